From an optimization exercise on the open Yosys and OpenROAD flow, aimed at small area; shortcuts taken in it are not production practice. Where RTL was checked, it was by simulation tests only, not by an equivalence proof against the original. Runs are listed by start time; runs that overlapped did not see each other's results, and the first one shown may already differ from the original design. The series may have gaps, and a smaller design here may also do less where the tests do not look. Function not checked in runs 3 to 12, 18, 19 and 25: the RTL went through the layout flow alone. Power and IR drop assume default switching activity.

==> flow/design.v <==
module l2c_rx8 (
    input  wire       clk,
    input  wire       rst,
    input  wire       rx_valid,
    input  wire [2:0] rx_ch,
    input  wire       rx_level,
    output reg        rep_byte_valid,
    output reg  [7:0] rep_byte,
    output reg        rep_end_valid,
    output reg        rep_end_ok,
    output reg  [2:0] rep_ch
);
    localparam integer NCH        = 8;
    localparam [14:0]  RX_MAX_ACC = 15'd16390;    
    function [15:0] crc_byte;
        input [15:0] c;
        input [7:0]  b;
        integer i;
        reg [15:0] t;
        begin
            t = c ^ {8'h00, b};
            for (i = 0; i < 8; i = i + 1)
                t = t[0] ? ((t >> 1) ^ 16'h8408) : (t >> 1);
            crc_byte = t;
        end
    endfunction
    reg        s_lvl   [0:NCH-1];    
    reg [2:0]  s_ones  [0:NCH-1];    
    reg        s_sync  [0:NCH-1];    
    reg [14:0] s_len   [0:NCH-1];    
    reg [7:0]  s_shift [0:NCH-1];    
    reg [7:0]  s_y0    [0:NCH-1];    
    reg [7:0]  s_y1    [0:NCH-1];    
    reg [15:0] s_crc   [0:NCH-1];    
    wire        r_lvl   = s_lvl[rx_ch];
    wire [2:0]  r_ones  = s_ones[rx_ch];
    wire        r_sync  = s_sync[rx_ch];
    wire [14:0] r_len   = s_len[rx_ch];
    wire [7:0]  r_shift = s_shift[rx_ch];
    wire [7:0]  r_y0    = s_y0[rx_ch];
    wire [7:0]  r_y1    = s_y1[rx_ch];
    wire [15:0] r_crc   = s_crc[rx_ch];
    wire        r_bit   = (rx_level == r_lvl);       
    wire [2:0]  r_ones1 = (r_ones == 3'd7) ? 3'd7 : r_ones + 3'd1;
    wire [14:0] r_len1  = r_len + 15'd1;
    wire [7:0]  r_byte1 = {r_bit, r_shift[7:1]};
    wire        r_aligned = (r_len[2:0] == 3'd6);
    wire        r_enough  = (r_len[14:3] >= 12'd3);
    wire        r_fcs_ok  = ((r_crc ^ 16'hFFFF) == {r_y1, r_y0});
    wire        r_have    = (r_len >= 15'd8);        
    integer c;
    always @(posedge clk) begin
        if (rst) begin
            for (c = 0; c < NCH; c = c + 1) begin
                s_lvl[c]   <= 1'b0;
                s_ones[c]  <= 3'd0;
                s_sync[c]  <= 1'b0;
                s_len[c]   <= 15'd0;
                s_shift[c] <= 8'h00;
                s_y0[c]    <= 8'h00;
                s_y1[c]    <= 8'h00;
                s_crc[c]   <= 16'hFFFF;
            end
            rep_byte_valid <= 1'b0;
            rep_byte       <= 8'h00;
            rep_end_valid  <= 1'b0;
            rep_end_ok     <= 1'b0;
            rep_ch         <= 3'd0;
        end else begin
            rep_byte_valid <= 1'b0;
            rep_end_valid  <= 1'b0;
            if (rx_valid) begin
                rep_ch        <= rx_ch;
                s_lvl[rx_ch]  <= rx_level;
                if (r_bit) begin
                    s_ones[rx_ch] <= r_ones1;
                    if (r_ones1 == 3'd7) begin
                        if (r_sync && r_have) begin
                            rep_end_valid <= 1'b1;
                            rep_end_ok    <= 1'b0;
                        end
                        s_sync[rx_ch] <= 1'b0;
                        s_len[rx_ch]  <= 15'd0;
                        s_crc[rx_ch]  <= 16'hFFFF;
                    end else if (r_ones1 != 3'd6 && r_sync) begin
                        s_len[rx_ch]   <= r_len1;
                        s_shift[rx_ch] <= r_byte1;
                    end
                end else begin
                    s_ones[rx_ch] <= 3'd0;
                    if (r_ones == 3'd6) begin
                        if (r_sync && r_have) begin
                            rep_end_valid <= 1'b1;
                            rep_end_ok    <= r_aligned && r_enough && r_fcs_ok;
                        end
                        s_sync[rx_ch] <= 1'b1;
                        s_len[rx_ch]  <= 15'd0;
                        s_crc[rx_ch]  <= 16'hFFFF;
                    end else if (r_ones != 3'd5 && r_sync) begin
                        s_len[rx_ch]   <= r_len1;
                        s_shift[rx_ch] <= r_byte1;
                    end
                end
                if (r_sync && ((r_bit && r_ones1 < 3'd6) ||
                               (!r_bit && r_ones != 3'd6 && r_ones != 3'd5))) begin
                    if (r_len1[2:0] == 3'd0) begin
                        rep_byte_valid <= 1'b1;
                        rep_byte       <= r_byte1;
                        s_y0[rx_ch]    <= r_y1;
                        s_y1[rx_ch]    <= r_byte1;
                        if (r_len1 >= 15'd24)
                            s_crc[rx_ch] <= crc_byte(r_crc, r_y0);
                    end
                    if (r_len1 > RX_MAX_ACC) begin
                        rep_end_valid <= 1'b1;
                        rep_end_ok    <= 1'b0;
                        s_sync[rx_ch] <= 1'b0;
                        s_len[rx_ch]  <= 15'd0;
                        s_crc[rx_ch]  <= 16'hFFFF;
                    end
                end
            end
        end
    end
endmodule
==> flow/run.sh <==
#!/bin/bash
# synth_recipe.tcl (not shown) runs the flow's synth.tcl, then flattens the netlist and writes it again
# the make line also repeats each setting of config.mk as NAME=value (left out here)
make -C /OpenROAD-flow-scripts/flow DESIGN_CONFIG=/design/flow/config.mk WORK_HOME=/design/flow/orfs CLKGATE_MAP_FILE= SYNTH_SCRIPT=/design/flow/synth_recipe.tcl finish
==> flow/config.mk <==
export PLATFORM = sky130hd
export DESIGN_NAME = l2c_rx8
export DESIGN_NICKNAME = l2c_rx8
export VERILOG_FILES = /design/flow/design.v
export SDC_FILE = /design/flow/constraint.sdc
export NUM_CORES = 4
export LEC_CHECK = 0
export CAP_MARGIN = 20
export CORE_MARGIN = 2
export CORE_UTILIZATION = 40
export SLEW_MARGIN = 20
==> flow/constraint.sdc <==
create_clock -name core_clock -period 6.0 [get_ports {clk}]
set_input_delay 1.2000 -clock core_clock [delete_from_list [all_inputs] [get_ports {clk}]]
set_output_delay 1.2000 -clock core_clock [all_outputs]
set_load 0.01 [all_outputs]
==> impl_metrics.env, run 1 <==
export IMPL_outcome="complete, no violations"
export IMPL_dp_hpwl_mm=46.6
export IMPL_cp_data_required_time_ps=6320
export IMPL_dr_total_vias=16400
export IMPL_insertedDiodeCount=0
export IMPL_grt_pass1_vias=16100
export IMPL_cts_htree_levels=2
export IMPL_dominantRegCellSynth="edfxtp_1"
export IMPL_cp_cell_sequence="buf_4, buf_4, buf_4, mux2_2, a22o_1, or3_1, and2_1, mux2i_2, o41ai_2, o31ai_4, o211ai_1, buf_4"
export IMPL_postSynthRegisterBits=486
export IMPL_path_buf_inv=4
export IMPL_worst_slew_pin_transition_ps=1070
export IMPL_worst_setup_path_type="primary input to flip-flop"
export IMPL_postRouteWirelength_mm=72.7
export IMPL_maxSlewViolCount=0
export IMPL_syn_mean_instance_area_sq_um=12.9
export IMPL_fin_tns_setup_ps=0
export IMPL_max_clock_path_buffers=3
export IMPL_power_static_leakage_nw=8.70
export IMPL_seq_area_frac_synth=0.619
export IMPL_synthesis_yosys_warnings=1
export IMPL_critical_path_max_stage_delay_ps=630
export IMPL_grt_antenna_before_repair=0
export IMPL_die_w_um=246
export IMPL_cts_setup_buffers=0
export IMPL_detail_route_first_pass_iterations=7
export IMPL_post_drt_via_cell_ratio=6.18
export IMPL_buffer_ports_inserted=20
export IMPL_fp_coreArea_sq_mm=0.0577
export IMPL_finalSetupViolCount=0
export IMPL_fraction_of_the_cycle_the_final_worst_path_needs=0.820
export IMPL_tritoncts_num_sinks=486
export IMPL_cell_seen_most_often_among_critical_path_stages="buf_4"
export IMPL_max_slew_margin_rel=0.281
export IMPL_grt_use_total=0.241
export IMPL_synth_nets=1825
export IMPL_standard_cell_with_the_maximum_stage_delay_on_the_critical_path="o211ai_1"
export IMPL_fin_skew_ps=33.5
export IMPL_clk_pin_slew_worst_paths_ps=50
export IMPL_end_kind="flip-flop"
export IMPL_period_minus_slack_ps=4920
export IMPL_antenna_violating_nets_post_route=0
export IMPL_detail_route_drc_violations=0
export IMPL_placed_cell_area_sq_mm=0.0248
export IMPL_post_route_cell_area_sq_mm=0.0267
export IMPL_async_reset_ff_frac=0
export IMPL_drive_gt1_frac=0.192
export IMPL_cp_max_fo=28
export IMPL_synthesized_cell_area_sq_mm=0.0234
export IMPL_path_delay_family="compound AO/OA/AOI/OAI gates"
export IMPL_die_area_sq_mm=0.0604
export IMPL_vdd_drop_max_mv=0.230
export IMPL_cap_violations=0
export IMPL_report_final_hold_viol_count=0
export IMPL_drt_iter0_markers=2242
export IMPL_max_freq_ghz=0.203
export IMPL_hold_path_class="flip-flop to flip-flop"
export IMPL_drt_wirelength_per_cell_um=27.3
export IMPL_syn_to_final_growth_pct=14.2
export IMPL_post_synth_num_cell_types=94
export IMPL_globalRoute_totalOverflow=0
export IMPL_synth_cells=1811
export IMPL_top_level_ports=21
export IMPL_gp_congestion=0.951
export IMPL_hold_buffer_count_at_cts=0
export IMPL_rsz0062_at_grt="false"
export IMPL_synth_edf_count=472
export IMPL_insertion_delay_ps=620
export IMPL_grt_first_pass_wirelength_mm=107
export IMPL_crit_path_start_kind="primary input"
export IMPL_std_cell_rows=88
export IMPL_cts_root_buffer="clkbuf_16"
export IMPL_power_per_cell_area_mw_per_mm2=316
export IMPL_final_nets=1864
export IMPL_cts_tree="done"
export IMPL_cts_repair_resized=0
export IMPL_floorplan_initialDensity=0.405
export IMPL_critical_path_data_arrival_time_ps=5240
export IMPL_cts_inserted_buffers=53
export IMPL_grt_start_max_net_pins=129
export IMPL_die_y_um=246
[stage by stage]
step	utilization	hold slack (ps)	std cells	setup slack [ps]	total power, W
floorplan	-	520	1811	482	0.00454
global placement	0.430	484	2560	617	0.00493
detailed placement	0.430	486	2560	564	0.00494
CTS	0.463	505	2659	1190	0.00845
global route	0.463	525	2659	896	0.00867
finish	0.463	497	2659	1080	0.00843
[cell type report]
cell class,count,area [sq um]
Clock buffer,68,1530
Fill cell,5270,31000
Tap cell,765,957
Clock inverter,31,374
Timing Repair Buffer,151,1250
Multi-Input combinational cell,1146,8080
Inverter,12,45.0
Sequential cell,486,14500
[cells in the final DEF (no fill, tap or decap), types with 15 or more instances in the layout]
cell	instances
nand3_1	23
mux2_2	41
mux2i_1	46
nor3b_2	15
mux4_2	33
a21oi_1	23
a221oi_1	21
xnor2_1	22
clkdlybuf4s50_1	17
nor3_1	100
nand2_1	98
edfxtp_1	472
and3_1	29
clkbuf_16	56
a22o_1	19
nand4_1	120
a22oi_1	39
buf_4	127
nor2_1	266
[tightest hold or removal path, stage by stage (launching register included)]
cell and delay [ps]:
dfxtp_1 320, mux2i_1 60, nor2_1 70
[cells by family after synthesis]
group / count (synthesis) / synth area share
compound gates: 237 / 0.0841
fa+ha+maj: 8 / 0.00418
flops: 486 / 0.619
simple gates: 735 / 0.161
xor+xnor: 42 / 0.0187
buf+inv: 179 / 0.0393
mux: 124 / 0.0735
[flip-flops by register name, indices dropped and copies added (netlist names)]
register,flops
rep_byte,8
rep_byte_valid,1
rep_ch,3
rep_end_ok,1
rep_end_valid,1
s_crc,128
s_len,120
s_lvl,8
s_ones,24
s_shift,56
s_sync,8
s_y0,64
s_y1,64
[power breakdown]
| part | internal, W | total (W) | switching (W) | leakage, nW |
|---|---|---|---|---|
| registers | 0.00382 | 0.00385 | 0.0000338 | 4.54 |
| clock network | 0.00214 | 0.00354 | 0.00140 | 0.945 |
| logic | 0.000314 | 0.00104 | 0.000723 | 3.22 |
[synthesized netlist by cell type (14+ instances only)]
master    instances  area (sq um)
nand4_1         120           751
mux2_2           41           462
dfxtp_1          14           280
and3_1           29           181
nand2_1          98           368
a221oi_1         22           193
buf_2            48           240
edfxtp_1        472         14200
a21oi_1          23           115
buf_1            15          56.3
mux2i_1          46           460
clkbuf_1         77           289
nor3_1          101           505
a22o_1           19           166
a22oi_1          39           293
o211ai_1         14           105
buf_6            19           214
nand3_1          24           120
xnor2_1          22           193
mux4_2           33           743
nor2_1          266           998
nor3b_2          14           175
xor2_1           14           123
[layer usage]
metal  vias up  track usage  part of all wire  wire length, um
li1       7103            -                 -                -
met1      8292        0.329              0.41            29500
met2       883        0.375              0.46            33700
met3       157       0.0502             0.094             6800
met4         0       0.0957             0.037             2680
met5         -            0                 0                0
[final timing paths]
check / cells after the start / from / endpoint / slack, ps
max: 12 / rx_ch[2] / s_len[2][8] / 1080
min: 2 / rep_ch[0] / rep_ch[0] / 500
max reg2reg: 11 / s_len[7][0] / s_crc[0][3] / 1760
min reg2reg: 2 / rep_ch[0] / rep_ch[0] / 500
==> run 2: changes to the inputs <==
==> flow/design.v (replaced) <==
module l2c_rx8 (
    input  wire       clk,
    input  wire       rst,
    input  wire       rx_valid,
    input  wire [2:0] rx_ch,
    input  wire       rx_level,
    output wire       rep_byte_valid,
    output wire [7:0] rep_byte,
    output wire       rep_end_valid,
    output wire       rep_end_ok,
    output wire [2:0] rep_ch
);
    localparam integer NCH = 8;
    reg  [NCH-1:0] q_sel;       
    reg            q_level;
    always @(posedge clk) begin
        if (rst)
            q_sel <= {NCH{1'b0}};
        else
            q_sel <= {{(NCH-1){1'b0}}, rx_valid} << rx_ch;
        q_level <= rx_level;
    end
    wire q_valid = |q_sel;
    reg        s_lvl  [0:NCH-1];
    reg [2:0]  s_ones [0:NCH-1];
    reg [7:0]  s_sh   [0:NCH-1];
    reg [11:0] s_bc   [0:NCH-1];
    reg [15:0] s_crc  [0:NCH-1];
    reg         r_lvl;
    reg  [2:0]  r_ones;
    reg  [7:0]  r_sh;
    reg  [11:0] r_bc;
    reg  [15:0] r_crc;
    reg  [2:0]  r_ch;
    integer k;
    always @(*) begin
        r_lvl  = 1'b0;
        r_ones = 3'd0;
        r_sh   = 8'h00;
        r_bc   = 12'd0;
        r_crc  = 16'h0000;
        r_ch   = 3'd0;
        for (k = 0; k < NCH; k = k + 1) begin
            r_lvl  = r_lvl  | (s_lvl[k]  & q_sel[k]);
            r_ones = r_ones | (s_ones[k] & {3{q_sel[k]}});
            r_sh   = r_sh   | (s_sh[k]   & {8{q_sel[k]}});
            r_bc   = r_bc   | (s_bc[k]   & {12{q_sel[k]}});
            r_crc  = r_crc  | (s_crc[k]  & {16{q_sel[k]}});
            r_ch   = r_ch   | (k[2:0]    & {3{q_sel[k]}});
        end
    end
    wire        d      = (q_level == r_lvl);            
    wire        sync   = |r_sh;
    wire        ones5  = (r_ones == 3'd5);
    wire        ones6  = (r_ones == 3'd6);
    wire        abort  = d && r_ones[2] && r_ones[1];   
    wire        flag   = !d && ones6;
    wire        app    = sync && !abort && !flag && !ones5;
    wire        bytec  = app && r_sh[0];                
    wire        have   = |r_bc;                         
    wire        enough = |r_bc[11:2] || (r_bc[1] && r_bc[0]);
    wire        aligned = r_sh[1] && !r_sh[0];          
    wire        over   = app && r_bc[11] && aligned;    
    wire        fcs_ok = (r_crc == (r_sh[2] ? 16'hD92F : 16'h9F0B));
    wire [2:0]  n_ones = !d ? 3'd0 : (r_ones == 3'd7) ? 3'd7 : r_ones + 3'd1;
    wire [7:0]  n_sh   = (abort || over) ? 8'h00 :
                         (flag || bytec) ? 8'h80 :
                         app             ? {d, r_sh[7:1]} : r_sh;
    wire [11:0] n_bc   = flag  ? 12'd0 :
                         bytec ? r_bc + 12'd1 : r_bc;
    wire [15:0] n_crc  = flag ? 16'hFFFF :
                         app  ? ((r_crc >> 1) ^ ((r_crc[0] ^ d) ? 16'h8408 : 16'h0000)) :
                                r_crc;
    assign rep_byte       = {d, r_sh[7:1]};
    assign rep_byte_valid = q_valid && bytec;
    assign rep_end_valid  = q_valid && (((abort || flag) && sync && have) || over);
    assign rep_end_ok     = flag && aligned && enough && fcs_ok;
    assign rep_ch         = r_ch;
    wire        w_lvl  = rst ? 1'b0 : q_level;
    wire [2:0]  w_ones = rst ? 3'd0 : n_ones;
    wire [7:0]  w_sh   = rst ? 8'h00 : n_sh;
    integer c;
    always @(posedge clk) begin
        for (c = 0; c < NCH; c = c + 1) begin
            if (rst || q_sel[c]) begin
                s_lvl[c]  <= w_lvl;
                s_ones[c] <= w_ones;
                s_sh[c]   <= w_sh;
                s_bc[c]   <= n_bc;
                s_crc[c]  <= n_crc;
            end
        end
    end
endmodule
==> run 2 against run 1 <==
  * Flip-flop and latch count shrank 157
  * Global-route usage shrank 5.7 points
  * Utilization shrank 0.31 points
  * Combinational power shrank 63%
  * First-iteration DRC count shrank 68%
  * Clock power shrank about 40%
  * Count of clock-buffer cells in the layout shrank 25
  * Die area shrank 45%
  * Synthesized cell count shrank 58%
  * Critical path depth shrank 5
  * Non-clock buffer count shrank 110
==> impl_metrics.env, run 2 <==
export IMPL_final_instance_count_excl_fill=1223
export IMPL_drt_iter0_markers=725
export IMPL_worst_slew_pin_transition_ps=920
export IMPL_fin_skew_ps=19.7
export IMPL_die_area_sq_mm=0.0334
export IMPL_hp_start="q_level"
export IMPL_grt_antenna_before_repair=0
export IMPL_power_per_cell_area_mw_per_mm2=380
export IMPL_maxSlewViolCount=0
export IMPL_most_frequent_cells_in_the_layout="edfxtp_1, a22oi_1, nor2_1, clkbuf_16, nand4_1"
export IMPL_globalRoute_totalOverflow=0
export IMPL_tritoncts_num_sinks=329
export IMPL_critical_path_data_arrival_time_ps=4380
export IMPL_synth_most_common_cell="edfxtp_1"
export IMPL_cts_root_buffer="clkbuf_16"
export IMPL_final_common_cell="edfxtp_1"
export IMPL_worstHoldEndpoint="s_lvl[6]"
export IMPL_cts_repair_resized=0
export IMPL_crit_path_start_kind="flip-flop"
export IMPL_drive_gt1_frac=0.127
export IMPL_async_reset_ff_frac=0
export IMPL_synth_top_cells_by_count="edfxtp_1, a22oi_1, nor2_1"
export IMPL_regMostFlops="s_crc"
export IMPL_detail_route_first_pass_iterations=5
export IMPL_rsz0062_at_grt="false"
export IMPL_antenna_violating_nets_post_route=0
export IMPL_post_synth_num_cell_types=53
export IMPL_critical_path_max_stage_delay_ps=820
export IMPL_cap_violations=0
export IMPL_end_kind="output port"
export IMPL_post_route_worst_setup_slack_ps=421
export IMPL_postSynthRegisterBits=329
export IMPL_gp_congestion=0.769
export IMPL_placed_cell_area_sq_mm=0.0134
export IMPL_cts_tree="done"
export IMPL_vdd_drop_max_mv=0.208
export IMPL_buffer_ports_inserted=20
export IMPL_insertedDiodeCount=0
export IMPL_seq_power_share=0.546
export IMPL_worst_setup_path_startpoint="q_sel[4]"
export IMPL_seq_area_frac_synth=0.765
export IMPL_grt_pass1_vias=7353
export IMPL_clockPowerShare=0.385
export IMPL_r2r_start="q_sel[1]"
export IMPL_dp_hpwl_mm=17.4
export IMPL_die_y_um=183
export IMPL_floorplan_initialDensity=0.406
export IMPL_finalSetupViolCount=0
export IMPL_grt_start_max_net_pins=30
export IMPL_insertion_delay_ps=520
export IMPL_worst_setup_path_type="flip-flop to output port"
export IMPL_post_place_ws_ps=1050
export IMPL_cp_max_fo=27
export IMPL_reg2reg_path_depth=8
export IMPL_p_int_w=0.00427
export IMPL_cts_inserted_buffers=35
export IMPL_synthesis_yosys_warnings=6
export IMPL_netlist_top_cells_area="edfxtp_1, a22oi_1, nand4_1"
export IMPL_fp_coreArea_sq_mm=0.0316
export IMPL_fraction_of_the_cycle_the_final_worst_path_needs=0.930
export IMPL_period_minus_slack_ps=5580
export IMPL_post_route_cell_area_sq_mm=0.0145
export IMPL_switching_power_summed_over_all_nets_w=0.00124
export IMPL_synth_nets=779
export IMPL_post_drt_via_cell_ratio=5.97
export IMPL_top_level_ports=21
export IMPL_dominantRegCellSynth="edfxtp_1"
export IMPL_synthDominantAreaCellType="edfxtp_1"
export IMPL_report_final_hold_viol_count=0
export IMPL_number_of_cells_on_the_worst_hold_path=1
export IMPL_worstReg2RegEnd="s_crc[2][14]"
export IMPL_postRouteWirelength_mm=30.4
export IMPL_outcome="complete, no violations"
export IMPL_cts_htree_levels=2
export IMPL_die_w_um=183
export IMPL_grt_first_pass_wirelength_mm=46.2
export IMPL_biggestRegsByFlops="s_crc: 128 flops, s_bc: 96 flops, s_sh: 64 flops"
export IMPL_drt_wirelength_per_cell_um=24.9
export IMPL_comb_power_share=0.070
export IMPL_fin_tns_setup_ps=0
export IMPL_power_switching_fraction=0.226
export IMPL_hold_ws_ps=837
export IMPL_synth_edf_count=320
export IMPL_max_clock_path_buffers=3
export IMPL_hold_path_class="flip-flop to flip-flop"
export IMPL_cts_setup_buffers=0
export IMPL_synth_cells=767
export IMPL_syn_mean_instance_area_sq_um=16.7
export IMPL_dr_total_vias=7302
export IMPL_clk_pin_slew_worst_paths_ps=60
export IMPL_dp_cells=1160
export IMPL_largest_reg_flops=128
export IMPL_max_slew_margin_rel=0.382
export IMPL_standard_cell_with_the_maximum_stage_delay_on_the_critical_path="dfxtp_2"
export IMPL_synthesized_cell_area_sq_mm=0.0128
export IMPL_r2r_setup_slack_ps=2110
export IMPL_syn_to_final_growth_pct=13.3
export IMPL_cp_cell_sequence="a22oi_4, nand4_4, xor2_4, nand3_1, or4_1, a2111oi_2, clkdlybuf4s50_1"
export IMPL_hold_buffer_count_at_cts=0
export IMPL_max_freq_ghz=0.179
export IMPL_power_static_leakage_nw=4.88
export IMPL_grt_use_total=0.184
export IMPL_final_nets=807
export IMPL_std_cell_rows=65
export IMPL_detail_route_drc_violations=0
export IMPL_cp_data_required_time_ps=4800
export IMPL_synth_top_cell_area_share=0.751
## run 2: cell count changes after synthesis, sizes merged, moves of 23 or more
cell    delta
nor3      -93
clkbuf    -68
nand4     -87
a221oi    -23
mux2i     -38
nor2     -227
and3      -24
edfxtp   -152
nand2     -78
mux4      -33
a22oi    +120
mux2      -40
buf       -49
## run 2: per-stage QoR
step,util,total power [W]
after floorplan,-,0.00327
after global placement,0.424,0.00342
after detailed placement,0.424,0.00344
after CTS,0.459,0.00554
after global routing,0.459,0.00569
final,0.459,0.00551
## run 2: worst max path at each step
| stage | to | slack [ps] |
|---|---|---|
| 3_5_place_dp | rep_end_ok | 1050 |
| 4_1_cts | rep_end_ok | 460 |
| 2_1_floorplan | rep_end_ok | 2240 |
| 5_1_grt | rep_end_ok | 290 |
| 6_report | rep_end_ok | 420 |
| 3_3_place_gp | rep_end_ok | 1050 |
## run 2: kinds of logic after synthesis
kind of cell | count (synthesis) | synth area share
compound gates | 191 | 0.114
xor+xnor | 6 | 0.00557
fa+ha+maj | 5 | 0.00489
buf+inv | 57 | 0.0246
flops | 329 | 0.765
mux | 13 | 0.0113
simple gates | 166 | 0.0746
## run 2: worst max-delay path: cells and delay by family, from the launching register on
| kind | cells | cell delay, ps |
|---|---|---|
| flip-flops | 1 | 820 |
| AND/OR/NAND/NOR | 3 | 1420 |
| AO/OA/AOI/OAI | 2 | 620 |
| XOR/XNOR | 1 | 360 |
| buffers and inverters | 1 | 630 |
## run 2: layer usage
| layer | track usage | vias up | wire length [um] | part of all wire |
|---|---|---|---|---|
| li1 | - | 3220 | - | - |
| met1 | 0.248 | 3802 | 13300 | 0.44 |
| met2 | 0.313 | 236 | 15000 | 0.49 |
| met3 | 0.0284 | 44 | 1600 | 0.053 |
| met4 | 0.0483 | 0 | 565 | 0.019 |
| met5 | 0 | - | 0 | 0 |
## run 2: power groups by stage
stage                     Clock, W  Sequential, W  Combinational [W]
final                      0.00212        0.00301           0.000384
after global routing       0.00224        0.00303           0.000418
after CTS                  0.00215        0.00301           0.000386
after detailed placement         0        0.00306           0.000384
after global placement           0        0.00304           0.000373
after floorplan                  0        0.00302           0.000252
## run 2: area by class of cell
class                      instances  area [sq um]
tap                              402           503
inverter                           7          26.3
clock inverter                    20           211
fill                            2722         17100
clock buffer                      43           906
sequential                       329          9800
timing repair buffer              41           358
multi-input combinational        381          2690
==> run 3: changes to the inputs <==
--- a/flow/design.v
+++ b/flow/design.v
@@ -26,3 +26,3 @@
     reg [7:0]  s_sh   [0:NCH-1];
-    reg [11:0] s_bc   [0:NCH-1];
+    reg [10:0] s_bc   [0:NCH-1];
     reg [15:0] s_crc  [0:NCH-1];
@@ -31,3 +31,3 @@
     reg  [7:0]  r_sh;
-    reg  [11:0] r_bc;
+    reg  [10:0] r_bc;
     reg  [15:0] r_crc;
@@ -39,3 +39,3 @@
         r_sh   = 8'h00;
-        r_bc   = 12'd0;
+        r_bc   = 11'd0;
         r_crc  = 16'h0000;
@@ -46,3 +46,3 @@
             r_sh   = r_sh   | (s_sh[k]   & {8{q_sel[k]}});
-            r_bc   = r_bc   | (s_bc[k]   & {12{q_sel[k]}});
+            r_bc   = r_bc   | (s_bc[k]   & {11{q_sel[k]}});
             r_crc  = r_crc  | (s_crc[k]  & {16{q_sel[k]}});
@@ -52,3 +52,5 @@
     wire        d      = (q_level == r_lvl);            
-    wire        sync   = |r_sh;
+    wire        in_a   = |r_sh;                         
+    wire        in_b   = !in_a && |r_bc[6:0];           
+    wire        sync   = in_a || |r_bc[6:0];
     wire        ones5  = (r_ones == 3'd5);
@@ -59,13 +61,17 @@
     wire        bytec  = app && r_sh[0];                
+    wire        last   = &r_bc;                         
     wire        have   = |r_bc;                         
-    wire        enough = |r_bc[11:2] || (r_bc[1] && r_bc[0]);
-    wire        aligned = r_sh[1] && !r_sh[0];          
-    wire        over   = app && r_bc[11] && aligned;    
-    wire        fcs_ok = (r_crc == (r_sh[2] ? 16'hD92F : 16'h9F0B));
+    wire        enough = !in_a || |r_bc[10:2] || (r_bc[1] && r_bc[0]);
+    wire        aligned = in_a ? (r_sh[1] && !r_sh[0]) : r_bc[0];
+    wire        x6     = in_a ? r_sh[2] : r_bc[1];      
+    wire        over   = app && !in_a && r_bc[0];       
+    wire        fcs_ok = (r_crc == (x6 ? 16'hD92F : 16'h9F0B));
     wire [2:0]  n_ones = !d ? 3'd0 : (r_ones == 3'd7) ? 3'd7 : r_ones + 3'd1;
-    wire [7:0]  n_sh   = (abort || over) ? 8'h00 :
-                         (flag || bytec) ? 8'h80 :
-                         app             ? {d, r_sh[7:1]} : r_sh;
-    wire [11:0] n_bc   = flag  ? 12'd0 :
-                         bytec ? r_bc + 12'd1 : r_bc;
+    wire [7:0]  n_sh   = (abort || over)     ? 8'h00 :
+                         flag                ? 8'h80 :
+                         bytec               ? (last ? 8'h00 : 8'h80) :
+                         (app && in_a)       ? {d, r_sh[7:1]} : r_sh;
+    wire [10:0] n_bc   = (flag || abort || over) ? 11'd0 :
+                         bytec               ? (last ? 11'h040 : r_bc + 11'd1) :
+                         (app && in_b)       ? {4'h0, d, r_bc[6:1]} : r_bc;
     wire [15:0] n_crc  = flag ? 16'hFFFF :
@@ -81,2 +87,3 @@
     wire [7:0]  w_sh   = rst ? 8'h00 : n_sh;
+    wire [10:0] w_bc   = rst ? 11'd0 : n_bc;
     integer c;
@@ -88,3 +95,3 @@
                 s_sh[c]   <= w_sh;
-                s_bc[c]   <= n_bc;
+                s_bc[c]   <= w_bc;
                 s_crc[c]  <= n_crc;
--- a/flow/config.mk
+++ b/flow/config.mk
@@ -10,2 +10,3 @@
 export CORE_UTILIZATION = 40
+export CTS_BUF_LIST = sky130_fd_sc_hd__clkbuf_4
 export SLEW_MARGIN = 20
==> run 3 against run 2 <==
  * Power is 7.4% lower
  * Still clean on timing, DRC and antenna
  * Final cell count grew 6.7%
  * Sequential power shrank 2%
  * Clock power shrank 18%
  * Clock skew increased by 45 ps
  * Design area down 2.4%
  * First-iteration DRC count is 8.1% lower
  * Sequential share of layout area about the same
  * Fmax fell by 2.0%
  * Critical endpoint unchanged
==> impl_metrics.env, run 3 <==
export IMPL_synthDominantAreaCellType="edfxtp_1"
export IMPL_synth_compound_gate_area_share=0.125
export IMPL_die_area_sq_mm=0.0328
export IMPL_grt_antenna_before_repair=1
export IMPL_final_nets=867
export IMPL_detail_route_first_pass_iterations=5
export IMPL_tritoncts_num_sinks=321
export IMPL_largest_reg_flops=128
export IMPL_placed_cell_area_sq_mm=0.0132
export IMPL_cts_tree="done"
export IMPL_postSynthRegisterBits=321
export IMPL_maxSlewViolCount=0
export IMPL_synthesized_cell_area_sq_mm=0.0125
export IMPL_antenna_violating_nets_post_route=0
export IMPL_buffer_ports_inserted=20
export IMPL_cts_htree_levels=3
export IMPL_drive_gt1_frac=0.199
export IMPL_power_per_cell_area_mw_per_mm2=361
export IMPL_most_frequent_cells_in_the_layout="edfxtp_1, a22oi_1, clkbuf_4, nand4_1, nor2_1"
export IMPL_std_cell_rows=64
export IMPL_synth_edf_count=312
export IMPL_fin_skew_ps=64.9
export IMPL_synth_cells=778
export IMPL_outcome="complete, no violations"
export IMPL_worst_setup_path_type="flip-flop to output port"
export IMPL_die_w_um=181
export IMPL_synth_top_cells_by_count="edfxtp_1, a22oi_1, nand4_1"
export IMPL_end_kind="output port"
export IMPL_clk_pin_slew_worst_paths_ps=70
export IMPL_max_freq_ghz=0.176
export IMPL_hold_buffer_count_at_cts=0
export IMPL_hold_path_class="flip-flop to flip-flop"
export IMPL_post_drt_via_cell_ratio=5.91
export IMPL_dr_total_vias=7718
export IMPL_async_reset_ff_frac=0
export IMPL_seq_area_frac_synth=0.762
export IMPL_max_clock_path_buffers=3
export IMPL_postRouteWirelength_mm=30.7
export IMPL_regMostFlops="s_crc"
export IMPL_synth_xor_xnor_area_share=0.00339
export IMPL_max_slew_margin_rel=0.388
export IMPL_floorplan_initialDensity=0.408
export IMPL_cp_max_fo=25
export IMPL_synth_top_cell_area_share=0.747
export IMPL_post_synth_and_or_nand_nor_area_fraction=0.0788
export IMPL_synth_area_mux_share=0.00439
export IMPL_crit_path_start_kind="flip-flop"
export IMPL_die_y_um=181
export IMPL_cap_violations=0
export IMPL_detail_route_drc_violations=0
export IMPL_biggestRegsByFlops="s_crc: 128 flops, s_bc: 88 flops, s_sh: 64 flops"
export IMPL_report_final_hold_viol_count=0
export IMPL_insertion_delay_ps=720
export IMPL_globalRoute_totalOverflow=0
export IMPL_finalSetupViolCount=0
export IMPL_worst_slew_pin_transition_ps=916
export IMPL_cts_setup_buffers=0
export IMPL_dp_hpwl_mm=17.4
export IMPL_standard_cell_with_the_maximum_stage_delay_on_the_critical_path="clkdlybuf4s50_1"
export IMPL_cts_repair_resized=0
export IMPL_grt_start_max_net_pins=40
export IMPL_drt_iter0_markers=666
export IMPL_critical_path_data_arrival_time_ps=4490
export IMPL_gp_congestion=0.872
export IMPL_synthesis_yosys_warnings=6
export IMPL_cp_data_required_time_ps=4800
export IMPL_vdd_drop_max_mv=0.170
export IMPL_rsz0062_at_grt="false"
export IMPL_post_route_cell_area_sq_mm=0.0141
export IMPL_grt_first_pass_wirelength_mm=47.0
export IMPL_fp_coreArea_sq_mm=0.0307
export IMPL_dominantRegCellSynth="edfxtp_1"
export IMPL_cts_inserted_buffers=81
export IMPL_post_synth_num_cell_types=57
export IMPL_final_common_cell="edfxtp_1"
export IMPL_largest_family_of_logic_cells_by_synthesized_area="compound AO/OA/AOI/OAI gates"
export IMPL_synth_most_common_cell="edfxtp_1"
export IMPL_power_static_leakage_nw=4.77
export IMPL_top_level_ports=21
export IMPL_grt_use_total=0.187
export IMPL_cts_root_buffer="clkbuf_4"
export IMPL_fin_tns_setup_ps=0
export IMPL_fillCellCount=2723
export IMPL_drt_wirelength_per_cell_um=23.5
export IMPL_netlist_top_cells_area="edfxtp_1, a22oi_1, nand4_1"
export IMPL_syn_to_final_growth_pct=12.8
export IMPL_grt_pass1_vias=8002
export IMPL_synth_fa_ha_area_frac=0.00499
export IMPL_synth_nets=790
export IMPL_critical_path_max_stage_delay_ps=620
export IMPL_syn_mean_instance_area_sq_um=16.1
export IMPL_fraction_of_the_cycle_the_final_worst_path_needs=0.948
export IMPL_cp_cell_sequence="a22o_1, or4_4, nor4_2, and2_1, a21oi_1, or3_1, a2111oi_2, clkdlybuf4s50_1"
export IMPL_period_minus_slack_ps=5690
==> run 3: worst paths after layout <==
| path | startpoint | endpoint | slack, ps | cells past startpoint |
|---|---|---|---|---|
| worst max-delay path | q_sel[2] | rep_end_ok | 310 | 8 |
| worst max register to register | q_sel[2] | s_crc[6][1] | 1490 | 10 |
| worst min-delay path | q_level | s_lvl[6] | 780 | 1 |
| worst min register to register | q_level | s_lvl[6] | 780 | 1 |
==> run 3: area by class of cell <==
cell class | instances | area [sq um] | share of cell area
diodes | 1 | 2.50 | 0.000177
clock buffers | 116 | 871 | 0.0615
clock inverters | 20 | 105 | 0.00743
inverters | 6 | 22.5 | 0.00159
multi-input cells | 403 | 2730 | 0.193
flip-flops and latches | 321 | 9560 | 0.676
well taps | 396 | 495 | 0.0350
repair buffers | 42 | 365 | 0.0258
==> run 3: critical path: cells and delay by family (launching register included) <==
family	cells	cell delay, ps
flip-flops	1	520
AND/OR/NAND/NOR	4	1670
AO/OA/AOI/OAI	3	1000
buffers and inverters	1	620
==> run 3: kinds of logic after synthesis <==
group | count (synthesis)
buffers and inverters | 54
flip-flops | 321
adder cells (fa/ha/maj) | 5
multiplexers | 5
AND/OR/NAND/NOR | 173
AO/OA/AOI/OAI | 216
XOR/XNOR | 4
==> run 3: metal layers <==
metal	routed length, um	GRT usage	vias to the layer above
li1	-	-	3419
met1	13400	0.245	3932
met2	15000	0.309	299
met3	1650	0.0371	68
met4	683	0.0758	0
met5	0	0	-
==> run 3: metrics by stage <==
step | hold slack, ps | util | power, W | setup WS, ps | std cells
after floorplan | 671 | - | 0.00323 | 1880 | 778
after global placement | 772 | 0.428 | 0.00340 | 1080 | 1168
after detailed placement | 791 | 0.428 | 0.00341 | 1080 | 1168
after CTS | 795 | 0.460 | 0.00514 | 326 | 1304
after global routing | 813 | 0.460 | 0.00533 | 134 | 1305
final | 784 | 0.460 | 0.00511 | 310 | 1305
==> run 3: power by group <==
group / leakage (nW) / total [W] / switching (W) / internal [W]
Clock: 0.579 / 0.00174 / 0.000849 / 0.000891
Combinational: 0.917 / 0.000418 / 0.000314 / 0.000104
Sequential: 3.28 / 0.00295 / 0.0000865 / 0.00286
Total: 4.77 / 0.00511 / 0.00125 / 0.00386
==> run 4: changes to the inputs <==
--- a/flow/config.mk
+++ b/flow/config.mk
@@ -10,3 +10,3 @@
 export CORE_UTILIZATION = 40
-export CTS_BUF_LIST = sky130_fd_sc_hd__clkbuf_4
+export CTS_BUF_LIST = sky130_fd_sc_hd__clkbuf_8
 export SLEW_MARGIN = 20
==> run 4 against run 3 <==
  * Register-to-register slack got worse by 20 ps
  * Combinational power is essentially flat
  * Fmax increased by 1.7%
  * Synthesized area unchanged
  * Largest cell class unchanged
  * Via count is 2.7% lower
  * Critical endpoint unchanged
  * Die area stayed put
  * Sequential share of layout area hardly changed
  * Critical path depth did not move
  * Clock skew shrank 28 ps
==> impl_metrics.env, run 4 <==
export IMPL_synth_nets=790
export IMPL_worstReg2RegEnd="s_crc[3][1]"
export IMPL_synthDominantAreaCellType="edfxtp_1"
export IMPL_post_place_ws_ps=1080
export IMPL_clk_pin_slew_worst_paths_ps=60
export IMPL_power_switching_fraction=0.239
export IMPL_biggestRegsByFlops="s_crc: 128 flops, s_bc: 88 flops, s_sh: 64 flops"
export IMPL_utilization=0.460
export IMPL_die_w_um=181
export IMPL_finalSetupViolCount=0
export IMPL_post_synth_num_cell_types=57
export IMPL_cp_depth=8
export IMPL_regMostFlops="s_crc"
export IMPL_synth_cells=778
export IMPL_grt_start_max_net_pins=40
export IMPL_buffer_ports_inserted=20
export IMPL_netlist_top_cells_area="edfxtp_1, a22oi_1, nand4_1"
export IMPL_async_reset_ff_frac=0
export IMPL_fillCellCount=2697
export IMPL_hold_path_class="flip-flop to flip-flop"
export IMPL_final_nets=837
export IMPL_p_int_w=0.00391
export IMPL_synth_top_cell_area_share=0.747
export IMPL_syn_mean_instance_area_sq_um=16.1
export IMPL_detail_route_drc_violations=0
export IMPL_gp_congestion=0.872
export IMPL_drive_gt1_frac=0.141
export IMPL_comb_power_share=0.081
export IMPL_cts_tree="done"
export IMPL_postSynthRegisterBits=321
export IMPL_end_kind="output port"
export IMPL_syn_to_final_growth_pct=12.8
export IMPL_max_clock_path_buffers=3
export IMPL_path_buf_inv=1
export IMPL_dominantRegCellSynth="edfxtp_1"
export IMPL_dr_total_vias=7513
export IMPL_max_slew_margin_rel=0.386
export IMPL_drt_iter0_markers=742
export IMPL_max_freq_ghz=0.179
export IMPL_antenna_violating_nets_post_route=0
export IMPL_reg2reg_path_depth=10
export IMPL_dp_hpwl_mm=17.4
export IMPL_path_delay_family="simple AND/OR/NAND/NOR gates"
export IMPL_tritoncts_num_sinks=321
export IMPL_cts_htree_levels=2
export IMPL_multi_input_area_sq_mm=0.00273
export IMPL_insertion_delay_ps=580
export IMPL_fp_coreArea_sq_mm=0.0307
export IMPL_post_route_worst_setup_slack_ps=403
export IMPL_seq_area_frac_synth=0.762
export IMPL_hp_start="q_level"
export IMPL_postRouteWirelength_mm=30.5
export IMPL_final_instance_count_excl_fill=1259
export IMPL_largest_reg_flops=128
export IMPL_cts_root_buffer="clkbuf_8"
export IMPL_detail_route_first_pass_iterations=5
export IMPL_cp_cell_sequence="a22o_1, or4_4, nor4_2, and2_1, a21oi_1, or3_1, a2111oi_2, clkdlybuf4s50_1"
export IMPL_drt_wirelength_per_cell_um=24.2
export IMPL_cp_max_fo=25
export IMPL_cts_setup_buffers=0
export IMPL_cp_data_required_time_ps=4800
export IMPL_grt_use_total=0.185
export IMPL_vdd_drop_max_mv=0.210
export IMPL_worst_setup_path_startpoint="q_sel[2]"
export IMPL_crit_path_start_kind="flip-flop"
export IMPL_worst_slew_pin_transition_ps=921
export IMPL_worstHoldEndpoint="s_lvl[0]"
export IMPL_dp_cells=1168
export IMPL_switching_power_summed_over_all_nets_w=0.00123
export IMPL_floorplan_initialDensity=0.408
export IMPL_die_y_um=181
export IMPL_post_drt_via_cell_ratio=5.97
export IMPL_most_frequent_cells_in_the_layout="edfxtp_1, a22oi_1, clkbuf_8, nand4_1, nor2_1"
export IMPL_die_area_sq_mm=0.0328
export IMPL_grt_pass1_vias=7760
export IMPL_r2r_start="q_sel[2]"
export IMPL_final_common_cell="edfxtp_1"
export IMPL_power_static_leakage_nw=4.73
export IMPL_synth_edf_count=312
export IMPL_synth_top_cells_by_count="edfxtp_1, a22oi_1, nand4_1"
export IMPL_synth_most_common_cell="edfxtp_1"
export IMPL_globalRoute_totalOverflow=0
export IMPL_clockPowerShare=0.345
export IMPL_maxSlewViolCount=0
export IMPL_grt_antenna_before_repair=0
export IMPL_grt_first_pass_wirelength_mm=46.6
export IMPL_fraction_of_the_cycle_the_final_worst_path_needs=0.933
export IMPL_standard_cell_with_the_maximum_stage_delay_on_the_critical_path="clkdlybuf4s50_1"
export IMPL_power_per_cell_area_mw_per_mm2=364
export IMPL_synthesized_cell_area_sq_mm=0.0125
export IMPL_cap_violations=0
export IMPL_seq_power_share=0.574
export IMPL_hold_buffer_count_at_cts=0
export IMPL_rsz0062_at_grt="false"
export IMPL_std_cell_rows=64
export IMPL_r2r_setup_slack_ps=1470
export IMPL_worst_setup_path_type="flip-flop to output port"
export IMPL_report_final_hold_viol_count=0
export IMPL_period_minus_slack_ps=5600
export IMPL_critical_path_max_stage_delay_ps=620
export IMPL_critical_path_data_arrival_time_ps=4400
export IMPL_fin_tns_setup_ps=0
export IMPL_cts_repair_resized=0
export IMPL_top_level_ports=21
export IMPL_ff_latch_area_sq_mm=0.00956
export IMPL_fin_skew_ps=36.8
export IMPL_cts_inserted_buffers=51
export IMPL_outcome="complete, no violations"
export IMPL_insertedDiodeCount=0
export IMPL_power_w=0.00514
export IMPL_number_of_cells_on_the_worst_hold_path=1
export IMPL_synthesis_yosys_warnings=6
## run 4: cell counts after synthesis
No cell type changed its count.
## run 4: metal layers
layer  vias to the layer above  part of all wire  GRT usage
li1                       3318                 -          -
met1                      3872              0.44      0.245
met2                       267              0.49      0.308
met3                        56             0.056     0.0373
met4                         0             0.021     0.0618
met5                         -                 0          0
## run 4: how the worst max path moves through the flow
stage                    endpoint  slack, ps
floorplan           rep_end_valid       1880
global placement       rep_end_ok       1080
detailed placement     rep_end_ok       1080
CTS                    rep_end_ok        420
global route           rep_end_ok        230
finish                 rep_end_ok        400
## run 4: cell families after synthesis
logic type / after synthesis / share of synthesized area
mux: 5 / 0.00439
fa+ha+maj: 5 / 0.00499
flops: 321 / 0.762
compound gates: 216 / 0.125
xor+xnor: 4 / 0.00339
buf+inv: 54 / 0.0215
simple gates: 173 / 0.0788
## run 4: layout make-up
| cell class | instances | area share |
|---|---|---|
| well taps | 396 | 0.0350 |
| repair buffers | 42 | 0.0258 |
| inverters | 6 | 0.00159 |
| multi-input cells | 403 | 0.193 |
| flip-flops and latches | 321 | 0.676 |
| clock buffers | 53 | 0.0516 |
| clock inverters | 38 | 0.0170 |
## run 4: per-stage QoR
stage / hold slack (ps) / cell area, sq um
detailed placement: 791 / 13200
finish: 766 / 14100
floorplan: 671 / 12500
global placement: 772 / 13200
global route: 802 / 14100
CTS: 793 / 14100
## run 4: power by group through the flow
stage	Clock, W	Sequential [W]	Combinational (W)
after floorplan	0	0.00296	0.000273
after global placement	0	0.00299	0.000410
after detailed placement	0	0.00299	0.000416
after CTS	0.00181	0.00295	0.000417
after global routing	0.00192	0.00297	0.000457
final	0.00177	0.00295	0.000416
==> run 5: changes to the inputs <==
--- a/flow/config.mk
+++ b/flow/config.mk
@@ -10,3 +10,5 @@
 export CORE_UTILIZATION = 40
-export CTS_BUF_LIST = sky130_fd_sc_hd__clkbuf_8
+export CTS_BUF_LIST = sky130_fd_sc_hd__clkbuf_16
+export CTS_CLUSTER_DIAMETER = 60
+export CTS_CLUSTER_SIZE = 22
 export SLEW_MARGIN = 20
==> run 5 against run 4 <==
  * Routed wire length is 1.9% lower
  * Clock skew shrank 13 ps
  * Die area stayed put
  * Synthesized area unchanged
  * Non-clock buffer count unchanged
  * Synthesized cell count did not move
  * Design area shrank 1.5%
  * Sequential power about the same
  * Setup slack gained 66 ps
  * Register-to-register slack is essentially flat
  * Global-route usage decreased by 0.40 points
  * Largest cell class unchanged
==> impl_metrics.env, run 5 <==
export IMPL_synth_compound_gate_area_share=0.125
export IMPL_critical_path_data_arrival_time_ps=4330
export IMPL_post_route_cell_area_sq_mm=0.0139
export IMPL_cp_max_fo=25
export IMPL_dp_hpwl_mm=17.4
export IMPL_insertedDiodeCount=0
export IMPL_syn_mean_instance_area_sq_um=16.1
export IMPL_drive_gt1_frac=0.116
export IMPL_die_w_um=181
export IMPL_syn_to_final_growth_pct=11.1
export IMPL_grt_pass1_vias=7503
export IMPL_post_synth_and_or_nand_nor_area_fraction=0.0788
export IMPL_clk_pin_slew_worst_paths_ps=90
export IMPL_hold_buffer_count_at_cts=0
export IMPL_synth_fa_ha_area_frac=0.00499
export IMPL_max_freq_ghz=0.181
export IMPL_dominantRegCellSynth="edfxtp_1"
export IMPL_cts_inserted_buffers=23
export IMPL_largest_family_of_logic_cells_by_synthesized_area="compound AO/OA/AOI/OAI gates"
export IMPL_synthesized_cell_area_sq_mm=0.0125
export IMPL_synthDominantAreaCellType="edfxtp_1"
export IMPL_fp_coreArea_sq_mm=0.0307
export IMPL_cts_setup_buffers=0
export IMPL_globalRoute_totalOverflow=0
export IMPL_power_w=0.00494
export IMPL_postRouteWirelength_mm=29.9
export IMPL_tritoncts_num_sinks=321
export IMPL_placed_cell_area_sq_mm=0.0132
export IMPL_largest_reg_flops=128
export IMPL_hold_ws_ps=794
export IMPL_die_y_um=181
export IMPL_synth_cells=778
export IMPL_detail_route_drc_violations=0
export IMPL_finalSetupViolCount=0
export IMPL_dr_wl_met2_mm=14.5
export IMPL_report_final_hold_viol_count=0
export IMPL_utilization=0.453
export IMPL_netlist_top_cells_area="edfxtp_1, a22oi_1, nand4_1"
export IMPL_final_common_cell="edfxtp_1"
export IMPL_routed_length_on_met1_mm=13.2
export IMPL_drt_wirelength_per_cell_um=24.7
export IMPL_grt_start_max_net_pins=40
export IMPL_reg2reg_path_depth=10
export IMPL_grt_first_pass_wirelength_mm=45.8
export IMPL_antenna_violating_nets_post_route=0
export IMPL_floorplan_initialDensity=0.408
export IMPL_synth_area_mux_share=0.00439
export IMPL_max_slew_margin_rel=0.388
export IMPL_power_per_cell_area_mw_per_mm2=355
export IMPL_cts_root_buffer="clkbuf_16"
export IMPL_most_frequent_cells_in_the_layout="edfxtp_1, a22oi_1, nand4_1, nor2_1, a21oi_1"
export IMPL_final_nets=809
export IMPL_gp_congestion=0.872
export IMPL_max_clock_path_buffers=3
export IMPL_cap_violations=0
export IMPL_grt_antenna_before_repair=0
export IMPL_outcome="complete, no violations"
export IMPL_hold_path_class="flip-flop to flip-flop"
export IMPL_post_drt_via_cell_ratio=6.06
export IMPL_synth_top_cell_area_share=0.747
export IMPL_std_cell_rows=64
export IMPL_detail_route_first_pass_iterations=5
export IMPL_die_area_sq_mm=0.0328
export IMPL_period_minus_slack_ps=5530
export IMPL_async_reset_ff_frac=0
export IMPL_insertion_delay_ps=540
export IMPL_number_of_cells_on_the_worst_hold_path=1
export IMPL_postSynthRegisterBits=321
export IMPL_top_level_ports=21
export IMPL_vdd_drop_max_mv=0.218
export IMPL_rsz0062_at_grt="false"
export IMPL_synth_top_cells_by_count="edfxtp_1, a22oi_1, nand4_1"
export IMPL_worst_setup_path_type="flip-flop to output port"
export IMPL_cts_htree_levels=1
export IMPL_drt_iter0_markers=699
export IMPL_biggestRegsByFlops="s_crc: 128 flops, s_bc: 88 flops, s_sh: 64 flops"
export IMPL_cts_tree="done"
export IMPL_fraction_of_the_cycle_the_final_worst_path_needs=0.922
export IMPL_crit_path_start_kind="flip-flop"
export IMPL_regMostFlops="s_crc"
export IMPL_worst_slew_pin_transition_ps=917
export IMPL_synth_most_common_cell="edfxtp_1"
export IMPL_synth_nets=790
export IMPL_fin_tns_setup_ps=0
export IMPL_cp_data_required_time_ps=4800
export IMPL_buffer_ports_inserted=20
export IMPL_synthesis_yosys_warnings=6
export IMPL_seq_area_frac_synth=0.762
export IMPL_dr_total_vias=7313
export IMPL_post_synth_num_cell_types=57
export IMPL_maxSlewViolCount=0
export IMPL_fin_skew_ps=23.5
export IMPL_cts_repair_resized=0
export IMPL_power_static_leakage_nw=4.56
export IMPL_synth_edf_count=312
export IMPL_end_kind="output port"
export IMPL_synth_xor_xnor_area_share=0.00339
export IMPL_top_layer_used="met4"
export IMPL_met3RoutedLength_mm=1.47
export IMPL_grt_use_total=0.181
[run 5: cell count changes in the layout (fill, tap and decap cells not counted), moves of 5 or more]
cell / delta
clkbuf_16: +23
clkbuf_8: -53
clkinv_1: -13
clkinv_2: -5
inv_1: -11
[run 5: through the flow]
step,instances,worst slack [ps]
final,1207,469
after detailed placement,1168,1080
after CTS,1207,484
after global placement,1168,1080
after global routing,1207,291
after floorplan,778,1880
[run 5: layout make-up]
| class | instances | area, sq um |
|---|---|---|
| well taps | 396 | 495 |
| clock buffers | 23 | 576 |
| fillers | 2706 | 16800 |
| repair buffers | 42 | 365 |
| inverters | 6 | 22.5 |
| clock inverters | 16 | 180 |
| multi-input cells | 403 | 2730 |
| flip-flops and latches | 321 | 9560 |
[run 5: kinds of logic after synthesis]
logic type | Yosys count
xor gates and xnor gates | 4
adders and majority gates | 5
and+or+nand+nor | 173
DFF | 321
muxes | 5
AOI/OAI and AO/OA | 216
buffers and inverters | 54
[run 5: worst max-delay path, cell delays in order, from the launching register on]
cell	delay, ps
dfxtp_2	530
a22o_1	320
or4_4	610
nor4_2	300
and2_1	340
a21oi_1	190
or3_1	400
a2111oi_2	490
clkdlybuf4s50_1	620
[run 5: per-layer routing]
| layer | vias up | track usage |
|---|---|---|
| li1 | 3246 | - |
| met1 | 3778 | 0.248 |
| met2 | 242 | 0.308 |
| met3 | 47 | 0.0250 |
| met4 | 0 | 0.0465 |
| met5 | - | 0 |
[run 5: final timing paths]
path                            startpoint  slack [ps]     endpoint
worst max-delay path              q_sel[2]         470   rep_end_ok
worst min-delay path               q_level         790     s_lvl[6]
worst max register to register    q_sel[2]        1470  s_crc[6][1]
worst min register to register     q_level         790     s_lvl[6]
[run 5: power breakdown]
group | internal [W] | switching [W]
sequential | 0.00286 | 0.0000873
combinational | 0.000104 | 0.000313
clock | 0.000780 | 0.000799
total | 0.00374 | 0.00120
==> run 6: changes to the inputs <==
--- a/flow/config.mk
+++ b/flow/config.mk
@@ -10,5 +10,5 @@
 export CORE_UTILIZATION = 40
-export CTS_BUF_LIST = sky130_fd_sc_hd__clkbuf_16
-export CTS_CLUSTER_DIAMETER = 60
-export CTS_CLUSTER_SIZE = 22
+export CTS_BUF_LIST = sky130_fd_sc_hd__clkbuf_8
+export CTS_CLUSTER_DIAMETER = 50
+export CTS_CLUSTER_SIZE = 14
 export SLEW_MARGIN = 20
==> run 6 against run 5 <==
  * Power is 4.6% lower
  * Critical path depth stayed put
  * Setup slack worse by 130 ps
  * Clock skew is 2.9 ps lower
  * Fmax is 2.2% lower
  * Hold slack worse by 7.9 ps
  * Routed wire length is 1.1% higher
  * Flip-flop and latch count stayed put
  * Register-to-register slack hardly changed
  * Synthesized cell count stayed put
  * Sequential share of layout area is 0.71 points higher
  * Final cell count is 0.99% higher
  * Critical path type unchanged
  * Largest power group unchanged
  * Highest routed layer unchanged
==> impl_metrics.env, run 6 <==
export IMPL_outcome="complete, no violations"
export IMPL_syn_mean_instance_area_sq_um=16.1
export IMPL_insertion_delay_ps=600
export IMPL_cts_repair_resized=0
export IMPL_seq_power_share=0.624
export IMPL_critical_path_data_arrival_time_ps=4460
export IMPL_fraction_of_the_cycle_the_final_worst_path_needs=0.943
export IMPL_synthDominantAreaCellType="edfxtp_1"
export IMPL_worst_setup_path_type="flip-flop to output port"
export IMPL_detail_route_drc_violations=0
export IMPL_fin_tns_setup_ps=0
export IMPL_period_minus_slack_ps=5660
export IMPL_post_drt_via_cell_ratio=6.04
export IMPL_top_level_ports=21
export IMPL_die_area_sq_mm=0.0328
export IMPL_cts_root_buffer="clkbuf_8"
export IMPL_die_w_um=181
export IMPL_post_synth_num_cell_types=57
export IMPL_die_y_um=181
export IMPL_final_common_cell="edfxtp_1"
export IMPL_synthesis_yosys_warnings=6
export IMPL_dp_hpwl_mm=17.4
export IMPL_hold_ws_ps=786
export IMPL_worst_slew_pin_transition_ps=913
export IMPL_cts_htree_levels=1
export IMPL_clk_pin_slew_worst_paths_ps=90
export IMPL_drt_iter0_markers=753
export IMPL_hold_buffer_count_at_cts=0
export IMPL_grt_first_pass_wirelength_mm=45.9
export IMPL_dr_total_vias=7358
export IMPL_multi_input_area_sq_mm=0.00273
export IMPL_tritoncts_num_sinks=321
export IMPL_cp_max_fo=25
export IMPL_switching_power_summed_over_all_nets_w=0.00115
export IMPL_async_reset_ff_frac=0
export IMPL_grt_start_max_net_pins=40
export IMPL_power_w=0.00471
export IMPL_power_static_leakage_nw=4.53
export IMPL_postRouteWirelength_mm=30.2
export IMPL_synth_top_cells_by_count="edfxtp_1, a22oi_1, nand4_1"
export IMPL_synthesized_cell_area_sq_mm=0.0125
export IMPL_regMostFlops="s_crc"
export IMPL_fp_coreArea_sq_mm=0.0307
export IMPL_max_freq_ghz=0.177
export IMPL_finalSetupViolCount=0
export IMPL_end_kind="output port"
export IMPL_final_nets=817
export IMPL_synth_top_cell_area_share=0.747
export IMPL_floorplan_initialDensity=0.408
export IMPL_drive_gt1_frac=0.123
export IMPL_comb_power_share=0.088
export IMPL_clockPowerShare=0.287
export IMPL_netlist_top_cells_area="edfxtp_1, a22oi_1, nand4_1"
export IMPL_gp_congestion=0.872
export IMPL_seq_area_frac_synth=0.762
export IMPL_cts_inserted_buffers=31
export IMPL_synth_nets=790
export IMPL_most_frequent_cells_in_the_layout="edfxtp_1, a22oi_1, nand4_1, clkbuf_8, nor2_1"
export IMPL_report_final_hold_viol_count=0
export IMPL_synth_edf_count=312
export IMPL_crit_path_start_kind="flip-flop"
export IMPL_std_cell_rows=64
export IMPL_fin_skew_ps=20.6
export IMPL_hold_path_class="flip-flop to flip-flop"
export IMPL_fillCellCount=2713
export IMPL_buffer_ports_inserted=20
export IMPL_max_slew_margin_rel=0.391
export IMPL_largest_reg_flops=128
export IMPL_drt_wirelength_per_cell_um=24.8
export IMPL_p_int_w=0.00357
export IMPL_postSynthRegisterBits=321
export IMPL_power_switching_fraction=0.243
export IMPL_biggestRegsByFlops="s_crc: 128 flops, s_bc: 88 flops, s_sh: 64 flops"
export IMPL_detail_route_first_pass_iterations=5
export IMPL_grt_pass1_vias=7551
export IMPL_globalRoute_totalOverflow=0
export IMPL_cts_setup_buffers=0
export IMPL_cts_tree="done"
export IMPL_cap_violations=0
export IMPL_synth_most_common_cell="edfxtp_1"
export IMPL_dominantRegCellSynth="edfxtp_1"
export IMPL_syn_to_final_growth_pct=9.92
export IMPL_grt_antenna_before_repair=0
export IMPL_ff_latch_area_sq_mm=0.00956
export IMPL_insertedDiodeCount=0
export IMPL_antenna_violating_nets_post_route=0
export IMPL_synth_cells=778
export IMPL_rsz0062_at_grt="false"
export IMPL_power_per_cell_area_mw_per_mm2=342
export IMPL_vdd_drop_max_mv=0.240
export IMPL_cp_data_required_time_ps=4800
export IMPL_maxSlewViolCount=0
export IMPL_grt_use_total=0.182
export IMPL_max_clock_path_buffers=3
run 6: worst paths after layout:
kind	startpoint	end	slack (ps)	depth (start not counted)
min	q_level	s_lvl[6]	790	1
min reg2reg	q_level	s_lvl[6]	790	1
max reg2reg	q_sel[2]	s_crc[6][1]	1480	10
max	q_sel[2]	rep_end_ok	340	8
run 6: layout make-up:
cell class,instances,area share
clock buffer,33,0.0330
clock inverter,18,0.0115
inverter,6,0.00163
multi-input combinational,403,0.198
sequential,321,0.694
tap,396,0.0359
timing repair buffer,42,0.0265
run 6: through the flow:
step / area, sq um / std cells / worst slack (ps) / util
6_report: 13800 / 1219 / 344 / 0.448
2_1_floorplan: 12500 / 778 / 1880 / -
5_1_grt: 13800 / 1219 / 216 / 0.448
3_3_place_gp: 13200 / 1168 / 1080 / 0.428
3_5_place_dp: 13200 / 1168 / 1080 / 0.428
4_1_cts: 13800 / 1219 / 391 / 0.448
run 6: cells by family after synthesis:
group,share of synthesized area
adder cells (fa/ha/maj),0.00499
flip-flops,0.762
XOR/XNOR,0.00339
buffers and inverters,0.0215
AO/OA/AOI/OAI,0.125
multiplexers,0.00439
AND/OR/NAND/NOR,0.0788
run 6: worst max-delay path, cell delays in order, from the launching register on:
cell and delay [ps]:
dfxtp_2 530, a22o_1 320, or4_4 610, nor4_2 310, and2_1 360, a21oi_1 200, or3_1 400, a2111oi_2 500
clkdlybuf4s50_1 630
run 6: metal layers:
metal,share of wire,routed length (um),GRT usage
met4,0.025,753,0.0530
met2,0.49,14700,0.308
met1,0.44,13300,0.244
met3,0.047,1420,0.0266
met5,0,0,0
run 6: power groups by stage:
stage | Sequential [W] | Clock [W] | Combinational, W
floorplan | 0.00296 | 0 | 0.000273
global placement | 0.00299 | 0 | 0.000410
detailed placement | 0.00299 | 0 | 0.000416
CTS | 0.00294 | 0.00138 | 0.000417
global route | 0.00297 | 0.00147 | 0.000457
finish | 0.00294 | 0.00135 | 0.000417
==> run 7: changes to the inputs <==
==> flow/flow/run.sh (new file) <==
#!/bin/bash
# Standard layout, with CTS told not to add dummy loads and the port
# buffers made with the smallest buffer.
cp standard.sh standard_sh.txt
export CTS_ARGS="-sink_clustering_enable -repair_clock_nets -dont_use_dummy_load -buf_list sky130_fd_sc_hd__clkbuf_16"
export BUFFER_PORTS_ARGS="-buffer_cell sky130_fd_sc_hd__buf_1"
bash standard.sh > standard.log 2>&1
==> flow/standard.sh (new file) <==
#!/bin/bash
# synth_recipe.tcl (not shown) runs the flow's synth.tcl, then flattens the netlist and writes it again
# the make line also repeats each setting of config.mk as NAME=value (left out here)
make -C /OpenROAD-flow-scripts/flow DESIGN_CONFIG=/design/flow/config.mk WORK_HOME=/design/flow/orfs CLKGATE_MAP_FILE= SYNTH_SCRIPT=/design/flow/synth_recipe.tcl "${@:-finish}"
--- a/flow/config.mk
+++ b/flow/config.mk
@@ -10,5 +10,2 @@
 export CORE_UTILIZATION = 40
-export CTS_BUF_LIST = sky130_fd_sc_hd__clkbuf_8
-export CTS_CLUSTER_DIAMETER = 50
-export CTS_CLUSTER_SIZE = 14
 export SLEW_MARGIN = 20
removed: flow/run.sh
==> run 7 against run 6 <==
  * Routed wire length down 0.19%
  * Flip-flop and latch count unchanged
  * Largest cell class unchanged
  * Still clean on timing, DRC and antenna
  * Synthesized area did not move
  * Critical path depth unchanged
  * Setup slack better by 530 ps
  * Power rose by 5.5%
  * Largest power group unchanged
  * Synthesized cell count unchanged
==> impl_metrics.env, run 7 <==
export IMPL_postRouteWirelength_mm=30.1
export IMPL_cts_htree_levels=1
export IMPL_async_reset_ff_frac=0
export IMPL_synthesized_cell_area_sq_mm=0.0125
export IMPL_maxSlewViolCount=0
export IMPL_utilization=0.449
export IMPL_antenna_violating_nets_post_route=0
export IMPL_final_nets=814
export IMPL_synth_top_cell_area_share=0.747
export IMPL_tritoncts_num_sinks=321
export IMPL_floorplan_initialDensity=0.408
export IMPL_critical_path_max_stage_delay_ps=560
export IMPL_fin_tns_setup_ps=0
export IMPL_switching_power_summed_over_all_nets_w=0.00112
export IMPL_drt_iter0_markers=730
export IMPL_dominantRegCellSynth="edfxtp_1"
export IMPL_clk_pin_slew_worst_paths_ps=60
export IMPL_regMostFlops="s_crc"
export IMPL_comb_power_share=0.083
export IMPL_die_w_um=181
export IMPL_drive_gt1_frac=0.108
export IMPL_outcome="complete, no violations"
export IMPL_cp_max_fo=26
export IMPL_rsz0062_at_grt="false"
export IMPL_grt_antenna_before_repair=0
export IMPL_hold_buffer_count_at_cts=0
export IMPL_ff_latch_area_sq_mm=0.00956
export IMPL_grt_start_max_net_pins=32
export IMPL_netlist_top_cells_area="edfxtp_1, a22oi_1, nand4_1"
export IMPL_hold_path_class="primary input to flip-flop"
export IMPL_postSynthRegisterBits=321
export IMPL_power_static_leakage_nw=4.51
export IMPL_synth_cells=778
export IMPL_gp_congestion=0.911
export IMPL_p_int_w=0.00385
export IMPL_grt_pass1_vias=7332
export IMPL_power_switching_fraction=0.225
export IMPL_largest_reg_flops=128
export IMPL_cp_cell_sequence="a22o_1, or4_4, nor4_2, and2_1, a21oi_1, or3_1, a2111oi_2, buf_1"
export IMPL_vdd_drop_max_mv=0.278
export IMPL_dr_total_vias=7332
export IMPL_final_common_cell="edfxtp_1"
export IMPL_max_slew_margin_rel=0.304
export IMPL_power_w=0.00497
export IMPL_post_drt_via_cell_ratio=6.13
export IMPL_globalRoute_totalOverflow=0
export IMPL_die_y_um=181
export IMPL_worst_slew_pin_transition_ps=1040
export IMPL_period_minus_slack_ps=5120
export IMPL_top_level_ports=21
export IMPL_post_synth_num_cell_types=57
export IMPL_insertion_delay_ps=560
export IMPL_most_frequent_cells_in_the_layout="edfxtp_1, a22oi_1, nand4_1, nor2_1, clkbuf_16"
export IMPL_clockPowerShare=0.325
export IMPL_synth_top_cells_by_count="edfxtp_1, a22oi_1, nand4_1"
export IMPL_dp_cells=1165
export IMPL_standard_cell_with_the_maximum_stage_delay_on_the_critical_path="or4_4"
export IMPL_insertedDiodeCount=0
export IMPL_crit_path_start_kind="flip-flop"
export IMPL_synth_most_common_cell="edfxtp_1"
export IMPL_detail_route_first_pass_iterations=5
export IMPL_cts_tree="done"
export IMPL_cts_root_buffer="clkbuf_16"
export IMPL_end_kind="output port"
export IMPL_fillCellCount=2715
export IMPL_power_per_cell_area_mw_per_mm2=360
export IMPL_post_route_cell_area_sq_mm=0.0138
export IMPL_biggestRegsByFlops="s_crc: 128 flops, s_bc: 88 flops, s_sh: 64 flops"
export IMPL_max_clock_path_buffers=3
export IMPL_multi_input_area_sq_mm=0.00273
export IMPL_grt_use_total=0.184
export IMPL_detail_route_drc_violations=0
export IMPL_placed_cell_area_sq_mm=0.0130
export IMPL_cts_inserted_buffers=31
export IMPL_synthesis_yosys_warnings=6
export IMPL_std_cell_rows=64
export IMPL_synth_edf_count=312
export IMPL_worst_setup_path_type="flip-flop to output port"
export IMPL_cp_data_required_time_ps=4800
export IMPL_dp_hpwl_mm=17.6
export IMPL_syn_to_final_growth_pct=10.0
export IMPL_fp_coreArea_sq_mm=0.0307
export IMPL_report_final_hold_viol_count=0
export IMPL_synthDominantAreaCellType="edfxtp_1"
export IMPL_cts_setup_buffers=0
export IMPL_grt_first_pass_wirelength_mm=45.8
export IMPL_cts_repair_resized=0
export IMPL_cap_violations=0
export IMPL_finalSetupViolCount=0
export IMPL_final_instance_count_excl_fill=1196
export IMPL_syn_mean_instance_area_sq_um=16.1
export IMPL_seq_power_share=0.593
export IMPL_max_freq_ghz=0.195
export IMPL_synth_nets=790
export IMPL_fraction_of_the_cycle_the_final_worst_path_needs=0.854
export IMPL_critical_path_data_arrival_time_ps=3920
export IMPL_fin_skew_ps=22.4
export IMPL_die_area_sq_mm=0.0328
export IMPL_seq_area_frac_synth=0.762
export IMPL_buffer_ports_inserted=20
export IMPL_drt_wirelength_per_cell_um=25.2
## run 7: cell counts after synthesis
Identical to the previous run, type by type.
## run 7: final timing paths
kind,start,to,slack (ps),cells after the start
max,q_sel[4],rep_end_ok,880,8
min,rx_level,q_level,760,1
max reg2reg,q_sel[6],s_crc[6][15],1670,9
min reg2reg,q_level,s_lvl[2],790,1
## run 7: routing by layer
| metal | vias to the layer above | track usage | part of all wire |
|---|---|---|---|
| met1 | 3813 | 0.254 | 0.44 |
| met5 | - | 0 | 0 |
| li1 | 3224 | - | - |
| met4 | 0 | 0.0452 | 0.019 |
| met3 | 40 | 0.0254 | 0.055 |
| met2 | 255 | 0.309 | 0.49 |
## run 7: kinds of logic (layout without fill, tap and decap cells)
kind of cell | count (synthesis) | in the layout | share of synthesized area
flops | 321 | 321 | 0.762
compound gates | 216 | 216 | 0.125
simple gates | 173 | 173 | 0.0788
buf+inv | 54 | 76 | 0.0215
fa+ha+maj | 5 | 5 | 0.00499
mux | 5 | 5 | 0.00439
xor+xnor | 4 | 4 | 0.00339
## run 7: cell type report
type | instances | area share
Multi-Input combinational cell | 403 | 0.198
Timing Repair Buffer | 39 | 0.0158
Tap cell | 396 | 0.0359
Clock buffer | 31 | 0.0562
Inverter | 6 | 0.00163
Sequential cell | 321 | 0.693
## run 7: power by group through the flow
stage          logic, W  registers (W)  clock network (W)
6_report       0.000410        0.00295            0.00161
5_1_grt        0.000450        0.00297            0.00173
4_1_cts        0.000411        0.00295            0.00165
3_5_place_dp   0.000411        0.00299                  0
3_3_place_gp   0.000405        0.00299                  0
2_1_floorplan  0.000273        0.00296                  0
## run 7: per-stage QoR
step                      setup slack [ps]  hold slack, ps
after CTS                              915             745
after global routing                   664             740
final                                  876             755
after detailed placement              1510             802
after floorplan                       1880             671
after global placement                1520             806
## run 7: worst max-delay path: cells and delay by family, from the launching register on
family | cells | cell delay (ps)
AO/OA/AOI/OAI | 3 | 1020
buffers and inverters | 1 | 200
AND/OR/NAND/NOR | 4 | 1610
flip-flops | 1 | 540
==> run 8: changes to the inputs <==
==> flow/flow/run.sh (replaced) <==
#!/bin/bash
# Layout flow: the standard flow (standard.sh) with these changes:
#  - synthesis maps the logic with ABC's area mapper (flow/synth.tcl,
#    flow/abc_area.script); registers are mapped exactly as in the standard
#    synthesis;
#  - port buffers use the smallest buffer cell;
#  - CTS uses clkbuf_8 cells in small clusters and adds no dummy loads.
# Each step's full output is in orfs/logs/; make's output is in flow.log.
set -euo pipefail
here=$(pwd)
export MY_ABC_SCRIPT=$here/flow/abc_area.script
export BUFFER_PORTS_ARGS="-buffer_cell sky130_fd_sc_hd__buf_1"
export CTS_ARGS="-sink_clustering_enable -repair_clock_nets -dont_use_dummy_load -buf_list sky130_fd_sc_hd__clkbuf_8 -sink_clustering_size 14 -sink_clustering_max_diameter 50"
sed "s#SYNTH_SCRIPT=[^ ]*#SYNTH_SCRIPT=$here/flow/synth.tcl#" standard.sh > own_standard.sh
grep -q "SYNTH_SCRIPT=$here/flow/synth.tcl" own_standard.sh
bash own_standard.sh finish > flow.log 2>&1
==> flow/flow/abc_area.script (new file) <==
strash
dc2
dch -f
amap
==> flow/flow/synth.tcl (new file) <==
# synth_recipe.tcl with one change: ABC maps the logic with an area-oriented
# script (flow/abc_area.script) instead of ORFS's. Registers are mapped by
# the same steps as the standard synthesis, so they keep their names and cells.
proc synth {args} { yosys synth -nofsm -noshare {*}$args }
proc abc {args} {
  set i [lsearch $args -script]
  if {$i >= 0} { lset args [expr {$i + 1}] $::env(MY_ABC_SCRIPT) }
  yosys abc {*}$args
}
source $::env(SCRIPTS_DIR)/synth.tcl
# left out here: clear keep_hierarchy, flatten, clean up, hide names made inside functions, write 1_2_yosys.v
==> run 8 against run 7 <==
  * Still clean
  * Sequential share of layout area grew 3.3 points
  * Register-to-register slack lost 770 ps
  * First-iteration DRC count grew 38%
  * Critical path type unchanged
  * Critical endpoint is now rep_end_valid
==> impl_metrics.env, run 8 <==
export IMPL_max_clock_path_buffers=3
export IMPL_final_nets=785
export IMPL_hold_buffer_count_at_cts=0
export IMPL_postSynthRegisterBits=321
export IMPL_dp_hpwl_mm=16.0
export IMPL_outcome="complete, no violations"
export IMPL_regMostFlops="s_crc"
export IMPL_synth_top_cells_by_count="edfxtp_1, a222oi_1, nand2_1"
export IMPL_seq_power_share=0.664
export IMPL_netlist_top_cells_area="edfxtp_1, a222oi_1, a22o_1"
export IMPL_grt_use_total=0.183
export IMPL_postRouteWirelength_mm=28.8
export IMPL_grt_start_max_net_pins=41
export IMPL_cts_root_buffer="clkbuf_8"
export IMPL_r2r_start="q_sel[4]"
export IMPL_worstReg2RegEnd="s_bc[7][9]"
export IMPL_die_y_um=177
export IMPL_crit_path_start_kind="flip-flop"
export IMPL_number_of_cells_on_the_worst_hold_path=2
export IMPL_largest_reg_flops=128
export IMPL_syn_to_final_growth_pct=9.51
export IMPL_synth_top_cell_area_share=0.779
export IMPL_max_freq_ghz=0.194
export IMPL_final_common_cell="edfxtp_1"
export IMPL_utilization=0.444
export IMPL_detail_route_drc_violations=0
export IMPL_insertedDiodeCount=0
export IMPL_synthesis_yosys_warnings=6
export IMPL_globalRoute_totalOverflow=0
export IMPL_report_final_hold_viol_count=0
export IMPL_multi_input_area_sq_mm=0.00236
export IMPL_hold_path_class="flip-flop to flip-flop"
export IMPL_drive_gt1_frac=0.0882
export IMPL_die_area_sq_mm=0.0315
export IMPL_standard_cell_with_the_maximum_stage_delay_on_the_critical_path="o211ai_1"
export IMPL_cap_violations=0
export IMPL_critical_path_data_arrival_time_ps=3960
export IMPL_p_int_w=0.00321
export IMPL_detail_route_first_pass_iterations=8
export IMPL_maxSlewViolCount=0
export IMPL_worstHoldEndpoint="s_lvl[7]"
export IMPL_gp_congestion=0.861
export IMPL_fin_skew_ps=61.2
export IMPL_post_drt_via_cell_ratio=6.11
export IMPL_synth_cells=700
export IMPL_worst_slew_pin_transition_ps=1030
export IMPL_rsz0062_at_grt="false"
export IMPL_fp_coreArea_sq_mm=0.0296
export IMPL_die_w_um=177
export IMPL_dr_total_vias=7093
export IMPL_power_switching_fraction=0.227
export IMPL_vdd_drop_max_mv=0.193
export IMPL_fraction_of_the_cycle_the_final_worst_path_needs=0.860
export IMPL_biggestRegsByFlops="s_crc: 128 flops, s_bc: 88 flops, s_sh: 64 flops"
export IMPL_power_w=0.00416
export IMPL_grt_antenna_before_repair=0
export IMPL_ff_latch_area_sq_mm=0.00956
export IMPL_antenna_violating_nets_post_route=0
export IMPL_period_minus_slack_ps=5160
export IMPL_cts_inserted_buffers=30
export IMPL_syn_mean_instance_area_sq_um=17.2
export IMPL_insertion_delay_ps=590
export IMPL_seq_area_frac_synth=0.794
export IMPL_grt_pass1_vias=7080
export IMPL_drt_wirelength_per_cell_um=24.8
export IMPL_end_kind="output port"
export IMPL_cp_max_fo=22
export IMPL_cts_repair_resized=0
export IMPL_power_static_leakage_nw=4.44
export IMPL_cp_cell_sequence="buf_4, a222oi_1, nand4_1, nor4_1, nand2_1, o211ai_1, o32ai_1, buf_1"
export IMPL_hp_start="q_level"
export IMPL_synthesized_cell_area_sq_mm=0.0120
export IMPL_synth_most_common_cell="edfxtp_1"
export IMPL_synth_nets=712
export IMPL_tritoncts_num_sinks=321
export IMPL_clk_pin_slew_worst_paths_ps=90
export IMPL_switching_power_summed_over_all_nets_w=0.000946
export IMPL_post_synth_num_cell_types=35
export IMPL_max_slew_margin_rel=0.299
export IMPL_reg2reg_path_depth=9
export IMPL_cp_data_required_time_ps=4800
export IMPL_cts_htree_levels=1
export IMPL_cts_tree="done"
export IMPL_buffer_ports_inserted=20
export IMPL_cts_setup_buffers=0
export IMPL_power_per_cell_area_mw_per_mm2=316
export IMPL_drt_iter0_markers=1010
export IMPL_grt_first_pass_wirelength_mm=43.5
export IMPL_dominantRegCellSynth="edfxtp_1"
export IMPL_floorplan_initialDensity=0.406
export IMPL_synthDominantAreaCellType="edfxtp_1"
export IMPL_comb_power_share=0.074
export IMPL_async_reset_ff_frac=0
export IMPL_critical_path_max_stage_delay_ps=770
export IMPL_clockPowerShare=0.262
export IMPL_top_level_ports=21
export IMPL_synth_edf_count=312
export IMPL_fillCellCount=2633
export IMPL_finalSetupViolCount=0
export IMPL_fin_tns_setup_ps=0
export IMPL_worst_setup_path_type="flip-flop to output port"
export IMPL_std_cell_rows=63
export IMPL_most_frequent_cells_in_the_layout="edfxtp_1, a222oi_1, nand2_1, nor2_1"
export IMPL_r2r_setup_slack_ps=900
==> run 8: cell count changes after synthesis, moves of 14 or more <==
cell / delta
a21oi_1: -18
a221oi_1: +14
a222oi_1: +54
a22o_1: +18
a22oi_1: -119
clkbuf_1: -22
clkinv_1: +29
nand2_1: +24
nand4_1: -27
o221ai_1: +16
==> run 8: worst max-delay path by stage <==
stage | startpoint | to | slack, ps | cells after the start
after global routing | q_sel[4] | rep_end_valid | 530 | 8
after floorplan | q_sel[6] | s_bc[0][9] | 360 | 16
after detailed placement | q_sel[4] | s_bc[1][9] | 1070 | 9
final | q_sel[4] | rep_end_valid | 840 | 8
after global placement | q_sel[4] | s_bc[1][9] | 1230 | 9
after CTS | q_sel[0] | rep_end_valid | 820 | 12
==> run 8: critical path, delay by kind of cell (launching register included) <==
| family | cells | cell delay, ps |
|---|---|---|
| AOI/OAI and AO/OA | 3 | 1440 |
| buffers and inverters | 2 | 540 |
| DFF | 1 | 490 |
| and+or+nand+nor | 3 | 890 |
==> run 8: through the flow <==
stage          hold WS [ps]  cell area (sq um)  cells  setup slack, ps
6_report                691              13200   1161              842
5_1_grt                 697              13200   1161              528
4_1_cts                 675              13200   1161              815
3_5_place_dp            693              12800   1131             1070
3_3_place_gp            687              12800   1131             1230
2_1_floorplan           595              12000    700              363
==> run 8: per-layer routing <==
| metal | vias to the layer above | routed length (um) | track usage |
|---|---|---|---|
| met5 | - | 0 | 0 |
| met4 | 0 | 361 | 0.0365 |
| met3 | 34 | 2130 | 0.0278 |
| met2 | 300 | 13900 | 0.299 |
| met1 | 3638 | 12400 | 0.262 |
| li1 | 3121 | - | - |
==> run 8: layout make-up <==
cell class / count / share of cell area
well taps: 390 / 0.0370
multi-input cells: 349 / 0.179
clock buffers: 30 / 0.0313
inverters: 29 / 0.00826
flip-flops and latches: 321 / 0.726
repair buffers: 42 / 0.0182
==> run 8: cell families (layout without fill, tap and decap cells) <==
family,count (synthesis),count (layout),share of synthesized area
flops,321,321,0.794
compound gates,185,185,0.129
simple gates,159,159,0.0621
buf+inv,30,101,0.00967
fa+ha+maj,5,5,0.00520
==> run 8: power by group through the flow <==
stage | clock (W) | combinational (W) | sequential (W)
2_1_floorplan | 0 | 0.000179 | 0.00280
3_5_place_dp | 0 | 0.000306 | 0.00281
4_1_cts | 0.00112 | 0.000307 | 0.00276
6_report | 0.00109 | 0.000307 | 0.00276
5_1_grt | 0.00120 | 0.000337 | 0.00278
3_3_place_gp | 0 | 0.000303 | 0.00281
==> run 9: changes to the inputs <==
--- a/flow/design.v
+++ b/flow/design.v
@@ -73,8 +73,9 @@
                          (app && in_a)       ? {d, r_sh[7:1]} : r_sh;
+    wire        bc_wr  = flag || abort || over || bytec || (app && in_b);
     wire [10:0] n_bc   = (flag || abort || over) ? 11'd0 :
                          bytec               ? (last ? 11'h040 : r_bc + 11'd1) :
-                         (app && in_b)       ? {4'h0, d, r_bc[6:1]} : r_bc;
+                                               {4'h0, d, r_bc[6:1]};
+    wire        crc_wr = flag || app;
     wire [15:0] n_crc  = flag ? 16'hFFFF :
-                         app  ? ((r_crc >> 1) ^ ((r_crc[0] ^ d) ? 16'h8408 : 16'h0000)) :
-                                r_crc;
+                         ((r_crc >> 1) ^ ((r_crc[0] ^ d) ? 16'h8408 : 16'h0000));
     assign rep_byte       = {d, r_sh[7:1]};
@@ -95,5 +96,7 @@
                 s_sh[c]   <= w_sh;
+            end
+            if (rst || (q_sel[c] && bc_wr))
                 s_bc[c]   <= w_bc;
+            if (q_sel[c] && crc_wr)
                 s_crc[c]  <= n_crc;
-            end
         end
--- a/flow/flow/run.sh
+++ b/flow/flow/run.sh
@@ -6,3 +6,3 @@
 #  - port buffers use the smallest buffer cell;
-#  - CTS uses clkbuf_8 cells in small clusters and adds no dummy loads.
+#  - CTS uses clkbuf_4 cells in small clusters and adds no dummy loads.
 # Each step's full output is in orfs/logs/; make's output is in flow.log.
@@ -12,3 +12,3 @@
 export BUFFER_PORTS_ARGS="-buffer_cell sky130_fd_sc_hd__buf_1"
-export CTS_ARGS="-sink_clustering_enable -repair_clock_nets -dont_use_dummy_load -buf_list sky130_fd_sc_hd__clkbuf_8 -sink_clustering_size 14 -sink_clustering_max_diameter 50"
+export CTS_ARGS="-sink_clustering_enable -repair_clock_nets -dont_use_dummy_load -buf_list sky130_fd_sc_hd__clkbuf_4 -sink_clustering_size 10 -sink_clustering_max_diameter 40"
 sed "s#SYNTH_SCRIPT=[^ ]*#SYNTH_SCRIPT=$here/flow/synth.tcl#" standard.sh > own_standard.sh
--- a/flow/config.mk
+++ b/flow/config.mk
@@ -7,5 +7,5 @@
 export LEC_CHECK = 0
-export CAP_MARGIN = 20
+export CAP_MARGIN = 0
 export CORE_MARGIN = 2
 export CORE_UTILIZATION = 40
-export SLEW_MARGIN = 20
+export SLEW_MARGIN = 0
==> run 9 against run 8 <==
  * Still clean on timing, DRC and antenna
  * Combinational power decreased by about 10%
  * Design area decreased by 1.3%
  * Setup slack got worse by 230 ps
  * Hold slack got worse by 49 ps
  * Power decreased by 6.0%
  * Critical path type unchanged
==> impl_metrics.env, run 9 <==
export IMPL_synth_most_common_cell="edfxtp_1"
export IMPL_worst_slew_pin_transition_ps=1290
export IMPL_cp_max_fo=25
export IMPL_post_route_cell_area_sq_mm=0.0130
export IMPL_tritoncts_num_sinks=321
export IMPL_grt_start_max_net_pins=33
export IMPL_fillCellCount=2609
export IMPL_synth_nets=714
export IMPL_drt_wirelength_per_cell_um=24.0
export IMPL_crit_path_start_kind="flip-flop"
export IMPL_regMostFlops="s_crc"
export IMPL_floorplan_initialDensity=0.404
export IMPL_syn_to_final_growth_pct=8.82
export IMPL_power_switching_fraction=0.232
export IMPL_netlist_top_cells_area="edfxtp_1, a222oi_1, a22oi_1"
export IMPL_async_reset_ff_frac=0
export IMPL_die_area_sq_mm=0.0313
export IMPL_cts_htree_levels=2
export IMPL_max_clock_path_buffers=3
export IMPL_drive_gt1_frac=0.0996
export IMPL_postRouteWirelength_mm=28.1
export IMPL_cp_data_required_time_ps=4800
export IMPL_postSynthRegisterBits=321
export IMPL_rsz0062_at_grt="false"
export IMPL_finalSetupViolCount=0
export IMPL_report_final_hold_viol_count=0
export IMPL_final_nets=797
export IMPL_grt_antenna_before_repair=1
export IMPL_utilization=0.440
export IMPL_drt_iter0_markers=879
export IMPL_fraction_of_the_cycle_the_final_worst_path_needs=0.898
export IMPL_synthesis_yosys_warnings=6
export IMPL_die_y_um=177
export IMPL_post_drt_via_cell_ratio=5.96
export IMPL_detail_route_first_pass_iterations=8
export IMPL_clk_pin_slew_worst_paths_ps=100
export IMPL_period_minus_slack_ps=5390
export IMPL_biggestRegsByFlops="s_crc: 128 flops, s_bc: 88 flops, s_sh: 64 flops"
export IMPL_top_level_ports=21
export IMPL_cap_violations=0
export IMPL_synth_top_cell_area_share=0.784
export IMPL_synthesized_cell_area_sq_mm=0.0119
export IMPL_end_kind="output port"
export IMPL_globalRoute_totalOverflow=0
export IMPL_vdd_drop_max_mv=0.176
export IMPL_comb_power_share=0.070
export IMPL_fp_coreArea_sq_mm=0.0296
export IMPL_hold_ws_ps=643
export IMPL_p_int_w=0.00300
export IMPL_cts_tree="done"
export IMPL_antenna_violating_nets_post_route=0
export IMPL_maxSlewViolCount=0
export IMPL_seq_area_frac_synth=0.799
export IMPL_detail_route_drc_violations=0
export IMPL_clockPowerShare=0.246
export IMPL_final_instance_count_excl_fill=1174
export IMPL_critical_path_data_arrival_time_ps=4190
export IMPL_worst_setup_path_type="flip-flop to output port"
export IMPL_placed_cell_area_sq_mm=0.0127
export IMPL_gp_congestion=0.880
export IMPL_max_slew_margin_rel=0.135
export IMPL_buffer_ports_inserted=20
export IMPL_std_cell_rows=63
export IMPL_grt_pass1_vias=6813
export IMPL_hold_buffer_count_at_cts=0
export IMPL_fin_skew_ps=68.9
export IMPL_dp_hpwl_mm=16.4
export IMPL_power_static_leakage_nw=4.21
export IMPL_cts_setup_buffers=0
export IMPL_hold_path_class="flip-flop to flip-flop"
export IMPL_synth_edf_count=312
export IMPL_synth_top_cells_by_count="edfxtp_1, a222oi_1, nand2_1"
export IMPL_grt_first_pass_wirelength_mm=42.5
export IMPL_outcome="complete, no violations"
export IMPL_seq_power_share=0.683
export IMPL_post_synth_num_cell_types=34
export IMPL_dp_cells=1132
export IMPL_die_w_um=177
export IMPL_dr_total_vias=7000
export IMPL_largest_reg_flops=128
export IMPL_cts_inserted_buffers=41
export IMPL_cts_repair_resized=0
export IMPL_grt_use_total=0.183
export IMPL_synth_cells=702
export IMPL_syn_mean_instance_area_sq_um=17.0
export IMPL_insertion_delay_ps=670
export IMPL_fin_tns_setup_ps=0
export IMPL_synthDominantAreaCellType="edfxtp_1"
export IMPL_power_per_cell_area_mw_per_mm2=301
export IMPL_max_freq_ghz=0.186
export IMPL_most_frequent_cells_in_the_layout="edfxtp_1, a222oi_1, nand2_1, nor2_1, clkbuf_4"
export IMPL_cts_root_buffer="clkbuf_4"
export IMPL_final_common_cell="edfxtp_1"
export IMPL_switching_power_summed_over_all_nets_w=0.000905
export IMPL_dominantRegCellSynth="edfxtp_1"
==> run 9: cell count changes after synthesis, sizes merged, moves of 5 or more <==
cell,before,now
a222oi,54,60
and2,0,8
a22o,26,17
o21ai,9,4
nand3,23,29
or2,10,15
a21oi,9,2
nand2,45,52
clkinv,29,34
o221ai,16,0
nor3,11,4
nor2,39,51
==> run 9: final cells by class <==
cell class	count	area [sq um]	area share
antenna	1	2.50	0.000192
clock buffer	41	308	0.0237
inverter	34	128	0.00982
multi-input combinational	346	2280	0.176
sequential	321	9560	0.735
tap	390	488	0.0375
timing repair buffer	41	233	0.0179
==> run 9: final timing paths <==
path                                from        endpoint  slack [ps]  cells after the start
worst min register to register   q_level        s_lvl[6]         640                      2
worst max-delay path            q_sel[3]  rep_byte_valid         610                     13
worst max register to register  q_sel[3]      s_bc[5][4]         960                     16
worst min-delay path             q_level        s_lvl[6]         640                      2
==> run 9: kinds of logic (layout without fill, tap and decap cells) <==
family	after synthesis	count (layout)	share of synthesized area
AO/OA/AOI/OAI	150	150	0.108
adder cells (fa/ha/maj)	5	5	0.00524
buffers and inverters	35	116	0.0113
flip-flops	321	321	0.799
other	0	1	0
AND/OR/NAND/NOR	191	191	0.0760
==> run 9: per-stage QoR <==
stage	setup slack, ps	total power (W)
3_3_place_gp	1230	0.00299
6_report	613	0.00391
5_1_grt	256	0.00406
3_5_place_dp	1010	0.00300
2_1_floorplan	1890	0.00286
4_1_cts	611	0.00394
==> run 9: routing by layer <==
layer  track usage  vias to the layer above  share of wire
met5             0                        -              0
met4        0.0572                        0          0.024
met3        0.0275                       55          0.081
met2         0.277                      318           0.45
met1         0.274                     3520           0.44
li1              -                     3107              -
==> run 9: power by group through the flow <==
| stage | Sequential (W) | Combinational (W) | Clock, W |
|---|---|---|---|
| 2_1_floorplan | 0.00271 | 0.000160 | 0 |
| 3_3_place_gp | 0.00272 | 0.000273 | 0 |
| 3_5_place_dp | 0.00272 | 0.000276 | 0 |
| 4_1_cts | 0.00267 | 0.000277 | 0.000993 |
| 5_1_grt | 0.00268 | 0.000303 | 0.00107 |
| 6_report | 0.00267 | 0.000275 | 0.000963 |
==> run 9: critical path, stage by stage, from the launching register on <==
cell	delay [ps]
dfxtp_2	780
buf_4	380
a222oi_1	140
nand3_1	210
clkinv_1	90
ha_1	180
nand3_1	360
clkinv_1	390
nor2_1	300
nand2_1	120
nor2_1	170
nand2_1	130
clkinv_1	100
buf_1	210
==> run 10: changes to the inputs <==
--- a/flow/flow/run.sh
+++ b/flow/flow/run.sh
@@ -6,3 +6,3 @@
 #  - port buffers use the smallest buffer cell;
-#  - CTS uses clkbuf_4 cells in small clusters and adds no dummy loads.
+#  - CTS uses clkbuf_8 cells in small clusters and adds no dummy loads.
 # Each step's full output is in orfs/logs/; make's output is in flow.log.
@@ -12,3 +12,3 @@
 export BUFFER_PORTS_ARGS="-buffer_cell sky130_fd_sc_hd__buf_1"
-export CTS_ARGS="-sink_clustering_enable -repair_clock_nets -dont_use_dummy_load -buf_list sky130_fd_sc_hd__clkbuf_4 -sink_clustering_size 10 -sink_clustering_max_diameter 40"
+export CTS_ARGS="-sink_clustering_enable -repair_clock_nets -dont_use_dummy_load -buf_list sky130_fd_sc_hd__clkbuf_8 -sink_clustering_size 14 -sink_clustering_max_diameter 50"
 sed "s#SYNTH_SCRIPT=[^ ]*#SYNTH_SCRIPT=$here/flow/synth.tcl#" standard.sh > own_standard.sh
--- a/flow/config.mk
+++ b/flow/config.mk
@@ -7,5 +7,5 @@
 export LEC_CHECK = 0
-export CAP_MARGIN = 0
+export CAP_MARGIN = 20
 export CORE_MARGIN = 2
 export CORE_UTILIZATION = 40
-export SLEW_MARGIN = 0
+export SLEW_MARGIN = 20
==> run 10 against run 9 <==
  * Critical path depth is the same
  * Still clean on timing, DRC and antenna
  * Synthesized cell count is the same
  * Highest routed layer unchanged
  * Utilization grew 0.69 points
  * Register-to-register slack lost 50 ps
  * Synthesized area is the same
  * Largest cell class unchanged
==> impl_metrics.env, run 10 <==
export IMPL_outcome="complete, no violations"
export IMPL_critical_path_data_arrival_time_ps=4120
export IMPL_die_y_um=177
export IMPL_synth_most_common_cell="edfxtp_1"
export IMPL_synthesis_yosys_warnings=6
export IMPL_most_frequent_cells_in_the_layout="edfxtp_1, a222oi_1, nand2_1, nor2_1"
export IMPL_synth_edf_count=312
export IMPL_vdd_drop_max_mv=0.191
export IMPL_postRouteWirelength_mm=28.4
export IMPL_number_of_cells_on_the_worst_hold_path=2
export IMPL_cp_data_required_time_ps=4800
export IMPL_netlist_top_cells_area="edfxtp_1, a222oi_1, a22oi_1"
export IMPL_worst_setup_path_type="flip-flop to output port"
export IMPL_drive_gt1_frac=0.0963
export IMPL_grt_pass1_vias=6819
export IMPL_finalSetupViolCount=0
export IMPL_r2r_setup_slack_ps=910
export IMPL_dr_total_vias=6902
export IMPL_antenna_violating_nets_post_route=0
export IMPL_synth_top_cells_by_count="edfxtp_1, a222oi_1, nand2_1"
export IMPL_drt_iter0_markers=938
export IMPL_max_clock_path_buffers=3
export IMPL_final_common_cell="edfxtp_1"
export IMPL_grt_start_max_net_pins=33
export IMPL_hold_path_class="flip-flop to flip-flop"
export IMPL_worstReg2RegEnd="s_bc[5][4]"
export IMPL_std_cell_rows=63
export IMPL_end_kind="output port"
export IMPL_fp_coreArea_sq_mm=0.0296
export IMPL_worst_slew_pin_transition_ps=1120
export IMPL_power_w=0.00413
export IMPL_period_minus_slack_ps=5320
export IMPL_insertedDiodeCount=0
export IMPL_crit_path_start_kind="flip-flop"
export IMPL_synth_nets=714
export IMPL_async_reset_ff_frac=0
export IMPL_clk_pin_slew_worst_paths_ps=80
export IMPL_power_static_leakage_nw=4.28
export IMPL_top_level_ports=21
export IMPL_cts_repair_resized=0
export IMPL_max_slew_margin_rel=0.256
export IMPL_gp_congestion=0.880
export IMPL_die_area_sq_mm=0.0313
export IMPL_detail_route_first_pass_iterations=6
export IMPL_biggestRegsByFlops="s_crc: 128 flops, s_bc: 88 flops, s_sh: 64 flops"
export IMPL_seq_power_share=0.647
export IMPL_reg2reg_path_depth=16
export IMPL_worstHoldEndpoint="s_lvl[6]"
export IMPL_clockPowerShare=0.285
export IMPL_drt_wirelength_per_cell_um=24.3
export IMPL_comb_power_share=0.069
export IMPL_power_per_cell_area_mw_per_mm2=313
export IMPL_largest_reg_flops=128
export IMPL_post_synth_num_cell_types=34
export IMPL_grt_antenna_before_repair=0
export IMPL_rsz0062_at_grt="false"
export IMPL_synthDominantAreaCellType="edfxtp_1"
export IMPL_cts_tree="done"
export IMPL_fin_skew_ps=58.7
export IMPL_maxSlewViolCount=0
export IMPL_synth_cells=702
export IMPL_post_drt_via_cell_ratio=5.90
export IMPL_seq_area_frac_synth=0.799
export IMPL_hold_buffer_count_at_cts=0
export IMPL_synthesized_cell_area_sq_mm=0.0119
export IMPL_synth_top_cell_area_share=0.784
export IMPL_grt_first_pass_wirelength_mm=42.7
export IMPL_buffer_ports_inserted=20
export IMPL_cts_inserted_buffers=34
export IMPL_detail_route_drc_violations=0
export IMPL_dominantRegCellSynth="edfxtp_1"
export IMPL_hp_start="q_level"
export IMPL_postSynthRegisterBits=321
export IMPL_max_freq_ghz=0.188
export IMPL_dp_hpwl_mm=16.6
export IMPL_report_final_hold_viol_count=0
export IMPL_switching_power_summed_over_all_nets_w=0.000934
export IMPL_cap_violations=0
export IMPL_power_switching_fraction=0.226
export IMPL_cts_setup_buffers=0
export IMPL_floorplan_initialDensity=0.404
export IMPL_tritoncts_num_sinks=321
export IMPL_fin_tns_setup_ps=0
export IMPL_fraction_of_the_cycle_the_final_worst_path_needs=0.887
export IMPL_cp_max_fo=25
export IMPL_final_nets=793
export IMPL_syn_mean_instance_area_sq_um=17.0
export IMPL_cts_root_buffer="clkbuf_8"
export IMPL_cts_htree_levels=2
export IMPL_insertion_delay_ps=540
export IMPL_r2r_start="q_sel[3]"
export IMPL_syn_to_final_growth_pct=10.5
export IMPL_regMostFlops="s_crc"
export IMPL_p_int_w=0.00320
export IMPL_grt_use_total=0.184
export IMPL_globalRoute_totalOverflow=0
export IMPL_die_w_um=177
## run 10: final cells by class
class	instances	area, sq um
Multi-Input combinational cell	346	2300
Tap cell	390	488
Inverter	34	128
Clock buffer	34	468
Timing Repair Buffer	44	263
Sequential cell	321	9560
Fill cell	2566	16400
## run 10: critical path: stages (launching register included)
cell and delay, ps:
dfxtp_2 780, buf_4 370, a222oi_1 140, nand3_1 210, clkinv_1 90, ha_1 180
nand3_1 350, clkinv_1 390, nor2_1 320, nand2_1 140, nor2_1 160, nand2_1 130
clkinv_1 110, buf_1 210
## run 10: stage by stage
step	util	worst slack, ps	std cells	hold slack, ps	cell area, sq um
2_1_floorplan	-	1890	702	595	11900
3_3_place_gp	0.429	1230	1132	654	12700
3_5_place_dp	0.430	963	1133	666	12700
4_1_cts	0.446	646	1167	678	13200
5_1_grt	0.447	339	1169	706	13200
6_report	0.447	679	1169	666	13200
## run 10: power groups by stage
stage / clock, W / combinational (W) / sequential (W)
3_3_place_gp: 0 / 0.000273 / 0.00272
3_5_place_dp: 0 / 0.000278 / 0.00272
4_1_cts: 0.00120 / 0.000280 / 0.00267
6_report: 0.00118 / 0.000284 / 0.00267
2_1_floorplan: 0 / 0.000160 / 0.00271
5_1_grt: 0.00128 / 0.000308 / 0.00268
## run 10: how the worst max path moves through the flow
stage	startpoint	end	slack [ps]	depth (start not counted)
floorplan	q_sel[3]	rep_end_ok	1890	8
global placement	q_sel[3]	s_bc[0][7]	1230	16
detailed placement	q_sel[3]	s_bc[5][4]	960	16
CTS	q_sel[3]	rep_byte_valid	650	13
global route	q_sel[3]	rep_byte_valid	340	13
finish	q_sel[3]	rep_byte_valid	680	13
## run 10: cells by family after synthesis
kind of cell,synth area share
AOI/OAI and AO/OA,0.108
buffers and inverters,0.0113
and+or+nand+nor,0.0760
DFF,0.799
adders and majority gates,0.00524
## run 10: routing by layer
| metal | global-route usage | vias up | share of wire |
|---|---|---|---|
| met5 | 0 | - | 0 |
| met4 | 0.0520 | 0 | 0.022 |
| met3 | 0.0337 | 49 | 0.076 |
| met2 | 0.279 | 282 | 0.45 |
| met1 | 0.271 | 3485 | 0.45 |
| li1 | - | 3086 | - |
==> run 11: changes to the inputs <==
--- a/flow/flow/run.sh
+++ b/flow/flow/run.sh
@@ -6,3 +6,3 @@
 #  - port buffers use the smallest buffer cell;
-#  - CTS uses clkbuf_8 cells in small clusters and adds no dummy loads.
+#  - CTS uses clkbuf_4 cells in small clusters and adds no dummy loads.
 # Each step's full output is in orfs/logs/; make's output is in flow.log.
@@ -12,3 +12,3 @@
 export BUFFER_PORTS_ARGS="-buffer_cell sky130_fd_sc_hd__buf_1"
-export CTS_ARGS="-sink_clustering_enable -repair_clock_nets -dont_use_dummy_load -buf_list sky130_fd_sc_hd__clkbuf_8 -sink_clustering_size 14 -sink_clustering_max_diameter 50"
+export CTS_ARGS="-sink_clustering_enable -repair_clock_nets -dont_use_dummy_load -buf_list sky130_fd_sc_hd__clkbuf_4 -sink_clustering_size 10 -sink_clustering_max_diameter 40"
 sed "s#SYNTH_SCRIPT=[^ ]*#SYNTH_SCRIPT=$here/flow/synth.tcl#" standard.sh > own_standard.sh
--- a/flow/config.mk
+++ b/flow/config.mk
@@ -7,5 +7,6 @@
 export LEC_CHECK = 0
-export CAP_MARGIN = 20
+export CAP_MARGIN = 0
 export CORE_MARGIN = 2
-export CORE_UTILIZATION = 40
-export SLEW_MARGIN = 20
+export CORE_UTILIZATION = 65
+export PLACE_DENSITY = 0.75
+export SLEW_MARGIN = 0
==> run 11 against run 10 <==
  * Still clean
  * Combinational power down 3%
  * Design area decreased by 2.9%
  * Routed wire length fell by 2.4%
  * Critical endpoint is now rep_end_ok
  * Sequential share of layout area up 2.2 points
  * Sequential power is essentially flat
==> impl_metrics.env, run 11 <==
export IMPL_insertion_delay_ps=650
export IMPL_fp_coreArea_sq_mm=0.0180
export IMPL_synth_nets=714
export IMPL_synth_most_common_cell="edfxtp_1"
export IMPL_max_clock_path_buffers=3
export IMPL_drive_gt1_frac=0.0951
export IMPL_power_per_cell_area_mw_per_mm2=303
export IMPL_synthesized_cell_area_sq_mm=0.0119
export IMPL_drt_wirelength_per_cell_um=27.2
export IMPL_synth_cells=702
export IMPL_vdd_drop_max_mv=0.208
export IMPL_hp_start="rx_level"
export IMPL_cts_setup_buffers=0
export IMPL_grt_antenna_before_repair=1
export IMPL_std_cell_rows=49
export IMPL_netlist_top_cells_area="edfxtp_1, a222oi_1, a22oi_1"
export IMPL_floorplan_initialDensity=0.663
export IMPL_critical_path_data_arrival_time_ps=4070
export IMPL_cp_max_fo=28
export IMPL_placed_cell_area_sq_mm=0.0125
export IMPL_drt_iter0_markers=1264
export IMPL_end_kind="output port"
export IMPL_top_level_ports=21
export IMPL_cts_root_buffer="clkbuf_4"
export IMPL_gp_congestion=0.880
export IMPL_regMostFlops="s_crc"
export IMPL_power_static_leakage_nw=4.24
export IMPL_cts_htree_levels=2
export IMPL_grt_pass1_vias=7255
export IMPL_die_area_sq_mm=0.0195
export IMPL_async_reset_ff_frac=0
export IMPL_post_route_cell_area_sq_mm=0.0128
export IMPL_period_minus_slack_ps=5270
export IMPL_standard_cell_with_the_maximum_stage_delay_on_the_critical_path="dfxtp_1"
export IMPL_report_final_hold_viol_count=0
export IMPL_most_frequent_cells_in_the_layout="edfxtp_1, a222oi_1, nand2_1, nor2_1, clkbuf_4"
export IMPL_cts_tree="done"
export IMPL_seq_area_frac_synth=0.799
export IMPL_buffer_ports_inserted=20
export IMPL_grt_use_total=0.290
export IMPL_fin_skew_ps=69.5
export IMPL_hold_path_class="primary input to flip-flop"
export IMPL_synth_edf_count=312
export IMPL_postSynthRegisterBits=321
export IMPL_worst_slew_pin_transition_ps=1170
export IMPL_final_nets=803
export IMPL_postRouteWirelength_mm=27.7
export IMPL_synth_top_cells_by_count="edfxtp_1, a222oi_1, nand2_1"
export IMPL_worstReg2RegEnd="s_bc[6][2]"
export IMPL_fin_tns_setup_ps=0
export IMPL_biggestRegsByFlops="s_crc: 128 flops, s_bc: 88 flops, s_sh: 64 flops"
export IMPL_number_of_cells_on_the_worst_hold_path=1
export IMPL_cts_repair_resized=0
export IMPL_dp_hpwl_mm=16.9
export IMPL_dr_total_vias=7206
export IMPL_synth_top_cell_area_share=0.784
export IMPL_max_freq_ghz=0.190
export IMPL_antenna_violating_nets_post_route=0
export IMPL_detail_route_drc_violations=0
export IMPL_critical_path_max_stage_delay_ps=650
export IMPL_reg2reg_path_depth=18
export IMPL_post_drt_via_cell_ratio=7.07
export IMPL_synthDominantAreaCellType="edfxtp_1"
export IMPL_cts_inserted_buffers=39
export IMPL_cell_seen_most_often_among_critical_path_stages="nor4_1"
export IMPL_r2r_start="q_sel[1]"
export IMPL_r2r_setup_slack_ps=1040
export IMPL_hold_buffer_count_at_cts=0
export IMPL_outcome="complete, no violations"
export IMPL_die_y_um=140
export IMPL_detail_route_first_pass_iterations=9
export IMPL_syn_mean_instance_area_sq_um=17.0
export IMPL_syn_to_final_growth_pct=7.33
export IMPL_finalSetupViolCount=0
export IMPL_largest_reg_flops=128
export IMPL_crit_path_start_kind="flip-flop"
export IMPL_max_slew_margin_rel=0.212
export IMPL_maxSlewViolCount=0
export IMPL_globalRoute_totalOverflow=0
export IMPL_grt_first_pass_wirelength_mm=42.2
export IMPL_die_w_um=140
export IMPL_clk_pin_slew_worst_paths_ps=100
export IMPL_rsz0062_at_grt="false"
export IMPL_cp_data_required_time_ps=4800
export IMPL_tritoncts_num_sinks=321
export IMPL_worst_setup_path_type="flip-flop to output port"
export IMPL_worstHoldEndpoint="q_level"
export IMPL_dominantRegCellSynth="edfxtp_1"
export IMPL_final_common_cell="edfxtp_1"
export IMPL_post_synth_num_cell_types=34
export IMPL_fraction_of_the_cycle_the_final_worst_path_needs=0.878
export IMPL_synthesis_yosys_warnings=6
export IMPL_cp_cell_sequence="buf_4, a222oi_1, nand3_1, clkinv_1, or4_1, nor4_1, o21ai_0, nor4_1, buf_1"
export IMPL_grt_start_max_net_pins=30
export IMPL_cap_violations=0
-- run 11: cell types whose count changed in the layout (fill, tap and decap cells not counted), sizes merged --
cell,before,now
clkbuf,34,39
diode,0,1
buf,44,49
-- run 11: logic make-up (layout without fill, tap and decap cells) --
kind of cell / count (synthesis) / in the layout / share of synthesized area
AOI/OAI and AO/OA: 150 / 150 / 0.108
adders and majority gates: 5 / 5 / 0.00524
buffers and inverters: 35 / 122 / 0.0113
DFF: 321 / 321 / 0.799
other: 0 / 1 / 0
and+or+nand+nor: 191 / 191 / 0.0760
-- run 11: how the worst max path moves through the flow --
stage | endpoint | cells after the start | start
floorplan | rep_end_ok | 8 | q_sel[3]
CTS | rep_end_ok | 9 | q_sel[2]
detailed placement | s_bc[2][2] | 18 | q_sel[1]
global route | rep_end_ok | 9 | q_sel[2]
global placement | rep_end_ok | 9 | q_sel[2]
finish | rep_end_ok | 9 | q_sel[2]
-- run 11: layout make-up --
cell class	count	area (sq um)
Fill cell	1195	5200
Multi-Input combinational cell	346	2260
Timing Repair Buffer	49	293
Clock buffer	39	293
Inverter	34	128
Tap cell	229	287
Antenna cell	1	2.50
Sequential cell	321	9560
-- run 11: per-stage QoR --
step / hold slack [ps] / power [W] / std cells / util / worst slack (ps)
2_1_floorplan: 595 / 0.00286 / 702 / - / 1890
3_3_place_gp: 659 / 0.00297 / 979 / 0.695 / 1600
3_5_place_dp: 672 / 0.00299 / 979 / 0.695 / 1270
4_1_cts: 659 / 0.00389 / 1018 / 0.711 / 779
5_1_grt: 664 / 0.00402 / 1019 / 0.711 / 469
6_report: 695 / 0.00388 / 1019 / 0.711 / 730
-- run 11: critical path, delay by kind of cell, from the launching register on --
kind,cells,cell delay [ps]
AOI/OAI and AO/OA,2,300
DFF,1,650
buffers and inverters,3,790
and+or+nand+nor,4,1690
-- run 11: layer usage --
metal,part of all wire,vias to the layer above,GRT usage
li1,-,3099,-
met1,0.38,3554,0.409
met2,0.49,504,0.468
met3,0.12,49,0.0633
met4,0.017,0,0.0826
met5,0,-,0
-- run 11: report_power, final --
group | switching [W] | leakage (nW) | internal (W)
logic | 0.000214 | 0.957 | 0.0000617
registers | 0.0000464 | 3.11 | 0.00263
clock network | 0.000633 | 0.179 | 0.000301
total | 0.000893 | 4.24 | 0.00299
==> run 12: changes to the inputs <==
--- a/flow/flow/run.sh
+++ b/flow/flow/run.sh
@@ -12,3 +12,3 @@
 export BUFFER_PORTS_ARGS="-buffer_cell sky130_fd_sc_hd__buf_1"
-export CTS_ARGS="-sink_clustering_enable -repair_clock_nets -dont_use_dummy_load -buf_list sky130_fd_sc_hd__clkbuf_4 -sink_clustering_size 10 -sink_clustering_max_diameter 40"
+export CTS_ARGS="-sink_clustering_enable -repair_clock_nets -dont_use_dummy_load -buf_list sky130_fd_sc_hd__clkbuf_4 -sink_clustering_size 12 -sink_clustering_max_diameter 30"
 sed "s#SYNTH_SCRIPT=[^ ]*#SYNTH_SCRIPT=$here/flow/synth.tcl#" standard.sh > own_standard.sh
==> run 12 against run 11 <==
  * Still clean on timing, DRC and antenna
  * Synthesized cell count did not move
  * Hold slack got worse by 18 ps
  * Sequential power barely moved
  * Sequential share of layout area fell by 0.30 points
  * Design area rose by 0.41%
  * Routed wire length barely moved
  * Critical path type unchanged
  * Combinational power barely moved
  * Setup slack got worse by 25 ps
  * Largest cell class unchanged
==> impl_metrics.env, run 12 <==
export IMPL_outcome="complete, no violations"
export IMPL_synth_top_cells_by_count="edfxtp_1, a222oi_1, nand2_1"
export IMPL_std_cell_rows=49
export IMPL_synthesis_yosys_warnings=6
export IMPL_dp_hpwl_mm=16.9
export IMPL_grt_antenna_before_repair=1
export IMPL_fillCellCount=1208
export IMPL_cp_cell_sequence="buf_4, a222oi_1, nand3_1, clkinv_1, or4_1, nor4_1, o21ai_0, nor4_1, buf_1"
export IMPL_postRouteWirelength_mm=27.7
export IMPL_hold_buffer_count_at_cts=0
export IMPL_fraction_of_the_cycle_the_final_worst_path_needs=0.883
export IMPL_cts_tree="done"
export IMPL_synth_cells=702
export IMPL_post_drt_via_cell_ratio=7.09
export IMPL_largest_reg_flops=128
export IMPL_dominantRegCellSynth="edfxtp_1"
export IMPL_r2r_start="q_sel[1]"
export IMPL_maxSlewViolCount=0
export IMPL_grt_pass1_vias=7266
export IMPL_dr_total_vias=7277
export IMPL_hp_start="q_level"
export IMPL_cts_htree_levels=2
export IMPL_cell_seen_most_often_among_critical_path_stages="nor4_1"
export IMPL_report_final_hold_viol_count=0
export IMPL_standard_cell_with_the_maximum_stage_delay_on_the_critical_path="dfxtp_1"
export IMPL_seq_area_frac_synth=0.799
export IMPL_max_clock_path_buffers=3
export IMPL_synth_most_common_cell="edfxtp_1"
export IMPL_post_synth_num_cell_types=34
export IMPL_die_y_um=140
export IMPL_cts_setup_buffers=0
export IMPL_vdd_drop_max_mv=0.203
export IMPL_die_area_sq_mm=0.0195
export IMPL_r2r_setup_slack_ps=1090
export IMPL_hold_path_class="flip-flop to flip-flop"
export IMPL_final_nets=810
export IMPL_worstReg2RegEnd="s_bc[2][2]"
export IMPL_cp_max_fo=28
export IMPL_tritoncts_num_sinks=321
export IMPL_cts_root_buffer="clkbuf_4"
export IMPL_path_buf_inv=3
export IMPL_grt_first_pass_wirelength_mm=42.1
export IMPL_drive_gt1_frac=0.103
export IMPL_cts_repair_resized=0
export IMPL_worst_slew_pin_transition_ps=1170
export IMPL_power_static_leakage_nw=4.28
export IMPL_number_of_cells_on_the_worst_hold_path=2
export IMPL_postSynthRegisterBits=321
export IMPL_synthDominantAreaCellType="edfxtp_1"
export IMPL_globalRoute_totalOverflow=0
export IMPL_synth_nets=714
export IMPL_biggestRegsByFlops="s_crc: 128 flops, s_bc: 88 flops, s_sh: 64 flops"
export IMPL_fin_tns_setup_ps=0
export IMPL_most_frequent_cells_in_the_layout="edfxtp_1, a222oi_1, nand2_1, nor2_1, clkbuf_4"
export IMPL_clk_pin_slew_worst_paths_ps=110
export IMPL_async_reset_ff_frac=0
export IMPL_path_delay_family="simple AND/OR/NAND/NOR gates"
export IMPL_final_common_cell="edfxtp_1"
export IMPL_power_per_cell_area_mw_per_mm2=306
export IMPL_netlist_top_cells_area="edfxtp_1, a222oi_1, a22oi_1"
export IMPL_buffer_ports_inserted=20
export IMPL_syn_to_final_growth_pct=7.77
export IMPL_floorplan_initialDensity=0.663
export IMPL_detail_route_first_pass_iterations=7
export IMPL_critical_path_data_arrival_time_ps=4100
export IMPL_worst_setup_path_type="flip-flop to output port"
export IMPL_cts_inserted_buffers=46
export IMPL_top_level_ports=21
export IMPL_utilization=0.714
export IMPL_regMostFlops="s_crc"
export IMPL_reg2reg_path_depth=18
export IMPL_gp_congestion=0.880
export IMPL_synth_top_cell_area_share=0.784
export IMPL_period_minus_slack_ps=5300
export IMPL_synth_edf_count=312
export IMPL_end_kind="output port"
export IMPL_grt_use_total=0.289
export IMPL_drt_wirelength_per_cell_um=27.0
export IMPL_drt_iter0_markers=1396
export IMPL_cap_violations=0
export IMPL_die_w_um=140
export IMPL_rsz0062_at_grt="false"
export IMPL_synthesized_cell_area_sq_mm=0.0119
export IMPL_max_freq_ghz=0.189
export IMPL_cp_data_required_time_ps=4800
export IMPL_critical_path_max_stage_delay_ps=670
export IMPL_syn_mean_instance_area_sq_um=17.0
export IMPL_antenna_violating_nets_post_route=0
export IMPL_worstHoldEndpoint="s_lvl[4]"
export IMPL_crit_path_start_kind="flip-flop"
export IMPL_grt_start_max_net_pins=30
export IMPL_fp_coreArea_sq_mm=0.0180
export IMPL_max_slew_margin_rel=0.213
export IMPL_detail_route_drc_violations=0
export IMPL_insertion_delay_ps=670
export IMPL_fin_skew_ps=79.9
export IMPL_finalSetupViolCount=0
## run 12: cell type report
type                            instances  area [sq um]  share of cell area
Sequential cell                       321          9560               0.742
Multi-Input combinational cell        346          2260               0.176
Clock buffer                           46           345              0.0268
Timing Repair Buffer                   49           293              0.0227
Tap cell                              229           287              0.0223
Inverter                               34           128             0.00991
Antenna cell                            1          2.50            0.000194
## run 12: worst reg2reg max path: cells and delay by family, from the launching register on
kind / cells / cell delay, ps
DFF: 1 / 830
and+or+nand+nor: 8 / 1390
AOI/OAI and AO/OA: 5 / 1370
buffers and inverters: 5 / 1000
## run 12: per-stage QoR
step / std cells / hold slack (ps) / total power, W / instance area (sq um) / worst slack (ps)
6_report: 1026 / 678 / 0.00393 / 12900 / 705
3_3_place_gp: 979 / 659 / 0.00297 / 12500 / 1600
3_5_place_dp: 979 / 672 / 0.00299 / 12500 / 1270
2_1_floorplan: 702 / 595 / 0.00286 / 11900 / 1890
5_1_grt: 1026 / 650 / 0.00408 / 12900 / 456
4_1_cts: 1025 / 642 / 0.00395 / 12900 / 763
## run 12: layer usage
| layer | up-vias | GRT usage | routed length (um) |
|---|---|---|---|
| met5 | - | 0 | 0 |
| met1 | 3617 | 0.410 | 10600 |
| met4 | 0 | 0.0926 | 551 |
| met2 | 473 | 0.463 | 13500 |
| li1 | 3126 | - | - |
| met3 | 61 | 0.0588 | 3100 |
## run 12: power by group
group / internal (W) / switching (W)
Combinational: 0.0000617 / 0.000215
Clock: 0.000352 / 0.000631
Sequential: 0.00263 / 0.0000465
## run 12: kinds of logic (layout without fill, tap and decap cells)
logic type               Yosys count  in the layout  synth area share
AO/OA/AOI/OAI                    150            150             0.108
adder cells (fa/ha/maj)            5              5           0.00524
AND/OR/NAND/NOR                  191            191            0.0760
other                              0              1                 0
flip-flops                       321            321             0.799
buffers and inverters             35            129            0.0113
## run 12: worst max-delay path by stage
stage / startpoint / end / slack, ps / cells after the start
floorplan: q_sel[3] / rep_end_ok / 1890 / 8
global placement: q_sel[2] / rep_end_ok / 1600 / 9
detailed placement: q_sel[1] / s_bc[2][2] / 1270 / 18
CTS: q_sel[2] / rep_end_ok / 760 / 9
global route: q_sel[2] / rep_end_ok / 460 / 9
finish: q_sel[2] / rep_end_ok / 700 / 9
==> run 13: changes to the inputs <==
--- a/flow/design.v
+++ b/flow/design.v
@@ -13,12 +13,11 @@
     localparam integer NCH = 8;
-    reg  [NCH-1:0] q_sel;       
+    reg            q_valid;
+    reg  [2:0]     q_ch;
     reg            q_level;
     always @(posedge clk) begin
-        if (rst)
-            q_sel <= {NCH{1'b0}};
-        else
-            q_sel <= {{(NCH-1){1'b0}}, rx_valid} << rx_ch;
+        q_valid <= rx_valid && !rst;
+        q_ch    <= rx_ch;
         q_level <= rx_level;
     end
-    wire q_valid = |q_sel;
+    wire [NCH-1:0] q_sel = {{(NCH-1){1'b0}}, q_valid} << q_ch;
     reg        s_lvl  [0:NCH-1];
@@ -33,3 +32,2 @@
     reg  [15:0] r_crc;
-    reg  [2:0]  r_ch;
     integer k;
@@ -41,3 +39,2 @@
         r_crc  = 16'h0000;
-        r_ch   = 3'd0;
         for (k = 0; k < NCH; k = k + 1) begin
@@ -48,3 +45,2 @@
             r_crc  = r_crc  | (s_crc[k]  & {16{q_sel[k]}});
-            r_ch   = r_ch   | (k[2:0]    & {3{q_sel[k]}});
         end
@@ -61,5 +57,5 @@
     wire        bytec  = app && r_sh[0];                
-    wire        last   = &r_bc;                         
+    wire        last   = r_bc[10] && !(|r_bc[9:0]);    
     wire        have   = |r_bc;                         
-    wire        enough = !in_a || |r_bc[10:2] || (r_bc[1] && r_bc[0]);
+    wire        enough = !in_a || |r_bc[10:2];
     wire        aligned = in_a ? (r_sh[1] && !r_sh[0]) : r_bc[0];
@@ -75,3 +71,3 @@
     wire [10:0] n_bc   = (flag || abort || over) ? 11'd0 :
-                         bytec               ? (last ? 11'h040 : r_bc + 11'd1) :
+                         bytec               ? (last ? 11'h040 : {r_bc[9:0], (r_bc[10] ^ r_bc[8]) || !have}) :
                                                {4'h0, d, r_bc[6:1]};
@@ -84,3 +80,3 @@
     assign rep_end_ok     = flag && aligned && enough && fcs_ok;
-    assign rep_ch         = r_ch;
+    assign rep_ch         = q_ch;
     wire        w_lvl  = rst ? 1'b0 : q_level;
--- a/flow/flow/run.sh
+++ b/flow/flow/run.sh
@@ -12,3 +12,3 @@
 export BUFFER_PORTS_ARGS="-buffer_cell sky130_fd_sc_hd__buf_1"
-export CTS_ARGS="-sink_clustering_enable -repair_clock_nets -dont_use_dummy_load -buf_list sky130_fd_sc_hd__clkbuf_4 -sink_clustering_size 12 -sink_clustering_max_diameter 30"
+export CTS_ARGS="-sink_clustering_enable -repair_clock_nets -dont_use_dummy_load -buf_list sky130_fd_sc_hd__clkbuf_4 -sink_clustering_size 10 -sink_clustering_max_diameter 40"
 sed "s#SYNTH_SCRIPT=[^ ]*#SYNTH_SCRIPT=$here/flow/synth.tcl#" standard.sh > own_standard.sh
==> flow/flow/abc_area.script (replaced) <==
strash
dc2
dc2
dch -f
amap -A 8 -F 2
--- a/flow/config.mk
+++ b/flow/config.mk
@@ -9,4 +9,3 @@
 export CORE_MARGIN = 2
-export CORE_UTILIZATION = 65
-export PLACE_DENSITY = 0.75
+export CORE_UTILIZATION = 40
 export SLEW_MARGIN = 0
==> run 13 against run 12 <==
  * Still clean on timing, DRC and antenna
  * First-iteration DRC count decreased by 34%
  * Synthesized cell count decreased by 5.0%
  * Sequential power decreased by 1%
  * Critical path depth increased by 4
  * Flip-flop and latch count decreased by 4
  * Utilization decreased by 26 points
  * Die area increased by 58%
  * Global-route usage decreased by 9.9 points
  * Non-clock buffer count increased by 15
  * Setup slack got worse by 350 ps
==> impl_metrics.env, run 13 <==
export IMPL_largest_family_of_logic_cells_by_synthesized_area="compound AO/OA/AOI/OAI gates"
export IMPL_synth_cells=667
export IMPL_drive_gt1_frac=0.138
export IMPL_crit_path_start_kind="flip-flop"
export IMPL_globalRoute_totalOverflow=0
export IMPL_r2r_setup_slack_ps=910
export IMPL_max_clock_path_buffers=3
export IMPL_synthDominantAreaCellType="edfxtp_1"
export IMPL_synth_top_cells_by_count="edfxtp_1, a222oi_1, nand2_1"
export IMPL_post_synth_and_or_nand_nor_area_fraction=0.0641
export IMPL_dr_total_vias=7057
export IMPL_max_slew_margin_rel=0.182
export IMPL_hold_buffer_count_at_cts=0
export IMPL_gp_congestion=0.761
export IMPL_fp_coreArea_sq_mm=0.0288
export IMPL_netlist_top_cells_area="edfxtp_1, a222oi_1, a22oi_1"
export IMPL_seq_area_frac_synth=0.807
export IMPL_synthesized_cell_area_sq_mm=0.0117
export IMPL_critical_path_max_stage_delay_ps=770
export IMPL_worst_slew_pin_transition_ps=1200
export IMPL_post_synth_num_cell_types=31
export IMPL_fin_tns_setup_ps=0
export IMPL_outcome="complete, no violations"
export IMPL_std_cell_rows=62
export IMPL_cts_root_buffer="clkbuf_4"
export IMPL_syn_mean_instance_area_sq_um=17.6
export IMPL_grt_start_max_net_pins=30
export IMPL_cell_seen_most_often_among_critical_path_stages="buf_4"
export IMPL_period_minus_slack_ps=5640
export IMPL_synth_compound_gate_area_share=0.115
export IMPL_critical_path_data_arrival_time_ps=4440
export IMPL_die_y_um=175
export IMPL_hold_path_class="primary input to flip-flop"
export IMPL_syn_to_final_growth_pct=11.4
export IMPL_postRouteWirelength_mm=28.9
export IMPL_async_reset_ff_frac=0
export IMPL_power_static_leakage_nw=4.23
export IMPL_floorplan_initialDensity=0.408
export IMPL_buffer_ports_inserted=20
export IMPL_largest_reg_flops=128
export IMPL_grt_pass1_vias=7171
export IMPL_post_drt_via_cell_ratio=6.09
export IMPL_tritoncts_num_sinks=317
export IMPL_detail_route_first_pass_iterations=8
export IMPL_biggestRegsByFlops="s_crc: 128 flops, s_bc: 88 flops, s_sh: 64 flops"
export IMPL_cp_data_required_time_ps=4800
export IMPL_rsz0062_at_grt="false"
export IMPL_synth_nets=677
export IMPL_placed_cell_area_sq_mm=0.0127
export IMPL_fin_skew_ps=64.0
export IMPL_dominantRegCellSynth="edfxtp_1"
export IMPL_synth_most_common_cell="edfxtp_1"
export IMPL_grt_use_total=0.190
export IMPL_synth_xor_xnor_area_share=0
export IMPL_insertion_delay_ps=670
export IMPL_drt_iter0_markers=918
export IMPL_fraction_of_the_cycle_the_final_worst_path_needs=0.941
export IMPL_antenna_violating_nets_post_route=0
export IMPL_cts_tree="done"
export IMPL_top_level_ports=21
export IMPL_cts_inserted_buffers=43
export IMPL_final_common_cell="edfxtp_1"
export IMPL_final_nets=785
export IMPL_path_buf_inv=4
export IMPL_postSynthRegisterBits=317
export IMPL_regMostFlops="s_crc"
export IMPL_synth_edf_count=312
export IMPL_dp_hpwl_mm=16.8
export IMPL_synth_area_mux_share=0
export IMPL_end_kind="output port"
export IMPL_vdd_drop_max_mv=0.170
export IMPL_cts_setup_buffers=0
export IMPL_clk_pin_slew_worst_paths_ps=100
export IMPL_grt_antenna_before_repair=1
export IMPL_die_w_um=175
export IMPL_drt_wirelength_per_cell_um=24.9
export IMPL_cp_cell_sequence="clkinv_1, or3_1, nor2_4, buf_4, a222oi_1, nand2_1, a211oi_1, or4_1, nor2_1, nand4_1, a2111oi_2, buf_4, buf_1"
export IMPL_standard_cell_with_the_maximum_stage_delay_on_the_critical_path="nor2_4"
export IMPL_worst_setup_path_type="flip-flop to output port"
export IMPL_cap_violations=0
export IMPL_post_route_cell_area_sq_mm=0.0131
export IMPL_report_final_hold_viol_count=0
export IMPL_synth_top_cell_area_share=0.799
export IMPL_most_frequent_cells_in_the_layout="edfxtp_1, a222oi_1, clkbuf_4, buf_4, nand2_1"
export IMPL_cp_max_fo=23
export IMPL_path_delay_family="simple AND/OR/NAND/NOR gates"
export IMPL_detail_route_drc_violations=0
export IMPL_max_freq_ghz=0.177
export IMPL_die_area_sq_mm=0.0307
export IMPL_cts_htree_levels=2
export IMPL_power_per_cell_area_mw_per_mm2=299
export IMPL_maxSlewViolCount=0
export IMPL_synthesis_yosys_warnings=6
export IMPL_finalSetupViolCount=0
export IMPL_fillCellCount=2441
export IMPL_grt_first_pass_wirelength_mm=43.4
export IMPL_synth_fa_ha_area_frac=0.00320
## run 13: worst reg2reg max path, cell delays in order, from the launching register on
cell and delay (ps):
dfxtp_1 350, clkinv_1 90, or3_1 520, nor2_4 770
a22oi_1 220, nand3_1 260, clkinv_1 110, ha_1 180
nand3_1 90, clkinv_1 90, nor2_1 160, o21ai_0 210
nor2b_1 630, clkinv_1 490, o221ai_1 300, a31oi_1 260
## run 13: repair_timing
item,4_1_cts,5_1_grt
gates resized for setup,1,6
setup endpoints to repair,1,1
pin swaps,0,0
## run 13: stage by stage
step	instances	util	total power, W	setup slack, ps	hold slack (ps)
4_1_cts	1157	0.454	0.00392	11.0	592
5_1_grt	1158	0.454	0.00405	26.2	591
2_1_floorplan	667	-	0.00282	459	591
6_report	1158	0.454	0.00390	356	631
3_5_place_dp	1114	0.442	0.00297	504	640
3_3_place_gp	1114	0.442	0.00296	505	639
## run 13: cells by family (layout without fill, tap and decap cells)
group	count (synthesis)	in the layout
AO/OA/AOI/OAI	160	160
AND/OR/NAND/NOR	156	156
other	0	1
buffers and inverters	31	137
adder cells (fa/ha/maj)	3	3
flip-flops	317	317
## run 13: metal layers
layer / track usage / wire length [um] / vias up
met5: 0 / 0 / -
met4: 0.0594 / 643 / 0
met3: 0.0376 / 2770 / 61
met2: 0.302 / 13500 / 387
met1: 0.264 / 12000 / 3561
li1: - / - / 3048
## run 13: final timing paths
path	start	endpoint	depth (start not counted)
min	rx_level	q_level	1
max	q_ch[0]	rep_end_ok	13
min reg2reg	q_level	s_lvl[4]	2
max reg2reg	q_ch[0]	s_sh[6][7]	15
## run 13: cell type report
cell class	instances	area [sq um]	area share
repair buffers	64	430	0.0329
diodes	1	2.50	0.000191
multi-input cells	319	2250	0.172
clock buffers	43	323	0.0247
flip-flops and latches	317	9470	0.725
inverters	30	114	0.00871
well taps	384	480	0.0368
## run 13: where the power goes
group / internal, W / switching, W
registers: 0.00259 / 0.0000365
clock network: 0.000329 / 0.000649
logic: 0.0000713 / 0.000227
==> run 14: changes to the inputs <==
--- a/flow/config.mk
+++ b/flow/config.mk
@@ -10,2 +10,3 @@
 export CORE_UTILIZATION = 40
+export GPL_TIMING_DRIVEN = 0
 export SLEW_MARGIN = 0
==> run 14 against run 13 <==
  * Sequential share of layout area decreased by 0.43 points
  * Utilization increased by 0.27 points
  * Critical path type unchanged
  * Setup slack improved by 16 ps
  * Critical endpoint unchanged
  * Still clean
  * Synthesized area unchanged
  * Sequential power about the same
  * Non-clock buffer count decreased by 10
  * Count of clock-buffer cells in the layout decreased by 3
  * Clock power decreased by 5.3%
  * Power decreased by 1.7%
==> impl_metrics.env, run 14 <==
export IMPL_grt_antenna_before_repair=1
export IMPL_synth_top_cells_by_count="edfxtp_1, a222oi_1, nand2_1"
export IMPL_synth_top_cell_area_share=0.799
export IMPL_max_slew_margin_rel=0.136
export IMPL_insertion_delay_ps=650
export IMPL_hold_path_class="flip-flop to flip-flop"
export IMPL_grt_pass1_vias=7001
export IMPL_fraction_of_the_cycle_the_final_worst_path_needs=0.938
export IMPL_synth_most_common_cell="edfxtp_1"
export IMPL_drt_wirelength_per_cell_um=25.3
export IMPL_crit_path_start_kind="flip-flop"
export IMPL_top_level_ports=21
export IMPL_period_minus_slack_ps=5630
export IMPL_path_delay_family="simple AND/OR/NAND/NOR gates"
export IMPL_power_static_leakage_nw=4.22
export IMPL_grt_first_pass_wirelength_mm=43.1
export IMPL_syn_mean_instance_area_sq_um=17.6
export IMPL_standard_cell_with_the_maximum_stage_delay_on_the_critical_path="a2111oi_2"
export IMPL_regMostFlops="s_crc"
export IMPL_gp_congestion=0.725
export IMPL_clk_pin_slew_worst_paths_ps=90
export IMPL_drt_iter0_markers=723
export IMPL_postSynthRegisterBits=317
export IMPL_drive_gt1_frac=0.131
export IMPL_most_frequent_cells_in_the_layout="edfxtp_1, a222oi_1, nand2_1, clkbuf_4, a22oi_1"
export IMPL_cts_inserted_buffers=40
export IMPL_syn_to_final_growth_pct=12.1
export IMPL_die_w_um=175
export IMPL_grt_start_max_net_pins=29
export IMPL_utilization=0.457
export IMPL_comb_power_share=0.074
export IMPL_gr_layer_usage_met1=0.245
export IMPL_hold_buffer_count_at_cts=0
export IMPL_outcome="complete, no violations"
export IMPL_max_clock_path_buffers=3
export IMPL_vdd_drop_max_mv=0.170
export IMPL_cp_max_fo=10
export IMPL_final_nets=775
export IMPL_switching_power_summed_over_all_nets_w=0.000875
export IMPL_path_buf_inv=3
export IMPL_end_kind="output port"
export IMPL_use_met3=0.0385
export IMPL_globalRoute_totalOverflow=0
export IMPL_critical_path_max_stage_delay_ps=600
export IMPL_max_freq_ghz=0.178
export IMPL_die_area_sq_mm=0.0307
export IMPL_cts_htree_levels=2
export IMPL_clockPowerShare=0.241
export IMPL_p_int_w=0.00296
export IMPL_worst_slew_pin_transition_ps=1300
export IMPL_rsz0062_at_grt="false"
export IMPL_tritoncts_num_sinks=317
export IMPL_maxSlewViolCount=0
export IMPL_dr_total_vias=6987
export IMPL_buffer_ports_inserted=20
export IMPL_largest_reg_flops=128
export IMPL_netlist_top_cells_area="edfxtp_1, a222oi_1, a22oi_1"
export IMPL_die_y_um=175
export IMPL_groute_layer_met2_usage=0.327
export IMPL_postRouteWirelength_mm=29.1
export IMPL_seq_power_share=0.685
export IMPL_post_drt_via_cell_ratio=6.09
export IMPL_synth_cells=667
export IMPL_post_synth_num_cell_types=31
export IMPL_async_reset_ff_frac=0
export IMPL_synthesis_yosys_warnings=6
export IMPL_report_final_hold_viol_count=0
export IMPL_grt_use_total=0.190
export IMPL_cp_data_required_time_ps=4800
export IMPL_power_switching_fraction=0.228
export IMPL_std_cell_rows=62
export IMPL_floorplan_initialDensity=0.408
export IMPL_fp_coreArea_sq_mm=0.0288
export IMPL_seq_area_frac_synth=0.807
export IMPL_finalSetupViolCount=0
export IMPL_cts_tree="done"
export IMPL_critical_path_data_arrival_time_ps=4430
export IMPL_synthDominantAreaCellType="edfxtp_1"
export IMPL_final_common_cell="edfxtp_1"
export IMPL_power_w=0.00384
export IMPL_hold_ws_ps=664
export IMPL_cts_root_buffer="clkbuf_4"
export IMPL_detail_route_drc_violations=0
export IMPL_synth_edf_count=312
export IMPL_fin_skew_ps=78.5
export IMPL_cp_cell_sequence="clkinv_1, nand3_1, nor2_4, buf_4, a221oi_1, nand2_1, nor4_1, nand4_1, o21ai_1, a41oi_1, a2111oi_2, buf_1"
export IMPL_synthesized_cell_area_sq_mm=0.0117
export IMPL_worst_setup_path_type="flip-flop to output port"
export IMPL_dp_hpwl_mm=16.8
export IMPL_gr_max_usage_layer="met2"
export IMPL_dominantRegCellSynth="edfxtp_1"
export IMPL_power_per_cell_area_mw_per_mm2=292
export IMPL_antenna_violating_nets_post_route=0
export IMPL_synth_nets=677
export IMPL_cap_violations=0
export IMPL_detail_route_first_pass_iterations=5
export IMPL_biggestRegsByFlops="s_crc: 128 flops, s_bc: 88 flops, s_sh: 64 flops"
[run 14: cells by family after synthesis]
kind of cell	after synthesis	synth area share
DFF	317	0.807
and+or+nand+nor	156	0.0641
adders and majority gates	3	0.00320
AOI/OAI and AO/OA	160	0.115
buffers and inverters	31	0.0102
[run 14: layout make-up]
class | instances | area, sq um
Timing Repair Buffer | 53 | 495
Fill cell | 2410 | 15600
Buffer | 1 | 7.51
Inverter | 30 | 118
Tap cell | 384 | 480
Antenna cell | 1 | 2.50
Sequential cell | 317 | 9470
Multi-Input combinational cell | 322 | 2270
Clock buffer | 40 | 300
[run 14: layer usage]
| metal | up-vias | wire length, um |
|---|---|---|
| li1 | 3022 | - |
| met1 | 3552 | 11300 |
| met2 | 350 | 14500 |
| met3 | 63 | 2610 |
| met4 | 0 | 677 |
| met5 | - | 0 |
[run 14: worst reg2reg max path, delay by kind of cell, from the launching register on]
| family | cells | cell delay (ps) |
|---|---|---|
| AND/OR/NAND/NOR | 10 | 3400 |
| buffers and inverters | 5 | 760 |
| AO/OA/AOI/OAI | 2 | 390 |
| flip-flops | 1 | 370 |
| adder cells (fa/ha/maj) | 1 | 190 |
[run 14: what timing repair did]
action | 4_1_cts | 5_1_grt
endpoints found under the setup margin | 371 | 91
setup buffers | 9 | 6
gates cloned | 3 | 0
resized for setup | 9 | 11
pin swaps | 7 | 2
[run 14: through the flow]
stage	setup slack (ps)	instances	instance area [sq um]	TNS (ps)
3_5_place_dp	-1560	1089	12700	-314310
4_1_cts	65.5	1141	13100	0
5_1_grt	124	1148	13100	0
2_1_floorplan	459	667	11700	0
3_3_place_gp	-4420	1071	12300	-1436940
6_report	373	1148	13100	0
[run 14: power by group through the flow]
stage / clock (W) / combinational (W) / sequential [W]
floorplan: 0 / 0.000161 / 0.00266
global placement: 0 / 0.000255 / 0.00267
detailed placement: 0 / 0.000275 / 0.00268
CTS: 0.000957 / 0.000281 / 0.00263
global route: 0.00103 / 0.000308 / 0.00264
finish: 0.000926 / 0.000284 / 0.00263
[run 14: final timing paths]
| check | start | to | cells past startpoint | slack, ps |
|---|---|---|---|---|
| hold / removal | q_level | s_lvl[1] | 2 | 660 |
| setup reg to reg | q_ch[0] | s_bc[6][3] | 18 | 540 |
| setup / recovery | q_ch[0] | rep_end_ok | 12 | 370 |
| hold reg to reg | q_level | s_lvl[1] | 2 | 660 |
==> run 15: changes to the inputs <==
--- a/flow/design.v
+++ b/flow/design.v
@@ -13,11 +13,12 @@
     localparam integer NCH = 8;
-    reg            q_valid;
-    reg  [2:0]     q_ch;
+    reg  [NCH-1:0] q_sel;       
     reg            q_level;
     always @(posedge clk) begin
-        q_valid <= rx_valid && !rst;
-        q_ch    <= rx_ch;
+        if (rst)
+            q_sel <= {NCH{1'b0}};
+        else
+            q_sel <= {{(NCH-1){1'b0}}, rx_valid} << rx_ch;
         q_level <= rx_level;
     end
-    wire [NCH-1:0] q_sel = {{(NCH-1){1'b0}}, q_valid} << q_ch;
+    wire q_valid = |q_sel;
     reg        s_lvl  [0:NCH-1];
@@ -32,2 +33,3 @@
     reg  [15:0] r_crc;
+    reg  [2:0]  r_ch;
     integer k;
@@ -39,2 +41,3 @@
         r_crc  = 16'h0000;
+        r_ch   = 3'd0;
         for (k = 0; k < NCH; k = k + 1) begin
@@ -45,2 +48,3 @@
             r_crc  = r_crc  | (s_crc[k]  & {16{q_sel[k]}});
+            r_ch   = r_ch   | (k[2:0]    & {3{q_sel[k]}});
         end
@@ -80,3 +84,3 @@
     assign rep_end_ok     = flag && aligned && enough && fcs_ok;
-    assign rep_ch         = q_ch;
+    assign rep_ch         = r_ch;
     wire        w_lvl  = rst ? 1'b0 : q_level;
--- a/flow/config.mk
+++ b/flow/config.mk
@@ -10,3 +10,2 @@
 export CORE_UTILIZATION = 40
-export GPL_TIMING_DRIVEN = 0
 export SLEW_MARGIN = 0
==> run 15 against run 14 <==
  * Still clean
  * Routed wire length decreased by 1.0%
  * Sequential share of layout area increased by 1.6 points
  * Flip-flop and latch count increased by 4
  * Utilization decreased by 0.73 points
  * First-iteration DRC count increased by 38%
  * Power increased by 2.2%
  * Non-clock buffer count increased by 7
  * Critical endpoint unchanged
==> impl_metrics.env, run 15 <==
export IMPL_outcome="complete, no violations"
export IMPL_cts_inserted_buffers=41
export IMPL_floorplan_initialDensity=0.408
export IMPL_period_minus_slack_ps=5610
export IMPL_grt_pass1_vias=7021
export IMPL_max_slew_margin_rel=0.415
export IMPL_post_route_worst_setup_slack_ps=391
export IMPL_top_level_ports=21
export IMPL_finalSetupViolCount=0
export IMPL_cts_tree="done"
export IMPL_synth_top_cells_by_count="edfxtp_1, a222oi_1, nor2_1"
export IMPL_tritoncts_num_sinks=321
export IMPL_buffer_ports_inserted=20
export IMPL_cts_htree_levels=2
export IMPL_utilization=0.450
export IMPL_standard_cell_with_the_maximum_stage_delay_on_the_critical_path="dfxtp_2"
export IMPL_drt_wirelength_per_cell_um=25.0
export IMPL_seq_area_frac_synth=0.810
export IMPL_largest_reg_flops=128
export IMPL_cp_max_fo=26
export IMPL_synthDominantAreaCellType="edfxtp_1"
export IMPL_die_y_um=176
export IMPL_path_buf_inv=3
export IMPL_synth_cells=664
export IMPL_gp_congestion=0.852
export IMPL_dr_total_vias=6979
export IMPL_multi_input_area_sq_mm=0.00214
export IMPL_globalRoute_totalOverflow=0
export IMPL_path_delay_family="simple AND/OR/NAND/NOR gates"
export IMPL_postSynthRegisterBits=321
export IMPL_synth_edf_count=312
export IMPL_fillCellCount=2537
export IMPL_biggestRegsByFlops="s_crc: 128 flops, s_bc: 88 flops, s_sh: 64 flops"
export IMPL_placed_cell_area_sq_mm=0.0126
export IMPL_power_per_cell_area_mw_per_mm2=302
export IMPL_cp_data_required_time_ps=4800
export IMPL_regMostFlops="s_crc"
export IMPL_drt_iter0_markers=995
export IMPL_cell_seen_most_often_among_critical_path_stages="buf_4"
export IMPL_post_synth_num_cell_types=33
export IMPL_clk_pin_slew_worst_paths_ps=100
export IMPL_async_reset_ff_frac=0
export IMPL_post_place_ws_ps=313
export IMPL_die_area_sq_mm=0.0309
export IMPL_worst_setup_path_type="flip-flop to output port"
export IMPL_grt_antenna_before_repair=1
export IMPL_synth_most_common_cell="edfxtp_1"
export IMPL_cts_root_buffer="clkbuf_4"
export IMPL_synthesized_cell_area_sq_mm=0.0118
export IMPL_ff_latch_area_sq_mm=0.00956
export IMPL_fp_coreArea_sq_mm=0.0289
export IMPL_final_nets=777
export IMPL_power_static_leakage_nw=4.21
export IMPL_vdd_drop_max_mv=0.190
export IMPL_worst_slew_pin_transition_ps=877
export IMPL_max_clock_path_buffers=3
export IMPL_grt_use_total=0.187
export IMPL_post_route_cell_area_sq_mm=0.0130
export IMPL_hold_path_class="flip-flop to flip-flop"
export IMPL_dp_hpwl_mm=17.1
export IMPL_detail_route_first_pass_iterations=6
export IMPL_synthesis_yosys_warnings=6
export IMPL_crit_path_start_kind="flip-flop"
export IMPL_fraction_of_the_cycle_the_final_worst_path_needs=0.935
export IMPL_fin_skew_ps=79.1
export IMPL_hold_buffer_count_at_cts=0
export IMPL_cap_violations=0
export IMPL_netlist_top_cells_area="edfxtp_1, a222oi_1, a22oi_1"
export IMPL_report_final_hold_viol_count=0
export IMPL_drive_gt1_frac=0.119
export IMPL_die_w_um=176
export IMPL_number_of_cells_on_the_worst_hold_path=2
export IMPL_insertion_delay_ps=660
export IMPL_most_frequent_cells_in_the_layout="edfxtp_1, a222oi_1, clkbuf_4, buf_4, nor2_1"
export IMPL_syn_mean_instance_area_sq_um=17.8
export IMPL_end_kind="output port"
export IMPL_critical_path_max_stage_delay_ps=830
export IMPL_final_instance_count_excl_fill=1150
export IMPL_syn_to_final_growth_pct=10.1
export IMPL_grt_start_max_net_pins=33
export IMPL_cp_cell_sequence="buf_4, a222oi_1, and4_1, or4_1, nor4_2, o21ai_0, a2111oi_2, buf_4, buf_1"
export IMPL_std_cell_rows=62
export IMPL_post_drt_via_cell_ratio=6.07
export IMPL_detail_route_drc_violations=0
export IMPL_final_common_cell="edfxtp_1"
export IMPL_dp_cells=1108
export IMPL_grt_first_pass_wirelength_mm=43.1
export IMPL_rsz0062_at_grt="false"
export IMPL_max_freq_ghz=0.178
export IMPL_dominantRegCellSynth="edfxtp_1"
export IMPL_fin_tns_setup_ps=0
export IMPL_reg2reg_path_depth=15
export IMPL_postRouteWirelength_mm=28.8
export IMPL_antenna_violating_nets_post_route=0
export IMPL_synth_top_cell_area_share=0.795
export IMPL_cp_depth=9
export IMPL_critical_path_data_arrival_time_ps=4410
export IMPL_maxSlewViolCount=0
export IMPL_synth_nets=674
==> run 15: cell types whose count changed after synthesis, sizes merged, moves of 5 or more <==
cell | before | now
a211oi | 6 | 1
a221oi | 17 | 10
a222oi | 50 | 67
a22o | 26 | 9
and3 | 2 | 8
nand2 | 41 | 27
nand3 | 19 | 33
nor3 | 14 | 3
==> run 15: logic make-up after synthesis <==
kind of cell / synth area share
compound gates: 0.109
fa+ha+maj: 0.00319
buf+inv: 0.00955
flops: 0.810
simple gates: 0.0680
==> run 15: layer usage <==
metal | wire [um] | vias up | global-route usage
met5 | 0 | - | 0
li1 | - | 3022 | -
met1 | 11400 | 3550 | 0.244
met3 | 2210 | 60 | 0.0320
met2 | 14500 | 347 | 0.320
met4 | 663 | 0 | 0.0582
==> run 15: power by group <==
part | switching, W | leakage [nW] | total, W | internal (W)
registers | 0.0000451 | 3.11 | 0.00268 | 0.00263
logic | 0.000222 | 0.907 | 0.000293 | 0.0000715
clock network | 0.000637 | 0.189 | 0.000952 | 0.000316
==> run 15: area by class of cell <==
class,count,area share
sequential,321,0.737
clock buffer,41,0.0237
inverter,28,0.00810
timing repair buffer,61,0.0295
antenna,1,0.000193
tap,384,0.0370
multi-input combinational,314,0.165
==> run 15: worst register-to-register path, stage by stage (launching register included) <==
cell and delay, ps:
dfxtp_2 610, buf_4 440, a222oi_1 160, nand3_1 210
clkinv_1 120, ha_1 210, nand3_1 70, buf_4 210
clkinv_1 100, a2111oi_0 620, clkinv_1 270, nor2b_1 200
buf_4 170, o21ai_0 130, or3_1 430, o21ai_0 620
==> run 15: per-stage QoR <==
stage	power, W	hold slack (ps)
after CTS	0.00395	640
after detailed placement	0.00302	677
after global placement	0.00300	659
after global routing	0.00407	667
after floorplan	0.00287	596
final	0.00392	670
==> run 15: path summary, 6_finish.rpt <==
check          endpoint  slack, ps     start
max reg2reg  s_bc[4][4]       1130  q_sel[1]
max          rep_end_ok        390  q_sel[3]
min            s_lvl[4]        670   q_level
min reg2reg    s_lvl[4]        670   q_level
==> run 15: repair_timing <==
| action | CTS | global route |
|---|---|---|
| setup buffers | 0 | 0 |
| setup endpoints to repair | 1 | 1 |
| gates resized for setup | 2 | 2 |
==> run 16: changes to the inputs <==
--- a/flow/config.mk
+++ b/flow/config.mk
@@ -10,2 +10,3 @@
 export CORE_UTILIZATION = 40
+export GPL_TIMING_DRIVEN = 0
 export SLEW_MARGIN = 0
==> run 16 against run 15 <==
  * Hold slack worse by 28 ps
  * Register-to-register slack worse by 440 ps
  * Via count is 2.2% lower
  * Routed wire length is 0.52% lower
  * Sequential share of layout area is 0.36 points lower
  * Non-clock buffer count is 22 lower
  * Clock power is 1% lower
  * Still clean on timing, DRC and antenna
  * Critical path type unchanged
  * Critical endpoint unchanged
  * Sequential power hardly changed
  * Final cell count is 2.1% lower
  * Largest cell class unchanged
  * Power is 0.38% lower
  * Design area is 0.50% higher
==> impl_metrics.env, run 16 <==
export IMPL_synth_most_common_cell="edfxtp_1"
export IMPL_top_level_ports=21
export IMPL_gp_congestion=0.742
export IMPL_power_static_leakage_nw=4.14
export IMPL_buffer_ports_inserted=20
export IMPL_synthDominantAreaCellType="edfxtp_1"
export IMPL_clk_pin_slew_worst_paths_ps=100
export IMPL_postRouteWirelength_mm=28.6
export IMPL_grt_first_pass_wirelength_mm=42.7
export IMPL_dp_cells=1085
export IMPL_largest_reg_flops=128
export IMPL_syn_mean_instance_area_sq_um=17.8
export IMPL_dp_hpwl_mm=16.8
export IMPL_power_w=0.00391
export IMPL_period_minus_slack_ps=5660
export IMPL_grt_antenna_before_repair=1
export IMPL_comb_power_share=0.074
export IMPL_final_common_cell="edfxtp_1"
export IMPL_synth_top_cells_by_count="edfxtp_1, a222oi_1, nor2_1"
export IMPL_post_synth_num_cell_types=33
export IMPL_utilization=0.452
export IMPL_worst_setup_path_type="flip-flop to output port"
export IMPL_cp_data_required_time_ps=4800
export IMPL_cp_max_fo=22
export IMPL_globalRoute_totalOverflow=0
export IMPL_die_area_sq_mm=0.0309
export IMPL_hold_path_class="primary input to flip-flop"
export IMPL_final_nets=753
export IMPL_antenna_violating_nets_post_route=0
export IMPL_detail_route_drc_violations=0
export IMPL_post_place_ws_ps=-573
export IMPL_cts_root_buffer="clkbuf_4"
export IMPL_synthesized_cell_area_sq_mm=0.0118
export IMPL_grt_use_total=0.186
export IMPL_max_slew_margin_rel=0.0562
export IMPL_drive_gt1_frac=0.109
export IMPL_hold_ws_ps=642
export IMPL_critical_path_data_arrival_time_ps=4460
export IMPL_detail_route_first_pass_iterations=8
export IMPL_cts_inserted_buffers=39
export IMPL_max_freq_ghz=0.177
export IMPL_drt_wirelength_per_cell_um=25.4
export IMPL_final_instance_count_excl_fill=1126
export IMPL_r2r_start="q_sel[5]"
export IMPL_finalSetupViolCount=0
export IMPL_outcome="complete, no violations"
export IMPL_reg2reg_path_depth=13
export IMPL_synth_cells=664
export IMPL_syn_to_final_growth_pct=10.6
export IMPL_fp_coreArea_sq_mm=0.0289
export IMPL_dr_total_vias=6822
export IMPL_cts_tree="done"
export IMPL_p_int_w=0.00300
export IMPL_power_switching_fraction=0.233
export IMPL_seq_power_share=0.685
export IMPL_multi_input_area_sq_mm=0.00221
export IMPL_synth_nets=674
export IMPL_insertion_delay_ps=660
export IMPL_end_kind="output port"
export IMPL_fin_skew_ps=70.6
export IMPL_biggestRegsByFlops="s_crc: 128 flops, s_bc: 88 flops, s_sh: 64 flops"
export IMPL_fillCellCount=2546
export IMPL_tritoncts_num_sinks=321
export IMPL_std_cell_rows=62
export IMPL_max_clock_path_buffers=3
export IMPL_power_per_cell_area_mw_per_mm2=300
export IMPL_worstReg2RegEnd="s_sh[2][1]"
export IMPL_cts_htree_levels=2
export IMPL_clockPowerShare=0.240
export IMPL_synth_top_cell_area_share=0.795
export IMPL_cap_violations=0
export IMPL_post_route_worst_setup_slack_ps=341
export IMPL_postSynthRegisterBits=321
export IMPL_worst_slew_pin_transition_ps=1420
export IMPL_floorplan_initialDensity=0.408
export IMPL_drt_iter0_markers=948
export IMPL_die_y_um=176
export IMPL_grt_start_max_net_pins=30
export IMPL_switching_power_summed_over_all_nets_w=0.000909
export IMPL_die_w_um=176
export IMPL_worst_setup_path_startpoint="q_sel[5]"
export IMPL_crit_path_start_kind="flip-flop"
export IMPL_regMostFlops="s_crc"
export IMPL_report_final_hold_viol_count=0
export IMPL_synth_edf_count=312
export IMPL_r2r_setup_slack_ps=690
export IMPL_timing_critical_path_to="rep_end_ok"
export IMPL_seq_area_frac_synth=0.810
export IMPL_dominantRegCellSynth="edfxtp_1"
export IMPL_most_frequent_cells_in_the_layout="edfxtp_1, a222oi_1, clkbuf_4, a22oi_1, nand3_1"
export IMPL_async_reset_ff_frac=0
export IMPL_netlist_top_cells_area="edfxtp_1, a222oi_1, a22oi_1"
export IMPL_fraction_of_the_cycle_the_final_worst_path_needs=0.943
export IMPL_post_drt_via_cell_ratio=6.06
export IMPL_maxSlewViolCount=0
export IMPL_vdd_drop_max_mv=0.197
export IMPL_ff_latch_area_sq_mm=0.00956
export IMPL_synthesis_yosys_warnings=6
export IMPL_grt_pass1_vias=6974
[run 16: timing repair]
action | 4_1_cts | 5_1_grt
pin swaps | 0 | 0
resized for setup | 8 | 4
endpoints found under the setup margin | 197 | 48
setup buffers | 0 | 0
endpoints found under the hold margin | 0 | 0
hold buffers | 0 | 0
[run 16: power groups by stage]
stage	logic, W	clock network [W]	registers [W]
after global placement	0.000252	0	0.00273
after floorplan	0.000161	0	0.00271
final	0.000290	0.000938	0.00268
after CTS	0.000286	0.000960	0.00268
after global routing	0.000315	0.00104	0.00269
after detailed placement	0.000282	0	0.00273
[run 16: how the worst min path moves through the flow]
| stage | depth (start not counted) | endpoint | slack [ps] | start |
|---|---|---|---|---|
| 2_1_floorplan | 2 | s_lvl[0] | 600 | q_level |
| 3_3_place_gp | 2 | s_lvl[6] | 640 | q_level |
| 3_5_place_dp | 2 | s_lvl[2] | 660 | q_level |
| 4_1_cts | 1 | q_level | 620 | rx_level |
| 5_1_grt | 1 | q_level | 630 | rx_level |
| 6_report | 1 | q_level | 640 | rx_level |
[run 16: area by class of cell]
cell class | instances | area share
flip-flops and latches | 321 | 0.733
multi-input cells | 314 | 0.169
well taps | 384 | 0.0368
repair buffers | 38 | 0.0294
clock buffers | 39 | 0.0225
inverters | 28 | 0.00825
plain buffers | 1 | 0.000576
diodes | 1 | 0.000192
[run 16: per-stage QoR]
stage | TNS (ps) | instance area (sq um)
after floorplan | 0 | 11800
after global placement | -828220 | 12300
after detailed placement | -63920 | 12700
after CTS | 0 | 13000
after global routing | -28.2 | 13000
final | 0 | 13000
[run 16: routing by layer]
| layer | share of wire | global-route usage | wire [um] | vias to the layer above |
|---|---|---|---|---|
| met1 | 0.41 | 0.257 | 11600 | 3420 |
| li1 | - | - | - | 2983 |
| met3 | 0.087 | 0.0290 | 2490 | 63 |
| met2 | 0.48 | 0.310 | 13900 | 356 |
| met4 | 0.022 | 0.0510 | 628 | 0 |
| met5 | 0 | 0 | 0 | - |
[run 16: logic make-up after synthesis]
logic type,Yosys count,synth area share
adders and majority gates,3,0.00319
AOI/OAI and AO/OA,151,0.109
and+or+nand+nor,160,0.0680
DFF,321,0.810
buffers and inverters,29,0.00955
[run 16: worst max-delay path, cell delays in order, from the launching register on]
cell and delay, ps:
dfxtp_2 560, buf_16 280, a222oi_1 270, clkinv_1 100, a221oi_1 460, a21oi_1 220
a31oi_4 370, nand3_4 290, nor4_2 340, o21ai_0 190, a2111oi_2 500, buf_1 210
==> run 17: changes to the inputs <==
--- a/flow/design.v
+++ b/flow/design.v
@@ -61,8 +61,8 @@
     wire        bytec  = app && r_sh[0];                
-    wire        last   = r_bc[10] && !(|r_bc[9:0]);    
     wire        have   = |r_bc;                         
     wire        enough = !in_a || |r_bc[10:2];
-    wire        aligned = in_a ? (r_sh[1] && !r_sh[0]) : r_bc[0];
-    wire        x6     = in_a ? r_sh[2] : r_bc[1];      
-    wire        over   = app && !in_a && r_bc[0];       
+    wire        aligned = in_a ? (r_sh[1] && !r_sh[0]) : r_bc[6];
+    wire        x6     = in_a ? r_sh[2] : r_bc[5];      
+    wire        over   = app && !in_a && r_bc[6];       
+    wire        last   = r_bc[10] && !(|r_bc[9:0]);    
     wire        fcs_ok = (r_crc == (x6 ? 16'hD92F : 16'h9F0B));
@@ -75,4 +75,3 @@
     wire [10:0] n_bc   = (flag || abort || over) ? 11'd0 :
-                         bytec               ? (last ? 11'h040 : {r_bc[9:0], (r_bc[10] ^ r_bc[8]) || !have}) :
-                                               {4'h0, d, r_bc[6:1]};
+                         {r_bc[9:0], bytec ? ((r_bc[10] ^ r_bc[8]) || !have) : d};
     wire        crc_wr = flag || app;
==> flow/flow/abc_area.script (replaced) <==
strash
dc2
dc2
dch -f
amap -A 8 -F 2
topo
stime -c
buffer -c
upsize -c
dnsize -c
--- a/flow/config.mk
+++ b/flow/config.mk
@@ -10,3 +10,2 @@
 export CORE_UTILIZATION = 40
-export GPL_TIMING_DRIVEN = 0
 export SLEW_MARGIN = 0
==> run 17 against run 16 <==
  * Critical endpoint unchanged
  * Synthesized area grew 1.6%
  * Highest routed layer unchanged
  * First-iteration DRC count grew 8.0%
  * Synthesized cell count grew 5.1%
  * Setup slack gained 450 ps
  * Routed wire length shrank 0.92%
  * Fmax grew 8.6%
==> impl_metrics.env, run 17 <==
export IMPL_globalRoute_totalOverflow=0
export IMPL_biggestRegsByFlops="s_crc: 128 flops, s_bc: 88 flops, s_sh: 64 flops"
export IMPL_syn_mean_instance_area_sq_um=17.2
export IMPL_largest_reg_flops=128
export IMPL_maxSlewViolCount=0
export IMPL_fin_skew_ps=48.0
export IMPL_cts_inserted_buffers=42
export IMPL_synth_cells=698
export IMPL_cp_cell_sequence="buf_4, a222oi_1, nand4_1, nor4_1, nand4_1, o21ai_0, a31oi_1, a211oi_1, buf_1"
export IMPL_final_instance_count_excl_fill=1137
export IMPL_crit_path_start_kind="flip-flop"
export IMPL_cts_tree="done"
export IMPL_grt_pass1_vias=6906
export IMPL_drive_gt1_frac=0.137
export IMPL_die_w_um=177
export IMPL_r2r_setup_slack_ps=1480
export IMPL_postSynthRegisterBits=321
export IMPL_dp_hpwl_mm=16.3
export IMPL_floorplan_initialDensity=0.405
export IMPL_finalSetupViolCount=0
export IMPL_cts_repair_resized=0
export IMPL_worstReg2RegEnd="s_bc[5][4]"
export IMPL_cts_htree_levels=2
export IMPL_reg2reg_path_depth=17
export IMPL_synth_top_cells_by_count="edfxtp_1, a222oi_1, nor2_1"
export IMPL_rsz0062_at_grt="false"
export IMPL_number_of_cells_on_the_worst_hold_path=1
export IMPL_r2r_start="q_sel[0]"
export IMPL_dominantRegCellSynth="edfxtp_1"
export IMPL_syn_to_final_growth_pct=7.44
export IMPL_antenna_violating_nets_post_route=0
export IMPL_cap_violations=0
export IMPL_netlist_top_cells_area="edfxtp_1, a222oi_1, dfxtp_1"
export IMPL_cell_seen_most_often_among_critical_path_stages="nand4_1"
export IMPL_gp_congestion=0.773
export IMPL_final_nets=758
export IMPL_period_minus_slack_ps=5210
export IMPL_drt_iter0_markers=1024
export IMPL_synthesized_cell_area_sq_mm=0.0120
export IMPL_detail_route_drc_violations=0
export IMPL_critical_path_data_arrival_time_ps=4010
export IMPL_synth_edf_count=312
export IMPL_vdd_drop_max_mv=0.0959
export IMPL_most_frequent_cells_in_the_layout="edfxtp_1, a222oi_1, clkbuf_4, nor2_1, nand2_1"
export IMPL_end_kind="output port"
export IMPL_cts_setup_buffers=0
export IMPL_fp_coreArea_sq_mm=0.0296
export IMPL_max_slew_margin_rel=0.319
export IMPL_hold_path_class="primary input to flip-flop"
export IMPL_postRouteWirelength_mm=28.4
export IMPL_worst_slew_pin_transition_ps=1010
export IMPL_tritoncts_num_sinks=321
export IMPL_worst_setup_path_startpoint="q_sel[7]"
export IMPL_timing_critical_path_to="rep_end_ok"
export IMPL_post_drt_via_cell_ratio=5.98
export IMPL_power_static_leakage_nw=4.27
export IMPL_fin_tns_setup_ps=0
export IMPL_synthDominantAreaCellType="edfxtp_1"
export IMPL_power_w=0.00403
export IMPL_std_cell_rows=63
export IMPL_max_clock_path_buffers=3
export IMPL_dp_cells=1094
export IMPL_final_common_cell="edfxtp_1"
export IMPL_drt_wirelength_per_cell_um=24.9
export IMPL_synth_top_cell_area_share=0.782
export IMPL_max_freq_ghz=0.192
export IMPL_top_level_ports=21
export IMPL_grt_use_total=0.184
export IMPL_detail_route_first_pass_iterations=7
export IMPL_grt_start_max_net_pins=31
export IMPL_worst_setup_path_type="flip-flop to output port"
export IMPL_buffer_ports_inserted=20
export IMPL_outcome="complete, no violations"
export IMPL_dr_total_vias=6798
export IMPL_seq_area_frac_synth=0.797
export IMPL_synthesis_yosys_warnings=6
export IMPL_clk_pin_slew_worst_paths_ps=100
export IMPL_synth_most_common_cell="edfxtp_1"
export IMPL_grt_first_pass_wirelength_mm=42.8
export IMPL_power_per_cell_area_mw_per_mm2=313
export IMPL_regMostFlops="s_crc"
export IMPL_utilization=0.435
export IMPL_standard_cell_with_the_maximum_stage_delay_on_the_critical_path="dfxtp_2"
export IMPL_die_area_sq_mm=0.0313
export IMPL_cp_data_required_time_ps=4800
export IMPL_cp_max_fo=22
export IMPL_synth_nets=708
export IMPL_post_synth_num_cell_types=46
export IMPL_cts_root_buffer="clkbuf_4"
export IMPL_fraction_of_the_cycle_the_final_worst_path_needs=0.868
export IMPL_grt_antenna_before_repair=1
export IMPL_die_y_um=177
export IMPL_hold_buffer_count_at_cts=0
export IMPL_critical_path_max_stage_delay_ps=530
export IMPL_insertion_delay_ps=660
export IMPL_async_reset_ff_frac=0
export IMPL_report_final_hold_viol_count=0
run 17: worst max-delay path, delay by kind of cell, from the launching register on:
family | cells | cell delay [ps]
AOI/OAI and AO/OA | 4 | 1150
and+or+nand+nor | 3 | 1130
buffers and inverters | 2 | 550
DFF | 1 | 530
run 17: how the worst min path moves through the flow:
stage / from / end / slack, ps
final: rx_level / q_level / 640
after detailed placement: q_level / s_lvl[0] / 750
after global placement: q_level / s_lvl[0] / 730
after floorplan: s_crc[1][15] / s_crc[0][14] / 660
after CTS: rx_level / q_level / 600
after global routing: rx_level / q_level / 630
run 17: routing by layer:
layer	global-route usage	part of all wire	vias up
li1	-	-	2978
met3	0.0354	0.10	47
met4	0.0548	0.019	0
met1	0.253	0.40	3382
met5	0	0	-
met2	0.300	0.48	391
run 17: power breakdown:
group / leakage, nW / internal, W / switching (W)
sequential: 3.11 / 0.00269 / 0.0000566
combinational: 0.971 / 0.0000693 / 0.000244
clock: 0.193 / 0.000323 / 0.000647
total: 4.27 / 0.00308 / 0.000948
run 17: metrics by stage:
| stage | cell area, sq um | setup WS (ps) | hold slack, ps |
|---|---|---|---|
| 2_1_floorplan | 12000 | 1850 | 658 |
| 3_5_place_dp | 12500 | 1460 | 748 |
| 3_3_place_gp | 12500 | 1550 | 726 |
| 6_report | 12900 | 790 | 636 |
| 4_1_cts | 12900 | 780 | 603 |
| 5_1_grt | 12900 | 478 | 634 |
run 17: cell families (layout without fill, tap and decap cells):
kind of cell    count (synthesis)  count (layout)  synth area share
simple gates                  161             161            0.0701
other cells                     0               1                 0
fa+ha+maj                       3               3           0.00313
buf+inv                        66             114            0.0232
flops                         321             321             0.797
compound gates                147             147             0.106
run 17: cell type report:
class                      count  area [sq um]
fill                        2578         16700
timing repair buffer          42           240
multi-input combinational    311          2150
sequential                   321          9560
clock buffer                  42           315
antenna                        1          2.50
inverter                      30           113
tap                          390           488
==> run 18: changes to the inputs <==
--- a/flow/design.v
+++ b/flow/design.v
@@ -73,5 +73,6 @@
                          (app && in_a)       ? {d, r_sh[7:1]} : r_sh;
-    wire        bc_wr  = flag || abort || over || bytec || (app && in_b);
+    wire        bc_wr  = bytec || (app && in_b);
     wire [10:0] n_bc   = (flag || abort || over) ? 11'd0 :
-                         {r_bc[9:0], bytec ? ((r_bc[10] ^ r_bc[8]) || !have) : d};
+                         bc_wr ? {r_bc[9:0], bytec ? ((r_bc[10] ^ r_bc[8]) || !have) : d} :
+                         r_bc;
     wire        crc_wr = flag || app;
@@ -95,5 +96,4 @@
                 s_sh[c]   <= w_sh;
+                s_bc[c]   <= w_bc;
             end
-            if (rst || (q_sel[c] && bc_wr))
-                s_bc[c]   <= w_bc;
             if (q_sel[c] && crc_wr)
--- a/flow/flow/run.sh
+++ b/flow/flow/run.sh
@@ -6,2 +6,3 @@
 #  - port buffers use the smallest buffer cell;
+#  - the resizer sizes heavily loaded drivers up before it buffers them;
 #  - CTS uses clkbuf_4 cells in small clusters and adds no dummy loads.
@@ -11,2 +12,4 @@
 export MY_ABC_SCRIPT=$here/flow/abc_area.script
+export EARLY_SIZING_CAP_RATIO=6
+export PRE_GLOBAL_PLACE_TCL=$here/flow/pre_gp.tcl
 export BUFFER_PORTS_ARGS="-buffer_cell sky130_fd_sc_hd__buf_1"
==> flow/flow/abc_area.script (replaced) <==
strash
dc2
dc2
dch -f
amap -A 8 -F 2
==> flow/flow/pre_gp.tcl (new file) <==
# Size drivers up before buffering when their load is large.
set_opt_config -set_early_sizing_cap_ratio $::env(EARLY_SIZING_CAP_RATIO)
==> run 18 against run 17 <==
  * Design area shrank 0.13%
  * Die area down 1.6%
  * Final cell count grew 0.18%
  * Power decreased by 0.20%
  * Sequential power about the same
  * First-iteration DRC count is 13% lower
  * Flip-flop and latch count did not move
  * Utilization increased by 1.0 points
  * Critical endpoint is now rep_end_valid
==> impl_metrics.env, run 18 <==
export IMPL_cts_inserted_buffers=42
export IMPL_die_area_sq_mm=0.0308
export IMPL_cell_seen_most_often_among_critical_path_stages="clkinv_1"
export IMPL_max_freq_ghz=0.183
export IMPL_vdd_drop_max_mv=0.199
export IMPL_synth_edf_count=312
export IMPL_post_synth_num_cell_types=31
export IMPL_buffer_ports_inserted=20
export IMPL_tritoncts_num_sinks=321
export IMPL_postSynthRegisterBits=321
export IMPL_die_y_um=176
export IMPL_drt_iter0_markers=896
export IMPL_critical_path_data_arrival_time_ps=4260
export IMPL_fin_skew_ps=99.5
export IMPL_top_level_ports=21
export IMPL_post_route_cell_area_sq_mm=0.0129
export IMPL_final_nets=767
export IMPL_power_per_cell_area_mw_per_mm2=313
export IMPL_fin_tns_setup_ps=0
export IMPL_multi_input_area_sq_mm=0.00211
export IMPL_grt_start_max_net_pins=32
export IMPL_synth_top_cell_area_share=0.796
export IMPL_largest_reg_flops=128
export IMPL_clk_pin_slew_worst_paths_ps=100
export IMPL_standard_cell_with_the_maximum_stage_delay_on_the_critical_path="dfxtp_4"
export IMPL_cts_htree_levels=2
export IMPL_hold_path_class="primary input to flip-flop"
export IMPL_cp_max_fo=31
export IMPL_insertedDiodeCount=0
export IMPL_max_slew_margin_rel=0.307
export IMPL_std_cell_rows=62
export IMPL_cts_root_buffer="clkbuf_4"
export IMPL_worstHoldEndpoint="q_level"
export IMPL_worstReg2RegEnd="s_bc[4][6]"
export IMPL_cap_violations=0
export IMPL_synth_most_common_cell="edfxtp_1"
export IMPL_cp_cell_sequence="a222oi_1, clkinv_1, a221oi_1, a31oi_1, nand3_1, buf_4, clkinvlp_4, nor2_1, nand2_1, nor2_1, clkinv_1, nor3_1, clkinv_1, o31ai_1, buf_1"
export IMPL_seq_area_frac_synth=0.811
export IMPL_synthesis_yosys_warnings=6
export IMPL_hp_start="rx_level"
export IMPL_dominantRegCellSynth="edfxtp_1"
export IMPL_ff_latch_area_sq_mm=0.00956
export IMPL_biggestRegsByFlops="s_crc: 128 flops, s_bc: 88 flops, s_sh: 64 flops"
export IMPL_grt_first_pass_wirelength_mm=43.2
export IMPL_rsz0062_at_grt="false"
export IMPL_max_clock_path_buffers=3
export IMPL_antenna_violating_nets_post_route=0
export IMPL_synth_top_cells_by_count="edfxtp_1, a222oi_1, nor2_1"
export IMPL_reg2reg_path_depth=17
export IMPL_end_kind="output port"
export IMPL_maxSlewViolCount=0
export IMPL_synthDominantAreaCellType="edfxtp_1"
export IMPL_crit_path_start_kind="flip-flop"
export IMPL_worst_setup_path_type="flip-flop to output port"
export IMPL_fillCellCount=2533
export IMPL_period_minus_slack_ps=5460
export IMPL_utilization=0.445
export IMPL_dr_total_vias=6891
export IMPL_synth_nets=678
export IMPL_post_drt_via_cell_ratio=6.05
export IMPL_insertion_delay_ps=670
export IMPL_number_of_cells_on_the_worst_hold_path=1
export IMPL_detail_route_drc_violations=0
export IMPL_cp_data_required_time_ps=4800
export IMPL_grt_pass1_vias=7181
export IMPL_power_static_leakage_nw=4.23
export IMPL_grt_antenna_before_repair=0
export IMPL_report_final_hold_viol_count=0
export IMPL_drt_wirelength_per_cell_um=25.3
export IMPL_synth_cells=668
export IMPL_synthesized_cell_area_sq_mm=0.0118
export IMPL_fraction_of_the_cycle_the_final_worst_path_needs=0.910
export IMPL_cts_tree="done"
export IMPL_regMostFlops="s_crc"
export IMPL_async_reset_ff_frac=0
export IMPL_most_frequent_cells_in_the_layout="edfxtp_1, a222oi_1, nor2_1, clkbuf_4, a22oi_1"
export IMPL_syn_mean_instance_area_sq_um=17.6
export IMPL_netlist_top_cells_area="edfxtp_1, a222oi_1, a22oi_1"
export IMPL_drive_gt1_frac=0.102
export IMPL_grt_use_total=0.188
export IMPL_dp_hpwl_mm=16.4
export IMPL_cts_setup_buffers=0
export IMPL_placed_cell_area_sq_mm=0.0125
export IMPL_critical_path_max_stage_delay_ps=510
export IMPL_detail_route_first_pass_iterations=5
export IMPL_fp_coreArea_sq_mm=0.0289
export IMPL_cts_repair_resized=0
export IMPL_floorplan_initialDensity=0.408
export IMPL_r2r_start="q_sel[5]"
export IMPL_r2r_setup_slack_ps=800
export IMPL_worst_slew_pin_transition_ps=1040
export IMPL_hold_buffer_count_at_cts=0
export IMPL_gp_congestion=0.905
export IMPL_syn_to_final_growth_pct=9.13
export IMPL_finalSetupViolCount=0
export IMPL_outcome="complete, no violations"
export IMPL_die_w_um=176
export IMPL_globalRoute_totalOverflow=0
export IMPL_final_common_cell="edfxtp_1"
export IMPL_hold_ws_ps=646
export IMPL_postRouteWirelength_mm=28.8
## run 18: worst max-delay path: cells and delay by family, from the launching register on
family          cells  cell delay (ps)
flops               1              510
compound gates      4             1100
buf+inv             6             1050
simple gates        5              990
## run 18: where the power goes
part	leakage, nW	total [W]	internal (W)	switching [W]
Clock	0.193	0.000965	0.000323	0.000642
Sequential	3.17	0.00274	0.00269	0.0000535
Combinational	0.869	0.000314	0.0000724	0.000241
Total	4.23	0.00402	0.00308	0.000937
## run 18: worst max path at each step
stage | cells past startpoint | to | from
finish | 15 | rep_end_valid | q_sel[5]
floorplan | 15 | s_bc[0][6] | q_sel[4]
detailed placement | 17 | s_bc[3][6] | q_sel[5]
global placement | 17 | s_bc[5][6] | q_sel[5]
global route | 15 | rep_end_valid | q_sel[2]
CTS | 15 | rep_end_valid | q_sel[5]
## run 18: layout make-up
| type | instances | area share |
|---|---|---|
| clock buffers | 42 | 0.0245 |
| well taps | 384 | 0.0374 |
| multi-input cells | 316 | 0.164 |
| inverters | 30 | 0.00905 |
| repair buffers | 46 | 0.0210 |
| flip-flops and latches | 321 | 0.744 |
## run 18: cell families after synthesis
| logic type | after synthesis | share of synthesized area |
|---|---|---|
| buf+inv | 31 | 0.0102 |
| simple gates | 163 | 0.0668 |
| compound gates | 150 | 0.109 |
| flops | 321 | 0.811 |
| fa+ha+maj | 3 | 0.00319 |
## run 18: layer usage
metal	global-route usage	vias up	routed length (um)	part of all wire
met5	0	-	0	0
met4	0.0575	0	658	0.023
met3	0.0327	59	2240	0.078
met2	0.321	330	14200	0.49
met1	0.246	3476	11600	0.40
li1	-	3026	-	-
## run 18: per-stage QoR
| step | cells | power (W) | worst slack, ps |
|---|---|---|---|
| after global routing | 1139 | 0.00419 | 128 |
| after detailed placement | 1097 | 0.00310 | 815 |
| final | 1139 | 0.00402 | 539 |
| after global placement | 1097 | 0.00308 | 1200 |
| after floorplan | 668 | 0.00296 | 1260 |
| after CTS | 1139 | 0.00405 | 292 |
==> run 19: changes to the inputs <==
--- a/flow/flow/run.sh
+++ b/flow/flow/run.sh
@@ -6,3 +6,2 @@
 #  - port buffers use the smallest buffer cell;
-#  - the resizer sizes heavily loaded drivers up before it buffers them;
 #  - CTS uses clkbuf_4 cells in small clusters and adds no dummy loads.
@@ -12,4 +11,2 @@
 export MY_ABC_SCRIPT=$here/flow/abc_area.script
-export EARLY_SIZING_CAP_RATIO=6
-export PRE_GLOBAL_PLACE_TCL=$here/flow/pre_gp.tcl
 export BUFFER_PORTS_ARGS="-buffer_cell sky130_fd_sc_hd__buf_1"
removed: flow/flow/pre_gp.tcl
==> run 19 against run 18 <==
  * Critical endpoint unchanged
  * Critical path type unchanged
  * Clock skew unchanged
  * Synthesized area is the same
  * Fmax stayed put
==> impl_metrics.env, run 19 <==
export IMPL_post_drt_via_cell_ratio=6.05
export IMPL_globalRoute_totalOverflow=0
export IMPL_die_area_sq_mm=0.0308
export IMPL_insertedDiodeCount=0
export IMPL_rsz0062_at_grt="false"
export IMPL_gp_congestion=0.905
export IMPL_grt_first_pass_wirelength_mm=43.2
export IMPL_maxSlewViolCount=0
export IMPL_grt_start_max_net_pins=32
export IMPL_postRouteWirelength_mm=28.8
export IMPL_p_int_w=0.00308
export IMPL_detail_route_drc_violations=0
export IMPL_async_reset_ff_frac=0
export IMPL_dp_hpwl_mm=16.4
export IMPL_syn_to_final_growth_pct=9.13
export IMPL_dominantRegCellSynth="edfxtp_1"
export IMPL_grt_pass1_vias=7181
export IMPL_synth_nets=678
export IMPL_final_nets=767
export IMPL_detail_route_first_pass_iterations=5
export IMPL_fin_skew_ps=99.5
export IMPL_cts_inserted_buffers=42
export IMPL_worst_setup_path_type="flip-flop to output port"
export IMPL_post_synth_num_cell_types=31
export IMPL_synthDominantAreaCellType="edfxtp_1"
export IMPL_report_final_hold_viol_count=0
export IMPL_hold_buffer_count_at_cts=0
export IMPL_fraction_of_the_cycle_the_final_worst_path_needs=0.910
export IMPL_top_level_ports=21
export IMPL_syn_mean_instance_area_sq_um=17.6
export IMPL_fp_coreArea_sq_mm=0.0289
export IMPL_synthesized_cell_area_sq_mm=0.0118
export IMPL_hold_path_class="primary input to flip-flop"
export IMPL_grt_antenna_before_repair=0
export IMPL_max_slew_margin_rel=0.307
export IMPL_dr_total_vias=6891
export IMPL_cts_setup_buffers=0
export IMPL_synth_top_cells_by_count="edfxtp_1, a222oi_1, nor2_1"
export IMPL_cts_repair_resized=0
export IMPL_finalSetupViolCount=0
export IMPL_drt_wirelength_per_cell_um=25.3
export IMPL_insertion_delay_ps=670
export IMPL_end_kind="output port"
export IMPL_seq_area_frac_synth=0.811
export IMPL_seq_power_share=0.682
export IMPL_tritoncts_num_sinks=321
export IMPL_vdd_drop_max_mv=0.199
export IMPL_clk_pin_slew_worst_paths_ps=100
export IMPL_switching_power_summed_over_all_nets_w=0.000937
export IMPL_cap_violations=0
export IMPL_cts_htree_levels=2
export IMPL_most_frequent_cells_in_the_layout="edfxtp_1, a222oi_1, nor2_1, clkbuf_4, a22oi_1"
export IMPL_period_minus_slack_ps=5460
export IMPL_fin_tns_setup_ps=0
export IMPL_critical_path_data_arrival_time_ps=4260
export IMPL_outcome="complete, no violations"
export IMPL_worst_slew_pin_transition_ps=1040
export IMPL_netlist_top_cells_area="edfxtp_1, a222oi_1, a22oi_1"
export IMPL_utilization=0.445
export IMPL_final_common_cell="edfxtp_1"
export IMPL_crit_path_start_kind="flip-flop"
export IMPL_post_place_ws_ps=815
export IMPL_placed_cell_area_sq_mm=0.0125
export IMPL_synth_top_cell_area_share=0.796
export IMPL_cp_max_fo=31
export IMPL_regMostFlops="s_crc"
export IMPL_buffer_ports_inserted=20
export IMPL_drt_iter0_markers=896
export IMPL_synthesis_yosys_warnings=6
export IMPL_die_w_um=176
export IMPL_largest_reg_flops=128
export IMPL_synth_edf_count=312
export IMPL_synth_most_common_cell="edfxtp_1"
export IMPL_power_switching_fraction=0.233
export IMPL_biggestRegsByFlops="s_crc: 128 flops, s_bc: 88 flops, s_sh: 64 flops"
export IMPL_post_route_cell_area_sq_mm=0.0129
export IMPL_die_y_um=176
export IMPL_postSynthRegisterBits=321
export IMPL_number_of_cells_on_the_worst_hold_path=1
export IMPL_cts_tree="done"
export IMPL_cp_data_required_time_ps=4800
export IMPL_grt_use_total=0.188
export IMPL_max_clock_path_buffers=3
export IMPL_synth_cells=668
export IMPL_post_route_worst_setup_slack_ps=539
export IMPL_drive_gt1_frac=0.102
export IMPL_antenna_violating_nets_post_route=0
export IMPL_floorplan_initialDensity=0.408
export IMPL_max_freq_ghz=0.183
export IMPL_power_per_cell_area_mw_per_mm2=313
export IMPL_cts_root_buffer="clkbuf_4"
export IMPL_clockPowerShare=0.240
export IMPL_power_static_leakage_nw=4.23
export IMPL_std_cell_rows=62
export IMPL_comb_power_share=0.078
export IMPL_reg2reg_path_depth=17
run 19: area by class of cell:
type | count | area (sq um)
Fill cell | 2533 | 16000
Timing Repair Buffer | 46 | 270
Multi-Input combinational cell | 316 | 2110
Tap cell | 384 | 480
Clock buffer | 42 | 315
Sequential cell | 321 | 9560
Inverter | 30 | 116
run 19: power by group through the flow:
stage | Combinational [W] | Sequential, W | Clock, W
finish | 0.000314 | 0.00274 | 0.000965
global route | 0.000344 | 0.00275 | 0.00109
CTS | 0.000312 | 0.00274 | 0.00100
detailed placement | 0.000311 | 0.00279 | 0
global placement | 0.000301 | 0.00278 | 0
floorplan | 0.000190 | 0.00277 | 0
run 19: cells by family (layout without fill, tap and decap cells):
logic type | Yosys count | after routing | synth area share
AOI/OAI and AO/OA | 150 | 150 | 0.109
adders and majority gates | 3 | 3 | 0.00319
buffers and inverters | 31 | 118 | 0.0102
DFF | 321 | 321 | 0.811
and+or+nand+nor | 163 | 163 | 0.0668
run 19: layer usage:
metal  GRT usage  routed length, um  up-vias
li1            -                  -     3026
met1       0.246              11600     3476
met2       0.321              14200      330
met3      0.0327               2240       59
met4      0.0575                658        0
met5           0                  0        -
run 19: critical path, stage by stage, from the launching register on:
cell	delay, ps
dfxtp_4	510
a222oi_1	370
clkinv_1	110
a221oi_1	290
a31oi_1	290
nand3_1	170
buf_4	210
clkinvlp_4	250
nor2_1	260
nand2_1	130
nor2_1	170
clkinv_1	120
nor3_1	260
clkinv_1	150
o31ai_1	150
buf_1	210
run 19: path summary, 6_finish.rpt:
path / slack [ps] / start / to
hold reg to reg: 690 / q_level / s_lvl[4]
setup / recovery: 540 / q_sel[5] / rep_end_valid
hold / removal: 650 / rx_level / q_level
setup reg to reg: 800 / q_sel[5] / s_bc[4][6]
run 19: stage by stage:
stage | total power (W) | hold WS, ps | instances
after detailed placement | 0.00310 | 688 | 1097
after CTS | 0.00405 | 579 | 1139
after global placement | 0.00308 | 665 | 1097
after global routing | 0.00419 | 624 | 1139
final | 0.00402 | 646 | 1139
after floorplan | 0.00296 | 591 | 668
==> run 20: changes to the inputs <==
--- a/flow/design.v
+++ b/flow/design.v
@@ -73,6 +73,5 @@
                          (app && in_a)       ? {d, r_sh[7:1]} : r_sh;
-    wire        bc_wr  = bytec || (app && in_b);
+    wire        bc_wr  = flag || abort || over || bytec || (app && in_b);
     wire [10:0] n_bc   = (flag || abort || over) ? 11'd0 :
-                         bc_wr ? {r_bc[9:0], bytec ? ((r_bc[10] ^ r_bc[8]) || !have) : d} :
-                         r_bc;
+                         {r_bc[9:0], bytec ? ((r_bc[10] ^ r_bc[8]) || !have) : d};
     wire        crc_wr = flag || app;
@@ -96,4 +95,5 @@
                 s_sh[c]   <= w_sh;
+            end
+            if (rst || (q_sel[c] && bc_wr))
                 s_bc[c]   <= w_bc;
-            end
             if (q_sel[c] && crc_wr)
--- a/flow/flow/run.sh
+++ b/flow/flow/run.sh
@@ -11,2 +11,3 @@
 export MY_ABC_SCRIPT=$here/flow/abc_area.script
+export GPL_KEEP_OVERFLOW=0.3
 export BUFFER_PORTS_ARGS="-buffer_cell sky130_fd_sc_hd__buf_1"
==> run 20 against run 19 <==
  * First-iteration DRC count grew 11%
  * Utilization grew 0.27 points
  * Highest routed layer unchanged
  * Combinational power grew 2%
  * Still clean on timing, DRC and antenna
  * Setup slack lost 150 ps
  * Global-route usage shrank 0.17 points
  * Fmax shrank 2.6%
==> impl_metrics.env, run 20 <==
export IMPL_outcome="complete, no violations"
export IMPL_vdd_drop_max_mv=0.152
export IMPL_placed_cell_area_sq_mm=0.0126
export IMPL_switching_power_summed_over_all_nets_w=0.000938
export IMPL_syn_mean_instance_area_sq_um=17.7
export IMPL_syn_to_final_growth_pct=9.89
export IMPL_comb_power_share=0.079
export IMPL_synth_edf_count=312
export IMPL_drt_iter0_markers=997
export IMPL_crit_path_start_kind="flip-flop"
export IMPL_number_of_cells_on_the_worst_hold_path=1
export IMPL_seq_area_frac_synth=0.812
export IMPL_globalRoute_totalOverflow=0
export IMPL_cap_violations=0
export IMPL_insertedDiodeCount=0
export IMPL_synth_fa_ha_area_frac=0.00319
export IMPL_grt_first_pass_wirelength_mm=42.9
export IMPL_utilization=0.448
export IMPL_postRouteWirelength_mm=28.5
export IMPL_dp_hpwl_mm=16.9
export IMPL_synth_cells=663
export IMPL_cts_htree_levels=2
export IMPL_most_frequent_cells_in_the_layout="edfxtp_1, a222oi_1, clkbuf_4, buf_4, nor2_1"
export IMPL_insertion_delay_ps=670
export IMPL_async_reset_ff_frac=0
export IMPL_detail_route_first_pass_iterations=7
export IMPL_worstHoldEndpoint="q_level"
export IMPL_grt_use_total=0.186
export IMPL_fillCellCount=2537
export IMPL_finalSetupViolCount=0
export IMPL_clk_pin_slew_worst_paths_ps=100
export IMPL_rsz0062_at_grt="false"
export IMPL_fraction_of_the_cycle_the_final_worst_path_needs=0.935
export IMPL_synth_compound_gate_area_share=0.107
export IMPL_cts_inserted_buffers=43
export IMPL_end_kind="output port"
export IMPL_synthesized_cell_area_sq_mm=0.0118
export IMPL_worst_setup_path_type="flip-flop to output port"
export IMPL_r2r_start="q_sel[1]"
export IMPL_floorplan_initialDensity=0.408
export IMPL_critical_path_max_stage_delay_ps=790
export IMPL_regMostFlops="s_crc"
export IMPL_synth_area_mux_share=0
export IMPL_cts_setup_buffers=0
export IMPL_top_level_ports=21
export IMPL_path_buf_inv=4
export IMPL_biggestRegsByFlops="s_crc: 128 flops, s_bc: 88 flops, s_sh: 64 flops"
export IMPL_synth_nets=673
export IMPL_drive_gt1_frac=0.124
export IMPL_cp_max_fo=24
export IMPL_post_route_worst_setup_slack_ps=393
export IMPL_cts_tree="done"
export IMPL_post_route_cell_area_sq_mm=0.0129
export IMPL_post_synth_num_cell_types=34
export IMPL_largest_family_of_logic_cells_by_synthesized_area="compound AO/OA/AOI/OAI gates"
export IMPL_gp_congestion=0.803
export IMPL_synth_top_cells_by_count="edfxtp_1, a222oi_1, nor2_1"
export IMPL_final_common_cell="edfxtp_1"
export IMPL_grt_start_max_net_pins=31
export IMPL_std_cell_rows=62
export IMPL_tritoncts_num_sinks=321
export IMPL_detail_route_drc_violations=0
export IMPL_die_y_um=176
export IMPL_synth_top_cell_area_share=0.796
export IMPL_fin_tns_setup_ps=0
export IMPL_r2r_setup_slack_ps=880
export IMPL_power_switching_fraction=0.233
export IMPL_report_final_hold_viol_count=0
export IMPL_maxSlewViolCount=0
export IMPL_p_int_w=0.00309
export IMPL_cts_repair_resized=0
export IMPL_grt_antenna_before_repair=0
export IMPL_power_per_cell_area_mw_per_mm2=312
export IMPL_hp_start="rx_level"
export IMPL_post_drt_via_cell_ratio=5.99
export IMPL_final_nets=772
export IMPL_synth_most_common_cell="edfxtp_1"
export IMPL_cp_data_required_time_ps=4800
export IMPL_clockPowerShare=0.241
export IMPL_worst_slew_pin_transition_ps=1030
export IMPL_cts_root_buffer="clkbuf_4"
export IMPL_max_clock_path_buffers=3
export IMPL_worstReg2RegEnd="s_sh[4][1]"
export IMPL_post_place_ws_ps=943
export IMPL_critical_path_data_arrival_time_ps=4410
export IMPL_hold_buffer_count_at_cts=0
export IMPL_fp_coreArea_sq_mm=0.0289
export IMPL_period_minus_slack_ps=5610
export IMPL_dr_total_vias=6858
export IMPL_postSynthRegisterBits=321
export IMPL_power_static_leakage_nw=4.21
export IMPL_drt_wirelength_per_cell_um=24.9
export IMPL_max_freq_ghz=0.178
export IMPL_fin_skew_ps=100
export IMPL_max_slew_margin_rel=0.314
export IMPL_buffer_ports_inserted=20
export IMPL_grt_pass1_vias=7109
export IMPL_post_synth_and_or_nand_nor_area_fraction=0.0680
export IMPL_antenna_violating_nets_post_route=0
export IMPL_path_delay_family="compound AO/OA/AOI/OAI gates"
export IMPL_netlist_top_cells_area="edfxtp_1, a222oi_1, dfxtp_1"
export IMPL_synthesis_yosys_warnings=6
export IMPL_seq_power_share=0.680
export IMPL_standard_cell_with_the_maximum_stage_delay_on_the_critical_path="a2111oi_0"
export IMPL_reg2reg_path_depth=14
export IMPL_hold_path_class="primary input to flip-flop"
export IMPL_synth_xor_xnor_area_share=0
export IMPL_cp_cell_sequence="buf_4, a222oi_1, clkinv_1, a2111oi_0, and4_1, nand4_1, nor4_1, clkinv_1, o21ai_0, o21ai_0, buf_1"
export IMPL_dominantRegCellSynth="edfxtp_1"
export IMPL_synthDominantAreaCellType="edfxtp_1"
export IMPL_die_area_sq_mm=0.0308
export IMPL_largest_reg_flops=128
export IMPL_die_w_um=176
[run 20: area by class of cell]
cell class,count,area [sq um],share of cell area
tap,384,480,0.0372
clock buffer,43,323,0.0250
timing repair buffer,55,338,0.0261
multi-input combinational,311,2120,0.164
sequential,321,9560,0.739
inverter,30,113,0.00871
[run 20: power groups by stage]
stage	sequential (W)	combinational [W]	clock, W
detailed placement	0.00279	0.000321	0
CTS	0.00274	0.000322	0.00100
global placement	0.00278	0.000312	0
global route	0.00275	0.000350	0.00110
floorplan	0.00277	0.000180	0
finish	0.00274	0.000320	0.000970
[run 20: cell families (layout without fill, tap and decap cells)]
| group | count (synthesis) | in the layout |
|---|---|---|
| simple gates | 161 | 161 |
| compound gates | 147 | 147 |
| flops | 321 | 321 |
| buf+inv | 31 | 128 |
| fa+ha+maj | 3 | 3 |
[run 20: how the worst max path moves through the flow]
stage | start | cells past startpoint | end | slack, ps
global placement | q_sel[1] | 14 | s_sh[6][1] | 1070
CTS | q_sel[1] | 11 | rep_end_valid | 360
detailed placement | q_sel[1] | 14 | s_sh[2][1] | 940
global route | q_sel[1] | 11 | rep_end_valid | 20
finish | q_sel[1] | 11 | rep_end_valid | 390
floorplan | q_sel[6] | 17 | s_bc[0][0] | 1560
[run 20: routing by layer]
metal / part of all wire / track usage
met4: 0.023 / 0.0544
met1: 0.40 / 0.245
met5: 0 / 0
met2: 0.50 / 0.316
met3: 0.086 / 0.0351
[run 20: stage by stage]
| stage | total power (W) | hold slack [ps] | instances |
|---|---|---|---|
| after CTS | 0.00406 | 613 | 1144 |
| final | 0.00403 | 652 | 1144 |
| after global routing | 0.00420 | 604 | 1144 |
| after global placement | 0.00310 | 739 | 1101 |
| after floorplan | 0.00295 | 644 | 663 |
| after detailed placement | 0.00311 | 743 | 1101 |
==> run 21: changes to the inputs <==
--- a/flow/flow/run.sh
+++ b/flow/flow/run.sh
@@ -11,3 +11,3 @@
 export MY_ABC_SCRIPT=$here/flow/abc_area.script
-export GPL_KEEP_OVERFLOW=0.3
+export GPL_KEEP_OVERFLOW=0.1
 export BUFFER_PORTS_ARGS="-buffer_cell sky130_fd_sc_hd__buf_1"
==> run 21 against run 20 <==
  * Still clean on timing, DRC and antenna
  * Hold slack better by 0.59 ps
  * Count of clock-buffer cells in the layout down 2
  * Synthesized cell count unchanged
  * Design area up 0.30%
  * Via count down 1.2%
  * Sequential share of layout area down 0.22 points
  * Critical endpoint is now rep_byte_valid
  * Largest cell class unchanged
  * Highest routed layer unchanged
==> impl_metrics.env, run 21 <==
export IMPL_outcome="complete, no violations"
export IMPL_post_drt_via_cell_ratio=6.03
export IMPL_max_slew_margin_rel=0.0620
export IMPL_period_minus_slack_ps=5510
export IMPL_postRouteWirelength_mm=28.0
export IMPL_critical_path_data_arrival_time_ps=4310
export IMPL_grt_start_max_net_pins=31
export IMPL_fin_skew_ps=52.3
export IMPL_cts_tree="done"
export IMPL_hold_path_class="primary input to flip-flop"
export IMPL_report_final_hold_viol_count=0
export IMPL_gp_congestion=0.798
export IMPL_maxSlewViolCount=0
export IMPL_detail_route_drc_violations=0
export IMPL_worstReg2RegEnd="s_bc[5][6]"
export IMPL_most_frequent_cells_in_the_layout="edfxtp_1, a222oi_1, clkbuf_4, nor2_1, nand2_1"
export IMPL_regMostFlops="s_crc"
export IMPL_cap_violations=0
export IMPL_synthesized_cell_area_sq_mm=0.0118
export IMPL_max_clock_path_buffers=3
export IMPL_biggestRegsByFlops="s_crc: 128 flops, s_bc: 88 flops, s_sh: 64 flops"
export IMPL_reg2reg_path_depth=17
export IMPL_syn_to_final_growth_pct=10.2
export IMPL_final_common_cell="edfxtp_1"
export IMPL_fin_tns_setup_ps=0
export IMPL_drive_gt1_frac=0.101
export IMPL_r2r_start="q_sel[4]"
export IMPL_syn_mean_instance_area_sq_um=17.7
export IMPL_worst_slew_pin_transition_ps=1410
export IMPL_insertion_delay_ps=660
export IMPL_grt_antenna_before_repair=0
export IMPL_buffer_ports_inserted=20
export IMPL_cts_root_buffer="clkbuf_4"
export IMPL_insertedDiodeCount=0
export IMPL_globalRoute_totalOverflow=0
export IMPL_max_freq_ghz=0.182
export IMPL_post_synth_num_cell_types=34
export IMPL_synth_most_common_cell="edfxtp_1"
export IMPL_cp_max_fo=22
export IMPL_fraction_of_the_cycle_the_final_worst_path_needs=0.918
export IMPL_fp_coreArea_sq_mm=0.0289
export IMPL_seq_area_frac_synth=0.812
export IMPL_drt_iter0_markers=952
export IMPL_cts_setup_buffers=0
export IMPL_cts_htree_levels=2
export IMPL_cp_cell_sequence="buf_12, a22o_1, a221oi_1, nand3_1, o21ai_1, clkinv_1, nand3_2, clkinvlp_4, or2_0, a21o_1, nor2_1, clkinv_1, nor2_1, buf_1"
export IMPL_largest_reg_flops=128
export IMPL_r2r_setup_slack_ps=590
export IMPL_synth_cells=663
export IMPL_crit_path_start_kind="flip-flop"
export IMPL_synth_nets=673
export IMPL_dominantRegCellSynth="edfxtp_1"
export IMPL_synthesis_yosys_warnings=6
export IMPL_die_y_um=176
export IMPL_cp_data_required_time_ps=4800
export IMPL_async_reset_ff_frac=0
export IMPL_die_area_sq_mm=0.0308
export IMPL_clk_pin_slew_worst_paths_ps=90
export IMPL_postSynthRegisterBits=321
export IMPL_dp_hpwl_mm=16.9
export IMPL_synth_edf_count=312
export IMPL_timing_critical_path_to="rep_byte_valid"
export IMPL_vdd_drop_max_mv=0.206
export IMPL_power_static_leakage_nw=4.15
export IMPL_floorplan_initialDensity=0.408
export IMPL_antenna_violating_nets_post_route=0
export IMPL_critical_path_max_stage_delay_ps=500
export IMPL_finalSetupViolCount=0
export IMPL_grt_first_pass_wirelength_mm=42.5
export IMPL_tritoncts_num_sinks=321
export IMPL_grt_use_total=0.184
export IMPL_synthDominantAreaCellType="edfxtp_1"
export IMPL_grt_pass1_vias=7099
export IMPL_final_nets=751
export IMPL_hold_ws_ps=653
export IMPL_dr_total_vias=6776
export IMPL_std_cell_rows=62
export IMPL_worst_setup_path_type="flip-flop to output port"
export IMPL_rsz0062_at_grt="false"
export IMPL_worst_setup_path_startpoint="q_sel[4]"
export IMPL_power_w=0.00401
export IMPL_drt_wirelength_per_cell_um=24.9
export IMPL_detail_route_first_pass_iterations=6
export IMPL_die_w_um=176
export IMPL_synth_top_cell_area_share=0.796
export IMPL_synth_top_cells_by_count="edfxtp_1, a222oi_1, nor2_1"
export IMPL_cts_inserted_buffers=41
export IMPL_dp_cells=1082
export IMPL_power_per_cell_area_mw_per_mm2=309
export IMPL_standard_cell_with_the_maximum_stage_delay_on_the_critical_path="dfxtp_2"
export IMPL_end_kind="output port"
export IMPL_netlist_top_cells_area="edfxtp_1, a222oi_1, dfxtp_1"
export IMPL_top_level_ports=21
export IMPL_final_instance_count_excl_fill=1123
run 21: cell counts after synthesis:
Identical to the previous run, type by type.
run 21: critical path: cells and delay by family (launching register included):
kind,cells,cell delay [ps]
simple gates,5,1150
buf+inv,5,1130
compound gates,4,880
flops,1,500
run 21: metrics by stage:
step                      setup WS [ps]   util  area [sq um]
after floorplan                    1560      -         11800
after global placement             -420  0.427         12300
after detailed placement            244  0.438         12700
after CTS                          54.5  0.449         13000
after global routing               38.4  0.449         13000
final                               494  0.449         13000
run 21: layer usage:
metal,share of wire,wire [um],GRT usage,vias to the layer above
met3,0.086,2420,0.0405,54
met1,0.41,11500,0.245,3405
met4,0.019,529,0.0537,0
li1,-,-,-,2968
met2,0.48,13600,0.304,349
met5,0,0,0,-
run 21: power by group:
| part | switching [W] | internal (W) |
|---|---|---|
| logic | 0.000242 | 0.0000639 |
| clock network | 0.000643 | 0.000315 |
| registers | 0.0000554 | 0.00269 |
run 21: repair_timing:
item | in CTS | in global routing
endpoints found under the setup margin | 0 | 90
resized for setup | 0 | 3
hold buffers | 0 | 0
endpoints found under the hold margin | 0 | 0
run 21: kinds of logic (layout without fill, tap and decap cells):
logic type | Yosys count | count (layout) | synth area share
AND/OR/NAND/NOR | 161 | 161 | 0.0680
flip-flops | 321 | 321 | 0.812
AO/OA/AOI/OAI | 147 | 147 | 0.107
buffers and inverters | 31 | 107 | 0.0102
adder cells (fa/ha/maj) | 3 | 3 | 0.00319
run 21: area by class of cell:
class	count	area (sq um)
Tap cell	384	480
Sequential cell	321	9560
Timing Repair Buffer	36	383
Fill cell	2549	15900
Clock buffer	41	308
Multi-Input combinational cell	311	2120
Inverter	30	116
run 21: worst min-delay path by stage:
stage | from | endpoint | slack, ps | cells past startpoint
finish | rx_level | q_level | 650 | 1
detailed placement | q_level | s_lvl[5] | 710 | 1
global placement | q_level | s_lvl[0] | 700 | 1
floorplan | q_level | s_lvl[0] | 640 | 1
CTS | rx_level | q_level | 620 | 1
global route | rx_level | q_level | 610 | 1
==> run 22: changes to the inputs <==
--- a/flow/flow/run.sh
+++ b/flow/flow/run.sh
@@ -11,3 +11,2 @@
 export MY_ABC_SCRIPT=$here/flow/abc_area.script
-export GPL_KEEP_OVERFLOW=0.1
 export BUFFER_PORTS_ARGS="-buffer_cell sky130_fd_sc_hd__buf_1"
==> run 22 against run 21 <==
  * Via count rose by 1.3%
  * Final cell count increased by 0.98%
  * Synthesized cell count stayed put
  * Die area did not move
  * Largest power group unchanged
  * Still clean on timing, DRC and antenna
  * First-iteration DRC count rose by 3.3%
  * Sequential share of layout area is 0.76 points higher
  * Design area fell by 1.0%
  * Power up 0.16%
  * Flip-flop and latch count unchanged
  * Critical path depth decreased by 3
  * Utilization down 0.46 points
  * Global-route usage is 0.41 points higher
  * Largest cell class unchanged
==> impl_metrics.env, run 22 <==
export IMPL_seq_area_frac_synth=0.812
export IMPL_top_layer_used="met4"
export IMPL_synth_top_cells_by_count="edfxtp_1, a222oi_1, nor2_1"
export IMPL_max_clock_path_buffers=3
export IMPL_synth_area_mux_share=0
export IMPL_path_delay_family="compound AO/OA/AOI/OAI gates"
export IMPL_fp_coreArea_sq_mm=0.0289
export IMPL_synth_xor_xnor_area_share=0
export IMPL_placed_cell_area_sq_mm=0.0125
export IMPL_dr_total_vias=6863
export IMPL_globalRoute_totalOverflow=0
export IMPL_post_synth_and_or_nand_nor_area_fraction=0.0680
export IMPL_synth_edf_count=312
export IMPL_synth_fa_ha_area_frac=0.00319
export IMPL_critical_path_data_arrival_time_ps=4460
export IMPL_max_freq_ghz=0.177
export IMPL_period_minus_slack_ps=5660
export IMPL_regMostFlops="s_crc"
export IMPL_synth_compound_gate_area_share=0.107
export IMPL_async_reset_ff_frac=0
export IMPL_largest_reg_flops=128
export IMPL_grt_first_pass_wirelength_mm=43.0
export IMPL_postRouteWirelength_mm=28.9
export IMPL_die_w_um=176
export IMPL_gp_congestion=0.914
export IMPL_power_static_leakage_nw=4.16
export IMPL_die_y_um=176
export IMPL_final_common_cell="edfxtp_1"
export IMPL_cp_cell_sequence="buf_4, a222oi_1, clkinv_1, a2111oi_1, and4_1, nand4_1, nor4_1, clkinv_1, o21ai_0, o21ai_0, buf_1"
export IMPL_insertedDiodeCount=0
export IMPL_post_drt_via_cell_ratio=6.05
export IMPL_dr_wl_met2_mm=13.9
export IMPL_antenna_violating_nets_post_route=0
export IMPL_die_area_sq_mm=0.0308
export IMPL_drive_gt1_frac=0.100
export IMPL_hold_path_class="primary input to flip-flop"
export IMPL_post_synth_num_cell_types=34
export IMPL_max_slew_margin_rel=0.0863
export IMPL_post_place_ws_ps=636
export IMPL_maxSlewViolCount=0
export IMPL_outcome="complete, no violations"
export IMPL_tritoncts_num_sinks=321
export IMPL_biggestRegsByFlops="s_crc: 128 flops, s_bc: 88 flops, s_sh: 64 flops"
export IMPL_drt_wirelength_per_cell_um=25.5
export IMPL_path_buf_inv=4
export IMPL_power_per_cell_area_mw_per_mm2=313
export IMPL_fraction_of_the_cycle_the_final_worst_path_needs=0.943
export IMPL_drt_iter0_markers=983
export IMPL_grt_antenna_before_repair=0
export IMPL_cp_data_required_time_ps=4800
export IMPL_dp_hpwl_mm=17.6
export IMPL_synth_most_common_cell="edfxtp_1"
export IMPL_top_level_ports=21
export IMPL_detail_route_first_pass_iterations=8
export IMPL_synth_cells=663
export IMPL_cp_max_fo=30
export IMPL_synthDominantAreaCellType="edfxtp_1"
export IMPL_grt_use_total=0.188
export IMPL_synthesized_cell_area_sq_mm=0.0118
export IMPL_crit_path_start_kind="flip-flop"
export IMPL_synthesis_yosys_warnings=6
export IMPL_largest_family_of_logic_cells_by_synthesized_area="compound AO/OA/AOI/OAI gates"
export IMPL_worst_slew_pin_transition_ps=1370
export IMPL_detail_route_drc_violations=0
export IMPL_critical_path_max_stage_delay_ps=730
export IMPL_most_frequent_cells_in_the_layout="edfxtp_1, a222oi_1, clkbuf_4, nor2_1, nand2_1"
export IMPL_cts_tree="done"
export IMPL_floorplan_initialDensity=0.408
export IMPL_synth_nets=673
export IMPL_fin_skew_ps=78.4
export IMPL_insertion_delay_ps=670
export IMPL_finalSetupViolCount=0
export IMPL_cap_violations=0
export IMPL_standard_cell_with_the_maximum_stage_delay_on_the_critical_path="a2111oi_1"
export IMPL_cts_root_buffer="clkbuf_4"
export IMPL_report_final_hold_viol_count=0
export IMPL_grt_start_max_net_pins=38
export IMPL_final_nets=762
export IMPL_postSynthRegisterBits=321
export IMPL_grt_pass1_vias=6933
export IMPL_worst_setup_path_type="flip-flop to output port"
export IMPL_syn_mean_instance_area_sq_um=17.7
export IMPL_synth_top_cell_area_share=0.796
export IMPL_end_kind="output port"
export IMPL_fillCellCount=2510
export IMPL_syn_to_final_growth_pct=9.08
export IMPL_post_route_cell_area_sq_mm=0.0128
export IMPL_cts_inserted_buffers=42
export IMPL_netlist_top_cells_area="edfxtp_1, a222oi_1, dfxtp_1"
export IMPL_routed_length_on_met1_mm=11.7
export IMPL_cts_htree_levels=2
export IMPL_cts_setup_buffers=0
export IMPL_clk_pin_slew_worst_paths_ps=100
export IMPL_dominantRegCellSynth="edfxtp_1"
export IMPL_std_cell_rows=62
export IMPL_met3RoutedLength_mm=2.63
export IMPL_buffer_ports_inserted=20
export IMPL_post_route_worst_setup_slack_ps=342
export IMPL_vdd_drop_max_mv=0.163
run 22: cell count changes in the layout (fill, tap and decap cells not counted), sizes merged:
cell      change
clkinvlp      -1
clkinv        +1
buf          +10
clkbuf        +1
run 22: cells by family (layout without fill, tap and decap cells):
group,count (synthesis),after routing
and+or+nand+nor,161,161
AOI/OAI and AO/OA,147,147
DFF,321,321
buffers and inverters,31,118
adders and majority gates,3,3
run 22: timing repair:
item / 4_1_cts / 5_1_grt
hold buffers: 0 / 0
hold endpoints to repair: 0 / 0
setup endpoints to repair: 0 / 1
gates resized for setup: 0 / 1
run 22: layout make-up:
| cell class | instances | area, sq um | area share |
|---|---|---|---|
| clock buffer | 42 | 315 | 0.0246 |
| inverter | 30 | 113 | 0.00877 |
| multi-input combinational | 311 | 2100 | 0.163 |
| sequential | 321 | 9560 | 0.745 |
| tap | 384 | 480 | 0.0374 |
| timing repair buffer | 46 | 270 | 0.0211 |
run 22: final timing paths:
kind / from / endpoint / slack [ps] / cells after the start
min reg2reg: s_crc[5][3] / s_crc[0][2] / 800 / 2
max: q_sel[1] / rep_end_valid / 340 / 11
min: rx_level / q_level / 630 / 1
max reg2reg: q_sel[6] / s_sh[1][0] / 670 / 12
run 22: where the power goes:
group | total [W] | leakage, nW | switching [W] | internal (W)
Clock | 0.000965 | 0.193 | 0.000642 | 0.000323
Combinational | 0.000307 | 0.860 | 0.000243 | 0.0000633
Sequential | 0.00274 | 3.11 | 0.0000551 | 0.00269
run 22: stage by stage:
stage	TNS, ps	util	hold slack, ps	total power [W]	cells
global placement	0	0.434	755	0.00308	1092
global route	-4.12	0.445	606	0.00418	1134
floorplan	0	-	644	0.00295	663
finish	0	0.445	634	0.00401	1134
detailed placement	0	0.434	771	0.00310	1092
CTS	0	0.445	597	0.00404	1134
run 22: per-layer routing:
metal | track usage | vias to the layer above
li1 | - | 2979
met1 | 0.251 | 3430
met2 | 0.309 | 401
met3 | 0.0416 | 53
met4 | 0.0565 | 0
met5 | 0 | -
==> run 23: changes to the inputs <==
--- a/flow/flow/run.sh
+++ b/flow/flow/run.sh
@@ -6,2 +6,4 @@
 #  - port buffers use the smallest buffer cell;
+#  - drivers of large loads get drive strength 2 before placement
+#    (flow/pre_gp.tcl);
 #  - CTS uses clkbuf_4 cells in small clusters and adds no dummy loads.
@@ -11,2 +13,3 @@
 export MY_ABC_SCRIPT=$here/flow/abc_area.script
+export PRE_GLOBAL_PLACE_TCL=$here/flow/pre_gp.tcl
 export BUFFER_PORTS_ARGS="-buffer_cell sky130_fd_sc_hd__buf_1"
==> flow/flow/pre_gp.tcl (new file) <==
# Before global placement: give each driver of a large load (12 or more
# input pins) the _2 drive strength of its cell, so that timing-driven
# placement does not add a buffer after it.
set upsized 0
foreach inst [get_cells *] {
  set cell [get_property $inst ref_name]
  if {![regexp {^(sky130_fd_sc_hd__[a-z0-9]+)_([0-9]+)$} $cell -> base drive]} { continue }
  if {$drive >= 2} { continue }
  if {[string match *buf* $base] || [string match *inv* $base]} { continue }
  set big 0
  foreach opin [get_pins -of_objects $inst -filter "direction==output"] {
    set net [get_nets -of_objects $opin]
    if {$net eq ""} { continue }
    set n [llength [get_pins -of_objects $net -filter "direction==input"]]
    if {$n >= 12} { set big 1 }
  }
  if {!$big} { continue }
  set lc [get_lib_cells -quiet ${base}_2]
  if {$lc eq ""} { puts "pre_gp: no ${base}_2 for [get_full_name $inst]"; continue }
  puts "pre_gp: [get_full_name $inst] $cell -> ${base}_2"
  replace_cell $inst $lc
  incr upsized
}
puts "pre_gp: upsized $upsized drivers"
==> run 23 against run 22 <==
  * Critical path type unchanged
  * Utilization down 0.082 points
  * First-iteration DRC count decreased by 0.92%
  * Non-clock buffer count decreased by 7
  * Combinational power grew 1%
  * Synthesized area did not move
  * Register-to-register slack better by 110 ps
  * Sequential share of layout area grew 0.15 points
  * Sequential power is essentially flat
  * Highest routed layer unchanged
  * Hold slack better by 20 ps
==> impl_metrics.env, run 23 <==
export IMPL_utilization=0.444
export IMPL_max_clock_path_buffers=3
export IMPL_max_freq_ghz=0.179
export IMPL_maxSlewViolCount=0
export IMPL_synth_most_common_cell="edfxtp_1"
export IMPL_globalRoute_totalOverflow=0
export IMPL_fin_tns_setup_ps=0
export IMPL_cts_tree="done"
export IMPL_most_frequent_cells_in_the_layout="edfxtp_1, a222oi_1, clkbuf_4, nor2_1, nand2_1"
export IMPL_dp_hpwl_mm=16.8
export IMPL_cp_max_fo=17
export IMPL_postRouteWirelength_mm=28.3
export IMPL_synth_edf_count=312
export IMPL_cap_violations=0
export IMPL_cts_setup_buffers=0
export IMPL_max_slew_margin_rel=0.228
export IMPL_syn_to_final_growth_pct=8.88
export IMPL_die_w_um=176
export IMPL_hold_path_class="primary input to flip-flop"
export IMPL_antenna_violating_nets_post_route=0
export IMPL_dr_total_vias=6806
export IMPL_fin_skew_ps=102
export IMPL_clockPowerShare=0.243
export IMPL_critical_path_max_stage_delay_ps=900
export IMPL_power_static_leakage_nw=4.15
export IMPL_syn_mean_instance_area_sq_um=17.7
export IMPL_netlist_top_cells_area="edfxtp_1, a222oi_1, dfxtp_1"
export IMPL_synthDominantAreaCellType="edfxtp_1"
export IMPL_biggestRegsByFlops="s_crc: 128 flops, s_bc: 88 flops, s_sh: 64 flops"
export IMPL_grt_use_total=0.186
export IMPL_synth_top_cell_area_share=0.796
export IMPL_post_synth_num_cell_types=34
export IMPL_hold_ws_ps=654
export IMPL_reg2reg_path_depth=17
export IMPL_grt_start_max_net_pins=24
export IMPL_seq_power_share=0.680
export IMPL_drive_gt1_frac=0.117
export IMPL_outcome="complete, no violations"
export IMPL_grt_antenna_before_repair=0
export IMPL_top_level_ports=21
export IMPL_hold_buffer_count_at_cts=0
export IMPL_cp_cell_sequence="buf_4, a222oi_1, clkinv_1, a2111oi_0, and4_1, nand4_1, nor4_1, clkinv_1, o21ai_0, o21ai_0, buf_1"
export IMPL_worst_slew_pin_transition_ps=1160
export IMPL_crit_path_start_kind="flip-flop"
export IMPL_switching_power_summed_over_all_nets_w=0.000951
export IMPL_fraction_of_the_cycle_the_final_worst_path_needs=0.931
export IMPL_insertedDiodeCount=0
export IMPL_drt_wirelength_per_cell_um=25.1
export IMPL_final_nets=756
export IMPL_cts_repair_resized=0
export IMPL_p_int_w=0.00308
export IMPL_finalSetupViolCount=0
export IMPL_largest_reg_flops=128
export IMPL_power_per_cell_area_mw_per_mm2=315
export IMPL_post_drt_via_cell_ratio=6.03
export IMPL_power_w=0.00403
export IMPL_die_area_sq_mm=0.0308
export IMPL_detail_route_first_pass_iterations=7
export IMPL_rsz0062_at_grt="false"
export IMPL_period_minus_slack_ps=5590
export IMPL_report_final_hold_viol_count=0
export IMPL_final_common_cell="edfxtp_1"
export IMPL_worst_setup_path_startpoint="q_sel[5]"
export IMPL_cts_root_buffer="clkbuf_4"
export IMPL_clk_pin_slew_worst_paths_ps=100
export IMPL_r2r_setup_slack_ps=780
export IMPL_comb_power_share=0.077
export IMPL_die_y_um=176
export IMPL_worst_setup_path_type="flip-flop to output port"
export IMPL_r2r_start="q_sel[6]"
export IMPL_synthesis_yosys_warnings=6
export IMPL_critical_path_data_arrival_time_ps=4390
export IMPL_synth_cells=663
export IMPL_cp_depth=11
export IMPL_fp_coreArea_sq_mm=0.0289
export IMPL_async_reset_ff_frac=0
export IMPL_gp_congestion=0.816
export IMPL_vdd_drop_max_mv=0.178
export IMPL_std_cell_rows=62
export IMPL_synthesized_cell_area_sq_mm=0.0118
export IMPL_drt_iter0_markers=974
export IMPL_path_delay_family="compound AO/OA/AOI/OAI gates"
export IMPL_postSynthRegisterBits=321
export IMPL_floorplan_initialDensity=0.408
export IMPL_standard_cell_with_the_maximum_stage_delay_on_the_critical_path="a2111oi_0"
export IMPL_seq_area_frac_synth=0.812
export IMPL_power_switching_fraction=0.236
export IMPL_timing_critical_path_to="rep_end_valid"
export IMPL_fillCellCount=2520
export IMPL_synth_nets=673
export IMPL_grt_first_pass_wirelength_mm=42.8
export IMPL_regMostFlops="s_crc"
export IMPL_placed_cell_area_sq_mm=0.0125
export IMPL_insertion_delay_ps=680
export IMPL_cp_data_required_time_ps=4800
export IMPL_dominantRegCellSynth="edfxtp_1"
export IMPL_buffer_ports_inserted=20
export IMPL_end_kind="output port"
export IMPL_cts_inserted_buffers=43
export IMPL_worstReg2RegEnd="s_bc[1][2]"
export IMPL_detail_route_drc_violations=0
export IMPL_grt_pass1_vias=6969
export IMPL_synth_top_cells_by_count="edfxtp_1, a222oi_1, nor2_1"
export IMPL_path_buf_inv=4
export IMPL_tritoncts_num_sinks=321
export IMPL_post_route_cell_area_sq_mm=0.0128
export IMPL_cts_htree_levels=2
run 23: power by group through the flow:
stage                     Clock (W)  Combinational, W  Sequential [W]
final                      0.000980          0.000311         0.00274
after CTS                   0.00101          0.000313         0.00274
after detailed placement          0          0.000312         0.00279
after global routing        0.00110          0.000342         0.00276
after floorplan                   0          0.000180         0.00277
after global placement            0          0.000300         0.00278
run 23: per-layer routing:
metal / up-vias / part of all wire / GRT usage / wire (um)
li1: 2968 / - / - / -
met1: 3431 / 0.42 / 0.259 / 11800
met2: 358 / 0.48 / 0.296 / 13500
met3: 49 / 0.089 / 0.0394 / 2530
met4: 0 / 0.018 / 0.0554 / 497
met5: - / 0 / 0 / 0
run 23: cells by family (layout without fill, tap and decap cells):
family                     count (synthesis)  after routing  synth area share
and+or+nand+nor                          161            161            0.0680
buffers and inverters                     31            112            0.0102
AOI/OAI and AO/OA                        147            147             0.107
DFF                                      321            321             0.812
adders and majority gates                  3              3           0.00319
run 23: how the worst min path moves through the flow:
stage | slack (ps) | cells past startpoint | start | end
after floorplan | 640 | 1 | q_level | s_lvl[0]
after global placement | 730 | 1 | q_level | s_lvl[0]
after detailed placement | 740 | 1 | q_level | s_lvl[3]
after CTS | 590 | 1 | rx_level | q_level
after global routing | 610 | 1 | rx_level | q_level
final | 650 | 1 | rx_level | q_level
run 23: area by class of cell:
cell class	count	area, sq um	share of cell area
Inverter	30	113	0.00879
Clock buffer	43	323	0.0252
Sequential cell	321	9560	0.746
Timing Repair Buffer	39	218	0.0170
Multi-Input combinational cell	311	2120	0.165
Tap cell	384	480	0.0375
run 23: per-stage QoR:
| step | worst slack [ps] | instances |
|---|---|---|
| 2_1_floorplan | 1560 | 663 |
| 3_3_place_gp | 1060 | 1085 |
| 3_5_place_dp | 915 | 1085 |
| 4_1_cts | 409 | 1128 |
| 5_1_grt | 49.6 | 1128 |
| 6_report | 413 | 1128 |
==> run 24: changes to the inputs <==
--- a/flow/flow/run.sh
+++ b/flow/flow/run.sh
@@ -6,3 +6,3 @@
 #  - port buffers use the smallest buffer cell;
-#  - drivers of large loads get drive strength 2 before placement
+#  - drivers of large loads get drive strength 4 before placement
 #    (flow/pre_gp.tcl);
--- a/flow/flow/pre_gp.tcl
+++ b/flow/flow/pre_gp.tcl
@@ -1,3 +1,3 @@
 # Before global placement: give each driver of a large load (12 or more
-# input pins) the _2 drive strength of its cell, so that timing-driven
+# input pins) the _4 drive strength of its cell, so that timing-driven
 # placement does not add a buffer after it.
@@ -7,3 +7,3 @@
   if {![regexp {^(sky130_fd_sc_hd__[a-z0-9]+)_([0-9]+)$} $cell -> base drive]} { continue }
-  if {$drive >= 2} { continue }
+  if {$drive >= 4} { continue }
   if {[string match *buf* $base] || [string match *inv* $base]} { continue }
@@ -17,5 +17,5 @@
   if {!$big} { continue }
-  set lc [get_lib_cells -quiet ${base}_2]
-  if {$lc eq ""} { puts "pre_gp: no ${base}_2 for [get_full_name $inst]"; continue }
-  puts "pre_gp: [get_full_name $inst] $cell -> ${base}_2"
+  set lc [get_lib_cells -quiet ${base}_4]
+  if {$lc eq ""} { puts "pre_gp: no ${base}_4 for [get_full_name $inst]"; continue }
+  puts "pre_gp: [get_full_name $inst] $cell -> ${base}_4"
   replace_cell $inst $lc
==> run 24 against run 23 <==
  * Power down 0.25%
  * Hold slack worse by 59 ps
  * Clock skew up 3.0 ps
  * Design area about the same
  * Non-clock buffer count down 10
  * Die area unchanged
  * Setup slack worse by 35 ps
  * Via count up 1.6%
  * Synthesized area unchanged
  * Sequential share of layout area up 0.17 points
  * Combinational power about the same
  * Routed wire length up 2.9%
  * Largest power group unchanged
  * Highest routed layer is now met5
==> impl_metrics.env, run 24 <==
export IMPL_switching_power_summed_over_all_nets_w=0.000951
export IMPL_power_per_cell_area_mw_per_mm2=314
export IMPL_dominantRegCellSynth="edfxtp_1"
export IMPL_max_freq_ghz=0.178
export IMPL_final_common_cell="edfxtp_1"
export IMPL_insertedDiodeCount=0
export IMPL_clockPowerShare=0.238
export IMPL_vdd_drop_max_mv=0.186
export IMPL_floorplan_initialDensity=0.408
export IMPL_synth_edf_count=312
export IMPL_die_area_sq_mm=0.0308
export IMPL_cts_root_buffer="clkbuf_4"
export IMPL_comb_power_share=0.077
export IMPL_syn_to_final_growth_pct=8.86
export IMPL_cp_data_required_time_ps=4800
export IMPL_biggestRegsByFlops="s_crc: 128 flops, s_bc: 88 flops, s_sh: 64 flops"
export IMPL_period_minus_slack_ps=5620
export IMPL_top_level_ports=21
export IMPL_finalSetupViolCount=0
export IMPL_drt_wirelength_per_cell_um=26.1
export IMPL_most_frequent_cells_in_the_layout="edfxtp_1, a222oi_1, clkbuf_4, nor2_1, nand2_1"
export IMPL_regMostFlops="s_crc"
export IMPL_synth_top_cell_area_share=0.796
export IMPL_die_w_um=176
export IMPL_number_of_cells_on_the_worst_hold_path=1
export IMPL_globalRoute_totalOverflow=0
export IMPL_critical_path_max_stage_delay_ps=440
export IMPL_power_w=0.00402
export IMPL_postRouteWirelength_mm=29.2
export IMPL_post_place_ws_ps=1080
export IMPL_post_route_worst_setup_slack_ps=378
export IMPL_insertion_delay_ps=700
export IMPL_drt_iter0_markers=1059
export IMPL_synth_most_common_cell="edfxtp_1"
export IMPL_worstHoldEndpoint="q_level"
export IMPL_grt_pass1_vias=6903
export IMPL_fin_skew_ps=105
export IMPL_r2r_start="q_sel[6]"
export IMPL_cap_violations=0
export IMPL_dp_hpwl_mm=17.1
export IMPL_standard_cell_with_the_maximum_stage_delay_on_the_critical_path="dfxtp_4"
export IMPL_fillCellCount=2511
export IMPL_seq_area_frac_synth=0.812
export IMPL_post_synth_num_cell_types=34
export IMPL_r2r_setup_slack_ps=990
export IMPL_gp_congestion=0.934
export IMPL_syn_mean_instance_area_sq_um=17.7
export IMPL_worst_setup_path_type="flip-flop to output port"
export IMPL_std_cell_rows=62
export IMPL_die_y_um=176
export IMPL_worst_slew_pin_transition_ps=1000
export IMPL_max_slew_margin_rel=0.315
export IMPL_postSynthRegisterBits=321
export IMPL_post_drt_via_cell_ratio=6.19
export IMPL_synth_cells=663
export IMPL_end_kind="output port"
export IMPL_hold_path_class="primary input to flip-flop"
export IMPL_crit_path_start_kind="flip-flop"
export IMPL_cts_inserted_buffers=41
export IMPL_drive_gt1_frac=0.104
export IMPL_grt_first_pass_wirelength_mm=43.2
export IMPL_fp_coreArea_sq_mm=0.0289
export IMPL_max_clock_path_buffers=3
export IMPL_cp_cell_sequence="a22o_1, a221oi_1, nand3_1, o21ai_0, clkinv_1, nand3_1, clkinvlp_4, or2_0, a21o_1, nor2_1, clkinv_1, nor2_1, buf_1"
export IMPL_seq_power_share=0.685
export IMPL_fraction_of_the_cycle_the_final_worst_path_needs=0.937
export IMPL_detail_route_first_pass_iterations=12
export IMPL_grt_antenna_before_repair=1
export IMPL_reg2reg_path_depth=17
export IMPL_synthesized_cell_area_sq_mm=0.0118
export IMPL_final_nets=744
export IMPL_async_reset_ff_frac=0
export IMPL_hp_start="rx_level"
export IMPL_cp_max_fo=18
export IMPL_cts_tree="done"
export IMPL_dr_total_vias=6912
export IMPL_outcome="complete, no violations"
export IMPL_synthesis_yosys_warnings=6
export IMPL_maxSlewViolCount=0
export IMPL_tritoncts_num_sinks=321
export IMPL_grt_use_total=0.189
export IMPL_rsz0062_at_grt="false"
export IMPL_antenna_violating_nets_post_route=0
export IMPL_clk_pin_slew_worst_paths_ps=90
export IMPL_grt_start_max_net_pins=42
export IMPL_fin_tns_setup_ps=0
export IMPL_cts_htree_levels=2
export IMPL_synth_nets=673
export IMPL_detail_route_drc_violations=0
export IMPL_buffer_ports_inserted=20
export IMPL_p_int_w=0.00307
export IMPL_largest_reg_flops=128
export IMPL_synth_top_cells_by_count="edfxtp_1, a222oi_1, nor2_1"
export IMPL_report_final_hold_viol_count=0
export IMPL_power_switching_fraction=0.237
export IMPL_netlist_top_cells_area="edfxtp_1, a222oi_1, dfxtp_1"
export IMPL_power_static_leakage_nw=4.09
export IMPL_worstReg2RegEnd="s_bc[3][4]"
export IMPL_synthDominantAreaCellType="edfxtp_1"
export IMPL_critical_path_data_arrival_time_ps=4420
export IMPL_hold_ws_ps=595
==> run 24: cell counts after synthesis <==
No cell type changed its count.
==> run 24: area by class of cell <==
cell class / count / area [sq um] / share of cell area
flip-flops and latches: 321 / 9580 / 0.748
multi-input cells: 311 / 2180 / 0.170
well taps: 384 / 480 / 0.0375
clock buffers: 41 / 308 / 0.0240
repair buffers: 29 / 143 / 0.0111
inverters: 30 / 116 / 0.00909
==> run 24: logic make-up after synthesis <==
logic type | synth area share
flip-flops | 0.812
AND/OR/NAND/NOR | 0.0680
AO/OA/AOI/OAI | 0.107
buffers and inverters | 0.0102
adder cells (fa/ha/maj) | 0.00319
==> run 24: how the worst max path moves through the flow <==
stage             start              to  slack [ps]
5_1_grt        q_sel[6]  rep_byte_valid          40
3_3_place_gp   q_sel[6]  rep_byte_valid        1330
2_1_floorplan  q_sel[6]      s_bc[0][0]        1560
6_report       q_sel[6]  rep_byte_valid         380
3_5_place_dp   q_sel[6]      s_bc[5][5]        1080
4_1_cts        q_sel[6]  rep_byte_valid         360
==> run 24: metrics by stage <==
stage / utilization / area (sq um) / cells
3_3_place_gp: 0.433 / 12500 / 1075
4_1_cts: 0.444 / 12800 / 1116
5_1_grt: 0.444 / 12800 / 1116
2_1_floorplan: - / 11800 / 663
6_report: 0.444 / 12800 / 1116
3_5_place_dp: 0.433 / 12500 / 1075
==> run 24: what timing repair did <==
item / in CTS / in global routing
resized for setup: 0 / 1
setup endpoints to repair: 0 / 1
setup buffers: 0 / 0
hold buffers: 0 / 0
==> run 24: metal layers <==
metal / GRT usage / up-vias / wire length [um]
li1: - / 2951 / -
met1: 0.249 / 3496 / 11400
met2: 0.309 / 383 / 14100
met3: 0.0459 / 80 / 2760
met4: 0.0682 / 2 / 876
met5: 0 / - / 12
==> run 24: power by group through the flow <==
stage / Sequential (W) / Combinational (W) / Clock [W]
finish: 0.00276 / 0.000310 / 0.000955
global route: 0.00277 / 0.000340 / 0.00107
CTS: 0.00276 / 0.000308 / 0.000984
detailed placement: 0.00281 / 0.000308 / 0
global placement: 0.00280 / 0.000296 / 0
floorplan: 0.00277 / 0.000180 / 0
==> run 24: worst max-delay path: cells and delay by family (launching register included) <==
| kind | cells | cell delay [ps] |
|---|---|---|
| and+or+nand+nor | 5 | 1320 |
| buffers and inverters | 4 | 1000 |
| AOI/OAI and AO/OA | 4 | 980 |
| DFF | 1 | 440 |
==> run 25: changes to the inputs <==
--- a/flow/design.v
+++ b/flow/design.v
@@ -13,12 +13,11 @@
     localparam integer NCH = 8;
-    reg  [NCH-1:0] q_sel;       
+    reg            q_valid;
+    reg  [2:0]     q_ch;
     reg            q_level;
     always @(posedge clk) begin
-        if (rst)
-            q_sel <= {NCH{1'b0}};
-        else
-            q_sel <= {{(NCH-1){1'b0}}, rx_valid} << rx_ch;
+        q_valid <= rx_valid && !rst;
+        q_ch    <= rx_ch;
         q_level <= rx_level;
     end
-    wire q_valid = |q_sel;
+    wire [NCH-1:0] q_sel = {{(NCH-1){1'b0}}, q_valid} << q_ch;    
     reg        s_lvl  [0:NCH-1];
@@ -33,3 +32,2 @@
     reg  [15:0] r_crc;
-    reg  [2:0]  r_ch;
     integer k;
@@ -41,3 +39,2 @@
         r_crc  = 16'h0000;
-        r_ch   = 3'd0;
         for (k = 0; k < NCH; k = k + 1) begin
@@ -48,3 +45,2 @@
             r_crc  = r_crc  | (s_crc[k]  & {16{q_sel[k]}});
-            r_ch   = r_ch   | (k[2:0]    & {3{q_sel[k]}});
         end
@@ -83,3 +79,3 @@
     assign rep_end_ok     = flag && aligned && enough && fcs_ok;
-    assign rep_ch         = r_ch;
+    assign rep_ch         = q_ch;
     wire        w_lvl  = rst ? 1'b0 : q_level;
==> run 25 against run 24 <==
  * Global-route usage shrank 0.78 points
  * Synthesized area shrank 0.68%
  * Sequential power shrank 2%
  * Critical endpoint is now rep_end_valid
  * Largest cell class unchanged
==> impl_metrics.env, run 25 <==
export IMPL_outcome="complete, no violations"
export IMPL_synth_nets=669
export IMPL_die_y_um=175
export IMPL_period_minus_slack_ps=5610
export IMPL_r2r_setup_slack_ps=760
export IMPL_grt_pass1_vias=7017
export IMPL_grt_first_pass_wirelength_mm=41.9
export IMPL_postSynthRegisterBits=317
export IMPL_fin_skew_ps=91.0
export IMPL_r2r_start="q_valid"
export IMPL_post_place_ws_ps=718
export IMPL_final_nets=772
export IMPL_synth_cells=659
export IMPL_hold_buffer_count_at_cts=0
export IMPL_worstHoldEndpoint="q_level"
export IMPL_synth_top_cell_area_share=0.802
export IMPL_hold_path_class="primary input to flip-flop"
export IMPL_tritoncts_num_sinks=317
export IMPL_rsz0062_at_grt="false"
export IMPL_cts_root_buffer="clkbuf_4"
export IMPL_post_route_worst_setup_slack_ps=390
export IMPL_insertion_delay_ps=670
export IMPL_max_slew_margin_rel=0.274
export IMPL_drt_wirelength_per_cell_um=24.7
export IMPL_synthesized_cell_area_sq_mm=0.0117
export IMPL_most_frequent_cells_in_the_layout="edfxtp_1, a222oi_1, nand2_1, clkbuf_4, buf_4"
export IMPL_post_drt_via_cell_ratio=5.97
export IMPL_dr_total_vias=6835
export IMPL_synth_edf_count=312
export IMPL_antenna_violating_nets_post_route=0
export IMPL_drt_iter0_markers=907
export IMPL_post_synth_num_cell_types=32
export IMPL_fp_coreArea_sq_mm=0.0287
export IMPL_regMostFlops="s_crc"
export IMPL_worst_setup_path_type="flip-flop to output port"
export IMPL_report_final_hold_viol_count=0
export IMPL_grt_start_max_net_pins=29
export IMPL_synth_top_cells_by_count="edfxtp_1, a222oi_1, nand2_1"
export IMPL_dominantRegCellSynth="edfxtp_1"
export IMPL_worstReg2RegEnd="s_sh[3][1]"
export IMPL_crit_path_start_kind="flip-flop"
export IMPL_gp_congestion=0.816
export IMPL_syn_mean_instance_area_sq_um=17.7
export IMPL_max_clock_path_buffers=3
export IMPL_async_reset_ff_frac=0
export IMPL_reg2reg_path_depth=16
export IMPL_cp_max_fo=26
export IMPL_fraction_of_the_cycle_the_final_worst_path_needs=0.935
export IMPL_placed_cell_area_sq_mm=0.0127
export IMPL_synth_most_common_cell="edfxtp_1"
export IMPL_vdd_drop_max_mv=0.206
export IMPL_cts_htree_levels=2
export IMPL_power_per_cell_area_mw_per_mm2=307
export IMPL_clk_pin_slew_worst_paths_ps=100
export IMPL_syn_to_final_growth_pct=11.7
export IMPL_number_of_cells_on_the_worst_hold_path=1
export IMPL_critical_path_data_arrival_time_ps=4410
export IMPL_cp_data_required_time_ps=4800
export IMPL_die_area_sq_mm=0.0306
export IMPL_cts_tree="done"
export IMPL_std_cell_rows=62
export IMPL_synthDominantAreaCellType="edfxtp_1"
export IMPL_hold_ws_ps=635
export IMPL_cts_inserted_buffers=41
export IMPL_floorplan_initialDensity=0.407
export IMPL_maxSlewViolCount=0
export IMPL_seq_area_frac_synth=0.810
export IMPL_hp_start="rx_level"
export IMPL_grt_antenna_before_repair=1
export IMPL_drive_gt1_frac=0.147
export IMPL_synthesis_yosys_warnings=6
export IMPL_die_w_um=175
export IMPL_finalSetupViolCount=0
export IMPL_detail_route_drc_violations=0
export IMPL_final_common_cell="edfxtp_1"
export IMPL_globalRoute_totalOverflow=0
export IMPL_buffer_ports_inserted=20
export IMPL_worst_slew_pin_transition_ps=1090
export IMPL_power_static_leakage_nw=4.26
export IMPL_top_level_ports=21
export IMPL_max_freq_ghz=0.178
export IMPL_cap_violations=0
export IMPL_utilization=0.455
export IMPL_largest_reg_flops=128
export IMPL_biggestRegsByFlops="s_crc: 128 flops, s_bc: 88 flops, s_sh: 64 flops"
export IMPL_end_kind="output port"
export IMPL_post_route_cell_area_sq_mm=0.0131
export IMPL_postRouteWirelength_mm=28.3
export IMPL_dp_hpwl_mm=16.2
export IMPL_grt_use_total=0.182
export IMPL_fin_tns_setup_ps=0
export IMPL_detail_route_first_pass_iterations=8
export IMPL_netlist_top_cells_area="edfxtp_1, a222oi_1, a22o_1"
==> run 25: cell count changes after synthesis, sizes merged, moves of 4 or more <==
cell / change
a221oi: +7
a222oi: -11
a22o: +13
clkinv: -5
dfxtp: -4
nand2: +11
nand4: -7
nor3: +8
or2: -5
==> run 25: cells by family after synthesis <==
kind of cell	count (synthesis)	synth area share
fa+ha+maj	3	0.00321
flops	317	0.810
simple gates	164	0.0677
compound gates	149	0.110
buf+inv	26	0.00867
==> run 25: timing repair <==
action	4_1_cts	5_1_grt
setup buffers	0	7
endpoints found under the setup margin	0	2
gates resized for setup	0	6
hold endpoints to repair	0	0
==> run 25: critical path, cell delays in order (launching register included) <==
cell and delay [ps]:
dfxtp_1 420, clkinv_1 140, nand3_2 220, nor2_4 210, buf_4 280, a22o_1 220, a221oi_1 210, nand3_1 220
ha_1 300, nand3_4 170, clkinv_1 130, nor2_2 220, nand2_1 110, nor2_1 200, clkinv_1 150, nor2_1 180
nand2_1 80, o31ai_1 130, buf_1 200
==> run 25: power by group <==
part	switching (W)	internal, W
logic	0.000269	0.0000846
registers	0.0000473	0.00266
clock network	0.000632	0.000315
total	0.000948	0.00305
==> run 25: worst max path at each step <==
stage                        from             to  slack (ps)  cells after the start
after floorplan           q_ch[2]     s_bc[0][0]         550                     18
after global placement    q_ch[1]     rep_end_ok         910                     14
after detailed placement  q_ch[1]     s_sh[1][1]         720                     17
after CTS                 q_ch[1]     rep_end_ok         150                     14
after global routing      q_ch[0]  rep_end_valid          10                     18
final                     q_ch[1]  rep_end_valid         390                     18
==> run 25: routing by layer <==
metal,vias up,share of wire,track usage,routed length [um]
li1,2992,-,-,-
met3,65,0.075,0.0270,2120
met4,0,0.030,0.0698,846
met5,-,0,0,0
met2,333,0.50,0.313,14000
met1,3445,0.40,0.233,11300
==> run 25: final cells by class <==
| class | instances | area [sq um] |
|---|---|---|
| clock buffer | 41 | 308 |
| tap | 384 | 480 |
| timing repair buffer | 59 | 364 |
| inverter | 25 | 97.6 |
| sequential | 317 | 9470 |
| multi-input combinational | 318 | 2330 |
| fill | 2487 | 15600 |
| antenna | 1 | 2.50 |
==> run 25: stage by stage <==
| step | instances | total power (W) |
|---|---|---|
| detailed placement | 1094 | 0.00310 |
| global route | 1145 | 0.00416 |
| floorplan | 659 | 0.00293 |
| global placement | 1093 | 0.00309 |
| finish | 1145 | 0.00400 |
| CTS | 1135 | 0.00403 |
==> run 26: changes to the inputs <==
--- a/flow/design.v
+++ b/flow/design.v
@@ -13,11 +13,12 @@
     localparam integer NCH = 8;
-    reg            q_valid;
-    reg  [2:0]     q_ch;
+    reg  [NCH-1:0] q_sel;       
     reg            q_level;
     always @(posedge clk) begin
-        q_valid <= rx_valid && !rst;
-        q_ch    <= rx_ch;
+        if (rst)
+            q_sel <= {NCH{1'b0}};
+        else
+            q_sel <= {{(NCH-1){1'b0}}, rx_valid} << rx_ch;
         q_level <= rx_level;
     end
-    wire [NCH-1:0] q_sel = {{(NCH-1){1'b0}}, q_valid} << q_ch;    
+    wire q_valid = |q_sel;
     reg        s_lvl  [0:NCH-1];
@@ -32,2 +33,3 @@
     reg  [15:0] r_crc;
+    reg  [2:0]  r_ch;
     integer k;
@@ -39,2 +41,3 @@
         r_crc  = 16'h0000;
+        r_ch   = 3'd0;
         for (k = 0; k < NCH; k = k + 1) begin
@@ -45,2 +48,3 @@
             r_crc  = r_crc  | (s_crc[k]  & {16{q_sel[k]}});
+            r_ch   = r_ch   | (k[2:0]    & {3{q_sel[k]}});
         end
@@ -79,3 +83,3 @@
     assign rep_end_ok     = flag && aligned && enough && fcs_ok;
-    assign rep_ch         = q_ch;
+    assign rep_ch         = r_ch;
     wire        w_lvl  = rst ? 1'b0 : q_level;
--- a/flow/flow/run.sh
+++ b/flow/flow/run.sh
@@ -15,3 +15,3 @@
 export BUFFER_PORTS_ARGS="-buffer_cell sky130_fd_sc_hd__buf_1"
-export CTS_ARGS="-sink_clustering_enable -repair_clock_nets -dont_use_dummy_load -buf_list sky130_fd_sc_hd__clkbuf_4 -sink_clustering_size 10 -sink_clustering_max_diameter 40"
+export CTS_ARGS="-sink_clustering_enable -repair_clock_nets -dont_use_dummy_load -buf_list sky130_fd_sc_hd__clkbuf_4 -sink_clustering_size 10 -sink_clustering_max_diameter 55"
 sed "s#SYNTH_SCRIPT=[^ ]*#SYNTH_SCRIPT=$here/flow/synth.tcl#" standard.sh > own_standard.sh
==> run 26 against run 25 <==
  * Global-route usage up 0.82 points
  * Fmax down 1.1%
  * Synthesized cell count up 0.61%
  * Utilization down 1.2 points
  * Synthesized area up 0.69%
  * Design area down 2.1%
  * Sequential share of layout area up 2.4 points
  * Clock skew up 1.2 ps
  * Count of clock-buffer cells in the layout down 2
  * Largest cell class unchanged
  * Largest power group unchanged
==> impl_metrics.env, run 26 <==
export IMPL_outcome="complete, no violations"
export IMPL_grt_use_total=0.190
export IMPL_std_cell_rows=62
export IMPL_finalSetupViolCount=0
export IMPL_cp_max_fo=18
export IMPL_postSynthRegisterBits=321
export IMPL_drt_wirelength_per_cell_um=26.3
export IMPL_biggestRegsByFlops="s_crc: 128 flops, s_bc: 88 flops, s_sh: 64 flops"
export IMPL_clk_pin_slew_worst_paths_ps=100
export IMPL_synth_top_cell_area_share=0.796
export IMPL_tritoncts_num_sinks=321
export IMPL_hold_buffer_count_at_cts=0
export IMPL_die_w_um=176
export IMPL_synth_nets=673
export IMPL_fp_coreArea_sq_mm=0.0289
export IMPL_floorplan_initialDensity=0.408
export IMPL_post_place_ws_ps=1080
export IMPL_post_synth_num_cell_types=34
export IMPL_maxSlewViolCount=0
export IMPL_multi_input_area_sq_mm=0.00218
export IMPL_dp_hpwl_mm=17.1
export IMPL_crit_path_start_kind="flip-flop"
export IMPL_gp_congestion=0.934
export IMPL_max_clock_path_buffers=3
export IMPL_synth_edf_count=312
export IMPL_grt_pass1_vias=6863
export IMPL_netlist_top_cells_area="edfxtp_1, a222oi_1, dfxtp_1"
export IMPL_antenna_violating_nets_post_route=0
export IMPL_ff_latch_area_sq_mm=0.00958
export IMPL_postRouteWirelength_mm=29.3
export IMPL_max_slew_margin_rel=0.258
export IMPL_grt_antenna_before_repair=1
export IMPL_fraction_of_the_cycle_the_final_worst_path_needs=0.946
export IMPL_power_static_leakage_nw=4.08
export IMPL_largest_reg_flops=128
export IMPL_cts_setup_buffers=0
export IMPL_hold_path_class="primary input to flip-flop"
export IMPL_syn_mean_instance_area_sq_um=17.7
export IMPL_final_nets=742
export IMPL_period_minus_slack_ps=5670
export IMPL_syn_to_final_growth_pct=8.70
export IMPL_buffer_ports_inserted=20
export IMPL_end_kind="output port"
export IMPL_worst_slew_pin_transition_ps=1080
export IMPL_die_area_sq_mm=0.0308
export IMPL_final_common_cell="edfxtp_1"
export IMPL_synthesis_yosys_warnings=6
export IMPL_cts_htree_levels=2
export IMPL_synth_cells=663
export IMPL_cp_data_required_time_ps=4800
export IMPL_die_y_um=176
export IMPL_detail_route_first_pass_iterations=9
export IMPL_vdd_drop_max_mv=0.186
export IMPL_post_drt_via_cell_ratio=6.22
export IMPL_fin_tns_setup_ps=0
export IMPL_seq_area_frac_synth=0.812
export IMPL_hold_ws_ps=630
export IMPL_synth_top_cells_by_count="edfxtp_1, a222oi_1, nor2_1"
export IMPL_fin_skew_ps=92.2
export IMPL_dr_total_vias=6927
export IMPL_fillCellCount=2524
export IMPL_synthesized_cell_area_sq_mm=0.0118
export IMPL_regMostFlops="s_crc"
export IMPL_worst_setup_path_type="flip-flop to output port"
export IMPL_max_freq_ghz=0.176
export IMPL_async_reset_ff_frac=0
export IMPL_cts_repair_resized=0
export IMPL_critical_path_data_arrival_time_ps=4470
export IMPL_synthDominantAreaCellType="edfxtp_1"
export IMPL_insertedDiodeCount=0
export IMPL_cts_tree="done"
export IMPL_drt_iter0_markers=1046
export IMPL_top_level_ports=21
export IMPL_report_final_hold_viol_count=0
export IMPL_post_route_worst_setup_slack_ps=327
export IMPL_dominantRegCellSynth="edfxtp_1"
export IMPL_drive_gt1_frac=0.100
export IMPL_synth_most_common_cell="edfxtp_1"
export IMPL_grt_start_max_net_pins=42
export IMPL_rsz0062_at_grt="false"
export IMPL_power_per_cell_area_mw_per_mm2=314
export IMPL_cts_root_buffer="clkbuf_4"
export IMPL_detail_route_drc_violations=0
export IMPL_most_frequent_cells_in_the_layout="edfxtp_1, a222oi_1, clkbuf_4, nor2_1, nand2_1"
export IMPL_grt_first_pass_wirelength_mm=43.4
export IMPL_insertion_delay_ps=670
export IMPL_globalRoute_totalOverflow=0
export IMPL_cts_inserted_buffers=39
export IMPL_cap_violations=0
-- run 26: changes by cell type in the layout (fill, tap and decap cells not counted), sizes merged, moves of 5 or more --
cell / before / now
a221oi: 17 / 10
a222oi: 53 / 64
a22o: 28 / 15
buf: 59 / 29
clkinv: 24 / 30
nand2: 43 / 32
nand4: 6 / 13
nor3: 13 / 5
or2: 12 / 17
-- run 26: worst paths after layout --
kind | end | slack [ps] | cells past startpoint | start
worst max-delay path | rep_byte_valid | 330 | 13 | q_sel[6]
worst min-delay path | q_level | 630 | 1 | rx_level
worst max register to register | s_bc[3][4] | 960 | 17 | q_sel[6]
worst min register to register | s_lvl[2] | 750 | 1 | q_level
-- run 26: through the flow --
stage                     total power [W]   util  instance area (sq um)  instances
after CTS                         0.00403  0.443                  12800       1114
final                             0.00401  0.443                  12800       1114
after detailed placement          0.00311  0.433                  12500       1075
after global placement            0.00310  0.433                  12500       1075
after global routing              0.00416  0.443                  12800       1114
after floorplan                   0.00295      -                  11800        663
-- run 26: cells by family (layout without fill, tap and decap cells) --
kind of cell,after synthesis,in the layout,share of synthesized area
flops,321,321,0.812
fa+ha+maj,3,3,0.00319
compound gates,147,147,0.107
buf+inv,31,98,0.0102
simple gates,161,161,0.0680
-- run 26: area by class of cell --
cell class	count	share of cell area
well taps	384	0.0376
inverters	30	0.00881
flip-flops and latches	321	0.749
multi-input cells	311	0.171
repair buffers	29	0.0112
clock buffers	39	0.0229
-- run 26: worst max-delay path: stages (launching register included) --
cell and delay (ps):
dfxtp_4 440, a22o_1 240, a221oi_1 230, nand3_1 140, o21ai_0 300, clkinv_1 270
nand3_1 390, clkinv_1 420, or2_0 370, a21o_1 190, nor2_1 200, clkinv_1 130
nor2_1 230, buf_1 250
-- run 26: power breakdown --
part / total [W] / leakage (nW) / switching (W) / internal, W
registers: 0.00276 / 3.11 / 0.0000705 / 0.00269
logic: 0.000312 / 0.792 / 0.000242 / 0.0000696
clock network: 0.000944 / 0.179 / 0.000643 / 0.000301
total: 0.00401 / 4.08 / 0.000955 / 0.00306
-- run 26: per-layer routing --
layer,GRT usage,vias up,wire length (um)
met5,0,-,0
met4,0.0613,0,793
met3,0.0474,75,3170
met2,0.307,438,14000
met1,0.254,3476,11300
li1,-,2938,-
==> run 27: changes to the inputs <==
--- a/flow/config.mk
+++ b/flow/config.mk
@@ -9,3 +9,4 @@
 export CORE_MARGIN = 2
-export CORE_UTILIZATION = 40
+export CORE_UTILIZATION = 50
+export PLACE_DENSITY = 0.7
 export SLEW_MARGIN = 0
==> run 27 against run 26 <==
  * Combinational power decreased by 5%
  * Setup slack improved by 200 ps
  * Non-clock buffer count decreased by 6
  * Still clean on timing, DRC and antenna
  * Routed wire length decreased by 5.3%
  * Largest cell class unchanged
  * Utilization increased by 10 points
==> impl_metrics.env, run 27 <==
export IMPL_grt_use_total=0.229
export IMPL_detail_route_drc_violations=0
export IMPL_comb_power_share=0.074
export IMPL_path_delay_family="simple AND/OR/NAND/NOR gates"
export IMPL_vdd_drop_max_mv=0.204
export IMPL_synth_top_cells_by_count="edfxtp_1, a222oi_1, nor2_1"
export IMPL_postRouteWirelength_mm=27.7
export IMPL_clockPowerShare=0.234
export IMPL_grt_first_pass_wirelength_mm=41.0
export IMPL_gp_congestion=0.912
export IMPL_globalRoute_totalOverflow=0
export IMPL_insertion_delay_ps=670
export IMPL_max_freq_ghz=0.183
export IMPL_final_common_cell="edfxtp_1"
export IMPL_syn_mean_instance_area_sq_um=17.7
export IMPL_synthesized_cell_area_sq_mm=0.0118
export IMPL_drt_wirelength_per_cell_um=26.6
export IMPL_top_level_ports=21
export IMPL_regMostFlops="s_crc"
export IMPL_largest_reg_flops=128
export IMPL_synth_top_cell_area_share=0.796
export IMPL_finalSetupViolCount=0
export IMPL_seq_power_share=0.692
export IMPL_critical_path_max_stage_delay_ps=540
export IMPL_cp_depth=13
export IMPL_drive_gt1_frac=0.0913
export IMPL_cts_repair_resized=0
export IMPL_period_minus_slack_ps=5470
export IMPL_worst_setup_path_type="flip-flop to output port"
export IMPL_fin_tns_setup_ps=0
export IMPL_dominantRegCellSynth="edfxtp_1"
export IMPL_reg2reg_path_depth=17
export IMPL_post_synth_num_cell_types=34
export IMPL_cp_data_required_time_ps=4800
export IMPL_r2r_setup_slack_ps=1100
export IMPL_grt_start_max_net_pins=42
export IMPL_cts_root_buffer="clkbuf_4"
export IMPL_synthDominantAreaCellType="edfxtp_1"
export IMPL_cp_cell_sequence="a22o_1, a221oi_1, nand3_1, o21ai_0, clkinv_1, nand3_1, clkinv_1, or2_0, a21o_1, nor2_1, clkinv_1, nor2_1, buf_1"
export IMPL_drt_iter0_markers=930
export IMPL_worstReg2RegEnd="s_bc[6][3]"
export IMPL_report_final_hold_viol_count=0
export IMPL_synth_cells=663
export IMPL_cp_max_fo=41
export IMPL_hold_buffer_count_at_cts=0
export IMPL_die_y_um=157
export IMPL_cts_inserted_buffers=38
export IMPL_p_int_w=0.00304
export IMPL_dp_hpwl_mm=15.6
export IMPL_rsz0062_at_grt="false"
export IMPL_outcome="complete, no violations"
export IMPL_max_slew_margin_rel=0.236
export IMPL_crit_path_start_kind="flip-flop"
export IMPL_worst_slew_pin_transition_ps=1120
export IMPL_power_static_leakage_nw=4.05
export IMPL_die_w_um=157
export IMPL_fraction_of_the_cycle_the_final_worst_path_needs=0.912
export IMPL_most_frequent_cells_in_the_layout="edfxtp_1, a222oi_1, clkbuf_4, nor2_1, nand2_1"
export IMPL_path_buf_inv=4
export IMPL_netlist_top_cells_area="edfxtp_1, a222oi_1, dfxtp_1"
export IMPL_post_drt_via_cell_ratio=6.56
export IMPL_power_w=0.00398
export IMPL_end_kind="output port"
export IMPL_r2r_start="q_sel[6]"
export IMPL_power_switching_fraction=0.236
export IMPL_buffer_ports_inserted=20
export IMPL_dr_total_vias=6844
export IMPL_cap_violations=0
export IMPL_biggestRegsByFlops="s_crc: 128 flops, s_bc: 88 flops, s_sh: 64 flops"
export IMPL_cts_htree_levels=2
export IMPL_number_of_cells_on_the_worst_hold_path=1
export IMPL_final_nets=735
export IMPL_critical_path_data_arrival_time_ps=4270
export IMPL_max_clock_path_buffers=3
export IMPL_async_reset_ff_frac=0
export IMPL_synthesis_yosys_warnings=6
export IMPL_die_area_sq_mm=0.0248
export IMPL_fin_skew_ps=66.2
export IMPL_cts_setup_buffers=0
export IMPL_maxSlewViolCount=0
export IMPL_synth_most_common_cell="edfxtp_1"
export IMPL_synth_nets=673
export IMPL_grt_antenna_before_repair=1
export IMPL_postSynthRegisterBits=321
export IMPL_syn_to_final_growth_pct=7.58
export IMPL_switching_power_summed_over_all_nets_w=0.000939
export IMPL_detail_route_first_pass_iterations=10
export IMPL_tritoncts_num_sinks=321
export IMPL_power_per_cell_area_mw_per_mm2=315
export IMPL_seq_area_frac_synth=0.812
export IMPL_synth_edf_count=312
export IMPL_worstHoldEndpoint="q_level"
export IMPL_cell_seen_most_often_among_critical_path_stages="clkinv_1"
export IMPL_grt_pass1_vias=6777
export IMPL_standard_cell_with_the_maximum_stage_delay_on_the_critical_path="dfxtp_4"
export IMPL_hold_path_class="primary input to flip-flop"
export IMPL_std_cell_rows=56
export IMPL_fp_coreArea_sq_mm=0.0233
export IMPL_hp_start="rx_level"
export IMPL_cts_tree="done"
export IMPL_antenna_violating_nets_post_route=0
export IMPL_floorplan_initialDensity=0.506
export IMPL_clk_pin_slew_worst_paths_ps=90
## run 27: worst max path at each step
| stage | end | start | slack, ps |
|---|---|---|---|
| finish | rep_byte_valid | q_sel[6] | 530 |
| floorplan | s_bc[0][0] | q_sel[6] | 1560 |
| detailed placement | s_bc[6][3] | q_sel[6] | 1220 |
| global route | rep_byte_valid | q_sel[6] | 70 |
| CTS | rep_byte_valid | q_sel[6] | 540 |
| global placement | rep_byte_valid | q_sel[6] | 1480 |
## run 27: cells by family after synthesis
family,share of synthesized area
flip-flops,0.812
adder cells (fa/ha/maj),0.00319
buffers and inverters,0.0102
AND/OR/NAND/NOR,0.0680
AO/OA/AOI/OAI,0.107
## run 27: metal layers
| metal | up-vias | wire length (um) | track usage |
|---|---|---|---|
| li1 | 2925 | - | - |
| met1 | 3383 | 10300 | 0.306 |
| met2 | 454 | 13400 | 0.373 |
| met3 | 82 | 2980 | 0.0435 |
| met4 | 0 | 993 | 0.0909 |
| met5 | - | 0 | 0 |
## run 27: area by class of cell
class,count,area (sq um)
Antenna cell,1,2.50
Multi-Input combinational cell,311,2180
Timing Repair Buffer,23,97.6
Clock buffer,38,285
Sequential cell,321,9580
Inverter,30,113
Tap cell,319,399
Fill cell,1851,10600
## run 27: stage by stage
step,cells,cell area [sq um],hold slack [ps],setup WS [ps],util
global placement,1004,12400,683,1480,0.532
floorplan,663,11800,644,1560,-
global route,1043,12700,621,73.4,0.544
CTS,1042,12700,605,541,0.544
detailed placement,1004,12400,693,1220,0.532
finish,1043,12700,629,531,0.544
## run 27: power by group through the flow
stage               sequential [W]  clock [W]  combinational (W)
floorplan                  0.00277          0           0.000180
global placement           0.00280          0           0.000277
detailed placement         0.00281          0           0.000290
CTS                        0.00276   0.000947           0.000290
global route               0.00277    0.00104           0.000319
finish                     0.00276   0.000930           0.000295
==> run 28: changes to the inputs <==
--- a/flow/config.mk
+++ b/flow/config.mk
@@ -9,4 +9,4 @@
 export CORE_MARGIN = 2
-export CORE_UTILIZATION = 50
-export PLACE_DENSITY = 0.7
+export CORE_UTILIZATION = 40
+export PLACE_DENSITY = 0.75
 export SLEW_MARGIN = 0
==> run 28 against run 27 <==
  * Power down 0.47%
  * Sequential power is essentially flat
  * Via count fell by 1.6%
  * Critical path depth stayed put
  * Global-route usage decreased by 6.0 points
  * Clock power decreased by 1%
  * Count of clock-buffer cells in the layout did not move
  * Routed wire length fell by 6.4%
  * Non-clock buffer count up 4
  * Setup slack improved by 88 ps
  * Utilization down 10 points
  * Largest cell class unchanged
  * Largest power group unchanged
==> impl_metrics.env, run 28 <==
export IMPL_critical_path_max_stage_delay_ps=480
export IMPL_power_w=0.00396
export IMPL_cts_htree_levels=2
export IMPL_final_instance_count_excl_fill=1111
export IMPL_largest_reg_flops=128
export IMPL_synth_top_cell_area_share=0.796
export IMPL_max_freq_ghz=0.186
export IMPL_grt_start_max_net_pins=42
export IMPL_groute_layer_met2_usage=0.281
export IMPL_dr_total_vias=6732
export IMPL_gp_congestion=0.798
export IMPL_drt_iter0_markers=952
export IMPL_buffer_ports_inserted=20
export IMPL_cp_cell_sequence="a22o_1, a221oi_1, nand3_1, o21ai_0, clkinv_1, nand3_1, clkinv_1, or2_0, a21o_1, nor2_1, clkinv_1, nor2_1, buf_1"
export IMPL_biggestRegsByFlops="s_crc: 128 flops, s_bc: 88 flops, s_sh: 64 flops"
export IMPL_hold_path_class="primary input to flip-flop"
export IMPL_grt_first_pass_wirelength_mm=39.5
export IMPL_power_static_leakage_nw=4.07
export IMPL_grt_pass1_vias=6779
export IMPL_end_kind="output port"
export IMPL_vdd_drop_max_mv=0.196
export IMPL_synth_most_common_cell="edfxtp_1"
export IMPL_drive_gt1_frac=0.0963
export IMPL_most_frequent_cells_in_the_layout="edfxtp_1, a222oi_1, clkbuf_4, nor2_1, nand2_1"
export IMPL_postRouteWirelength_mm=25.9
export IMPL_grt_antenna_before_repair=0
export IMPL_max_slew_margin_rel=0.275
export IMPL_cp_depth=13
export IMPL_syn_mean_instance_area_sq_um=17.7
export IMPL_cp_data_required_time_ps=4800
export IMPL_cts_root_buffer="clkbuf_4"
export IMPL_worst_slew_pin_transition_ps=1060
export IMPL_cell_seen_most_often_among_critical_path_stages="clkinv_1"
export IMPL_max_clock_path_buffers=3
export IMPL_die_area_sq_mm=0.0308
export IMPL_insertedDiodeCount=0
export IMPL_top_level_ports=21
export IMPL_fraction_of_the_cycle_the_final_worst_path_needs=0.897
export IMPL_seq_area_frac_synth=0.812
export IMPL_standard_cell_with_the_maximum_stage_delay_on_the_critical_path="dfxtp_4"
export IMPL_dominantRegCellSynth="edfxtp_1"
export IMPL_utilization=0.442
export IMPL_grt_use_total=0.169
export IMPL_outcome="complete, no violations"
export IMPL_std_cell_rows=62
export IMPL_rsz0062_at_grt="false"
export IMPL_synth_top_cells_by_count="edfxtp_1, a222oi_1, nor2_1"
export IMPL_number_of_cells_on_the_worst_hold_path=1
export IMPL_critical_path_data_arrival_time_ps=4180
export IMPL_power_per_cell_area_mw_per_mm2=311
export IMPL_path_buf_inv=4
export IMPL_cts_setup_buffers=0
export IMPL_use_met3=0.0348
export IMPL_die_w_um=176
export IMPL_tritoncts_num_sinks=321
export IMPL_fin_tns_setup_ps=0
export IMPL_drt_wirelength_per_cell_um=23.3
export IMPL_final_nets=739
export IMPL_cts_tree="done"
export IMPL_async_reset_ff_frac=0
export IMPL_cts_inserted_buffers=38
export IMPL_detail_route_drc_violations=0
export IMPL_post_drt_via_cell_ratio=6.06
export IMPL_report_final_hold_viol_count=0
export IMPL_globalRoute_totalOverflow=0
export IMPL_synthesized_cell_area_sq_mm=0.0118
export IMPL_synthDominantAreaCellType="edfxtp_1"
export IMPL_synth_nets=673
export IMPL_synthesis_yosys_warnings=6
export IMPL_postSynthRegisterBits=321
export IMPL_detail_route_first_pass_iterations=6
export IMPL_crit_path_start_kind="flip-flop"
export IMPL_reg2reg_path_depth=16
export IMPL_hold_buffer_count_at_cts=0
export IMPL_regMostFlops="s_crc"
export IMPL_synth_cells=663
export IMPL_syn_to_final_growth_pct=8.51
export IMPL_post_synth_num_cell_types=34
export IMPL_floorplan_initialDensity=0.408
export IMPL_worst_setup_path_type="flip-flop to output port"
export IMPL_fp_coreArea_sq_mm=0.0289
export IMPL_cp_max_fo=24
export IMPL_fin_skew_ps=58.3
export IMPL_path_delay_family="simple AND/OR/NAND/NOR gates"
export IMPL_final_common_cell="edfxtp_1"
export IMPL_antenna_violating_nets_post_route=0
export IMPL_gr_layer_usage_met1=0.224
export IMPL_finalSetupViolCount=0
export IMPL_die_y_um=176
export IMPL_synth_edf_count=312
export IMPL_cts_repair_resized=0
export IMPL_maxSlewViolCount=0
export IMPL_dp_hpwl_mm=14.6
export IMPL_gr_max_usage_layer="met2"
export IMPL_dp_cells=1073
export IMPL_clk_pin_slew_worst_paths_ps=100
export IMPL_period_minus_slack_ps=5380
export IMPL_netlist_top_cells_area="edfxtp_1, a222oi_1, dfxtp_1"
export IMPL_insertion_delay_ps=630
export IMPL_cap_violations=0
## run 28: changes by cell type in the layout (fill, tap and decap cells not counted), sizes merged
cell / delta
buf: +4
diode: -1
## run 28: final timing paths
kind             from        endpoint  slack, ps
min reg2reg   q_level        s_lvl[1]        730
max          q_sel[6]  rep_byte_valid        620
max reg2reg  q_sel[6]      s_bc[1][9]       1010
min          rx_level         q_level        660
## run 28: routing by layer
metal,up-vias,wire (um)
met5,-,0
met4,0,525
met3,49,2720
met2,380,12500
met1,3370,10100
li1,2933,-
## run 28: cell families after synthesis
| kind of cell | Yosys count | synth area share |
|---|---|---|
| flip-flops | 321 | 0.812 |
| AND/OR/NAND/NOR | 161 | 0.0680 |
| AO/OA/AOI/OAI | 147 | 0.107 |
| buffers and inverters | 31 | 0.0102 |
| adder cells (fa/ha/maj) | 3 | 0.00319 |
## run 28: area by class of cell
| type | count | area (sq um) |
|---|---|---|
| Timing Repair Buffer | 27 | 128 |
| Tap cell | 384 | 480 |
| Fill cell | 2497 | 16100 |
| Multi-Input combinational cell | 311 | 2180 |
| Sequential cell | 321 | 9580 |
| Clock buffer | 38 | 285 |
| Inverter | 30 | 113 |
## run 28: worst register-to-register path, delay by kind of cell, from the launching register on
| kind | cells | cell delay (ps) |
|---|---|---|
| AOI/OAI and AO/OA | 5 | 1290 |
| buffers and inverters | 2 | 430 |
| DFF | 1 | 480 |
| and+or+nand+nor | 9 | 2360 |
## run 28: where the power goes
group	switching [W]	internal (W)	leakage, nW	total [W]
Sequential	0.0000591	0.00268	3.11	0.00274
Combinational	0.000240	0.0000646	0.782	0.000304
Clock	0.000623	0.000294	0.175	0.000917
Total	0.000922	0.00304	4.07	0.00396
## run 28: through the flow
stage / worst slack [ps] / hold WS [ps] / instance area [sq um]
after floorplan: 1560 / 644 / 11800
after CTS: 655 / 600 / 12800
final: 619 / 658 / 12800
after global placement: 1340 / 711 / 12500
after detailed placement: 1130 / 723 / 12500
after global routing: 342 / 614 / 12800
==> run 29: changes to the inputs <==
--- a/flow/flow/run.sh
+++ b/flow/flow/run.sh
@@ -15,3 +15,3 @@
 export BUFFER_PORTS_ARGS="-buffer_cell sky130_fd_sc_hd__buf_1"
-export CTS_ARGS="-sink_clustering_enable -repair_clock_nets -dont_use_dummy_load -buf_list sky130_fd_sc_hd__clkbuf_4 -sink_clustering_size 10 -sink_clustering_max_diameter 55"
+export CTS_ARGS="-sink_clustering_enable -repair_clock_nets -dont_use_dummy_load -buf_list sky130_fd_sc_hd__clkbuf_4 -sink_clustering_size 10 -sink_clustering_max_diameter 40"
 sed "s#SYNTH_SCRIPT=[^ ]*#SYNTH_SCRIPT=$here/flow/synth.tcl#" standard.sh > own_standard.sh
--- a/flow/config.mk
+++ b/flow/config.mk
@@ -9,4 +9,4 @@
 export CORE_MARGIN = 2
-export CORE_UTILIZATION = 40
-export PLACE_DENSITY = 0.75
+export CORE_UTILIZATION = 50
+export PLACE_DENSITY = 0.7
 export SLEW_MARGIN = 0
==> run 29 against run 28 <==
  * Synthesized cell count is the same
  * Hold slack worse by 38 ps
  * Sequential power is essentially flat
  * Utilization rose by 10 points
  * Register-to-register slack gained 50 ps
  * Non-clock buffer count shrank 4
  * Power rose by 1.0%
  * Critical path depth did not move
  * Design area is 0.73% lower
  * Critical endpoint unchanged
  * Largest power group unchanged
==> impl_metrics.env, run 29 <==
export IMPL_outcome="complete, no violations"
export IMPL_max_freq_ghz=0.181
export IMPL_grt_first_pass_wirelength_mm=40.9
export IMPL_final_common_cell="edfxtp_1"
export IMPL_top_level_ports=21
export IMPL_r2r_setup_slack_ps=1060
export IMPL_drt_iter0_markers=1121
export IMPL_cap_violations=0
export IMPL_grt_antenna_before_repair=1
export IMPL_worst_slew_pin_transition_ps=1150
export IMPL_die_y_um=157
export IMPL_cts_tree="done"
export IMPL_drt_wirelength_per_cell_um=26.6
export IMPL_power_per_cell_area_mw_per_mm2=316
export IMPL_tritoncts_num_sinks=321
export IMPL_dominantRegCellSynth="edfxtp_1"
export IMPL_globalRoute_totalOverflow=0
export IMPL_synth_top_cell_area_share=0.796
export IMPL_grt_pass1_vias=6792
export IMPL_hold_buffer_count_at_cts=0
export IMPL_grt_start_max_net_pins=42
export IMPL_standard_cell_with_the_maximum_stage_delay_on_the_critical_path="dfxtp_4"
export IMPL_antenna_violating_nets_post_route=0
export IMPL_cts_htree_levels=2
export IMPL_syn_mean_instance_area_sq_um=17.7
export IMPL_cell_seen_most_often_among_critical_path_stages="clkinv_1"
export IMPL_die_area_sq_mm=0.0248
export IMPL_dr_total_vias=6892
export IMPL_report_final_hold_viol_count=0
export IMPL_path_delay_family="simple AND/OR/NAND/NOR gates"
export IMPL_regMostFlops="s_crc"
export IMPL_cp_cell_sequence="a22o_1, a221oi_1, nand3_1, o21ai_0, clkinv_1, nand3_1, clkinv_1, or2_0, a21o_1, nor2_1, clkinv_1, nor2_1, buf_1"
export IMPL_worst_setup_path_type="flip-flop to output port"
export IMPL_most_frequent_cells_in_the_layout="edfxtp_1, a222oi_1, clkbuf_4, nor2_1, nand2_1"
export IMPL_std_cell_rows=56
export IMPL_worstHoldEndpoint="q_level"
export IMPL_detail_route_drc_violations=0
export IMPL_postSynthRegisterBits=321
export IMPL_synthesized_cell_area_sq_mm=0.0118
export IMPL_hp_start="rx_level"
export IMPL_async_reset_ff_frac=0
export IMPL_post_synth_num_cell_types=34
export IMPL_drive_gt1_frac=0.0938
export IMPL_finalSetupViolCount=0
export IMPL_synth_most_common_cell="edfxtp_1"
export IMPL_cts_root_buffer="clkbuf_4"
export IMPL_hold_ws_ps=620
export IMPL_worstReg2RegEnd="s_bc[6][3]"
export IMPL_largest_reg_flops=128
export IMPL_power_static_leakage_nw=4.06
export IMPL_buffer_ports_inserted=20
export IMPL_post_drt_via_cell_ratio=6.60
export IMPL_critical_path_max_stage_delay_ps=540
export IMPL_hold_path_class="primary input to flip-flop"
export IMPL_period_minus_slack_ps=5520
export IMPL_insertion_delay_ps=680
export IMPL_biggestRegsByFlops="s_crc: 128 flops, s_bc: 88 flops, s_sh: 64 flops"
export IMPL_final_nets=737
export IMPL_reg2reg_path_depth=17
export IMPL_cts_repair_resized=0
export IMPL_critical_path_data_arrival_time_ps=4320
export IMPL_r2r_start="q_sel[6]"
export IMPL_fin_tns_setup_ps=0
export IMPL_netlist_top_cells_area="edfxtp_1, a222oi_1, dfxtp_1"
export IMPL_cts_inserted_buffers=40
export IMPL_grt_use_total=0.228
export IMPL_rsz0062_at_grt="false"
export IMPL_fp_coreArea_sq_mm=0.0233
export IMPL_fin_skew_ps=66.2
export IMPL_max_clock_path_buffers=3
export IMPL_detail_route_first_pass_iterations=9
export IMPL_cp_data_required_time_ps=4800
export IMPL_synth_top_cells_by_count="edfxtp_1, a222oi_1, nor2_1"
export IMPL_synthDominantAreaCellType="edfxtp_1"
export IMPL_post_route_cell_area_sq_mm=0.0127
export IMPL_fraction_of_the_cycle_the_final_worst_path_needs=0.920
export IMPL_cp_max_fo=41
export IMPL_max_slew_margin_rel=0.216
export IMPL_number_of_cells_on_the_worst_hold_path=1
export IMPL_path_buf_inv=4
export IMPL_crit_path_start_kind="flip-flop"
export IMPL_gp_congestion=0.912
export IMPL_end_kind="output port"
export IMPL_die_w_um=157
export IMPL_dp_hpwl_mm=15.6
export IMPL_postRouteWirelength_mm=27.8
export IMPL_vdd_drop_max_mv=0.187
export IMPL_synth_nets=673
export IMPL_maxSlewViolCount=0
export IMPL_clk_pin_slew_worst_paths_ps=100
export IMPL_seq_area_frac_synth=0.812
export IMPL_synth_cells=663
export IMPL_placed_cell_area_sq_mm=0.0124
export IMPL_floorplan_initialDensity=0.506
export IMPL_synth_edf_count=312
export IMPL_synthesis_yosys_warnings=6
export IMPL_syn_to_final_growth_pct=7.71
export IMPL_cts_setup_buffers=0
[run 29: cell counts after synthesis]
No cell type changed its count.
[run 29: metal layers]
layer / vias to the layer above / GRT usage / wire length, um
li1: 2931 / - / -
met1: 3434 / 0.305 / 10400
met2: 449 / 0.367 / 13700
met3: 78 / 0.0441 / 2720
met4: 0 / 0.100 / 1010
met5: - / 0 / 0
[run 29: kinds of logic after synthesis]
group           Yosys count  share of synthesized area
flops                   321                      0.812
buf+inv                  31                     0.0102
compound gates          147                      0.107
fa+ha+maj                 3                    0.00319
simple gates            161                     0.0680
[run 29: final cells by class]
cell class              count  area, sq um
well taps                 319          399
multi-input cells         311         2180
clock buffers              40          300
repair buffers             23         97.6
fillers                  1844        10600
diodes                      1         2.50
flip-flops and latches    321         9580
inverters                  30          113
[run 29: worst max-delay path by stage]
stage	start	end	slack, ps	depth (start not counted)
4_1_cts	q_sel[6]	rep_byte_valid	530	13
3_3_place_gp	q_sel[6]	rep_byte_valid	1480	13
5_1_grt	q_sel[6]	rep_byte_valid	100	13
2_1_floorplan	q_sel[6]	s_bc[0][0]	1560	17
6_report	q_sel[6]	rep_byte_valid	480	13
3_5_place_dp	q_sel[6]	s_bc[6][3]	1220	17
[run 29: metrics by stage]
step | utilization | std cells | total power [W] | worst slack [ps]
after global routing | 0.545 | 1045 | 0.00414 | 97.4
after global placement | 0.532 | 1004 | 0.00308 | 1480
after CTS | 0.545 | 1044 | 0.00401 | 526
final | 0.545 | 1045 | 0.00400 | 479
after detailed placement | 0.532 | 1004 | 0.00310 | 1220
after floorplan | - | 663 | 0.00295 | 1560
[run 29: power by group]
part           switching [W]  leakage [nW]  internal [W]
Sequential         0.0000727          3.11       0.00269
Clock               0.000644         0.184      0.000308
Combinational       0.000229         0.761     0.0000655
[run 29: worst register-to-register path, delay by kind of cell, from the launching register on]
family,cells,cell delay [ps]
AND/OR/NAND/NOR,9,2220
AO/OA/AOI/OAI,5,1170
buffers and inverters,3,630
flip-flops,1,540
==> run 30: changes to the inputs <==
--- a/flow/config.mk
+++ b/flow/config.mk
@@ -9,4 +9,4 @@
 export CORE_MARGIN = 2
-export CORE_UTILIZATION = 50
-export PLACE_DENSITY = 0.7
+export CORE_UTILIZATION = 60
+export PLACE_DENSITY = 0.75
 export SLEW_MARGIN = 0
==> run 30 against run 29 <==
  * Die area shrank 16%
  * Sequential power is essentially flat
  * Via count shrank 0.41%
  * Synthesized cell count is the same
  * Hold slack gained 8.4 ps
  * Routed wire length shrank 1.6%
  * Clock power shrank 1%
  * Fmax shrank 0.53%
  * Critical path type unchanged
  * Largest power group unchanged
  * Critical path depth is the same
  * First-iteration DRC count grew 28%
  * Combinational power is essentially flat
  * Clock skew grew 6.6 ps
==> impl_metrics.env, run 30 <==
export IMPL_fin_tns_setup_ps=0
export IMPL_async_reset_ff_frac=0
export IMPL_synth_most_common_cell="edfxtp_1"
export IMPL_post_drt_via_cell_ratio=6.93
export IMPL_cap_violations=0
export IMPL_clk_pin_slew_worst_paths_ps=100
export IMPL_globalRoute_totalOverflow=0
export IMPL_dr_total_vias=6864
export IMPL_finalSetupViolCount=0
export IMPL_end_kind="output port"
export IMPL_period_minus_slack_ps=5550
export IMPL_power_static_leakage_nw=4.05
export IMPL_std_cell_rows=51
export IMPL_critical_path_data_arrival_time_ps=4350
export IMPL_synthDominantAreaCellType="edfxtp_1"
export IMPL_post_route_worst_setup_slack_ps=449
export IMPL_post_place_ws_ps=973
export IMPL_synth_edf_count=312
export IMPL_detail_route_drc_violations=0
export IMPL_hold_path_class="primary input to flip-flop"
export IMPL_detail_route_first_pass_iterations=8
export IMPL_antenna_violating_nets_post_route=0
export IMPL_gp_congestion=1.07
export IMPL_largest_reg_flops=128
export IMPL_report_final_hold_viol_count=0
export IMPL_die_w_um=144
export IMPL_max_freq_ghz=0.180
export IMPL_fin_skew_ps=72.7
export IMPL_outcome="complete, no violations"
export IMPL_netlist_top_cells_area="edfxtp_1, a222oi_1, dfxtp_1"
export IMPL_fraction_of_the_cycle_the_final_worst_path_needs=0.925
export IMPL_floorplan_initialDensity=0.608
export IMPL_fp_coreArea_sq_mm=0.0193
export IMPL_postSynthRegisterBits=321
export IMPL_most_frequent_cells_in_the_layout="edfxtp_1, a222oi_1, clkbuf_4, nor2_1, nand2_1"
export IMPL_drive_gt1_frac=0.0966
export IMPL_die_area_sq_mm=0.0207
export IMPL_dominantRegCellSynth="edfxtp_1"
export IMPL_grt_start_max_net_pins=42
export IMPL_synth_top_cell_area_share=0.796
export IMPL_cts_htree_levels=2
export IMPL_seq_area_frac_synth=0.812
export IMPL_rsz0062_at_grt="false"
export IMPL_vdd_drop_max_mv=0.256
export IMPL_cts_root_buffer="clkbuf_4"
export IMPL_synthesis_yosys_warnings=6
export IMPL_grt_pass1_vias=6659
export IMPL_biggestRegsByFlops="s_crc: 128 flops, s_bc: 88 flops, s_sh: 64 flops"
export IMPL_grt_antenna_before_repair=1
export IMPL_maxSlewViolCount=0
export IMPL_worst_setup_path_type="flip-flop to output port"
export IMPL_r2r_setup_slack_ps=1040
export IMPL_max_clock_path_buffers=3
export IMPL_cts_setup_buffers=0
export IMPL_syn_to_final_growth_pct=7.21
export IMPL_drt_wirelength_per_cell_um=27.6
export IMPL_post_synth_num_cell_types=34
export IMPL_final_nets=737
export IMPL_tritoncts_num_sinks=321
export IMPL_dp_hpwl_mm=16.0
export IMPL_synth_cells=663
export IMPL_grt_first_pass_wirelength_mm=40.7
export IMPL_final_common_cell="edfxtp_1"
export IMPL_synth_top_cells_by_count="edfxtp_1, a222oi_1, nor2_1"
export IMPL_cts_tree="done"
export IMPL_crit_path_start_kind="flip-flop"
export IMPL_synth_nets=673
export IMPL_buffer_ports_inserted=20
export IMPL_die_y_um=144
export IMPL_insertion_delay_ps=660
export IMPL_power_per_cell_area_mw_per_mm2=317
export IMPL_max_slew_margin_rel=0.302
export IMPL_cp_max_fo=41
export IMPL_regMostFlops="s_crc"
export IMPL_cp_data_required_time_ps=4800
export IMPL_syn_mean_instance_area_sq_um=17.7
export IMPL_cts_inserted_buffers=40
export IMPL_grt_use_total=0.271
export IMPL_worst_slew_pin_transition_ps=1020
export IMPL_drt_iter0_markers=1430
export IMPL_top_level_ports=21
export IMPL_postRouteWirelength_mm=27.4
export IMPL_synthesized_cell_area_sq_mm=0.0118
==> run 30: cell counts after synthesis <==
Identical to the previous run, type by type.
==> run 30: final timing paths <==
kind         startpoint              to  cells past startpoint
min            rx_level         q_level                      1
max            q_sel[6]  rep_byte_valid                     13
max reg2reg    q_sel[6]      s_sh[5][1]                     12
min reg2reg     q_level        s_lvl[2]                      1
==> run 30: repair_timing <==
action                                  CTS  global route
hold buffers                              0             0
hold endpoints to repair                  0             0
endpoints found under the setup margin    0             2
gates resized for setup                   0             2
==> run 30: cells by family (layout without fill, tap and decap cells) <==
kind of cell             count (synthesis)  in the layout  share of synthesized area
AO/OA/AOI/OAI                          147            147                      0.107
adder cells (fa/ha/maj)                  3              3                    0.00319
buffers and inverters                   31             93                     0.0102
flip-flops                             321            321                      0.812
other                                    0              1                          0
AND/OR/NAND/NOR                        161            161                     0.0680
==> run 30: where the power goes <==
part / total [W] / internal, W / switching [W]
combinational: 0.000296 / 0.0000658 / 0.000230
sequential: 0.00276 / 0.00269 / 0.0000758
clock: 0.000942 / 0.000308 / 0.000634
==> run 30: final cells by class <==
cell class                      count  area [sq um]
Sequential cell                   321          9580
Fill cell                        1330          6720
Multi-Input combinational cell    311          2190
Tap cell                          265           332
Clock buffer                       40           300
Inverter                           30           116
Timing Repair Buffer               23          97.6
Antenna cell                        1          2.50
==> run 30: worst max-delay path: stages, from the launching register on <==
cell	delay [ps]
dfxtp_4	530
a22o_1	280
a221oi_1	210
nand3_1	120
o21ai_0	360
clkinv_1	340
nand3_2	300
clkinvlp_4	270
or2_0	300
a21o_1	180
nor2_1	200
clkinv_1	120
nor2_1	240
buf_1	240
==> run 30: through the flow <==
| step | cells | hold WS [ps] | utilization | cell area, sq um | power (W) |
|---|---|---|---|---|---|
| after CTS | 990 | 595 | 0.652 | 12600 | 0.00401 |
| final | 991 | 628 | 0.652 | 12600 | 0.00400 |
| after detailed placement | 950 | 718 | 0.636 | 12300 | 0.00310 |
| after global routing | 991 | 593 | 0.652 | 12600 | 0.00414 |
| after floorplan | 663 | 644 | - | 11800 | 0.00295 |
| after global placement | 950 | 697 | 0.636 | 12300 | 0.00308 |
==> run 30: per-layer routing <==
layer,vias up,wire length (um),GRT usage
li1,2940,-,-
met1,3376,10500,0.381
met5,-,0,0
met2,487,13200,0.439
met4,0,714,0.0805
met3,61,2920,0.0566

## port drivers added, routing unchanged
In the flow no input, the clock included, has a driving cell. The finished layouts below were timed again as built, in two steps. Step 1 assumes that a clkbuf_16 drives the clock port and a buf_2 every other input. Step 2 moves the port delays by t, midway between the first and last clock arrival at a register: inputs arrive t later, outputs are due t later. That takes back most of the time a late clock gives input paths. a / b / c = no drivers / after step 1 / after step 2; a / b = the first two.
run	shift t [ns]	slack for setup (ns)	latest minus earliest clock arrival (ns)	worst slew at a driven data input, ns	pins driven straight from the clock port
run 1	0.665	1.082 / 1.118 / 0.453	0.033 / 0.034	0.04	1
run 2	0.556	0.421 / 0.375 / 0.931	0.020 / 0.020	0.03	1
run 3	0.726	0.310 / 0.269 / 0.994	0.065 / 0.065	0.04	1
run 4	0.601	0.403 / 0.362 / 0.963	0.037 / 0.037	0.04	1
run 5	0.572	0.469 / 0.422 / 0.994	0.023 / 0.024	0.04	1
run 6	0.635	0.344 / 0.304 / 0.938	0.021 / 0.021	0.04	1
run 7	0.597	0.876 / 0.825 / 1.422	0.022 / 0.023	0.03	1
run 8	0.597	0.842 / 0.802 / 0.901	0.061 / 0.061	0.04	1
run 9	0.677	0.613 / 0.573 / 0.959	0.069 / 0.069	0.03	1
run 10	0.552	0.679 / 0.633 / 0.911	0.059 / 0.058	0.04	1
run 11	0.657	0.730 / 0.690 / 1.038	0.070 / 0.070	0.03	1
run 12	0.668	0.705 / 0.666 / 1.086	0.080 / 0.080	0.03	1
run 13	0.679	0.356 / 0.317 / 0.912	0.064 / 0.064	0.03	1
run 14	0.652	0.373 / 0.330 / 0.541	0.079 / 0.078	0.03	1
run 15	0.659	0.391 / 0.352 / 1.011	0.079 / 0.079	0.04	1
run 16	0.664	0.341 / 0.305 / 0.686	0.071 / 0.071	0.03	1
run 17	0.676	0.790 / 0.746 / 1.422	0.048 / 0.048	0.04	1
run 18	0.661	0.539 / 0.498 / 0.802	0.099 / 0.100	0.04	1
run 19	0.661	0.539 / 0.498 / 0.802	0.099 / 0.100	0.04	1
run 20	0.662	0.393 / 0.353 / 0.878	0.101 / 0.101	0.04	1
run 21	0.675	0.494 / 0.457 / 0.594	0.052 / 0.052	0.03	1
run 22	0.671	0.342 / 0.304 / 0.673	0.078 / 0.079	0.07	1
run 23	0.667	0.413 / 0.374 / 0.780	0.102 / 0.102	0.04	1
run 24	0.689	0.378 / 0.338 / 0.987	0.105 / 0.105	0.03	1
run 25	0.670	0.390 / 0.345 / 0.762	0.091 / 0.091	0.05	1
run 26	0.660	0.327 / 0.288 / 0.948	0.092 / 0.092	0.03	1
run 27	0.676	0.531 / 0.490 / 1.099	0.066 / 0.067	0.03	1
run 28	0.642	0.619 / 0.582 / 1.010	0.059 / 0.058	0.03	1
run 29	0.685	0.479 / 0.438 / 1.059	0.066 / 0.066	0.03	1
run 30	0.666	0.449 / 0.408 / 1.041	0.073 / 0.073	0.04	1
After both steps every run listed still meets setup and hold. For run 1, which loses most, drivers alone change the setup slack by +0.036 ns; drivers and shift together by -0.629 ns.
